Background: an optimization exercise with open tools, aiming at small area, a short achievable clock period and few clock cycles. Do not read the settings as production practice.
At most, simulation tests tie the RTL to the original design; equivalence was not proved.
Runs are listed by start time; runs that overlapped did not see each other's results, and the first one shown may already differ from the original design.
Not every run is shown, and edits may drop behaviour that the tests do not exercise.
No functional check of the RTL was part of runs 4 and 5.

==> design.v <==
module cf2_blframer (
    input  wire        clk,
    input  wire        rst,           
    input  wire        boot_stay,     
    input  wire [31:0] app_word,      
    input  wire        rx_valid,
    input  wire [7:0]  rx_data,
    output wire        rx_ready,      
    output reg         tx_valid,
    output reg  [7:0]  tx_data,
    input  wire        tx_ready,
    output reg         stg_we,
    output reg         stg_re,
    output reg  [13:0] stg_addr,
    output reg  [7:0]  stg_wdata,
    input  wire [7:0]  stg_rdata,
    output reg         fc_we,
    output reg  [1:0]  fc_reg,        
    output wire [31:0] fc_addr,
    output reg  [31:0] fc_wdata,
    input  wire        fc_busy,
    output reg         diag_valid,
    output reg  [1:0]  diag_code,     
    output wire        idle,
    output wire        app_mode,
    output wire        fault
);
    localparam [7:0]  SYNC1 = 8'hBC;
    localparam [7:0]  SYNC2 = 8'hCF;
    localparam [31:0] FC_KEY1     = 32'h4567_0123;
    localparam [31:0] FC_KEY2     = 32'hCDEF_89AB;
    localparam [31:0] PROGRAM_CFG = 32'h0000_0201;    
    localparam [1:0] REG_KEY = 2'd0, REG_CFG = 2'd1, REG_WORD = 2'd2;
    localparam [1:0] DIAG_CKSUM = 2'd1, DIAG_BOUNDS = 2'd2, DIAG_STAGE = 2'd3;
    localparam [6:0] RING_LAST = 7'd97;
    function automatic [6:0] inc(input [6:0] p);
        inc = (p == RING_LAST) ? 7'd0 : p + 7'd1;
    endfunction
    reg app_r;
    always @(posedge clk)
        if (rst)
            app_r <= !boot_stay && (app_word != 32'hFFFF_FFFF);
    reg [7:0] ring [0:97];
    reg [6:0] wp;          
    reg [6:0] tp;          
    reg       rdy;
    assign rx_ready = rdy;
    wire push = rx_valid && rdy;
    always @(posedge clk)
        if (push)
            ring[wp] <= rx_data;
    localparam [2:0] C_IDLE = 3'd0, C_LOAD = 3'd1, C_FLASH = 3'd2, C_SEND = 3'd3,
                     C_FAULT = 3'd4;
    reg [2:0] cmd;
    reg [6:0] cmd_ptr;     
    wire       port_cmd = (cmd == C_LOAD) || (cmd == C_SEND);
    reg  [6:0] fp;         
    wire [6:0] rd_addr = port_cmd ? cmd_ptr : fp;
    wire [7:0] ring_rd = ring[rd_addr];
    localparam [2:0] F_SYNC1 = 3'd0, F_SYNC2 = 3'd1, F_TYPE = 3'd2, F_LEN = 3'd3,
                     F_PAYLOAD = 3'd4, F_CKLO = 3'd5, F_CKHI = 3'd6;
    localparam [2:0] OP_NONE = 3'd0, OP_INFO = 3'd1, OP_LOAD = 3'd2, OP_WRITE = 3'd3,
                     OP_STAT = 3'd4;
    reg        fb_v;       
    reg  [7:0] fb;
    reg  [6:0] cpos;
    reg  [2:0] fst;
    reg  [4:0] fcnt;
    reg  [7:0] ck_a, ck_b;
    reg        ck_lo_ok;
    reg  [7:0] ftype;
    reg  [5:0] flen;
    reg  [6:0] fbase;      
    reg  [6:0] p7pos;      
    reg        p1ff;
    reg  [2:0] opc;
    reg        pg_ok;
    reg  [3:0] pg;
    reg  [7:0] p5, p6, p7, p8;
    reg        pend;
    reg        pgood;
    reg  [6:0] pend_end;
    wire dispatch  = pend && (cmd == C_IDLE);
    wire f_block   = (fst == F_TYPE) && pend && !dispatch;
    wire f_consume = fb_v && !f_block;
    wire can_fetch = !app_r && (!fb_v || f_consume);
    wire fetch_byp = can_fetch && (fp == wp) && push;
    wire fetch_rng = can_fetch && (fp != wp) && !port_cmd;
    wire [7:0] b = fb;
    wire [7:0] ck_a_n = ck_a + b;
    wire [7:0] ck_b_n = ck_b + ck_a_n;
    always @(posedge clk) begin
        if (rst) begin
            fp   <= 7'd0;
            cpos <= 7'd0;
            fb_v <= 1'b0;
            fst  <= F_SYNC1;
        end else begin
            if (fetch_byp || fetch_rng) begin
                fb   <= fetch_byp ? rx_data : ring_rd;
                fb_v <= 1'b1;
                fp   <= inc(fp);
            end else if (f_consume)
                fb_v <= 1'b0;
            if (f_consume) begin
                cpos <= inc(cpos);
                case (fst)
                F_SYNC1: if (b == SYNC1) fst <= F_SYNC2;
                F_SYNC2: fst <= (b == SYNC2) ? F_TYPE : F_SYNC1;
                F_TYPE: begin
                    ftype <= b;
                    ck_a  <= b;
                    ck_b  <= b;
                    p1ff  <= 1'b0;
                    opc   <= OP_NONE;
                    pg_ok <= 1'b1;
                    pg    <= 4'd0;
                    p5    <= 8'd0;
                    p6    <= 8'd0;
                    p7    <= 8'd0;
                    p8    <= 8'd0;
                    fst   <= F_LEN;
                end
                F_LEN: begin
                    flen  <= b[5:0];
                    ck_a  <= ck_a_n;
                    ck_b  <= ck_b_n;
                    fbase <= inc(cpos);
                    fcnt  <= 5'd0;
                    if (b > 8'd32)      fst <= F_SYNC1;
                    else if (b == 8'd0) fst <= F_CKLO;
                    else                fst <= F_PAYLOAD;
                end
                F_PAYLOAD: begin
                    ck_a <= ck_a_n;
                    ck_b <= ck_b_n;
                    fcnt <= fcnt + 5'd1;
                    case (fcnt)
                    5'd1: p1ff <= (b == 8'hFF);
                    5'd2: case (b)
                              8'h10:   opc <= OP_INFO;
                              8'h14:   opc <= OP_LOAD;
                              8'h18:   opc <= OP_WRITE;
                              8'h19:   opc <= OP_STAT;
                              default: opc <= OP_NONE;
                          endcase
                    5'd3: begin pg_ok <= (b <= 8'd9); pg <= b[3:0]; end
                    5'd4: if (b != 8'd0) pg_ok <= 1'b0;
                    5'd5: p5 <= b;
                    5'd6: begin p6 <= b; p7pos <= inc(cpos); end
                    5'd7: p7 <= b;
                    5'd8: p8 <= b;
                    default: ;
                    endcase
                    if ({1'b0, fcnt} + 6'd1 == flen)
                        fst <= F_CKLO;
                end
                F_CKLO: begin
                    ck_lo_ok <= (b == ck_a);
                    fst      <= F_CKHI;
                end
                default: begin  
                    fst <= F_SYNC1;
                end
                endcase
            end
        end
    end
    wire f_done = f_consume && (fst == F_CKHI);
    wire [6:0] cpos_n = f_consume ? inc(cpos) : cpos;
    wire [6:0] tp_n   = dispatch ? pend_end :
                        (cmd == C_IDLE && !pend) ? cpos_n : tp;
    wire [7:0] dq_raw = {1'b0, wp} - {1'b0, tp_n};
    wire [6:0] dq     = dq_raw[7] ? dq_raw[6:0] + 7'd98 : dq_raw[6:0];
    always @(posedge clk) begin
        if (rst) begin
            wp   <= 7'd0;
            tp   <= 7'd0;
            rdy  <= 1'b1;
            pend <= 1'b0;
        end else begin
            if (push) wp <= inc(wp);
            tp  <= tp_n;
            rdy <= push ? (dq != 7'd63) : (dq != 7'd64);
            if (f_done) begin
                pend     <= 1'b1;
                pgood    <= ck_lo_ok && (b == ck_b);
                pend_end <= inc(cpos);
            end else if (dispatch)
                pend <= 1'b0;
        end
    end
    assign idle     = !app_r && (cmd == C_IDLE) && !pend && (wp == tp);
    assign app_mode = app_r;
    assign fault    = (cmd == C_FAULT);
    wire       admit    = (flen >= 6'd3) && p1ff;
    wire [5:0] lb_count = flen - 6'd7;
    wire       lb_ok    = (flen >= 6'd7) && pg_ok &&
                          ({1'b0, p6, p5} + {11'd0, lb_count} <= 17'd1024);
    reg  [4:0]  lcnt;
    reg  [7:0]  rtype;
    reg  [5:0]  rlen;      
    reg         rgi;       
    reg  [5:0]  tidx;
    reg  [7:0]  rb;        
    reg  [7:0]  tx_a, tx_b;
    localparam [3:0] FP_PAGE = 4'd0, FP_EK1 = 4'd1, FP_EK2 = 4'd2, FP_ECFG = 4'd3,
                     FP_PK1 = 4'd4, FP_PK2 = 4'd5, FP_PCFG = 4'd6, FP_WORDS = 4'd7,
                     FP_NEXT = 4'd8;
    reg  [3:0]  fls;
    reg  [16:0] pnum;      
    reg  [15:0] nrem;      
    reg  [3:0]  pidx;      
    reg  [3:0]  sect;
    reg  [10:0] rdc;       
    reg  [7:0]  wr_w;      
    reg         unsched;   
    reg         wfull;     
    reg         rv;        
    reg  [1:0]  rk;        
    reg  [31:0] word;
    reg         fsub;      
    wire fc_bz     = (fc_reg == REG_WORD) || (fc_reg == REG_CFG && fsub);
    wire can_sched = !fc_busy && !(fc_we && fc_bz);
    wire wready    = wfull || (rv && rk == 2'd3);
    wire rd_act    = (cmd == C_FLASH) && (fls != FP_PAGE) && (fls != FP_NEXT) && !rdc[10];
    wire rd_go     = rd_act && ((rdc[1:0] != 2'd0) || !unsched ||
                                (fls == FP_WORDS && can_sched));
    wire wr_go     = (cmd == C_FLASH) && (fls == FP_WORDS) && wready && can_sched;
    assign fc_addr = {4'd0, 1'b1, pnum, wr_w, 2'b00};
    always @(*) begin
        case (fc_reg)
            REG_KEY: fc_wdata = fsub ? FC_KEY2 : FC_KEY1;
            REG_CFG: fc_wdata = fsub ? {15'd0, 1'b1, 6'd0, 2'b10, 1'b0, sect, 3'b010}
                                     : PROGRAM_CFG;
            default: fc_wdata = word;
        endcase
    end
    function automatic [4:0] sector_of(input [16:0] p);
        case (p)
            17'd0:   sector_of = {1'b1, 4'd0};
            17'd16:  sector_of = {1'b1, 4'd1};
            17'd32:  sector_of = {1'b1, 4'd2};
            17'd48:  sector_of = {1'b1, 4'd3};
            17'd64:  sector_of = {1'b1, 4'd4};
            17'd128: sector_of = {1'b1, 4'd5};
            17'd256: sector_of = {1'b1, 4'd6};
            17'd384: sector_of = {1'b1, 4'd7};
            17'd512: sector_of = {1'b1, 4'd8};
            17'd640: sector_of = {1'b1, 4'd9};
            17'd768: sector_of = {1'b1, 4'd10};
            17'd896: sector_of = {1'b1, 4'd11};
            default: sector_of = 5'd0;
        endcase
    endfunction
    wire [4:0] psect = sector_of(pnum);
    wire [5:0] nlen = rgi ? 6'd24 : 6'd5;
    wire [5:0] pj   = tidx - 6'd4;
    reg  [7:0] pay;
    always @(*) begin
        pay = (pj < rlen) ? rb : 8'd0;
        if (rgi) begin
            case (pj)
                6'd3:  pay = 8'h00;
                6'd4:  pay = 8'h04;
                6'd5:  pay = 8'h0A;
                6'd6:  pay = 8'h00;
                6'd7:  pay = 8'h00;
                6'd8:  pay = 8'h04;
                6'd9:  pay = 8'h10;
                6'd10: pay = 8'h00;
                6'd23: pay = 8'h10;
                default: ;
            endcase
        end else begin
            case (pj)
                6'd3: pay = 8'h01;
                6'd4: pay = 8'h00;
                default: ;
            endcase
        end
    end
    reg [7:0] tsel;
    always @(*) begin
        if (tidx == 6'd0)              tsel = SYNC1;
        else if (tidx == 6'd1)         tsel = SYNC2;
        else if (tidx == 6'd2)         tsel = rtype;
        else if (tidx == 6'd3)         tsel = {2'b00, nlen};
        else if (tidx < nlen + 6'd4)   tsel = pay;
        else if (tidx == nlen + 6'd4)  tsel = tx_a;
        else                           tsel = tx_b;
    end
    wire tx_ld = !tx_valid || tx_ready;
    always @(posedge clk) begin
        stg_we     <= 1'b0;
        stg_re     <= 1'b0;
        fc_we      <= 1'b0;
        diag_valid <= 1'b0;
        rv         <= stg_re;
        rk         <= stg_addr[1:0];
        if (rst) begin
            cmd      <= C_IDLE;
            tx_valid <= 1'b0;
            fc_reg   <= REG_KEY;
            fsub     <= 1'b0;
        end else begin
            case (cmd)
            C_IDLE: if (dispatch) begin
                rtype   <= ftype;
                rlen    <= flen;
                cmd_ptr <= fbase;
                tidx    <= 6'd0;
                tx_a    <= 8'd0;
                tx_b    <= 8'd0;
                if (!pgood) begin
                    diag_valid <= 1'b1;
                    diag_code  <= DIAG_CKSUM;
                end else if (admit) begin
                    case (opc)
                    OP_INFO: begin
                        rgi <= 1'b1;
                        cmd <= C_SEND;
                    end
                    OP_STAT: begin
                        rgi <= 1'b0;
                        cmd <= C_SEND;
                    end
                    OP_LOAD: begin
                        if (lb_ok) begin
                            lcnt     <= lb_count[4:0];
                            cmd_ptr  <= p7pos;
                            stg_addr <= {pg, p6[1:0], p5};
                            if (lb_count != 6'd0)
                                cmd <= C_LOAD;
                        end else begin
                            diag_valid <= 1'b1;
                            diag_code  <= DIAG_BOUNDS;
                        end
                    end
                    OP_WRITE: begin
                        rgi  <= 1'b0;
                        pnum <= {1'b0, p6, p5};
                        nrem <= {p8, p7};
                        pidx <= 4'd0;
                        fls  <= FP_PAGE;
                        cmd  <= C_FLASH;
                    end
                    default: ;
                    endcase
                end
            end
            C_LOAD: begin
                stg_we    <= 1'b1;
                stg_wdata <= ring_rd;
                if (stg_we) stg_addr <= stg_addr + 14'd1;
                cmd_ptr   <= inc(cmd_ptr);
                lcnt      <= lcnt - 5'd1;
                if (lcnt == 5'd1)
                    cmd <= C_IDLE;
            end
            C_SEND: if (tx_ld) begin
                if (tidx == nlen + 6'd6) begin
                    tx_valid <= 1'b0;
                    cmd      <= C_IDLE;
                end else begin
                    tx_valid <= 1'b1;
                    tx_data  <= tsel;
                    tidx     <= tidx + 6'd1;
                    if (tidx >= 6'd2 && tidx < nlen + 6'd4) begin
                        tx_a <= tx_a + tsel;
                        tx_b <= tx_b + tx_a + tsel;
                    end
                    if (tidx >= 6'd3 && tidx < nlen + 6'd3) begin
                        rb      <= ring_rd;
                        cmd_ptr <= inc(cmd_ptr);
                    end
                end
            end
            C_FLASH: begin
                if (rv) word <= {stg_rdata, word[31:8]};
                if (fc_we && fc_reg == REG_WORD) wr_w <= wr_w + 8'd1;
                if (wr_go)
                    wfull <= 1'b0;
                else if (rv && rk == 2'd3)
                    wfull <= 1'b1;
                if (wr_go)
                    unsched <= 1'b0;
                if (rd_go) begin
                    stg_re   <= 1'b1;
                    stg_addr <= {pidx, rdc[9:0]};
                    rdc      <= rdc + 11'd1;
                    if (rdc[1:0] == 2'd3) unsched <= 1'b1;
                end
                case (fls)
                FP_PAGE: begin
                    rdc     <= 11'd0;
                    wr_w    <= 8'd0;
                    unsched <= 1'b0;
                    wfull   <= 1'b0;
                    sect    <= psect[3:0];
                    if (nrem == 16'd0) begin
                        tidx <= 6'd0;
                        tx_a <= 8'd0;
                        tx_b <= 8'd0;
                        cmd  <= C_SEND;
                    end else if (pidx == 4'd10) begin
                        diag_valid <= 1'b1;
                        diag_code  <= DIAG_STAGE;
                        cmd        <= C_FAULT;
                    end else
                        fls <= psect[4] ? FP_EK1 : FP_PK1;
                end
                FP_EK1, FP_EK2, FP_ECFG, FP_PK1, FP_PK2, FP_PCFG: if (can_sched) begin
                    fc_we  <= 1'b1;
                    fc_reg <= (fls == FP_ECFG || fls == FP_PCFG) ? REG_CFG : REG_KEY;
                    fsub   <= (fls == FP_EK2 || fls == FP_ECFG || fls == FP_PK2);
                    fls    <= fls + 4'd1;
                end
                FP_WORDS: begin
                    if (wr_go) begin
                        fc_we   <= 1'b1;
                        fc_reg  <= REG_WORD;
                        fsub    <= 1'b0;
                        if (wr_w == 8'd255) fls <= FP_NEXT;
                    end
                end
                default: begin  
                    pnum <= pnum + 17'd1;
                    nrem <= nrem - 16'd1;
                    pidx <= pidx + 4'd1;
                    fls  <= FP_PAGE;
                end
                endcase
            end
            default: ;  
            endcase
        end
    end
endmodule
==> run.sh <==
#!/bin/bash
# synth_recipe.tcl (not shown) runs the flow's synth.tcl, then flattens the netlist and writes it again
# the make line also repeats each setting of config.mk as NAME=value (left out here)
make -C /OpenROAD-flow-scripts/flow DESIGN_CONFIG=/design/flow/config.mk WORK_HOME=/design/flow/orfs CLKGATE_MAP_FILE= SYNTH_SCRIPT=/design/flow/synth_recipe.tcl finish
==> config.mk <==
export PLATFORM = sky130hd
export DESIGN_NAME = cf2_blframer
export DESIGN_NICKNAME = cf2_blframer
export VERILOG_FILES = /design/flow/design.v
export SDC_FILE = /design/flow/constraint.sdc
export NUM_CORES = 4
export LEC_CHECK = 0
export CAP_MARGIN = 20
export CORE_MARGIN = 2
export CORE_UTILIZATION = 40
export PLACE_DENSITY = 0.6
export SLEW_MARGIN = 20
==> constraint.sdc <==
create_clock -name core_clock -period 8.0 [get_ports {clk}]
set_input_delay 1.6000 -clock core_clock [delete_from_list [all_inputs] [get_ports {clk}]]
set_output_delay 1.6000 -clock core_clock [all_outputs]
set_load 0.01 [all_outputs]
==> results of run 1 <==
## metal layers
| layer | routed length, um | global-route usage (%) |
|---|---|---|
| met1 | 56200 | 28.6 |
| met2 | 60800 | 32.0 |
| met3 | 8960 | 2.98 |
| met4 | 3000 | 5.43 |
| met5 | 0 | 0 |
## cells in the final DEF, fill, tap and decap left out, types with 21 or more instances in the layout
| master | count |
|---|---|
| nand4_1 | 22 |
| ha_1 | 89 |
| o22ai_1 | 105 |
| clkinv_1 | 24 |
| and3_1 | 40 |
| edfxtp_1 | 1079 |
| a22oi_1 | 33 |
| a21o_1 | 34 |
| xor2_1 | 70 |
| o21ai_0 | 100 |
| buf_4 | 64 |
| clkdlybuf4s50_1 | 144 |
| clkbuf_16 | 116 |
| a21oi_1 | 121 |
| mux4_2 | 72 |
| nand2b_1 | 21 |
| xnor2_1 | 88 |
| mux2i_1 | 228 |
| nand2_1 | 300 |
| clkbuf_1 | 32 |
| dfxtp_1 | 48 |
| nor4_1 | 24 |
| nor2_1 | 291 |
| nand3_1 | 66 |
| inv_1 | 85 |
| a31oi_1 | 29 |
| nor3_1 | 48 |
| nor2b_1 | 24 |
## kinds of logic after synthesis
family | count (synthesis)
AOI/OAI and AO/OA | 590
xor gates and xnor gates | 159
adders and majority gates | 102
buffers and inverters | 262
DFF | 1127
muxes | 318
other | 2
and+or+nand+nor | 924
## worst max-delay path, cell delays in order, from the launching register on
cell	delay (ns)
edfxtp_1	0.54
inv_1	0.20
ha_1	0.25
xor2_1	0.25
ha_1	0.29
a21oi_1	0.22
o2111a_1	0.23
a211oi_1	0.08
nor3_2	0.35
a21oi_1	0.13
o32a_1	0.37
a21oi_1	0.25
fa_1	0.47
ha_1	0.24
fa_1	0.42
a21o_1	0.20
a21oi_1	0.21
o21bai_1	0.09
a21oi_1	0.18
xnor2_1	0.15
xnor2_1	0.15
xnor2_1	0.13
nor2_1	0.05
## path summary, 6_finish.rpt
path | endpoint | cells past startpoint | slack (ns)
hold reg to reg | rv | 0 | 0.35
hold / removal | rv | 0 | 0.35
setup reg to reg | tx_b[7] | 22 | 2.27
setup / recovery | tx_b[7] | 22 | 2.27
## final cells by class
| cell class | count | area (sq um) |
|---|---|---|
| multi-input combinational | 2100 | 15200 |
| clock buffer | 153 | 3090 |
| fill | 10900 | 66600 |
| inverter | 86 | 323 |
| clock inverter | 65 | 701 |
| sequential | 1127 | 33400 |
| tap | 1637 | 2050 |
| timing repair buffer | 216 | 2070 |
## metrics by stage
stage                     hold slack, ns  cell area [sq um]  worst slack (ns)  utilization, %  instances
after floorplan                    0.382              49600              2.85               -       3489
after global placement             0.336              52900              2.38            42.9       5162
after detailed placement           0.339              52900              2.30            42.9       5164
after CTS                          0.351              56700              2.30            46.0       5382
after global routing               0.358              56800              1.89            46.0       5384
final                              0.350              56800              2.27            46.0       5384
## synth_stat cells, types with 8 or more instances
| cell | count |
|---|---|
| nor3_1 | 52 |
| a221o_1 | 9 |
| nand3_1 | 66 |
| ha_1 | 89 |
| fa_1 | 13 |
| a211oi_1 | 12 |
| nand2_1 | 301 |
| nand4_1 | 22 |
| buf_2 | 50 |
| clkbuf_1 | 94 |
| nor3b_1 | 9 |
| nor2_1 | 294 |
| a2111oi_0 | 8 |
| and3_1 | 40 |
| a22oi_1 | 33 |
| mux2_2 | 13 |
| o21ai_0 | 101 |
| inv_1 | 85 |
| o211ai_1 | 13 |
| o21a_1 | 10 |
| mux2i_1 | 230 |
| and2_1 | 20 |
| xor2_1 | 70 |
| xnor2_1 | 88 |
| nor2b_1 | 24 |
| a21o_1 | 34 |
| a22o_1 | 10 |
| nand2b_1 | 21 |
| o41ai_1 | 20 |
| a21oi_1 | 121 |
| dfxtp_1 | 48 |
| nor4_1 | 25 |
| a31oi_1 | 29 |
| o22ai_1 | 105 |
| mux4_2 | 72 |
| or3_1 | 15 |
| edfxtp_1 | 1079 |
| buf_4 | 22 |
==> flow_metrics.tcl, run 1 <==
set metrics [dict create \
    synth.area.mux_share_pct 8.31 \
    grt_pass1_wl_um 192000 \
    grtUsageTotal_pct 20.0 \
    avgRoutedWirePerCell_um 23.9 \
    diodes 0 \
    fin_nets 3803 \
    endpoint_kind "register" \
    synth_edf_count 1079 \
    dieArea_sq_mm 0.127 \
    tns_ns 0 \
    status "finished clean" \
    synth-seq-area-share_pct 67.2 \
    critPathLaunch "tidx[2]" \
    synth_cell_types 98 \
    syn_to_final_growth_pct 14.4 \
    cts_setup_buffers 0 \
    largest_register_ffs 784 \
    dp_hpwl_um 83400 \
    finalClockSkew_ns 0.0586 \
    io_pins 161 \
    slew_headroom_pct 21.1 \
    clk_pin_slew_ns 0.06 \
    synth_largest_area_cell "edfxtp_1" \
    antenna_found_initial 2 \
    post_synth_fa_ha_maj_area_fraction_pct 2.77 \
    die_w_um 356 \
    vias 30000 \
    vias_per_cell 5.57 \
    critPathKind "reg2reg" \
    max-cap-violations 0 \
    start_util_pct 40.2 \
    cts-hold-fix-buffers 0 \
    cts_resized 0 \
    grt_pass1_vias 29100 \
    cts-root-buf "clkbuf_16" \
    rows 129 \
    largest_register "ring" \
    grt_max_degree 140 \
    tightest_slew_ns 1.18 \
    grt-ovfl-total 0 \
    period_share_pct 71.6 \
    period_needed_ns 5.73 \
    synth-main-ff-cell "edfxtp_1" \
    clk_latency_ns 0.73 \
    drc 0 \
    synth-simple-area-share_pct 8.56 \
    synth_comb_area_leader "simple AND/OR/NAND/NOR gates" \
    synthCells 3484 \
    critPathArrivalTime_ns 6.18 \
    cp-start-kind "register" \
    hold_class "reg2reg" \
    synth_warnings 1 \
    yosys-top-cells-area "edfxtp_1 (65%), mux2i_1 (4.6%), mux4_2 (3.3%), nand2_1 (2.3%), ha_1 (2.2%)" \
    yosys.area.top_type_share_pct 65.3 \
    drive_above_1_share_pct 9.61 \
    cts_tree "done" \
    cts_buffers 116 \
    netlist_area_sq_mm 0.0496 \
    rsz0062_at_grt "no" \
    reg_top3 "ring (784), word (32), pnum (17)" \
    portBuffers 153 \
    ant_nets 0 \
    place.gp.congestion 0.862 \
    hold_start "stg_re" \
    clock_sinks 1127 \
    clock_path_buffers 3 \
    htreeDepth 3 \
    finalMaxSlewViolations 0 \
    setup_viol 0 \
    async_flop_share_pct 0 \
    drt_pass1_iterations 6 \
    synth-seq-cells 1127 \
    r2r_start "tidx[2]" \
    drt_wl_total_um 129000 \
    synthXorXnorAreaFrac_pct 2.83 \
    die_h_um 356 \
    finalHoldViolCount 0 \
    drtIter0Drc 3360 \
    crit_fanout 9 \
    synth_area_per_cell_sq_um 14.2 \
    synth-compound-area-share_pct 7.89 \
    coreArea_sq_mm 0.123 \
    fmaxAchievable_ghz 0.175 \
    cp.required_ns 8.45 \
]
Testbench counts, summed over its fixed seeds: cycles 41,902.
Power of run 1 is not shown: the default activity estimate is doubtful for this run.
==> run 2, diff against run 1 <==
==> design.v (replaced) <==
module cf2_blframer (
    input  wire        clk,
    input  wire        rst,           
    input  wire        boot_stay,     
    input  wire [31:0] app_word,      
    input  wire        rx_valid,
    input  wire [7:0]  rx_data,
    output wire        rx_ready,      
    output reg         tx_valid,
    output reg  [7:0]  tx_data,
    input  wire        tx_ready,
    output reg         stg_we,
    output reg         stg_re,
    output reg  [13:0] stg_addr,
    output reg  [7:0]  stg_wdata,
    input  wire [7:0]  stg_rdata,
    output reg         fc_we,
    output reg  [1:0]  fc_reg,        
    output wire [31:0] fc_addr,
    output wire [31:0] fc_wdata,
    input  wire        fc_busy,
    output reg         diag_valid,
    output reg  [1:0]  diag_code,     
    output wire        idle,
    output wire        app_mode,
    output wire        fault
);
    localparam [7:0]  SYNC1 = 8'hBC;
    localparam [7:0]  SYNC2 = 8'hCF;
    localparam [31:0] FC_KEY1     = 32'h4567_0123;
    localparam [31:0] FC_KEY2     = 32'hCDEF_89AB;
    localparam [31:0] PROGRAM_CFG = 32'h0000_0201;    
    localparam [1:0] REG_KEY = 2'd0, REG_CFG = 2'd1, REG_WORD = 2'd2;
    localparam [1:0] DIAG_CKSUM = 2'd1, DIAG_BOUNDS = 2'd2, DIAG_STAGE = 2'd3;
    localparam [6:0] RING_LAST = 7'd97;
    function automatic [6:0] inc(input [6:0] p);
        inc = (p == RING_LAST) ? 7'd0 : p + 7'd1;
    endfunction
    function automatic [6:0] addmod(input [6:0] p, input [6:0] k);
        reg [7:0] s;
        begin
            s = {1'b0, p} + {1'b0, k};
            addmod = (s >= 8'd98) ? s[6:0] - 7'd98 : s[6:0];
        end
    endfunction
    reg app_r;
    always @(posedge clk)
        if (rst)
            app_r <= !boot_stay && (app_word != 32'hFFFF_FFFF);
    reg [7:0] ring [0:97];
    reg [6:0] wp;          
    reg [6:0] tp;          
    reg       rdy;
    assign rx_ready = rdy;
    wire push = rx_valid && rdy;
    always @(posedge clk)
        if (push)
            ring[wp] <= rx_data;
    localparam [2:0] C_IDLE = 3'd0, C_LOAD = 3'd1, C_FLASH = 3'd2, C_SEND = 3'd3,
                     C_FAULT = 3'd4;
    reg [2:0] cmd;
    reg       flt;
    reg  [6:0] rp;
    wire [7:0] ring_rd = ring[rp];
    localparam [2:0] F_SYNC1 = 3'd0, F_SYNC2 = 3'd1, F_TYPE = 3'd2, F_LEN = 3'd3,
                     F_PAYLOAD = 3'd4, F_CKLO = 3'd5, F_CKHI = 3'd6;
    localparam [2:0] OP_NONE = 3'd0, OP_INFO = 3'd1, OP_LOAD = 3'd2, OP_WRITE = 3'd3,
                     OP_STAT = 3'd4;
    reg  [6:0] fp;         
    reg        fb_v;       
    reg  [7:0] fb;
    reg  [6:0] cpos;
    reg  [2:0] fst;
    reg  [4:0] fcnt;
    reg  [7:0] ck_a, ck_b;
    reg        ck_lo_ok;
    reg  [7:0] ftype;
    reg  [5:0] flen;
    reg  [6:0] fbase;      
    reg  [6:0] p7pos;      
    reg        p1ff;
    reg  [2:0] opc;
    reg        pg_ok;
    reg  [3:0] pg;
    reg  [7:0] p5, p6, p7, p8;    
    reg        pn16;
    reg        pend;
    reg        pgood;
    reg        lbok;
    reg  [6:0] pend_end;
    wire admit     = (flen >= 6'd3) && p1ff;
    wire dispatch  = pend && (cmd == C_IDLE);
    wire wf_disp   = pgood && admit && (opc == OP_WRITE);
    wire f_block   = (fst == F_TYPE) &&
                     ((pend && !(dispatch && !wf_disp)) || (cmd == C_FLASH));
    wire f_consume = fb_v && !f_block;
    wire can_fetch = !app_r && (!fb_v || f_consume);
    wire fetch_byp = can_fetch && (fp == wp) && push;
    wire fetch_rng = can_fetch && (fp != wp) && (cmd == C_IDLE);
    wire fetch     = fetch_byp || fetch_rng;
    wire [6:0] fp_n = fetch ? inc(fp) : fp;
    wire fl_next;
    wire [7:0] b = fb;
    wire [7:0] ck_a_n = ck_a + b;
    wire [7:0] ck_b_n = ck_b + ck_a_n;
    wire [5:0] lb_cnt_f = flen - 6'd7;
    always @(posedge clk) begin
        if (rst) begin
            fp   <= 7'd0;
            cpos <= 7'd0;
            fb_v <= 1'b0;
            fst  <= F_SYNC1;
        end else begin
            fp <= fp_n;
            if (fetch) begin
                fb   <= fetch_byp ? rx_data : ring_rd;
                fb_v <= 1'b1;
            end else if (f_consume)
                fb_v <= 1'b0;
            if (f_consume) begin
                cpos <= inc(cpos);
                case (fst)
                F_SYNC1: if (b == SYNC1) fst <= F_SYNC2;
                F_SYNC2: fst <= (b == SYNC2) ? F_TYPE : F_SYNC1;
                F_TYPE: begin
                    ftype <= b;
                    ck_a  <= b;
                    ck_b  <= b;
                    p1ff  <= 1'b0;
                    opc   <= OP_NONE;
                    pg_ok <= 1'b1;
                    pg    <= 4'd0;
                    p5    <= 8'd0;
                    p6    <= 8'd0;
                    p7    <= 8'd0;
                    p8    <= 8'd0;
                    pn16  <= 1'b0;
                    fst   <= F_LEN;
                end
                F_LEN: begin
                    flen  <= b[5:0];
                    ck_a  <= ck_a_n;
                    ck_b  <= ck_b_n;
                    fbase <= inc(cpos);
                    fcnt  <= 5'd0;
                    if (b > 8'd32)      fst <= F_SYNC1;
                    else if (b == 8'd0) fst <= F_CKLO;
                    else                fst <= F_PAYLOAD;
                end
                F_PAYLOAD: begin
                    ck_a <= ck_a_n;
                    ck_b <= ck_b_n;
                    fcnt <= fcnt + 5'd1;
                    case (fcnt)
                    5'd1: p1ff <= (b == 8'hFF);
                    5'd2: case (b)
                              8'h10:   opc <= OP_INFO;
                              8'h14:   opc <= OP_LOAD;
                              8'h18:   opc <= OP_WRITE;
                              8'h19:   opc <= OP_STAT;
                              default: opc <= OP_NONE;
                          endcase
                    5'd3: begin pg_ok <= (b <= 8'd9); pg <= b[3:0]; end
                    5'd4: if (b != 8'd0) pg_ok <= 1'b0;
                    5'd5: p5 <= b;
                    5'd6: begin p6 <= b; p7pos <= inc(cpos); end
                    5'd7: p7 <= b;
                    5'd8: p8 <= b;
                    default: ;
                    endcase
                    if ({1'b0, fcnt} + 6'd1 == flen)
                        fst <= F_CKLO;
                end
                F_CKLO: begin
                    ck_lo_ok <= (b == ck_a);
                    lbok     <= (flen >= 6'd7) && pg_ok &&
                                ({1'b0, p6, p5} + {11'd0, lb_cnt_f} <= 17'd1024);
                    fst      <= F_CKHI;
                end
                default: begin  
                    fst <= F_SYNC1;
                end
                endcase
            end
            if (fl_next) begin
                {pn16, p6, p5} <= {pn16, p6, p5} + 17'd1;
                {p8, p7}       <= {p8, p7} - 16'd1;
            end
        end
    end
    wire f_done = f_consume && (fst == F_CKHI);
    wire [6:0] cpos_n = f_consume ? inc(cpos) : cpos;
    wire [6:0] tp_n   = dispatch ? pend_end :
                        (cmd == C_IDLE && !pend) ? cpos_n : tp;
    wire       q63    = (wp == addmod(tp, 7'd63));
    wire       q64    = (wp == addmod(tp, 7'd64));
    reg        idle_r;
    always @(posedge clk) begin
        if (rst) begin
            wp     <= 7'd0;
            tp     <= 7'd0;
            rdy    <= 1'b1;
            pend   <= 1'b0;
            idle_r <= 1'b0;
        end else begin
            if (push) wp <= inc(wp);
            tp     <= tp_n;
            rdy    <= push ? !q63 : !q64;
            idle_r <= !app_r && (cmd == C_IDLE) && !pend && (wp == tp) && !push;
            if (f_done) begin
                pend     <= 1'b1;
                pgood    <= ck_lo_ok && (b == ck_b);
                pend_end <= inc(cpos);
            end else if (dispatch)
                pend <= 1'b0;
        end
    end
    assign idle     = idle_r;
    assign app_mode = app_r;
    assign fault    = flt;
    reg  [10:0] cnt;       
    localparam [2:0] T_H0 = 3'd0, T_H1 = 3'd1, T_TYPE = 3'd2, T_LEN = 3'd3, T_PAY = 3'd4,
                     T_CKA = 3'd5, T_CKB = 3'd6, T_END = 3'd7;
    reg  [2:0]  tph;
    reg  [7:0]  rtype;
    reg  [5:0]  rlen;      
    reg         rgi;       
    wire [5:0]  pq   = cnt[5:0];           
    wire [7:0]  rb   = stg_wdata;          
    reg  [31:0] word;                      
    wire [7:0]  tx_a = word[7:0];
    wire [7:0]  tx_b = word[15:8];
    localparam [3:0] FP_PAGE = 4'd0, FP_EK1 = 4'd1, FP_EK2 = 4'd2, FP_ECFG = 4'd3,
                     FP_PK1 = 4'd4, FP_PK2 = 4'd5, FP_PCFG = 4'd6, FP_WORDS = 4'd7,
                     FP_NEXT = 4'd8;
    reg  [3:0]  fls;
    wire [16:0] pnum = {pn16, p6, p5};    
    wire [15:0] nrem = {p8, p7};          
    reg  [3:0]  pidx;      
    wire [10:0] rdc = cnt;   
    reg  [7:0]  wr_w;      
    reg         unsched;   
    reg         wfull;     
    reg         rv;        
    reg  [1:0]  rk;        
    reg         fbz;       
    assign fl_next = (cmd == C_FLASH) && (fls == FP_NEXT);
    wire can_sched = !fc_busy && !(fc_we && fbz);
    wire wready    = wfull || (rv && rk == 2'd3);
    wire rd_act    = (cmd == C_FLASH) && !rdc[10] &&
                     (fls == FP_PCFG || fls == FP_WORDS || (fls == FP_PK2 && can_sched));
    wire rd_go     = rd_act && ((rdc[1:0] != 2'd0) || !unsched ||
                                (fls == FP_WORDS && can_sched));
    wire wr_go     = (cmd == C_FLASH) && (fls == FP_WORDS) && wready && can_sched;
    assign fc_addr  = {4'd0, 1'b1, pnum, wr_w, 2'b00};
    assign fc_wdata = word;
    function automatic [4:0] sector_of(input [16:0] p);
        case (p)
            17'd0:   sector_of = {1'b1, 4'd0};
            17'd16:  sector_of = {1'b1, 4'd1};
            17'd32:  sector_of = {1'b1, 4'd2};
            17'd48:  sector_of = {1'b1, 4'd3};
            17'd64:  sector_of = {1'b1, 4'd4};
            17'd128: sector_of = {1'b1, 4'd5};
            17'd256: sector_of = {1'b1, 4'd6};
            17'd384: sector_of = {1'b1, 4'd7};
            17'd512: sector_of = {1'b1, 4'd8};
            17'd640: sector_of = {1'b1, 4'd9};
            17'd768: sector_of = {1'b1, 4'd10};
            17'd896: sector_of = {1'b1, 4'd11};
            default: sector_of = 5'd0;
        endcase
    endfunction
    wire [4:0] psect = sector_of(pnum);
    wire [5:0] nlen = rgi ? 6'd24 : 6'd5;
    reg        povr;
    reg  [7:0] pval;
    always @(*) begin
        povr = 1'b1;
        pval = 8'h00;
        if (rgi) begin
            case (pq)
                6'd3:  pval = 8'h00;
                6'd4:  pval = 8'h04;
                6'd5:  pval = 8'h0A;
                6'd6:  pval = 8'h00;
                6'd7:  pval = 8'h00;
                6'd8:  pval = 8'h04;
                6'd9:  pval = 8'h10;
                6'd10: pval = 8'h00;
                6'd23: pval = 8'h10;
                default: povr = 1'b0;
            endcase
        end else begin
            case (pq)
                6'd3: pval = 8'h01;
                6'd4: pval = 8'h00;
                default: povr = 1'b0;
            endcase
        end
        if (!povr && pq >= rlen)
            povr = 1'b1;             
    end
    wire [7:0] pre_b = povr ? pval : ring_rd;
    reg [7:0] tsel;
    always @(*) begin
        case (tph)
            T_H0:    tsel = SYNC1;
            T_H1:    tsel = SYNC2;
            T_TYPE:  tsel = rtype;
            T_LEN:   tsel = {2'b00, nlen};
            T_PAY:   tsel = rb;
            T_CKA:   tsel = tx_a;
            default: tsel = tx_b;
        endcase
    end
    wire tx_ld  = !tx_valid || tx_ready;
    wire pf_go  = (tph == T_LEN) || (tph == T_PAY && pq != nlen);
    reg [6:0] rp_n;
    always @(*) begin
        rp_n = fp_n;
        case (cmd)
        C_IDLE: if (dispatch && pgood && admit) begin
            if (opc == OP_LOAD) begin
                if (lbok && lb_cnt_f != 6'd0)
                    rp_n = p7pos;
            end
            else if (opc == OP_INFO || opc == OP_STAT || opc == OP_WRITE)
                rp_n = fbase;
        end
        C_LOAD:  rp_n = (cnt[4:0] == 5'd1) ? fp_n : inc(rp);
        C_SEND:  rp_n = (tx_ld && tph == T_END) ? fp_n :
                        (tx_ld && pf_go) ? inc(rp) : rp;
        C_FLASH: rp_n = rp;
        default: rp_n = fp_n;
        endcase
    end
    always @(posedge clk) begin
        stg_we     <= 1'b0;
        stg_re     <= 1'b0;
        fc_we      <= 1'b0;
        diag_valid <= 1'b0;
        rv         <= stg_re;
        rk         <= stg_addr[1:0];
        rp         <= rp_n;
        if (rst) begin
            cmd      <= C_IDLE;
            flt      <= 1'b0;
            tx_valid <= 1'b0;
            fc_reg   <= REG_KEY;
            fbz      <= 1'b0;
        end else begin
            case (cmd)
            C_IDLE: if (dispatch) begin
                rtype      <= ftype;
                rlen       <= flen;
                tph        <= T_H0;
                cnt        <= 11'd0;
                word[15:0] <= 16'd0;
                if (!pgood) begin
                    diag_valid <= 1'b1;
                    diag_code  <= DIAG_CKSUM;
                end else if (admit) begin
                    case (opc)
                    OP_INFO: begin
                        rgi <= 1'b1;
                        cmd <= C_SEND;
                    end
                    OP_STAT: begin
                        rgi <= 1'b0;
                        cmd <= C_SEND;
                    end
                    OP_LOAD: begin
                        if (lbok) begin
                            cnt      <= {6'd0, lb_cnt_f[4:0]};
                            stg_addr <= {pg, p6[1:0], p5};
                            if (lb_cnt_f != 6'd0)
                                cmd <= C_LOAD;
                        end else begin
                            diag_valid <= 1'b1;
                            diag_code  <= DIAG_BOUNDS;
                        end
                    end
                    OP_WRITE: begin
                        rgi  <= 1'b0;
                        pidx <= 4'd0;
                        fls  <= FP_PAGE;
                        cmd  <= C_FLASH;
                    end
                    default: ;
                    endcase
                end
            end
            C_LOAD: begin
                stg_we    <= 1'b1;
                stg_wdata <= ring_rd;
                if (stg_we) stg_addr <= stg_addr + 14'd1;
                cnt       <= cnt - 11'd1;
                if (cnt[4:0] == 5'd1)
                    cmd <= C_IDLE;
            end
            C_SEND: if (tx_ld) begin
                tx_data <= tsel;
                if (tph == T_END) begin
                    tx_valid <= 1'b0;
                    cmd      <= C_IDLE;
                end else
                    tx_valid <= 1'b1;
                if (tph == T_TYPE || tph == T_LEN || tph == T_PAY) begin
                    word[7:0]  <= tx_a + tsel;
                    word[15:8] <= tx_b + tx_a;
                end
                if (tph == T_CKA)
                    word[15:8] <= tx_b + tx_a;
                if (pf_go) begin
                    stg_wdata <= pre_b;
                    cnt       <= cnt + 11'd1;
                end
                if (tph != T_PAY || pq == nlen)
                    tph <= tph + 3'd1;
            end
            C_FLASH: begin
                if (fc_we && fc_reg == REG_WORD) wr_w <= wr_w + 8'd1;
                if (wr_go)
                    wfull <= 1'b0;
                else if (rv && rk == 2'd3)
                    wfull <= 1'b1;
                if (wr_go)
                    unsched <= 1'b0;
                if (rd_go) begin
                    stg_re   <= 1'b1;
                    stg_addr <= {pidx, rdc[9:0]};
                    cnt      <= cnt + 11'd1;
                    if (rdc[1:0] == 2'd3) unsched <= 1'b1;
                end
                if (rv) word <= {stg_rdata, word[31:8]};
                case (fls)
                FP_PAGE: begin
                    cnt     <= 11'd0;
                    wr_w    <= 8'd0;
                    unsched <= 1'b0;
                    wfull   <= 1'b0;
                    if (nrem == 16'd0) begin
                        tph        <= T_H0;
                        word[15:0] <= 16'd0;
                        cmd        <= C_SEND;
                    end else if (pidx == 4'd10) begin
                        diag_valid <= 1'b1;
                        diag_code  <= DIAG_STAGE;
                        flt        <= 1'b1;
                        cmd        <= C_FAULT;
                    end else
                        fls <= psect[4] ? FP_EK1 : FP_PK1;
                end
                FP_EK1, FP_EK2, FP_ECFG, FP_PK1, FP_PK2, FP_PCFG: if (can_sched) begin
                    fc_we  <= 1'b1;
                    fc_reg <= (fls == FP_ECFG || fls == FP_PCFG) ? REG_CFG : REG_KEY;
                    fbz    <= (fls == FP_ECFG);
                    case (fls)
                        FP_EK1, FP_PK1: word <= FC_KEY1;
                        FP_EK2, FP_PK2: word <= FC_KEY2;
                        FP_ECFG:        word <= {15'd0, 1'b1, 6'd0, 2'b10, 1'b0,
                                                 psect[3:0], 3'b010};
                        default:        word <= PROGRAM_CFG;
                    endcase
                    fls    <= fls + 4'd1;
                end
                FP_WORDS: begin
                    if (wr_go) begin
                        fc_we  <= 1'b1;
                        fc_reg <= REG_WORD;
                        fbz    <= 1'b1;
                        if (wr_w == 8'd255) fls <= FP_NEXT;
                    end
                end
                default: begin  
                    pidx <= pidx + 4'd1;
                    fls  <= FP_PAGE;
                end
                endcase
            end
            default: ;  
            endcase
        end
    end
endmodule
==> run 2 against run 1 <==
Net effect:
- setup slack gained 1.6 ns
- via count is 7.8% lower
- wire length decreased by 6.8%
- clock skew is 0.0093 ns lower
- worst hold slack gained 0.0074 ns
- non-clock buffer count is 29 lower
- die area shrank 3.4%
- design area is 3.5% lower
- critical endpoint is now word[6]
==> flow_metrics.tcl, run 2 <==
set metrics [dict create \
    drt_pass1_iterations 6 \
    dieArea_sq_mm 0.123 \
    grt-ovfl-total 0 \
    setup_viol 0 \
    cts-hold-fix-buffers 0 \
    cts_buffers 108 \
    clk_pin_slew_ns 0.06 \
    critPathArrivalTime_ns 4.53 \
    finalMaxSlewViolations 0 \
    yosys.area.top_type_share_pct 63.4 \
    clock_path_buffers 3 \
    start_util_pct 40.5 \
    die_w_um 350 \
    cts_setup_buffers 0 \
    endpoint_kind "register" \
    rsz0062_at_grt "no" \
    synth-main-ff-cell "edfxtp_1" \
    ant_nets 0 \
    fill_cells 10100 \
    avgRoutedWirePerCell_um 24.4 \
    finalHoldViolCount 0 \
    vias 27600 \
    cts-root-buf "clkbuf_16" \
    async_flop_share_pct 0 \
    drc 0 \
    coreArea_sq_mm 0.118 \
    synth_warnings 1 \
    portBuffers 153 \
    status "finished clean" \
    cp.required_ns 8.39 \
    cts_resized 0 \
    syn_to_final_growth_pct 14.3 \
    largest_register_ffs 784 \
    fin_nets 3360 \
    max-cap-violations 0 \
    drive_above_1_share_pct 15.4 \
    grtUsageTotal_pct 19.5 \
    slew_headroom_pct 25.9 \
    clock_sinks 1073 \
    final_cell_mix "edfxtp_1 (1012), nor2_1 (278), mux4_2 (232)" \
    io_pins 161 \
    cts_tree "done" \
    cp-start-kind "register" \
    critPathKind "reg2reg" \
    crit_fanout 12 \
    largest_register "ring" \
    finalClockSkew_ns 0.0493 \
    tns_ns 0 \
    ys_top_cells_by_count "edfxtp_1 (1012), nor2_1 (279), mux4_2 (232)" \
    drtIter0Drc 2629 \
    period_needed_ns 4.14 \
    synth_edf_count 1012 \
    grt_pass1_vias 27600 \
    tightest_slew_ns 1.11 \
    clk_latency_ns 0.73 \
    diodes 0 \
    antenna_found_initial 1 \
    netlist_area_sq_mm 0.0479 \
    grt_max_degree 131 \
    vias_per_cell 5.62 \
    period_share_pct 51.7 \
    reg_top3 "ring (784), word (32), stg_addr (14)" \
    synth_largest_area_cell "edfxtp_1" \
    final_common_cell "edfxtp_1" \
    fmaxAchievable_ghz 0.242 \
    drt_wl_total_um 120000 \
    grt_pass1_wl_um 179000 \
    place.gp.congestion 0.846 \
    die_h_um 350 \
    synthCells 3097 \
    rows 126 \
    synth-seq-area-share_pct 66.0 \
    synth-seq-cells 1073 \
    yosysMostFrequentCell "edfxtp_1" \
    synth_cell_types 82 \
    synth_area_per_cell_sq_um 15.5 \
    yosys-top-cells-area "edfxtp_1 (63%), mux4_2 (11%), dfxtp_1 (2.5%), nor2_1 (2.2%), ha_1 (2.1%)" \
    htreeDepth 3 \
    dp_hpwl_um 78500 \
    hold_class "reg2reg" \
]
## run 2: cell count changes in the layout (fill, tap and decap cells not counted), sizes merged, moves of 13 or more
cell / before / now
mux2i: 232 / 78
mux4: 72 / 232
o22ai: 105 / 23
nor2: 295 / 279
dfxtp: 48 / 61
o41ai: 21 / 4
buf: 71 / 43
edfxtp: 1079 / 1012
nand2: 302 / 155
inv: 88 / 60
clkbuf: 154 / 133
a31oi: 30 / 17
## run 2: worst max-delay path, stage by stage (launching register included)
cell	delay, ns
edfxtp_1	0.44
ha_1	0.39
or2_2	0.41
nor3_1	0.76
a21oi_1	0.23
ha_1	0.27
fa_1	0.41
a21o_1	0.17
a21o_1	0.19
a21o_1	0.18
a21oi_1	0.17
xor2_1	0.16
o22ai_1	0.09
## run 2: path summary, 6_finish.rpt
kind                from       to  slack (ns)  cells after the start
setup / recovery  tph[0]  word[6]        3.86                     12
hold / removal    stg_re       rv        0.36                      0
setup reg to reg  tph[0]  word[6]        3.86                     12
hold reg to reg   stg_re       rv        0.36                      0
## run 2: per-stage QoR
| step | hold slack (ns) | setup WS (ns) | instance area [sq um] | utilization, % | std cells |
|---|---|---|---|---|---|
| CTS | 0.359 | 3.83 | 54800 | 46.2 | 4914 |
| floorplan | 0.382 | 3.69 | 47900 | - | 3102 |
| finish | 0.357 | 3.86 | 54800 | 46.3 | 4914 |
| detailed placement | 0.347 | 3.25 | 51000 | 43.1 | 4711 |
| global route | 0.371 | 3.53 | 54800 | 46.3 | 4914 |
| global placement | 0.346 | 3.36 | 51000 | 43.1 | 4711 |
## run 2: routing by layer
metal,GRT usage (%),wire length [um],vias to the layer above
met5,0,0,-
met4,6.18,3340,0
met3,2.77,7090,184
met2,32.5,58700,959
met1,26.6,51000,14100
li1,-,-,12400
## run 2: final cells by class
cell class,count,area (sq um),area share (%)
clock buffers,133,2910,5.31
clock inverters,70,808,1.48
inverters,58,218,0.398
multi-input cells,1793,15400,28.1
flip-flops and latches,1073,31600,57.7
well taps,1600,2000,3.66
repair buffers,187,1810,3.30
## run 2: cell families (layout without fill, tap and decap cells)
| family | count (synthesis) | after routing | synth area share, % |
|---|---|---|---|
| adder cells (fa/ha/maj) | 85 | 85 | 2.30 |
| AO/OA/AOI/OAI | 467 | 467 | 6.39 |
| AND/OR/NAND/NOR | 755 | 755 | 7.56 |
| buffers and inverters | 236 | 448 | 1.97 |
| other | 2 | 7 | 0.0157 |
| XOR/XNOR | 146 | 146 | 2.70 |
| flip-flops | 1073 | 1073 | 66.0 |
| multiplexers | 333 | 333 | 13.1 |
Testbench counts for the RTL of run 2, summed over its fixed seeds: cycles 41,977.
Power of run 2 is not shown: the default activity estimate is doubtful for this run.
==> run 3, diff against run 2 <==
--- a/config.mk
+++ b/config.mk
@@ -8,5 +8,7 @@
 export CAP_MARGIN = 20
 export CORE_MARGIN = 2
 export CORE_UTILIZATION = 40
+export CTS_CLUSTER_SIZE = 30
 export PLACE_DENSITY = 0.6
+export SETUP_SLACK_MARGIN = 4.4
 export SLEW_MARGIN = 20
==> run 3 against run 2 <==
Net effect:
- still clean on timing, DRC and antenna
- die area is the same
- via count grew 0.57%
- global-route usage rose by 0.16 points
==> flow_metrics.tcl, run 3 <==
set metrics [dict create \
    status "finished clean" \
    synth_comb_area_leader "multiplexers" \
    finalClockSkew_ns 0.0341 \
    synth_edf_count 1012 \
    reg2reg_to "fb[4]" \
    synth_area_per_cell_sq_um 15.5 \
    synthXorXnorAreaFrac_pct 2.70 \
    slowest_delay_ns 0.69 \
    cp.required_ns 8.42 \
    crit_fanout 73 \
    drt_wl_total_um 122000 \
    synth_largest_area_cell "edfxtp_1" \
    period_share_pct 43.9 \
    die_w_um 350 \
    finalHoldViolCount 0 \
    coreArea_sq_mm 0.118 \
    clock_sinks 1073 \
    synthCells 3097 \
    rrSetupSlack_ns 4.49 \
    yosysMostFrequentCell "edfxtp_1" \
    final_common_cell "edfxtp_1" \
    vias_per_cell 5.62 \
    multi_input_area_sq_mm 0.0155 \
    clock_path_buffers 3 \
    grt-ovfl-total 0 \
    hold_start "stg_re" \
    synth-seq-area-share_pct 66.0 \
    cts_buffers 110 \
    post_synth_fa_ha_maj_area_fraction_pct 2.30 \
    hold_class "reg2reg" \
    drtIter0Drc 2533 \
    cts_tree "done" \
    min_path_cells 0 \
    worstPathCellList "buf_16 -> mux4_2 -> mux4_2 -> a221oi_1 -> a221o_1 -> mux2i_1" \
    drive_above_1_share_pct 16.5 \
    tightest_slew_ns 1.08 \
    max-cap-violations 0 \
    netlist_area_sq_mm 0.0479 \
    final_cell_mix "edfxtp_1 (1012), nor2_1 (259), mux4_2 (232)" \
    crit_slowest_cell "dfxtp_4" \
    synth-main-ff-cell "edfxtp_1" \
    grtUsageTotal_pct 19.7 \
    fmaxAchievable_ghz 0.285 \
    io_pins 161 \
    yosys.area.top_type_share_pct 63.4 \
    worstHoldEndpoint "rv" \
    clk_latency_ns 0.70 \
    cp-start-kind "register" \
    synth.area.mux_share_pct 13.1 \
    grt_pass1_wl_um 181000 \
    tns_ns 0 \
    synth-seq-cells 1073 \
    endpoint_kind "register" \
    ant_nets 0 \
    grt_max_degree 100 \
    setup_viol 0 \
    critPathKind "reg2reg" \
    avgRoutedWirePerCell_um 24.7 \
    vias 27800 \
    htreeDepth 3 \
    synth-compound-area-share_pct 6.39 \
    clk_pin_slew_ns 0.06 \
    grt_pass1_vias 27600 \
    drt_pass1_iterations 8 \
    portBuffers 153 \
    ys_top_cells_by_count "edfxtp_1 (1012), nor2_1 (279), mux4_2 (232)" \
    largest_register_ffs 784 \
    synth-simple-area-share_pct 7.56 \
    synth_warnings 1 \
    drc 0 \
    place.gp.congestion 0.849 \
    cts-hold-fix-buffers 0 \
    die_h_um 350 \
    rows 126 \
    rsz0062_at_grt "yes" \
    largest_register "ring" \
    syn_to_final_growth_pct 15.0 \
    start_util_pct 40.5 \
    worstRegToRegCells 6 \
    fin_nets 3385 \
    dieArea_sq_mm 0.123 \
    antenna_found_initial 2 \
    seq_area_sq_mm 0.0316 \
    diodes 0 \
    synth_cell_types 82 \
    finalMaxSlewViolations 0 \
    yosys-top-cells-area "edfxtp_1 (63%), mux4_2 (11%), dfxtp_1 (2.5%), nor2_1 (2.2%), ha_1 (2.1%)" \
    critPathArrivalTime_ns 3.94 \
    reg_top3 "ring (784), word (32), stg_addr (14)" \
    cts-root-buf "clkbuf_16" \
    slew_headroom_pct 27.7 \
    period_needed_ns 3.51 \
    crit_top_cell "mux4_2" \
    dp_hpwl_um 78600 \
    fill_cells 10200 \
    async_flop_share_pct 0 \
]
run 3: worst max-delay path by stage:
stage / start / to / cells past startpoint
after global routing: tph[0] / word[6] / 14
after global placement: rx_valid / ring[28][2] / 4
after floorplan: rx_valid / ring[40][0] / 4
after CTS: tph[0] / word[6] / 14
final: register / fb[4] / 6
after detailed placement: rx_valid / ring[20][5] / 4
run 3: cells by family (layout without fill, tap and decap cells):
group                      Yosys count  count (layout)
muxes                              333             333
buffers and inverters              236             476
AOI/OAI and AO/OA                  467             468
and+or+nand+nor                    755             755
DFF                               1073            1073
other                                2               7
xor gates and xnor gates           146             146
adders and majority gates           85              85
run 3: critical path, delay by kind of cell (launching register included):
kind | cells | cell delay (ns)
AO/OA/AOI/OAI | 2 | 0.91
flip-flops | 1 | 0.69
buffers and inverters | 1 | 0.34
multiplexers | 3 | 1.11
run 3: area by class of cell:
| class | count | share of cell area, % |
|---|---|---|
| Clock inverter | 69 | 1.23 |
| Timing Repair Buffer | 209 | 3.80 |
| Inverter | 58 | 0.395 |
| Tap cell | 1600 | 3.63 |
| Sequential cell | 1073 | 57.4 |
| Multi-Input combinational cell | 1794 | 28.2 |
| Clock buffer | 140 | 5.30 |
run 3: metal layers:
| layer | wire length (um) | share of wire (%) | global-route usage [%] |
|---|---|---|---|
| met4 | 3200 | 2.6 | 5.46 |
| met2 | 60300 | 49 | 33.1 |
| met1 | 51700 | 42 | 26.6 |
| met5 | 25 | 0.020 | 0 |
| met3 | 6800 | 5.6 | 3.17 |
run 3: repair_timing:
item	CTS	global route
setup buffers	12	4
gates cloned	2	1
endpoints found under the setup margin	140	222
resized for setup	16	29
pin swaps	1	2
endpoints found under the hold margin	0	0
run 3: per-stage QoR:
stage / hold slack (ns) / cells / cell area, sq um / setup WS (ns) / utilization [%]
after detailed placement: 0.333 / 4715 / 51100 / 3.37 / 43.1
after floorplan: 0.382 / 3102 / 47900 / 4.43 / -
after CTS: 0.341 / 4938 / 54900 / 4.27 / 46.4
after global routing: 0.344 / 4943 / 55100 / 4.28 / 46.5
final: 0.342 / 4943 / 55100 / 4.49 / 46.5
after global placement: 0.333 / 4715 / 51100 / 3.39 / 43.1
Power of run 3 is not shown: the default activity estimate is doubtful for this run.
==> run 4, diff against run 3 <==
--- a/design.v
+++ b/design.v
@@ -36,13 +36,6 @@
     function automatic [6:0] inc(input [6:0] p);
         inc = (p == RING_LAST) ? 7'd0 : p + 7'd1;
     endfunction
-    function automatic [6:0] addmod(input [6:0] p, input [6:0] k);
-        reg [7:0] s;
-        begin
-            s = {1'b0, p} + {1'b0, k};
-            addmod = (s >= 8'd98) ? s[6:0] - 7'd98 : s[6:0];
-        end
-    endfunction
     reg app_r;
     always @(posedge clk)
         if (rst)
@@ -82,8 +75,10 @@
     reg  [2:0] opc;
     reg        pg_ok;
     reg  [3:0] pg;
-    reg  [7:0] p5, p6, p7, p8;    
+    reg  [7:0] p5, p6;            
     reg        pn16;
+    reg  [3:0] n7;                
+    reg        n7big, n8nz;       
     reg        pend;
     reg        pgood;
     reg        lbok;
@@ -132,8 +127,9 @@
                     pg    <= 4'd0;
                     p5    <= 8'd0;
                     p6    <= 8'd0;
-                    p7    <= 8'd0;
-                    p8    <= 8'd0;
+                    n7    <= 4'd0;
+                    n7big <= 1'b0;
+                    n8nz  <= 1'b0;
                     pn16  <= 1'b0;
                     fst   <= F_LEN;
                 end
@@ -164,8 +160,8 @@
                     5'd4: if (b != 8'd0) pg_ok <= 1'b0;
                     5'd5: p5 <= b;
                     5'd6: begin p6 <= b; p7pos <= inc(cpos); end
-                    5'd7: p7 <= b;
-                    5'd8: p8 <= b;
+                    5'd7: begin n7 <= b[3:0]; n7big <= (b > 8'd10); end
+                    5'd8: n8nz <= (b != 8'd0);
                     default: ;
                     endcase
                     if ({1'b0, fcnt} + 6'd1 == flen)
@@ -173,8 +169,8 @@
                 end
                 F_CKLO: begin
                     ck_lo_ok <= (b == ck_a);
-                    lbok     <= (flen >= 6'd7) && pg_ok &&
-                                ({1'b0, p6, p5} + {11'd0, lb_cnt_f} <= 17'd1024);
+                    lbok     <= (flen >= 6'd7) && pg_ok && (p6[7:3] == 5'd0) &&
+                                ({1'b0, p6[2:0], p5} + {7'd0, lb_cnt_f[4:0]} <= 12'd1024);
                     fst      <= F_CKHI;
                 end
                 default: begin  
@@ -182,18 +178,18 @@
                 end
                 endcase
             end
-            if (fl_next) begin
+            if (fl_next)
                 {pn16, p6, p5} <= {pn16, p6, p5} + 17'd1;
-                {p8, p7}       <= {p8, p7} - 16'd1;
-            end
         end
     end
     wire f_done = f_consume && (fst == F_CKHI);
     wire [6:0] cpos_n = f_consume ? inc(cpos) : cpos;
     wire [6:0] tp_n   = dispatch ? pend_end :
                         (cmd == C_IDLE && !pend) ? cpos_n : tp;
-    wire       q63    = (wp == addmod(tp, 7'd63));
-    wire       q64    = (wp == addmod(tp, 7'd64));
+    wire [7:0] dq_raw = {1'b0, wp} - {1'b0, tp};
+    wire [6:0] dq     = dq_raw[7] ? dq_raw[6:0] + 7'd98 : dq_raw[6:0];
+    wire       q63    = (dq == 7'd63);
+    wire       q64    = (dq == 7'd64);
     reg        idle_r;
     always @(posedge clk) begin
         if (rst) begin
@@ -219,9 +215,9 @@
     assign app_mode = app_r;
     assign fault    = flt;
     reg  [10:0] cnt;       
-    localparam [2:0] T_H0 = 3'd0, T_H1 = 3'd1, T_TYPE = 3'd2, T_LEN = 3'd3, T_PAY = 3'd4,
-                     T_CKA = 3'd5, T_CKB = 3'd6, T_END = 3'd7;
-    reg  [2:0]  tph;
+    localparam T_H0 = 0, T_H1 = 1, T_TYPE = 2, T_LEN = 3, T_PAY = 4, T_CKA = 5, T_CKB = 6,
+               T_END = 7;
+    reg  [7:0]  tph;
     reg  [7:0]  rtype;
     reg  [5:0]  rlen;      
     reg         rgi;       
@@ -235,7 +231,8 @@
                      FP_NEXT = 4'd8;
     reg  [3:0]  fls;
     wire [16:0] pnum = {pn16, p6, p5};    
-    wire [15:0] nrem = {p8, p7};          
+    wire        nflt = n7big || n8nz;     
+    wire [3:0]  npg  = nflt ? 4'd10 : n7;  
     reg  [3:0]  pidx;      
     wire [10:0] rdc = cnt;   
     reg  [7:0]  wr_w;      
@@ -301,21 +298,16 @@
         if (!povr && pq >= rlen)
             povr = 1'b1;             
     end
-    wire [7:0] pre_b = povr ? pval : ring_rd;
-    reg [7:0] tsel;
-    always @(*) begin
-        case (tph)
-            T_H0:    tsel = SYNC1;
-            T_H1:    tsel = SYNC2;
-            T_TYPE:  tsel = rtype;
-            T_LEN:   tsel = {2'b00, nlen};
-            T_PAY:   tsel = rb;
-            T_CKA:   tsel = tx_a;
-            default: tsel = tx_b;
-        endcase
-    end
+    wire [7:0] st_d = (cmd == C_SEND && povr) ? pval : ring_rd;
+    wire [7:0] tsel = ({8{tph[T_H0]}}   & SYNC1) |
+                      ({8{tph[T_H1]}}   & SYNC2) |
+                      ({8{tph[T_TYPE]}} & rtype) |
+                      ({8{tph[T_LEN]}}  & {2'b00, nlen}) |
+                      ({8{tph[T_PAY]}}  & rb) |
+                      ({8{tph[T_CKA]}}  & tx_a) |
+                      ({8{tph[T_CKB]}}  & tx_b);
     wire tx_ld  = !tx_valid || tx_ready;
-    wire pf_go  = (tph == T_LEN) || (tph == T_PAY && pq != nlen);
+    wire pf_go  = tph[T_LEN] || (tph[T_PAY] && pq != nlen);
     reg [6:0] rp_n;
     always @(*) begin
         rp_n = fp_n;
@@ -328,8 +320,8 @@
             else if (opc == OP_INFO || opc == OP_STAT || opc == OP_WRITE)
                 rp_n = fbase;
         end
-        C_LOAD:  rp_n = (cnt[4:0] == 5'd1) ? fp_n : inc(rp);
-        C_SEND:  rp_n = (tx_ld && tph == T_END) ? fp_n :
+        C_LOAD:  rp_n = (cnt[4:0] == 5'd31) ? fp_n : inc(rp);
+        C_SEND:  rp_n = (tx_ld && tph[T_END]) ? fp_n :
                         (tx_ld && pf_go) ? inc(rp) : rp;
         C_FLASH: rp_n = rp;
         default: rp_n = fp_n;
@@ -354,7 +346,7 @@
             C_IDLE: if (dispatch) begin
                 rtype      <= ftype;
                 rlen       <= flen;
-                tph        <= T_H0;
+                tph        <= 8'd1;
                 cnt        <= 11'd0;
                 word[15:0] <= 16'd0;
                 if (!pgood) begin
@@ -372,7 +364,7 @@
                     end
                     OP_LOAD: begin
                         if (lbok) begin
-                            cnt      <= {6'd0, lb_cnt_f[4:0]};
+                            cnt      <= {6'd0, 5'd7 - flen[4:0]};    
                             stg_addr <= {pg, p6[1:0], p5};
                             if (lb_cnt_f != 6'd0)
                                 cmd <= C_LOAD;
@@ -393,31 +385,31 @@
             end
             C_LOAD: begin
                 stg_we    <= 1'b1;
-                stg_wdata <= ring_rd;
+                stg_wdata <= st_d;
                 if (stg_we) stg_addr <= stg_addr + 14'd1;
-                cnt       <= cnt - 11'd1;
-                if (cnt[4:0] == 5'd1)
+                cnt       <= cnt + 11'd1;
+                if (cnt[4:0] == 5'd31)
                     cmd <= C_IDLE;
             end
             C_SEND: if (tx_ld) begin
                 tx_data <= tsel;
-                if (tph == T_END) begin
+                if (tph[T_END]) begin
                     tx_valid <= 1'b0;
                     cmd      <= C_IDLE;
                 end else
                     tx_valid <= 1'b1;
-                if (tph == T_TYPE || tph == T_LEN || tph == T_PAY) begin
+                if (tph[T_TYPE] || tph[T_LEN] || tph[T_PAY]) begin
                     word[7:0]  <= tx_a + tsel;
                     word[15:8] <= tx_b + tx_a;
                 end
-                if (tph == T_CKA)
+                if (tph[T_CKA])
                     word[15:8] <= tx_b + tx_a;
                 if (pf_go) begin
-                    stg_wdata <= pre_b;
+                    stg_wdata <= st_d;
                     cnt       <= cnt + 11'd1;
                 end
-                if (tph != T_PAY || pq == nlen)
-                    tph <= tph + 3'd1;
+                if (!tph[T_PAY] || pq == nlen)
+                    tph <= {tph[6:0], 1'b0};
             end
             C_FLASH: begin
                 if (fc_we && fc_reg == REG_WORD) wr_w <= wr_w + 8'd1;
@@ -440,11 +432,11 @@
                     wr_w    <= 8'd0;
                     unsched <= 1'b0;
                     wfull   <= 1'b0;
-                    if (nrem == 16'd0) begin
-                        tph        <= T_H0;
+                    if (pidx == npg && !nflt) begin
+                        tph        <= 8'd1;
                         word[15:0] <= 16'd0;
                         cmd        <= C_SEND;
-                    end else if (pidx == 4'd10) begin
+                    end else if (pidx == npg) begin
                         diag_valid <= 1'b1;
                         diag_code  <= DIAG_STAGE;
                         flt        <= 1'b1;
==> flow/run.sh (new file) <==
#!/bin/bash
# The standard layout, with plain buffers (buf_2) on the ports in place of the
# delay-cell buffers buffer_ports picks by default. Every port still gets its
# own buffer; all other steps are standard.sh unchanged.
set -euo pipefail
bash standard.sh "BUFFER_PORTS_ARGS=-buffer_cell sky130_fd_sc_hd__buf_2" finish > standard_flow.log 2>&1
==> standard.sh (new file) <==
#!/bin/bash
# synth_recipe.tcl (not shown) runs the flow's synth.tcl, then flattens the netlist and writes it again
# the make line also repeats each setting of config.mk as NAME=value (left out here)
make -C /OpenROAD-flow-scripts/flow DESIGN_CONFIG=/design/flow/config.mk WORK_HOME=/design/flow/orfs CLKGATE_MAP_FILE= SYNTH_SCRIPT=/design/flow/synth_recipe.tcl "${@:-finish}"
--- a/config.mk
+++ b/config.mk
@@ -8,7 +8,8 @@
 export CAP_MARGIN = 20
 export CORE_MARGIN = 2
 export CORE_UTILIZATION = 40
-export CTS_CLUSTER_SIZE = 30
+export CTS_CLUSTER_DIAMETER = 80
+export CTS_CLUSTER_SIZE = 25
 export PLACE_DENSITY = 0.6
-export SETUP_SLACK_MARGIN = 4.4
+export SETUP_SLACK_MARGIN = 5.0
 export SLEW_MARGIN = 20
removed: run.sh
==> run 4 against run 3 <==
Net effect:
- setup slack improved by 0.39 ns
- area after synthesis down 2.4%
- synthesized cell count fell by 5.8%
- wire length fell by 2.2%
- critical path depth increased by 5
- die area decreased by 2.4%
- sequential cell count is 5 lower
- via count down 3.9%
- final cell count is 4.6% lower
- register-to-register slack better by 0.48 ns
- design area shrank 3.3%
- sequential share of layout area grew 1.7 points
- critical path type is now in2reg
==> flow_metrics.tcl, run 4 <==
set metrics [dict create \
    grtUsageTotal_pct 19.5 \
    ant_nets 0 \
    grt_pass1_wl_um 176000 \
    drt_pass1_iterations 6 \
    synth-main-ff-cell "edfxtp_1" \
    die_w_um 346 \
    synth_edf_count 1007 \
    max-cap-violations 0 \
    hold_class "reg2reg" \
    rows 125 \
    synth_area_per_cell_sq_um 16.0 \
    critPathArrivalTime_ns 3.72 \
    antenna_found_initial 0 \
    place_area_sq_mm 0.0493 \
    cp-start-kind "primary input" \
    final_common_cell "edfxtp_1" \
    avgRoutedWirePerCell_um 25.3 \
    finalMaxSlewViolations 0 \
    status "finished clean" \
    place.gp.congestion 0.850 \
    yosysMostFrequentCell "edfxtp_1" \
    dieArea_sq_mm 0.120 \
    coreArea_sq_mm 0.116 \
    grt-ovfl-total 0 \
    async_flop_share_pct 0 \
    rsz0062_at_grt "yes" \
    worstRegToRegCells 12 \
    clock_sinks 1068 \
    grt_pass1_vias 26400 \
    slew_headroom_pct 19.8 \
    netlist_area_sq_mm 0.0468 \
    endpoint_kind "register" \
    tns_ns 0 \
    period_needed_ns 3.13 \
    min_path_cells 0 \
    largest_register_ffs 784 \
    synth_warnings 1 \
    setup_viol 0 \
    synth-seq-area-share_pct 67.3 \
    dp_hpwl_um 74300 \
    final_cell_mix "edfxtp_1 (1007), mux4_2 (232), nor2_1 (193)" \
    cts_buffers 53 \
    drive_above_1_share_pct 26.3 \
    drc 0 \
    tightest_slew_ns 1.20 \
    hold_ws_ns 0.354 \
    cts_tree "done" \
    clk_latency_ns 0.70 \
    synth_cell_types 98 \
    period_share_pct 39.1 \
    largest_register "ring" \
    vias_per_cell 5.67 \
    htreeDepth 2 \
    yosys.area.top_type_share_pct 64.7 \
    yosys-top-cells-area "edfxtp_1 (65%), mux4_2 (11%), dfxtp_1 (2.6%), nor2_1 (2.0%), ha_1 (2.0%)" \
    cp.required_ns 8.59 \
    reg_top3 "ring (784), word (32), stg_addr (14)" \
    drtIter0Drc 2791 \
    finalHoldViolCount 0 \
    grt_max_degree 100 \
    drt_wl_total_um 119000 \
    syn_to_final_growth_pct 13.9 \
    clock_path_buffers 3 \
    start_util_pct 40.3 \
    fin_nets 3288 \
    clk_pin_slew_ns 0.10 \
    portBuffers 153 \
    finalClockSkew_ns 0.0430 \
    ys_top_cells_by_count "edfxtp_1 (1007), nor2_1 (248), mux4_2 (232)" \
    synthCells 2918 \
    fin_area_sq_mm 0.0533 \
    cts-root-buf "clkbuf_16" \
    crit_fanout 9 \
    synth_largest_area_cell "edfxtp_1" \
    synth-seq-cells 1068 \
    cts-hold-fix-buffers 0 \
    io_pins 161 \
    vias 26700 \
    die_h_um 346 \
    fmaxAchievable_ghz 0.320 \
    critPathKind "in2reg" \
]
run 4: changes by cell type after synthesis, sizes merged, moves of 8 or more:
cell,change
nor2,-31
clkbuf,-30
xnor2,-22
a211oi,-13
nand2,-13
nor3,-13
a21oi,-12
o21ai,-12
mux2i,-11
o22ai,-10
or3,+8
run 4: worst paths after layout:
check        endpoint      from  slack, ns
max reg2reg  register    cnt[0]       4.97
max          register  tx_ready       4.87
min reg2reg        rv    stg_re       0.35
min                rv    stg_re       0.35
run 4: area by class of cell:
type                       count  area (sq um)
multi-input combinational   1648         15300
antenna                        1          2.50
sequential                  1068         31500
clock buffer                  72          1400
tap                         1524          1910
timing repair inverter         1          5.00
clock inverter                19           284
inverter                      55           226
fill                       10100         62800
timing repair buffer         327          2620
run 4: logic make-up (layout without fill, tap and decap cells):
| logic type | count (synthesis) | count (layout) | share of synthesized area, % |
|---|---|---|---|
| AOI/OAI and AO/OA | 402 | 404 | 5.62 |
| xor gates and xnor gates | 124 | 124 | 2.35 |
| adders and majority gates | 81 | 81 | 2.26 |
| buffers and inverters | 209 | 474 | 1.91 |
| DFF | 1068 | 1068 | 67.3 |
| muxes | 321 | 321 | 13.1 |
| other | 2 | 8 | 0.0161 |
| and+or+nand+nor | 711 | 711 | 7.43 |
run 4: worst max-delay path, cell delays in order:
cell	delay (ns)
buf_2	0.11
nand2b_4	0.18
nand2_1	0.06
or3_1	0.31
a22o_2	0.29
or2_4	0.27
buf_12	0.14
clkinv_8	0.05
mux2_4	0.29
maj3_2	0.30
o21ai_1	0.11
run 4: layer usage:
metal | GRT usage [%] | vias to the layer above | wire length [um]
met2 | 33.1 | 873 | 59200
met3 | 2.49 | 152 | 6850
met1 | 26.4 | 13700 | 50000
met4 | 5.61 | 0 | 3340
li1 | - | 12000 | -
met5 | 0 | - | 0
run 4: timing repair:
action                                  in CTS  in global routing
gates cloned                                 8                  6
endpoints found under the setup margin     467                247
setup buffers                               85                 45
endpoints found under the hold margin        0                  0
resized for setup                           97                 75
pin swaps                                   19                 27
run 4: per-stage QoR:
step	util, %	setup WS, ns	std cells
floorplan	-	4.31	2923
global placement	42.5	3.82	4475
detailed placement	42.5	3.80	4475
CTS	45.1	4.92	4659
global route	45.9	4.86	4714
finish	45.9	4.87	4715
Power of run 4 is not shown: the default activity estimate is doubtful for this run.
==> run 5, diff against run 4 <==
==> run.sh (new file) <==
#!/bin/bash
# synth_recipe.tcl (not shown) runs the flow's synth.tcl, then flattens the netlist and writes it again
# the make line also repeats each setting of config.mk as NAME=value (left out here)
make -C /OpenROAD-flow-scripts/flow DESIGN_CONFIG=/design/flow/config.mk WORK_HOME=/design/flow/orfs CLKGATE_MAP_FILE= SYNTH_SCRIPT=/design/flow/synth_recipe.tcl finish
--- a/config.mk
+++ b/config.mk
@@ -11,5 +11,5 @@
 export CTS_CLUSTER_DIAMETER = 80
 export CTS_CLUSTER_SIZE = 25
 export PLACE_DENSITY = 0.6
-export SETUP_SLACK_MARGIN = 5.0
+export SETUP_SLACK_MARGIN = 4.9
 export SLEW_MARGIN = 20
removed: flow/run.sh
removed: standard.sh
==> run 5 against run 4 <==
Net effect:
- first-iteration DRC count is 8.1% higher
- via count is 2.2% higher
- final cell count is 0.28% higher
- core utilization is 0.69 points higher
- critical path depth stayed put
- sequential cell count stayed put
- critical path type unchanged
- largest cell class unchanged
==> flow_metrics.tcl, run 5 <==
set metrics [dict create \
    die_h_um 346 \
    clock_sinks 1068 \
    post_synth_fa_ha_maj_area_fraction_pct 2.26 \
    synth_cell_types 98 \
    ys_top_cells_by_count "edfxtp_1 (1007), nor2_1 (248), mux4_2 (232)" \
    place.gp.congestion 0.870 \
    finalHoldViolCount 0 \
    portBuffers 153 \
    period_needed_ns 3.11 \
    synth.area.mux_share_pct 13.1 \
    drt_wl_total_um 123000 \
    reg_top3 "ring (784), word (32), stg_addr (14)" \
    cts-hold-fix-buffers 0 \
    dieArea_sq_mm 0.120 \
    vias 27300 \
    crit_fanout 5 \
    tns_ns 0 \
    synthXorXnorAreaFrac_pct 2.35 \
    path_depth 11 \
    crit_slowest_cell "a311o_1" \
    fill_cells 9945 \
    status "finished clean" \
    rsz0062_at_grt "yes" \
    worstPathCellList "buf_6 -> a21oi_4 -> nand3_2 -> a311o_1 -> a22o_4 -> or2_4 -> buf_12 -> clkinv_8 -> mux2_4 -> maj3_2 -> o21ai_2" \
    largest_register "ring" \
    ant_nets 0 \
    coreArea_sq_mm 0.116 \
    grt_max_degree 100 \
    yosys.area.top_type_share_pct 64.7 \
    setup_viol 0 \
    endpoint_kind "register" \
    synth-main-ff-cell "edfxtp_1" \
    drc 0 \
    finalClockSkew_ns 0.0592 \
    synth_comb_area_leader "multiplexers" \
    hold_class "reg2reg" \
    cp.required_ns 8.60 \
    clk_latency_ns 0.69 \
    drtIter0Drc 3016 \
    cts-root-buf "clkbuf_16" \
    synth_edf_count 1007 \
    cts_tree "done" \
    grt_pass1_wl_um 180000 \
    crit_family "compound AO/OA/AOI/OAI gates" \
    max-cap-violations 0 \
    rrSetupSlack_ns 4.91 \
    antenna_found_initial 1 \
    io_pins 161 \
    dp_hpwl_um 76500 \
    fin_nets 3310 \
    netlist_area_sq_mm 0.0468 \
    cts_buffers 53 \
    clk_pin_slew_ns 0.09 \
    die_w_um 346 \
    critPathKind "in2reg" \
    synthCells 2918 \
    grt-ovfl-total 0 \
    async_flop_share_pct 0 \
    avgRoutedWirePerCell_um 26.0 \
    start_util_pct 40.3 \
    finalMaxSlewViolations 0 \
    synth-compound-area-share_pct 5.62 \
    synth_warnings 1 \
    grtUsageTotal_pct 20.0 \
    fin_area_sq_mm 0.0541 \
    vias_per_cell 5.77 \
    slew_headroom_pct 33.7 \
    final_common_cell "edfxtp_1" \
    fmaxAchievable_ghz 0.322 \
    drive_above_1_share_pct 23.7 \
    synth-seq-cells 1068 \
    drt_pass1_iterations 5 \
    critPathArrivalTime_ns 3.71 \
    synth_area_per_cell_sq_um 16.0 \
    tightest_slew_ns 0.992 \
    syn_to_final_growth_pct 15.6 \
    diodes 0 \
    place_area_sq_mm 0.0500 \
    synth_largest_area_cell "edfxtp_1" \
    largest_register_ffs 784 \
    yosys-top-cells-area "edfxtp_1 (65%), mux4_2 (11%), dfxtp_1 (2.6%), nor2_1 (2.0%), ha_1 (2.0%)" \
    final_cell_mix "edfxtp_1 (1007), mux4_2 (232), nor2_1 (163), buf_4 (163), nand2_1 (141)" \
    slowest_delay_ns 0.36 \
    synth-simple-area-share_pct 7.43 \
    yosysMostFrequentCell "edfxtp_1" \
    cp-start-kind "primary input" \
    crit_buf_inv 3 \
    critPathLaunch "fc_busy" \
    rows 125 \
    clock_path_buffers 3 \
    grt_pass1_vias 27200 \
    htreeDepth 2 \
    worstRegToRegCells 7 \
    reg2reg_to "fb[7]" \
    period_share_pct 38.9 \
    synth-seq-area-share_pct 67.3 \
]
-- run 5: cell counts after synthesis --
No cell type changed its count.
-- run 5: kinds of logic (layout without fill, tap and decap cells) --
group | count (synthesis) | in the layout
AO/OA/AOI/OAI | 402 | 402
XOR/XNOR | 124 | 124
adder cells (fa/ha/maj) | 81 | 81
buffers and inverters | 209 | 490
flip-flops | 1068 | 1068
multiplexers | 321 | 321
other | 2 | 7
AND/OR/NAND/NOR | 711 | 711
-- run 5: routing by layer --
| layer | wire length (um) | share of wire [%] | up-vias | global-route usage [%] |
|---|---|---|---|---|
| li1 | - | - | 12000 | - |
| met1 | 50900 | 41 | 14000 | 26.9 |
| met2 | 60200 | 49 | 1055 | 33.0 |
| met3 | 7630 | 6.2 | 208 | 3.07 |
| met4 | 4370 | 3.5 | 0 | 7.57 |
| met5 | 0 | 0 | - | 0 |
-- run 5: per-stage QoR --
stage / util [%] / cells / hold slack, ns / worst slack (ns)
2_1_floorplan: - / 2923 / 0.382 / 4.31
3_3_place_gp: 43.1 / 4477 / 0.367 / 3.46
3_5_place_dp: 43.1 / 4477 / 0.368 / 3.39
4_1_cts: 45.8 / 4675 / 0.380 / 4.73
5_1_grt: 46.6 / 4728 / 0.389 / 4.77
6_report: 46.6 / 4728 / 0.385 / 4.89
-- run 5: how the worst min path moves through the flow --
stage                start  end  cells past startpoint
floorplan           stg_re   rv                      0
global placement    stg_re   rv                      0
detailed placement  stg_re   rv                      0
CTS                 stg_re   rv                      0
global route        stg_re   rv                      0
finish              stg_re   rv                      0
-- run 5: repair_timing --
action,CTS,global route
gates resized for setup,280,72
cloned,8,6
pin swaps,19,18
setup endpoints to repair,872,512
setup buffers,107,47
-- run 5: area by class of cell --
class	count	area, sq um	share of cell area [%]
clock buffer	67	1440	2.67
clock inverter	16	193	0.356
inverter	55	230	0.426
multi-input combinational	1646	15300	28.4
sequential	1068	31500	58.2
tap	1524	1910	3.53
timing repair buffer	351	3450	6.39
timing repair inverter	1	5.00	0.00926
Power of run 5 is not shown: the default activity estimate is doubtful for this run.
==> run 6, diff against run 5 <==
--- a/design.v
+++ b/design.v
@@ -53,8 +53,29 @@
                      C_FAULT = 3'd4;
     reg [2:0] cmd;
     reg       flt;
-    reg  [6:0] rp;
-    wire [7:0] ring_rd = ring[rp];
+    reg  [6:0]  rp;
+    reg  [12:0] rp_row;
+    reg  [7:0]  rp_col;
+    wire [7:0]  ring_rd;
+    wire [7:0]  row_rd [0:12];
+    genvar gr, gc;
+    generate
+        for (gr = 0; gr < 13; gr = gr + 1) begin : g_row
+            wire [7:0] t [0:7];
+            for (gc = 0; gc < 8; gc = gc + 1) begin : g_col
+                if (8 * gr + gc < 98) begin : g_slot
+                    assign t[gc] = {8{rp_col[gc]}} & ring[8 * gr + gc];
+                end else begin : g_none
+                    assign t[gc] = 8'd0;
+                end
+            end
+            assign row_rd[gr] = {8{rp_row[gr]}} &
+                                (t[0] | t[1] | t[2] | t[3] | t[4] | t[5] | t[6] | t[7]);
+        end
+    endgenerate
+    assign ring_rd = row_rd[0] | row_rd[1] | row_rd[2]  | row_rd[3]  | row_rd[4] |
+                     row_rd[5] | row_rd[6] | row_rd[7]  | row_rd[8]  | row_rd[9] |
+                     row_rd[10] | row_rd[11] | row_rd[12];
     localparam [2:0] F_SYNC1 = 3'd0, F_SYNC2 = 3'd1, F_TYPE = 3'd2, F_LEN = 3'd3,
                      F_PAYLOAD = 3'd4, F_CKLO = 3'd5, F_CKHI = 3'd6;
     localparam [2:0] OP_NONE = 3'd0, OP_INFO = 3'd1, OP_LOAD = 3'd2, OP_WRITE = 3'd3,
@@ -335,7 +356,12 @@
         rv         <= stg_re;
         rk         <= stg_addr[1:0];
         rp         <= rp_n;
+        rp_row     <= 13'd1 << rp_n[6:3];
+        rp_col     <= 8'd1 << rp_n[2:0];
         if (rst) begin
+            rp       <= 7'd0;
+            rp_row   <= 13'd1;
+            rp_col   <= 8'd1;
             cmd      <= C_IDLE;
             flt      <= 1'b0;
             tx_valid <= 1'b0;
==> run 6 against run 5 <==
Net effect:
- via count increased by 12%
- global-route usage increased by 1.9 points
- clock-buffer cell count fell by 7
- core utilization decreased by 0.64 points
- non-clock buffer count fell by 30
- register-to-register slack got worse by 0.07 ns
- critical path type unchanged
- final cell count is 7.0% higher
- sequential share of layout area increased by 2.1 points
- highest routed layer unchanged
==> flow_metrics.tcl, run 6 <==
set metrics [dict create \
    antenna_found_initial 1 \
    synth_area_per_cell_sq_um 13.8 \
    hold_class "reg2reg" \
    dp_hpwl_um 85300 \
    syn_to_final_growth_pct 14.0 \
    ys_top_cells_by_count "edfxtp_1 (1000), a22oi_1 (453), nor2_1 (282)" \
    cts-root-buf "clkbuf_16" \
    diodes 0 \
    drt_wl_total_um 133000 \
    largest_register_ffs 784 \
    drc 0 \
    grtUsageMet3_pct 2.81 \
    htreeDepth 2 \
    rows 124 \
    min_path_cells 0 \
    cts_buffers 54 \
    dieArea_sq_mm 0.118 \
    clock_path_buffers 3 \
    setup_viol 0 \
    grt-ovfl-total 0 \
    status "finished clean" \
    rrSetupSlack_ns 4.84 \
    largest_register "ring" \
    synth-main-ff-cell "edfxtp_1" \
    slew_headroom_pct 33.1 \
    critPathLaunch "tx_ready" \
    vias_per_cell 6.03 \
    grtUsageTotal_pct 21.9 \
    period_share_pct 39.6 \
    tns_ns 0 \
    vias 30500 \
    max-cap-violations 0 \
    synth-seq-cells 1082 \
    clk_pin_slew_ns 0.10 \
    worstRegToRegCells 11 \
    synthCells 3348 \
    slowest_delay_ns 0.43 \
    synth_largest_area_cell "edfxtp_1" \
    worstPathCellList "dlygate4sd2_1 -> nand2b_4 -> a21oi_4 -> o211ai_1 -> a221o_1 -> a41oi_2 -> a2bb2oi_4 -> or3_4 -> nor2_2" \
    reg_top3 "ring (784), word (32), stg_addr (14)" \
    yosysMostFrequentCell "edfxtp_1" \
    tightest_slew_ns 0.999 \
    grtUsageMet1_pct 32.9 \
    die_w_um 343 \
    period_needed_ns 3.16 \
    yosys.area.top_type_share_pct 65.2 \
    finalMaxSlewViolations 0 \
    r2r_start "cnt[1]" \
    io_pins 161 \
    start_util_pct 40.3 \
    cp-start-kind "primary input" \
    endpoint_kind "register" \
    crit_slowest_cell "a221o_1" \
    clk_latency_ns 0.73 \
    gr-max-usage-layer "met2" \
    grt_pass1_vias 28800 \
    drtIter0Drc 4029 \
    fin_nets 3655 \
    portBuffers 153 \
    critPathArrivalTime_ns 3.76 \
    rsz0062_at_grt "yes" \
    grt_max_degree 73 \
    place.gp.congestion 0.888 \
    cts_tree "done" \
    critPathKind "in2reg" \
    cts-hold-fix-buffers 0 \
    final_cell_mix "edfxtp_1 (1000), a22oi_1 (446), nor2_1 (231)" \
    crit_fanout 8 \
    reg2reg_to "rp_row[3]" \
    grt_pass1_wl_um 195000 \
    synth_warnings 1 \
    worstHoldEndpoint "rv" \
    synth_edf_count 1000 \
    fmaxAchievable_ghz 0.316 \
    synth-seq-area-share_pct 68.7 \
    final_common_cell "edfxtp_1" \
    use_met2_pct 34.4 \
    async_flop_share_pct 0 \
    drive_above_1_share_pct 13.2 \
    ant_nets 0 \
    netlist_area_sq_mm 0.0461 \
    cp.required_ns 8.60 \
    yosys-top-cells-area "edfxtp_1 (65%), a22oi_1 (7.4%), dfxtp_1 (3.6%), nor2_1 (2.3%), ha_1 (2.0%)" \
    die_h_um 343 \
    hold_start "stg_re" \
    synth_cell_types 103 \
    coreArea_sq_mm 0.114 \
    avgRoutedWirePerCell_um 26.4 \
    clock_sinks 1082 \
    finalClockSkew_ns 0.0861 \
    drt_pass1_iterations 7 \
    finalHoldViolCount 0 \
]
run 6: changes by cell type after synthesis, sizes merged, moves of 13 or more:
cell and change:
a22oi +430, mux4 -232, nand4 +100, clkbuf +60, nor2 +35, dfxtp +21
mux2i -18, a21oi +13, nand3 +13, xor2 -13
run 6: cells by family (layout without fill, tap and decap cells):
| kind of cell | after synthesis | in the layout | synth area share, % |
|---|---|---|---|
| multiplexers | 59 | 59 | 1.31 |
| AND/OR/NAND/NOR | 875 | 875 | 9.74 |
| buffers and inverters | 264 | 456 | 2.32 |
| other | 2 | 7 | 0.0163 |
| AO/OA/AOI/OAI | 871 | 871 | 13.4 |
| XOR/XNOR | 114 | 114 | 2.17 |
| flip-flops | 1082 | 1082 | 68.7 |
| adder cells (fa/ha/maj) | 81 | 81 | 2.29 |
run 6: critical path: cells and delay by family:
| family | cells | cell delay (ns) |
|---|---|---|
| AOI/OAI and AO/OA | 5 | 1.17 |
| buffers and inverters | 1 | 0.29 |
| and+or+nand+nor | 3 | 0.68 |
run 6: repair_timing:
item,in CTS,in global routing
pin swaps,32,45
resized for setup,207,102
setup endpoints to repair,867,195
setup buffers,94,44
run 6: final cells by class:
cell class / count / area [sq um]
Clock buffer: 60 / 1380
Clock inverter: 20 / 254
Fill cell: 10100 / 61800
Inverter: 55 / 214
Multi-Input combinational cell: 2007 / 14300
Sequential cell: 1082 / 31700
Tap cell: 1512 / 1890
Timing Repair Buffer: 321 / 2770
run 6: worst max-delay path by stage:
stage / end
3_3_place_gp: register
3_5_place_dp: register
2_1_floorplan: register
4_1_cts: rp_row[3]
5_1_grt: rp_row[0]
6_report: rp_row[3]
run 6: routing by layer:
layer	share of wire [%]	vias to the layer above
li1	-	13500
met1	44	15400
met2	46	1420
met3	8.3	132
met4	1.9	0
met5	0	-
run 6: metrics by stage:
step,hold slack (ns),setup slack [ns],std cells,instance area [sq um],util (%)
3_3_place_gp,0.343,3.37,4839,49100,43.0
6_report,0.351,4.84,5057,52500,45.9
2_1_floorplan,0.382,4.18,3353,46400,-
5_1_grt,0.369,4.71,5057,52500,45.9
4_1_cts,0.356,4.81,5013,51800,45.3
3_5_place_dp,0.346,3.39,4839,49100,43.0
Testbench counts for the RTL of run 6, summed over its fixed seeds: cycles 41,977.
Power of run 6 is not shown: the default activity estimate is doubtful for this run.
==> run 7, diff against run 6 <==
--- a/design.v
+++ b/design.v
@@ -112,13 +112,13 @@
     wire f_consume = fb_v && !f_block;
     wire can_fetch = !app_r && (!fb_v || f_consume);
     wire fetch_byp = can_fetch && (fp == wp) && push;
-    wire fetch_rng = can_fetch && (fp != wp) && (cmd == C_IDLE);
+    wire fetch_rng = can_fetch && (fp != wp) && (cmd == C_IDLE) && (rp == fp);
     wire fetch     = fetch_byp || fetch_rng;
     wire [6:0] fp_n = fetch ? inc(fp) : fp;
     wire fl_next;
     wire [7:0] b = fb;
     wire [7:0] ck_a_n = ck_a + b;
-    wire [7:0] ck_b_n = ck_b + ck_a_n;
+    wire [7:0] ck_b_n = ck_b + ck_a;
     wire [5:0] lb_cnt_f = flen - 6'd7;
     always @(posedge clk) begin
         if (rst) begin
@@ -141,7 +141,7 @@
                 F_TYPE: begin
                     ftype <= b;
                     ck_a  <= b;
-                    ck_b  <= b;
+                    ck_b  <= 8'd0;
                     p1ff  <= 1'b0;
                     opc   <= OP_NONE;
                     pg_ok <= 1'b1;
@@ -190,8 +190,7 @@
                 end
                 F_CKLO: begin
                     ck_lo_ok <= (b == ck_a);
-                    lbok     <= (flen >= 6'd7) && pg_ok && (p6[7:3] == 5'd0) &&
-                                ({1'b0, p6[2:0], p5} + {7'd0, lb_cnt_f[4:0]} <= 12'd1024);
+                    ck_b     <= ck_b_n;
                     fst      <= F_CKHI;
                 end
                 default: begin  
@@ -204,6 +203,9 @@
         end
     end
     wire f_done = f_consume && (fst == F_CKHI);
+    always @(posedge clk)
+        lbok <= (flen >= 6'd7) && pg_ok && (p6[7:3] == 5'd0) &&
+                ({1'b0, p6[2:0], p5} + {7'd0, lb_cnt_f[4:0]} <= 12'd1024);
     wire [6:0] cpos_n = f_consume ? inc(cpos) : cpos;
     wire [6:0] tp_n   = dispatch ? pend_end :
                         (cmd == C_IDLE && !pend) ? cpos_n : tp;
@@ -329,25 +331,39 @@
                       ({8{tph[T_CKB]}}  & tx_b);
     wire tx_ld  = !tx_valid || tx_ready;
     wire pf_go  = tph[T_LEN] || (tph[T_PAY] && pq != nlen);
-    reg [6:0] rp_n;
+    reg       rp_ld;
+    reg [6:0] rp_v;
     always @(*) begin
-        rp_n = fp_n;
+        rp_ld = 1'b1;
+        rp_v  = fetch_rng ? inc(fp) : fp;
         case (cmd)
         C_IDLE: if (dispatch && pgood && admit) begin
             if (opc == OP_LOAD) begin
                 if (lbok && lb_cnt_f != 6'd0)
-                    rp_n = p7pos;
+                    rp_v = p7pos;
             end
             else if (opc == OP_INFO || opc == OP_STAT || opc == OP_WRITE)
-                rp_n = fbase;
+                rp_v = fbase;
         end
-        C_LOAD:  rp_n = (cnt[4:0] == 5'd31) ? fp_n : inc(rp);
-        C_SEND:  rp_n = (tx_ld && tph[T_END]) ? fp_n :
-                        (tx_ld && pf_go) ? inc(rp) : rp;
-        C_FLASH: rp_n = rp;
-        default: rp_n = fp_n;
+        C_LOAD:  rp_v = (cnt[4:0] == 5'd31) ? fp : inc(rp);
+        C_SEND: begin
+            rp_ld = tx_ld && (pf_go || tph[T_END]);
+            rp_v  = tph[T_END] ? fp : inc(rp);
+        end
+        C_FLASH: rp_ld = 1'b0;
+        default: ;
         endcase
     end
+    wire        cnt_clr  = dispatch || (cmd == C_FLASH && fls == FP_PAGE);
+    wire [10:0] cnt_init = (dispatch && opc == OP_LOAD) ? {6'd0, 5'd7 - flen[4:0]} : 11'd0;
+    wire        cnt_inc  = (cmd == C_LOAD) || (cmd == C_SEND && tx_ld && pf_go) ||
+                           (cmd == C_FLASH && rd_go);
+    always @(posedge clk) begin
+        if (cnt_clr)
+            cnt <= cnt_init;       
+        else if (cnt_inc)
+            cnt <= cnt + 11'd1;
+    end
     always @(posedge clk) begin
         stg_we     <= 1'b0;
         stg_re     <= 1'b0;
@@ -355,9 +371,11 @@
         diag_valid <= 1'b0;
         rv         <= stg_re;
         rk         <= stg_addr[1:0];
-        rp         <= rp_n;
-        rp_row     <= 13'd1 << rp_n[6:3];
-        rp_col     <= 8'd1 << rp_n[2:0];
+        if (rp_ld) begin
+            rp     <= rp_v;
+            rp_row <= 13'd1 << rp_v[6:3];
+            rp_col <= 8'd1 << rp_v[2:0];
+        end
         if (rst) begin
             rp       <= 7'd0;
             rp_row   <= 13'd1;
@@ -373,7 +391,6 @@
                 rtype      <= ftype;
                 rlen       <= flen;
                 tph        <= 8'd1;
-                cnt        <= 11'd0;
                 word[15:0] <= 16'd0;
                 if (!pgood) begin
                     diag_valid <= 1'b1;
@@ -390,7 +407,6 @@
                     end
                     OP_LOAD: begin
                         if (lbok) begin
-                            cnt      <= {6'd0, 5'd7 - flen[4:0]};    
                             stg_addr <= {pg, p6[1:0], p5};
                             if (lb_cnt_f != 6'd0)
                                 cmd <= C_LOAD;
@@ -413,7 +429,6 @@
                 stg_we    <= 1'b1;
                 stg_wdata <= st_d;
                 if (stg_we) stg_addr <= stg_addr + 14'd1;
-                cnt       <= cnt + 11'd1;
                 if (cnt[4:0] == 5'd31)
                     cmd <= C_IDLE;
             end
@@ -432,7 +447,6 @@
                     word[15:8] <= tx_b + tx_a;
                 if (pf_go) begin
                     stg_wdata <= st_d;
-                    cnt       <= cnt + 11'd1;
                 end
                 if (!tph[T_PAY] || pq == nlen)
                     tph <= {tph[6:0], 1'b0};
@@ -448,13 +462,11 @@
                 if (rd_go) begin
                     stg_re   <= 1'b1;
                     stg_addr <= {pidx, rdc[9:0]};
-                    cnt      <= cnt + 11'd1;
                     if (rdc[1:0] == 2'd3) unsched <= 1'b1;
                 end
                 if (rv) word <= {stg_rdata, word[31:8]};
                 case (fls)
                 FP_PAGE: begin
-                    cnt     <= 11'd0;
                     wr_w    <= 8'd0;
                     unsched <= 1'b0;
                     wfull   <= 1'b0;
--- a/config.mk
+++ b/config.mk
@@ -11,5 +11,5 @@
 export CTS_CLUSTER_DIAMETER = 80
 export CTS_CLUSTER_SIZE = 25
 export PLACE_DENSITY = 0.6
-export SETUP_SLACK_MARGIN = 4.9
+export SETUP_SLACK_MARGIN = 5.0
 export SLEW_MARGIN = 20
==> run 7 against run 6 <==
Net effect:
- highest routed layer unchanged
- still clean
- sequential share of layout area down 0.78 points
- clock skew shrank 0.0063 ns
- wire length rose by 1.7%
- design area is 1.3% higher
==> flow_metrics.tcl, run 7 <==
set metrics [dict create \
    crit_family "compound AO/OA/AOI/OAI gates" \
    drt_wl_total_um 136000 \
    netlist_area_sq_mm 0.0458 \
    cp.required_ns 8.62 \
    synth_largest_area_cell "edfxtp_1" \
    portBuffers 153 \
    grt-ovfl-total 0 \
    yosys.area.top_type_share_pct 65.5 \
    drc 0 \
    yosys-top-cells-area "edfxtp_1 (65%), a22oi_1 (7.4%), dfxtp_1 (3.6%), nor2_1 (2.2%), ha_1 (2.0%)" \
    cts-root-buf "clkbuf_16" \
    status "finished clean" \
    period_share_pct 38.7 \
    max-cap-violations 0 \
    ant_nets 0 \
    slew_headroom_pct 32.0 \
    synth-seq-cells 1082 \
    finalHoldViolCount 0 \
    cp-start-kind "register" \
    synth_warnings 1 \
    worstPathCellList "ha_4 -> buf_4 -> xor2_2 -> ha_4 -> a21o_1 -> a21oi_2 -> xnor2_1 -> or4_4 -> a2111oi_4 -> o2111ai_1 -> a31oi_1" \
    final_common_cell "edfxtp_1" \
    io_pins 161 \
    synthCells 3315 \
    place.gp.congestion 0.870 \
    fmaxAchievable_ghz 0.323 \
    htreeDepth 2 \
    syn_to_final_growth_pct 16.2 \
    critPathKind "reg2reg" \
    setup_viol 0 \
    layout_setup_ws_ns 4.90 \
    die_w_um 342 \
    period_needed_ns 3.10 \
    yosysMostFrequentCell "edfxtp_1" \
    synth-seq-area-share_pct 69.1 \
    cts_buffers 53 \
    pre_cts_slack_ns 3.36 \
    start_util_pct 40.2 \
    stdcell_count 5117 \
    vias 30600 \
    hold_class "reg2reg" \
    clock_sinks 1082 \
    fill_cells 9983 \
    vias_per_cell 5.99 \
    crit_slowest_cell "or4_4" \
    reg_top3 "ring (784), word (32), stg_addr (14)" \
    slowest_delay_ns 0.51 \
    synth_edf_count 999 \
    critPathArrivalTime_ns 3.72 \
    coreArea_sq_mm 0.114 \
    crit_fanout 4 \
    ys_top_cells_by_count "edfxtp_1 (999), a22oi_1 (451), nor2_1 (272)" \
    async_flop_share_pct 0 \
    dp_hpwl_um 84600 \
    die_h_um 342 \
    clk_latency_ns 0.73 \
    final_cell_mix "edfxtp_1 (999), a22oi_1 (443), buf_4 (209)" \
    multi_input_area_sq_mm 0.0144 \
    antenna_found_initial 3 \
    grt_max_degree 65 \
    rows 124 \
    drive_above_1_share_pct 18.4 \
    endpoint_kind "register" \
    synth-main-ff-cell "edfxtp_1" \
    crit_buf_inv 1 \
    post-route-util_pct 46.7 \
    dieArea_sq_mm 0.117 \
    cts_tree "done" \
    synth_cell_types 89 \
    clock_path_buffers 3 \
    drtIter0Drc 3680 \
    grt_pass1_vias 29300 \
    avgRoutedWirePerCell_um 26.5 \
    tightest_slew_ns 1.02 \
    grt_pass1_wl_um 196000 \
    finalMaxSlewViolations 0 \
    crit_top_cell "ha_4" \
    finalClockSkew_ns 0.0798 \
    dp.cells 4823 \
    fin_nets 3693 \
    tns_ns 0 \
    grtUsageTotal_pct 22.4 \
    largest_register_ffs 784 \
    largest_register "ring" \
    synth_area_per_cell_sq_um 13.8 \
    seq_area_sq_mm 0.0317 \
    rsz0062_at_grt "yes" \
    drt_pass1_iterations 6 \
    cts-hold-fix-buffers 0 \
    clk_pin_slew_ns 0.11 \
]
run 7: cell count changes after synthesis, sizes merged, moves of 8 or more:
cell and change:
a22o +12, clkbuf +9, xor2 +15, nor3 +12
o211ai -12, a21oi -8, nand2 -13, nor2 -11
buf -10, or3 -12, a31oi -8
run 7: layout make-up:
class / instances / share of cell area [%]
clock buffer: 84 / 2.77
inverter: 62 / 0.447
antenna: 1 / 0.00470
sequential: 1082 / 59.6
multi-input combinational: 1969 / 27.1
tap: 1512 / 3.55
clock inverter: 16 / 0.463
timing repair buffer: 391 / 6.08
run 7: cell families after synthesis:
kind of cell	share of synthesized area, %
XOR/XNOR	2.60
buffers and inverters	2.32
flip-flops	69.1
adder cells (fa/ha/maj)	2.31
AO/OA/AOI/OAI	13.2
multiplexers	1.33
AND/OR/NAND/NOR	9.07
other	0.0164
run 7: stage by stage:
stage               cell area [sq um]  hold WS, ns
floorplan                       46100        0.382
global placement                49100        0.374
detailed placement              49100        0.376
CTS                             52400        0.402
global route                    53200        0.414
finish                          53200        0.395
run 7: routing by layer:
layer | GRT usage [%] | wire length (um)
met1 | 31.4 | 56800
met3 | 3.32 | 11300
met5 | 0 | 0
met4 | 6.17 | 3750
met2 | 36.3 | 63700
run 7: repair_timing:
action,in CTS,in global routing
setup buffers,143,48
pin swaps,22,38
gates cloned,0,2
resized for setup,476,154
setup endpoints to repair,878,670
run 7: path summary, 6_finish.rpt:
kind / start / to / slack (ns) / cells after the start
setup / recovery: flen[1] / lbok / 4.90 / 11
hold reg to reg: ftype[7] / rtype[7] / 0.39 / 0
setup reg to reg: flen[1] / lbok / 4.90 / 11
hold / removal: ftype[7] / rtype[7] / 0.39 / 0
run 7: worst register-to-register path: cells and delay by family (launching register included):
kind	cells	cell delay, ns
AND/OR/NAND/NOR	1	0.51
XOR/XNOR	2	0.27
buffers and inverters	1	0.14
flip-flops	1	0.48
AO/OA/AOI/OAI	5	1.14
adder cells (fa/ha/maj)	2	0.46
Testbench counts for the RTL of run 7, summed over its fixed seeds: cycles 41,977.
Power of run 7 is not shown: the default activity estimate is doubtful for this run.
==> run 8, diff against run 7 <==
==> flow/run.sh (new file) <==
#!/bin/bash
# The standard layout, with plain buffers (buf_2) on the ports in place of the
# delay-cell buffers buffer_ports picks by default. Every port still gets its
# own buffer; all other steps are standard.sh unchanged.
set -euo pipefail
bash standard.sh "BUFFER_PORTS_ARGS=-buffer_cell sky130_fd_sc_hd__buf_2" finish > standard_flow.log 2>&1
==> standard.sh (new file) <==
#!/bin/bash
# synth_recipe.tcl (not shown) runs the flow's synth.tcl, then flattens the netlist and writes it again
# the make line also repeats each setting of config.mk as NAME=value (left out here)
make -C /OpenROAD-flow-scripts/flow DESIGN_CONFIG=/design/flow/config.mk WORK_HOME=/design/flow/orfs CLKGATE_MAP_FILE= SYNTH_SCRIPT=/design/flow/synth_recipe.tcl "${@:-finish}"
removed: run.sh
==> run 8 against run 7 <==
Net effect:
- worst hold slack improved by 0.014 ns
- critical path type is now in2reg
- sequential share of layout area is 1.7 points higher
- setup slack improved by 0.069 ns
- synthesized cell count stayed put
- sequential cell count unchanged
- core utilization shrank 1.3 points
- wire length fell by 0.30%
- non-clock buffer count decreased by 72
- final cell count down 1.9%
- critical path depth down 5
- clock-buffer cell count is 24 lower
==> flow_metrics.tcl, run 8 <==
set metrics [dict create \
    cp.required_ns 8.33 \
    finalHoldViolCount 0 \
    dp_hpwl_um 84000 \
    vias 30200 \
    place.gp.congestion 0.879 \
    cts-root-buf "clkbuf_16" \
    tightest_slew_ns 1.06 \
    synth-seq-cells 1082 \
    final_common_cell "edfxtp_1" \
    antenna_found_initial 2 \
    cp-start-kind "primary input" \
    crit_fanout 10 \
    final_cell_mix "edfxtp_1 (999), a22oi_1 (438), nor2_1 (207)" \
    avgRoutedWirePerCell_um 26.9 \
    largest_register_ffs 784 \
    period_share_pct 37.9 \
    die_h_um 342 \
    finalMaxSlewViolations 0 \
    worstRegToRegCells 8 \
    clock_path_buffers 3 \
    yosys.area.top_type_share_pct 65.5 \
    finalClockSkew_ns 0.113 \
    grt-ovfl-total 0 \
    max-cap-violations 0 \
    worstHoldEndpoint "rv" \
    rows 124 \
    ant_nets 0 \
    slew_headroom_pct 29.1 \
    htreeDepth 2 \
    rrSetupSlack_ns 5.00 \
    cts_tree "done" \
    synth_largest_area_cell "edfxtp_1" \
    largest_register "ring" \
    min_path_cells 0 \
    period_needed_ns 3.03 \
    rsz0062_at_grt "yes" \
    critPathLaunch "rx_valid" \
    hold_start "stg_re" \
    setup_viol 0 \
    drc 0 \
    cts_buffers 54 \
    drtIter0Drc 3507 \
    die_w_um 342 \
    synth-seq-area-share_pct 69.1 \
    pre_cts_slack_ns 3.80 \
    layout_setup_ws_ns 4.97 \
    clk_pin_slew_ns 0.11 \
    critPathArrivalTime_ns 3.36 \
    synth_area_per_cell_sq_um 13.8 \
    async_flop_share_pct 0 \
    synthCells 3315 \
    fmaxAchievable_ghz 0.330 \
    endpoint_kind "register" \
    cts-hold-fix-buffers 0 \
    fin_nets 3622 \
    grtUsageTotal_pct 22.2 \
    grt_pass1_wl_um 194000 \
    synth_edf_count 999 \
    synth_warnings 1 \
    yosysMostFrequentCell "edfxtp_1" \
    coreArea_sq_mm 0.114 \
    critPathKind "in2reg" \
    hold_class "reg2reg" \
    tns_ns 0 \
    clock_sinks 1082 \
    synth_cell_types 89 \
    diodes 0 \
    vias_per_cell 6.01 \
    drt_wl_total_um 135000 \
    io_pins 161 \
    yosys-top-cells-area "edfxtp_1 (65%), a22oi_1 (7.4%), dfxtp_1 (3.6%), nor2_1 (2.2%), ha_1 (2.0%)" \
    grt_max_degree 76 \
    drt_pass1_iterations 6 \
    dieArea_sq_mm 0.117 \
    drive_above_1_share_pct 17.6 \
    reg_top3 "ring (784), word (32), stg_addr (14)" \
    r2r_start "rp_col[1]" \
    status "finished clean" \
    netlist_area_sq_mm 0.0458 \
    reg2reg_to "fb[6]" \
    start_util_pct 40.2 \
    grt_pass1_vias 28500 \
    ys_top_cells_by_count "edfxtp_1 (999), a22oi_1 (451), nor2_1 (272)" \
    synth-main-ff-cell "edfxtp_1" \
    syn_to_final_growth_pct 13.0 \
    portBuffers 153 \
    clk_latency_ns 0.74 \
]
==> run 8: cell counts after synthesis <==
Identical to the previous run, type by type.
==> run 8: worst max-delay path: stages <==
cell and delay, ns:
buf_2 0.09, nand2_1 0.21, nor2_1 0.38, nand3_1 0.13, buf_4 0.27, nor2_1 0.66
==> run 8: worst max-delay path by stage <==
stage	endpoint	slack, ns
after floorplan	register	4.63
after global placement	ring[52][4]	3.85
after detailed placement	ring[55][2]	3.80
after CTS	stg_wdata[4]	4.96
after global routing	register	4.90
final	ring[13][1]	4.97
==> run 8: repair_timing <==
action,in CTS,in global routing
resized for setup,107,72
setup endpoints to repair,402,257
pin swaps,11,30
setup buffers,76,49
gates cloned,0,1
==> run 8: per-layer routing <==
metal | up-vias | wire length [um] | global-route usage [%]
li1 | 13400 | - | -
met1 | 15200 | 57400 | 31.6
met2 | 1388 | 62400 | 35.1
met3 | 214 | 10900 | 3.37
met4 | 2 | 4370 | 6.51
met5 | - | 8 | 0
==> run 8: cell families after synthesis <==
kind of cell | share of synthesized area [%]
AO/OA/AOI/OAI | 13.2
XOR/XNOR | 2.60
adder cells (fa/ha/maj) | 2.31
buffers and inverters | 2.32
flip-flops | 69.1
multiplexers | 1.33
other | 0.0164
AND/OR/NAND/NOR | 9.07
==> run 8: layout make-up <==
| type | instances | area, sq um |
|---|---|---|
| clock buffers | 60 | 1390 |
| clock inverters | 17 | 258 |
| fillers | 10100 | 62300 |
| inverters | 62 | 234 |
| multi-input cells | 1969 | 14000 |
| flip-flops and latches | 1082 | 31700 |
| well taps | 1512 | 1890 |
| repair buffers | 319 | 2300 |
==> run 8: metrics by stage <==
step	std cells	utilization, %	instance area (sq um)	hold WS (ns)
after global placement	4817	42.3	48300	0.375
after floorplan	3320	-	46100	0.382
after global routing	5021	45.4	51800	0.418
after detailed placement	4818	42.4	48300	0.372
final	5021	45.4	51800	0.409
after CTS	4971	44.7	51000	0.402
Power of run 8 is not shown: the default activity estimate is doubtful for this run.
==> run 9, diff against run 8 <==
--- a/config.mk
+++ b/config.mk
@@ -7,9 +7,9 @@
 export LEC_CHECK = 0
 export CAP_MARGIN = 20
 export CORE_MARGIN = 2
-export CORE_UTILIZATION = 40
+export CORE_UTILIZATION = 55
 export CTS_CLUSTER_DIAMETER = 80
 export CTS_CLUSTER_SIZE = 25
-export PLACE_DENSITY = 0.6
+export PLACE_DENSITY = 0.7
 export SETUP_SLACK_MARGIN = 5.0
 export SLEW_MARGIN = 20
==> run 9 against run 8 <==
Net effect:
- critical path type is now reg2reg
- critical path depth stayed put
- first-iteration DRC count is 11% higher
- die area is 27% lower
- synthesized cell count stayed put
- core utilization is 17 points higher
- via count is 2.0% higher
- clock skew is 0.063 ns lower
- global-route usage is 7.0 points higher
- non-clock buffer count is 47 lower
==> flow_metrics.tcl, run 9 <==
set metrics [dict create \
    grt-ovfl-total 0 \
    clk_latency_ns 0.68 \
    drc 0 \
    cts-root-buf "clkbuf_16" \
    netlist_area_sq_mm 0.0458 \
    drt_wl_total_um 129000 \
    yosysMostFrequentCell "edfxtp_1" \
    clock_sinks 1082 \
    tightest_slew_ns 1.06 \
    hold_class "reg2reg" \
    period_needed_ns 3.10 \
    hold_start "stg_re" \
    finalHoldViolCount 0 \
    rows 105 \
    synthCells 3315 \
    endpoint_kind "register" \
    period_share_pct 38.7 \
    synth_warnings 1 \
    dieArea_sq_mm 0.0856 \
    min_path_cells 0 \
    cp-start-kind "register" \
    critPathArrivalTime_ns 3.52 \
    vias_per_cell 6.76 \
    grtUsageTotal_pct 29.1 \
    finalClockSkew_ns 0.0501 \
    htreeDepth 2 \
    grt_pass1_vias 29100 \
    status "finished clean" \
    grt_pass1_wl_um 188000 \
    dp_hpwl_um 82100 \
    fin_nets 3574 \
    coreArea_sq_mm 0.0822 \
    synth_edf_count 999 \
    avgRoutedWirePerCell_um 28.4 \
    drt_pass1_iterations 8 \
    synth-main-ff-cell "edfxtp_1" \
    drive_above_1_share_pct 16.7 \
    synth_cell_types 89 \
    syn_to_final_growth_pct 11.3 \
    clock_path_buffers 3 \
    cts_tree "done" \
    grt_max_degree 81 \
    vias 30800 \
    synth_largest_area_cell "edfxtp_1" \
    antenna_found_initial 1 \
    slew_headroom_pct 28.8 \
    clk_pin_slew_ns 0.10 \
    synth_area_per_cell_sq_um 13.8 \
    async_flop_share_pct 0 \
    synth-seq-area-share_pct 69.1 \
    start_util_pct 55.7 \
    reg2reg_to "fb[0]" \
    rrSetupSlack_ns 4.90 \
    max-cap-violations 0 \
    fmaxAchievable_ghz 0.323 \
    worstRegToRegCells 6 \
    place.gp.congestion 0.925 \
    largest_register "ring" \
    ant_nets 0 \
    critPathKind "reg2reg" \
    die_h_um 293 \
    synth-seq-cells 1082 \
    worstHoldEndpoint "rv" \
    largest_register_ffs 784 \
    setup_viol 0 \
    portBuffers 153 \
    final_cell_mix "edfxtp_1 (999), a22oi_1 (440), nor2_1 (197)" \
    tns_ns 0 \
    cts_buffers 53 \
    io_pins 161 \
    yosys-top-cells-area "edfxtp_1 (65%), a22oi_1 (7.4%), dfxtp_1 (3.6%), nor2_1 (2.2%), ha_1 (2.0%)" \
    drtIter0Drc 3881 \
    die_w_um 293 \
    ys_top_cells_by_count "edfxtp_1 (999), a22oi_1 (451), nor2_1 (272)" \
    cts-hold-fix-buffers 0 \
    reg_top3 "ring (784), word (32), stg_addr (14)" \
    r2r_start "rp_col[7]" \
    cp.required_ns 8.42 \
    finalMaxSlewViolations 0 \
    rsz0062_at_grt "yes" \
    crit_fanout 57 \
    yosys.area.top_type_share_pct 65.5 \
    final_common_cell "edfxtp_1" \
]
[run 9: cell counts after synthesis]
No cell type changed its count.
[run 9: layout make-up]
cell class,count,area [sq um]
Tap cell,1070,1340
Sequential cell,1082,31700
Timing Repair Buffer,272,1860
Clock inverter,14,203
Antenna cell,1,2.50
Multi-Input combinational cell,1969,14100
Clock buffer,86,1480
Fill cell,6146,31300
Inverter,62,235
[run 9: timing repair]
| item | 4_1_cts | 5_1_grt |
|---|---|---|
| pin swaps | 10 | 20 |
| setup buffers | 45 | 36 |
| endpoints found under the setup margin | 504 | 513 |
| cloned | 0 | 1 |
| hold endpoints to repair | 0 | 0 |
| gates resized for setup | 104 | 110 |
[run 9: metrics by stage]
step / area, sq um / utilization (%) / instances / worst slack (ns) / hold WS, ns
floorplan: 46100 / - / 3320 / 4.63 / 0.382
global placement: 47700 / 58.0 / 4373 / 3.73 / 0.330
detailed placement: 47700 / 58.0 / 4373 / 3.69 / 0.338
CTS: 50200 / 61.0 / 4518 / 4.91 / 0.350
global route: 51000 / 62.0 / 4555 / 4.87 / 0.363
finish: 51000 / 62.0 / 4556 / 4.90 / 0.343
[run 9: worst max path at each step]
stage | cells after the start | startpoint | slack, ns | end
2_1_floorplan | 7 | fc_busy | 4.63 | register
3_3_place_gp | 5 | rx_valid | 3.73 | ring[53][5]
3_5_place_dp | 5 | rx_valid | 3.69 | fb[1]
4_1_cts | 5 | rx_valid | 4.91 | ring[37][2]
5_1_grt | 12 | flen[0] | 4.87 | lbok
6_report | 6 | rp_col[7] | 4.90 | fb[0]
[run 9: layer usage]
metal,GRT usage [%],vias to the layer above,part of all wire (%)
li1,-,13300,-
met1,40.5,15400,39
met2,47.0,1883,47
met3,4.04,278,9.4
met4,11.1,0,4.1
met5,0,-,0
[run 9: cells by family after synthesis]
family	count (synthesis)	synth area share, %
muxes	59	1.33
other	2	0.0164
and+or+nand+nor	832	9.07
adders and majority gates	81	2.31
DFF	1082	69.1
xor gates and xnor gates	136	2.60
AOI/OAI and AO/OA	853	13.2
buffers and inverters	270	2.32
[run 9: worst max-delay path, stage by stage, from the launching register on]
cell	delay, ns
dfxtp_4	0.48
buf_8	0.27
a22oi_1	0.34
nand4_1	0.27
a222oi_1	0.60
nand4_1	0.43
mux2_2	0.39
Power of run 9 is not shown: the default activity estimate is doubtful for this run.
==> run 10, diff against run 9 <==
--- a/config.mk
+++ b/config.mk
@@ -7,9 +7,9 @@
 export LEC_CHECK = 0
 export CAP_MARGIN = 20
 export CORE_MARGIN = 2
-export CORE_UTILIZATION = 55
+export CORE_UTILIZATION = 40
 export CTS_CLUSTER_DIAMETER = 80
 export CTS_CLUSTER_SIZE = 25
-export PLACE_DENSITY = 0.7
-export SETUP_SLACK_MARGIN = 5.0
+export PLACE_DENSITY = 0.6
+export SETUP_SLACK_MARGIN = 4.8
 export SLEW_MARGIN = 20
==> run 10 against run 9 <==
Net effect:
- still clean on timing, DRC and antenna
- design area is 1.0% lower
- synthesized cell count stayed put
- final cell count is 8.6% higher
- die area is 37% higher
- global-route usage is 7.7 points lower
- critical path depth is 2 lower
- register-to-register slack worse by 0.10 ns
- wire length is 0.82% higher
- via count is 3.0% lower
==> flow_metrics.tcl, run 10 <==
set metrics [dict create \
    status "finished clean" \
    drtIter0Drc 3432 \
    portBuffers 153 \
    reg2reg_to "fb[6]" \
    antenna_found_initial 2 \
    syn_to_final_growth_pct 10.1 \
    synth-main-ff-cell "edfxtp_1" \
    yosys.area.top_type_share_pct 65.5 \
    synth-seq-area-share_pct 69.1 \
    r2r_start "rp_col[0]" \
    largest_register_ffs 784 \
    synth_area_per_cell_sq_um 13.8 \
    grt_pass1_vias 28400 \
    dieArea_sq_mm 0.117 \
    crit_family "simple AND/OR/NAND/NOR gates" \
    fin_nets 3527 \
    endpoint_kind "register" \
    grtUsageTotal_pct 21.5 \
    vias_per_cell 6.04 \
    max-cap-violations 0 \
    crit_slowest_cell "or3_1" \
    period_needed_ns 3.25 \
    finalMaxSlewViolations 0 \
    grtUsageMet1_pct 30.1 \
    synthCells 3315 \
    cts_tree "done" \
    crit_fanout 10 \
    rrSetupSlack_ns 4.80 \
    cts_buffers 53 \
    cts-hold-fix-buffers 0 \
    worstHoldEndpoint "rv" \
    die_h_um 342 \
    async_flop_share_pct 0 \
    dp_hpwl_um 83900 \
    htreeDepth 2 \
    drc 0 \
    clk_latency_ns 0.72 \
    tns_ns 0 \
    yosys-top-cells-area "edfxtp_1 (65%), a22oi_1 (7.4%), dfxtp_1 (3.6%), nor2_1 (2.2%), ha_1 (2.0%)" \
    critPathArrivalTime_ns 3.60 \
    multi_input_area_sq_mm 0.0136 \
    die_w_um 342 \
    largest_register "ring" \
    gr-max-usage-layer "met2" \
    worstPathCellList "buf_2 -> nand2_1 -> or3_1 -> nor2_1" \
    rows 124 \
    grt_max_degree 78 \
    fmaxAchievable_ghz 0.307 \
    setup_viol 0 \
    hold_start "stg_re" \
    use_met2_pct 34.3 \
    finalHoldViolCount 0 \
    reg_top3 "ring (784), word (32), stg_addr (14)" \
    worstRegToRegCells 9 \
    synth_largest_area_cell "edfxtp_1" \
    io_pins 161 \
    netlist_area_sq_mm 0.0458 \
    clk_pin_slew_ns 0.10 \
    cp-start-kind "primary input" \
    grtUsageMet3_pct 3.51 \
    ys_top_cells_by_count "edfxtp_1 (999), a22oi_1 (451), nor2_1 (272)" \
    rsz0062_at_grt "yes" \
    hold_class "reg2reg" \
    vias 29900 \
    start_util_pct 40.2 \
    synth_warnings 1 \
    avgRoutedWirePerCell_um 26.4 \
    slew_headroom_pct 13.0 \
    tightest_slew_ns 1.31 \
    slowest_delay_ns 0.95 \
    final_common_cell "edfxtp_1" \
    drt_wl_total_um 130000 \
    drt_pass1_iterations 5 \
    critPathKind "in2reg" \
    finalClockSkew_ns 0.0907 \
    grt-ovfl-total 0 \
    synth_cell_types 89 \
    clock_sinks 1082 \
    synth_edf_count 999 \
    place.gp.congestion 0.903 \
    cp.required_ns 8.35 \
    clock_path_buffers 3 \
    coreArea_sq_mm 0.114 \
    crit_buf_inv 1 \
    fill_cells 10200 \
    final_cell_mix "edfxtp_1 (999), a22oi_1 (449), nor2_1 (250)" \
    cts-root-buf "clkbuf_16" \
    yosysMostFrequentCell "edfxtp_1" \
    seq_area_sq_mm 0.0317 \
    period_share_pct 40.7 \
    grt_pass1_wl_um 189000 \
    min_path_cells 0 \
    ant_nets 0 \
    synth-seq-cells 1082 \
    drive_above_1_share_pct 12.4 \
]
run 10: cell count changes in the layout (fill, tap and decap cells not counted), sizes merged:
cell / previous run / this run
inv: 68 / 73
a211o: 4 / 3
bufinv: 0 / 1
buf: 272 / 224
clkbuf: 86 / 80
clkinv: 8 / 6
clkdlybuf4s15: 0 / 1
o32a: 1 / 2
run 10: final cells by class:
class,count,share of cell area (%)
multi-input combinational,1969,26.9
tap,1512,3.75
sequential,1082,62.8
clock inverter,18,0.459
antenna,1,0.00496
clock buffer,80,2.87
inverter,62,0.461
timing repair buffer,225,2.74
run 10: logic make-up after synthesis:
| group | Yosys count | synth area share (%) |
|---|---|---|
| other | 2 | 0.0164 |
| adder cells (fa/ha/maj) | 81 | 2.31 |
| multiplexers | 59 | 1.33 |
| AO/OA/AOI/OAI | 853 | 13.2 |
| buffers and inverters | 270 | 2.32 |
| AND/OR/NAND/NOR | 832 | 9.07 |
| XOR/XNOR | 136 | 2.60 |
| flip-flops | 1082 | 69.1 |
run 10: per-stage QoR:
stage,cells,util (%),hold slack (ns),setup slack (ns),instance area (sq um)
2_1_floorplan,3320,-,0.382,4.60,45900
5_1_grt,4948,44.2,0.384,4.71,50400
3_3_place_gp,4814,42.2,0.367,3.76,48100
3_5_place_dp,4814,42.2,0.364,3.77,48100
6_report,4949,44.2,0.380,4.75,50400
4_1_cts,4928,43.9,0.378,4.73,50000
run 10: how the worst max path moves through the flow:
stage,from,to,slack [ns],cells past startpoint
global placement,rx_valid,ring[60][3],3.76,4
detailed placement,rx_valid,ring[60][3],3.77,4
global route,cnt[0],rp_row[0],4.71,13
floorplan,fc_busy,register,4.60,7
CTS,fls[0],register,4.73,9
finish,rx_valid,ring[66][3],4.75,4
run 10: routing by layer:
metal	share of wire (%)	up-vias
met3	8.0	186
met4	3.0	0
li1	-	13200
met5	0	-
met2	47	1424
met1	42	15100
run 10: timing repair:
action | in CTS | in global routing
pin swaps | 11 | 8
setup buffers | 16 | 18
endpoints found under the setup margin | 318 | 178
cloned | 0 | 2
resized for setup | 39 | 57
Power of run 10 is not shown: the default activity estimate is doubtful for this run.
==> run 11, diff against run 10 <==
--- a/config.mk
+++ b/config.mk
@@ -8,8 +8,8 @@
 export CAP_MARGIN = 20
 export CORE_MARGIN = 2
 export CORE_UTILIZATION = 40
-export CTS_CLUSTER_DIAMETER = 80
-export CTS_CLUSTER_SIZE = 25
+export CTS_CLUSTER_DIAMETER = 90
+export CTS_CLUSTER_SIZE = 30
 export PLACE_DENSITY = 0.6
-export SETUP_SLACK_MARGIN = 4.8
+export SETUP_SLACK_MARGIN = 5.0
 export SLEW_MARGIN = 20
==> run 11 against run 10 <==
Net effect:
- die area unchanged
- clock-buffer cell count decreased by 18
- via count increased by 0.90%
- area after synthesis unchanged
- critical path depth increased by 6
- design area increased by 2.6%
- first-iteration DRC count decreased by 5.4%
- sequential share of layout area decreased by 1.6 points
- synthesized cell count unchanged
- maximum frequency increased by 6.2%
==> flow_metrics.tcl, run 11 <==
set metrics [dict create \
    synth_warnings 1 \
    grt-ovfl-total 0 \
    largest_register_ffs 784 \
    netlist_area_sq_mm 0.0458 \
    yosysMostFrequentCell "edfxtp_1" \
    layout_setup_ws_ns 4.94 \
    synthCells 3315 \
    multi_input_area_sq_mm 0.0139 \
    dieArea_sq_mm 0.117 \
    cts_tree "done" \
    dp_hpwl_um 84000 \
    finalHoldViolCount 0 \
    grtUsageTotal_pct 22.1 \
    fill_cells 10100 \
    vias_per_cell 5.98 \
    cp.required_ns 8.60 \
    synth-seq-area-share_pct 69.1 \
    crit_family "simple AND/OR/NAND/NOR gates" \
    drive_above_1_share_pct 17.4 \
    seq_area_sq_mm 0.0317 \
    dp.cells 4818 \
    antenna_found_initial 4 \
    rows 124 \
    synth_edf_count 999 \
    finalMaxSlewViolations 0 \
    period_share_pct 38.3 \
    slowest_delay_ns 0.58 \
    yosys-top-cells-area "edfxtp_1 (65%), a22oi_1 (7.4%), dfxtp_1 (3.6%), nor2_1 (2.2%), ha_1 (2.0%)" \
    synth-main-ff-cell "edfxtp_1" \
    rsz0062_at_grt "yes" \
    clock_path_buffers 3 \
    critPathKind "reg2reg" \
    ys_top_cells_by_count "edfxtp_1 (999), a22oi_1 (451), nor2_1 (272)" \
    synth_area_per_cell_sq_um 13.8 \
    finalClockSkew_ns 0.0803 \
    tns_ns 0 \
    drt_pass1_iterations 6 \
    drt_wl_total_um 135000 \
    tightest_slew_ns 1.04 \
    grt_max_degree 76 \
    setup_viol 0 \
    yosys.area.top_type_share_pct 65.5 \
    status "finished clean" \
    crit_slowest_cell "or4_1" \
    crit_top_cell "buf_4" \
    stdcell_count 5038 \
    die_w_um 342 \
    coreArea_sq_mm 0.114 \
    crit_fanout 9 \
    clk_pin_slew_ns 0.11 \
    path_depth 10 \
    clock_sinks 1082 \
    fmaxAchievable_ghz 0.326 \
    grt_pass1_wl_um 193000 \
    io_pins 161 \
    clk_latency_ns 0.70 \
    pre_cts_slack_ns 3.80 \
    fin_nets 3626 \
    cts_buffers 47 \
    place.gp.congestion 0.879 \
    final_cell_mix "edfxtp_1 (999), a22oi_1 (439), nor2_1 (206)" \
    final_common_cell "edfxtp_1" \
    start_util_pct 40.2 \
    largest_register "ring" \
    htreeDepth 2 \
    drtIter0Drc 3245 \
    synth_largest_area_cell "edfxtp_1" \
    synth_cell_types 89 \
    synth-seq-cells 1082 \
    crit_buf_inv 2 \
    max-cap-violations 0 \
    critPathArrivalTime_ns 3.67 \
    min_path_cells 0 \
    syn_to_final_growth_pct 13.0 \
    endpoint_kind "register" \
    vias 30200 \
    cp-start-kind "register" \
    grt_pass1_vias 28400 \
    die_h_um 342 \
    portBuffers 153 \
    worstRegToRegCells 10 \
    avgRoutedWirePerCell_um 26.8 \
    worstPathCellList "buf_4 -> nor4_2 -> a21o_1 -> nor2_2 -> or4_1 -> o221ai_1 -> a222oi_1 -> buf_4 -> nor2b_1 -> a32o_2" \
    reg_top3 "ring (784), word (32), stg_addr (14)" \
    slew_headroom_pct 30.5 \
    period_needed_ns 3.06 \
    cts-root-buf "clkbuf_16" \
    async_flop_share_pct 0 \
    hold_class "reg2reg" \
    ant_nets 0 \
    post-route-util_pct 45.4 \
    drc 0 \
]
-- run 11: cell counts after synthesis --
Identical to the previous run, type by type.
-- run 11: cell type report --
type	count	area share, %
Multi-Input combinational cell	1968	26.9
Clock inverter	19	0.525
Clock buffer	62	2.38
Sequential cell	1082	61.3
Inverter	62	0.457
Tap cell	1512	3.66
Timing Repair Buffer	331	4.77
Antenna cell	2	0.00967
-- run 11: final timing paths --
check             startpoint   endpoint  slack [ns]
hold / removal        stg_re         rv        0.39
setup reg to reg     flen[3]  rp_col[4]        4.94
setup / recovery     flen[3]  rp_col[4]        4.94
hold reg to reg       stg_re         rv        0.39
-- run 11: cell families (layout without fill, tap and decap cells) --
kind of cell | count (synthesis) | in the layout | share of synthesized area (%)
AO/OA/AOI/OAI | 853 | 853 | 13.2
XOR/XNOR | 136 | 136 | 2.60
adder cells (fa/ha/maj) | 81 | 81 | 2.31
buffers and inverters | 270 | 474 | 2.32
flip-flops | 1082 | 1082 | 69.1
multiplexers | 59 | 59 | 1.33
other | 2 | 9 | 0.0164
AND/OR/NAND/NOR | 832 | 832 | 9.07
-- run 11: repair_timing --
item / 4_1_cts / 5_1_grt
resized for setup: 107 / 62
cloned: 0 / 1
hold buffers: 0 / 0
setup buffers: 81 / 55
pin swaps: 13 / 21
setup endpoints to repair: 397 / 256
hold endpoints to repair: 0 / 0
-- run 11: through the flow --
| step | hold slack [ns] | area [sq um] |
|---|---|---|
| 4_1_cts | 0.386 | 50900 |
| 3_3_place_gp | 0.375 | 48300 |
| 5_1_grt | 0.399 | 51700 |
| 6_report | 0.393 | 51800 |
| 2_1_floorplan | 0.382 | 46100 |
| 3_5_place_dp | 0.372 | 48300 |
-- run 11: worst register-to-register path: cells and delay by family, from the launching register on --
family | cells | cell delay (ns)
AND/OR/NAND/NOR | 4 | 1.20
AO/OA/AOI/OAI | 4 | 0.88
flip-flops | 1 | 0.49
buffers and inverters | 2 | 0.39
-- run 11: layer usage --
layer / global-route usage, % / part of all wire [%] / routed length [um]
met5: 0 / 0.021 / 28
met4: 7.67 / 3.8 / 5120
met3: 4.19 / 9.0 / 12200
met2: 34.6 / 46 / 61800
met1: 31.0 / 41 / 55700
Power of run 11 is not shown: the default activity estimate is doubtful for this run.
==> run 12, diff against run 11 <==
--- a/config.mk
+++ b/config.mk
@@ -8,8 +8,8 @@
 export CAP_MARGIN = 20
 export CORE_MARGIN = 2
 export CORE_UTILIZATION = 40
-export CTS_CLUSTER_DIAMETER = 90
-export CTS_CLUSTER_SIZE = 30
-export PLACE_DENSITY = 0.6
+export CTS_CLUSTER_DIAMETER = 80
+export CTS_CLUSTER_SIZE = 25
+export PLACE_DENSITY = 0.75
 export SETUP_SLACK_MARGIN = 5.0
 export SLEW_MARGIN = 20
==> run 12 against run 11 <==
Net effect:
- design area down 0.25%
- register-to-register slack better by 0.07 ns
- setup slack better by 0.061 ns
- core utilization down 0.11 points
- non-clock buffer count down 34
- still clean on timing, DRC and antenna
- area after synthesis unchanged
- wire length down 4.4%
- highest routed layer is now met4
- first-iteration DRC count up 40%
- sequential share of layout area up 0.16 points
==> flow_metrics.tcl, run 12 <==
set metrics [dict create \
    status "finished clean" \
    vias_per_cell 6.18 \
    period_share_pct 37.5 \
    largest_register "ring" \
    synth_largest_area_cell "edfxtp_1" \
    clk_pin_slew_ns 0.09 \
    critPathArrivalTime_ns 3.37 \
    synth-seq-area-share_pct 69.1 \
    cp-start-kind "primary input" \
    ant_nets 0 \
    clock_path_buffers 3 \
    synthCells 3315 \
    io_pins 161 \
    antenna_found_initial 1 \
    tightest_slew_ns 1.10 \
    synth_warnings 1 \
    avgRoutedWirePerCell_um 25.7 \
    drc 0 \
    synth-seq-cells 1082 \
    largest_register_ffs 784 \
    synth_edf_count 999 \
    async_flop_share_pct 0 \
    hold_start "stg_re" \
    grt_pass1_wl_um 185000 \
    clk_latency_ns 0.69 \
    crit_fanout 13 \
    finalMaxSlewViolations 0 \
    dieArea_sq_mm 0.117 \
    synth-main-ff-cell "edfxtp_1" \
    drt_pass1_iterations 11 \
    grt_max_degree 80 \
    grt_pass1_vias 29000 \
    die_h_um 342 \
    cp.required_ns 8.36 \
    slew_headroom_pct 26.6 \
    ys_top_cells_by_count "edfxtp_1 (999), a22oi_1 (451), nor2_1 (272)" \
    r2r_start "cnt[0]" \
    cts-hold-fix-buffers 0 \
    synth_cell_types 89 \
    rrSetupSlack_ns 5.01 \
    cts-root-buf "clkbuf_16" \
    cts_buffers 53 \
    setup_viol 0 \
    netlist_area_sq_mm 0.0458 \
    coreArea_sq_mm 0.114 \
    finalClockSkew_ns 0.0435 \
    clock_sinks 1082 \
    final_cell_mix "edfxtp_1 (999), a22oi_1 (441), nor2_1 (197)" \
    place.gp.congestion 0.934 \
    yosysMostFrequentCell "edfxtp_1" \
    start_util_pct 40.2 \
    critPathKind "in2reg" \
    grt-ovfl-total 0 \
    tns_ns 0 \
    syn_to_final_growth_pct 12.7 \
    max-cap-violations 0 \
    fin_nets 3599 \
    yosys-top-cells-area "edfxtp_1 (65%), a22oi_1 (7.4%), dfxtp_1 (3.6%), nor2_1 (2.2%), ha_1 (2.0%)" \
    endpoint_kind "register" \
    drtIter0Drc 4556 \
    synth_area_per_cell_sq_um 13.8 \
    finalHoldViolCount 0 \
    portBuffers 153 \
    worstRegToRegCells 12 \
    rsz0062_at_grt "yes" \
    rows 124 \
    vias 31000 \
    cp-endpoint "ring[31][4]" \
    yosys.area.top_type_share_pct 65.5 \
    final_common_cell "edfxtp_1" \
    reg2reg_to "rp_row[9]" \
    fmaxAchievable_ghz 0.333 \
    grtUsageTotal_pct 20.6 \
    cts_tree "done" \
    drt_wl_total_um 129000 \
    period_needed_ns 3.00 \
    htreeDepth 2 \
    dp_hpwl_um 79900 \
    die_w_um 342 \
    drive_above_1_share_pct 16.9 \
    reg_top3 "ring (784), word (32), stg_addr (14)" \
    min_path_cells 0 \
    hold_class "reg2reg" \
    critPathLaunch "rx_valid" \
]
run 12: cell counts after synthesis:
No cell type changed its count.
run 12: worst max-delay path, stage by stage:
cell and delay [ns]:
buf_2 0.16, nand2_1 0.28, nor2_2 0.39, nand3_4 0.48, nor2_4 0.43
run 12: cell type report:
type | count | area [sq um]
inverters | 62 | 239
fillers | 9826 | 62400
diodes | 1 | 2.50
repair buffers | 297 | 2080
clock inverters | 17 | 205
multi-input cells | 1969 | 14100
flip-flops and latches | 1082 | 31700
well taps | 1512 | 1890
clock buffers | 72 | 1430
run 12: per-stage QoR:
step / utilization [%] / area (sq um) / hold slack, ns / cells / setup WS [ns]
after floorplan: - / 46100 / 0.382 / 3320 / 4.63
after global placement: 42.3 / 48200 / 0.357 / 4812 / 3.76
after detailed placement: 42.3 / 48200 / 0.359 / 4812 / 3.68
after CTS: 44.5 / 50800 / 0.372 / 4955 / 4.92
after global routing: 45.3 / 51600 / 0.382 / 5011 / 4.91
final: 45.3 / 51600 / 0.373 / 5012 / 5.00
run 12: cell families (layout without fill, tap and decap cells):
group | after synthesis | after routing | synth area share [%]
xor gates and xnor gates | 136 | 136 | 2.60
muxes | 59 | 60 | 1.33
other | 2 | 8 | 0.0164
adders and majority gates | 81 | 81 | 2.31
AOI/OAI and AO/OA | 853 | 853 | 13.2
buffers and inverters | 270 | 448 | 2.32
and+or+nand+nor | 832 | 832 | 9.07
DFF | 1082 | 1082 | 69.1
run 12: metal layers:
metal	up-vias	wire [um]	share of wire [%]	track usage, %
li1	13300	-	-	-
met1	15300	49100	38	27.8
met2	2110	60100	47	33.1
met3	293	15000	12	4.22
met4	0	4770	3.7	7.45
met5	-	0	0	0
run 12: worst min-delay path by stage:
stage	end	slack, ns
3_3_place_gp	rv	0.36
3_5_place_dp	rv	0.36
2_1_floorplan	rv	0.38
6_report	rv	0.37
5_1_grt	rv	0.38
4_1_cts	rv	0.37
run 12: timing repair:
| action | CTS | global route |
|---|---|---|
| gates resized for setup | 119 | 77 |
| cloned | 0 | 1 |
| setup buffers | 54 | 54 |
| pin swaps | 15 | 9 |
| endpoints found under the setup margin | 636 | 381 |
Power of run 12 is not shown: the default activity estimate is doubtful for this run.
==> run 13, diff against run 12 <==
--- a/design.v
+++ b/design.v
@@ -36,10 +36,17 @@
     function automatic [6:0] inc(input [6:0] p);
         inc = (p == RING_LAST) ? 7'd0 : p + 7'd1;
     endfunction
-    reg app_r;
+    reg  app_r;
+    reg  mdec;             
     always @(posedge clk)
-        if (rst)
+        if (rst) begin
+            app_r <= 1'b0;
+            mdec  <= 1'b0;
+        end else if (!mdec) begin
             app_r <= !boot_stay && (app_word != 32'hFFFF_FFFF);
+            mdec  <= 1'b1;
+        end
+    wire boot = mdec && !app_r;    
     reg [7:0] ring [0:97];
     reg [6:0] wp;          
     reg [6:0] tp;          
@@ -208,7 +215,7 @@
                 ({1'b0, p6[2:0], p5} + {7'd0, lb_cnt_f[4:0]} <= 12'd1024);
     wire [6:0] cpos_n = f_consume ? inc(cpos) : cpos;
     wire [6:0] tp_n   = dispatch ? pend_end :
-                        (cmd == C_IDLE && !pend) ? cpos_n : tp;
+                        (cmd == C_IDLE && !pend && boot) ? cpos_n : tp;
     wire [7:0] dq_raw = {1'b0, wp} - {1'b0, tp};
     wire [6:0] dq     = dq_raw[7] ? dq_raw[6:0] + 7'd98 : dq_raw[6:0];
     wire       q63    = (dq == 7'd63);
@@ -225,7 +232,7 @@
             if (push) wp <= inc(wp);
             tp     <= tp_n;
             rdy    <= push ? !q63 : !q64;
-            idle_r <= !app_r && (cmd == C_IDLE) && !pend && (wp == tp) && !push;
+            idle_r <= boot && (cmd == C_IDLE) && !pend && (wp == tp) && !push;
             if (f_done) begin
                 pend     <= 1'b1;
                 pgood    <= ck_lo_ok && (b == ck_b);
--- a/config.mk
+++ b/config.mk
@@ -10,6 +10,6 @@
 export CORE_UTILIZATION = 40
 export CTS_CLUSTER_DIAMETER = 80
 export CTS_CLUSTER_SIZE = 25
-export PLACE_DENSITY = 0.75
+export PLACE_DENSITY = 0.6
 export SETUP_SLACK_MARGIN = 5.0
 export SLEW_MARGIN = 20
==> run 13 against run 12 <==
Net effect:
- still clean on timing, DRC and antenna
- clock skew is 0.015 ns higher
- setup slack worse by 0.064 ns
- global-route usage is 0.87 points higher
- clock-buffer cell count up 14
- sequential cell count increased by 1
- synthesized cell count increased by 0.39%
- critical path depth is 4 higher
- area after synthesis rose by 0.16%
- register-to-register slack got worse by 0.04 ns
- design area decreased by 0.62%
- critical path type unchanged
==> flow_metrics.tcl, run 13 <==
set metrics [dict create \
    cp.required_ns 8.64 \
    yosys-top-cells-area "edfxtp_1 (65%), a22oi_1 (7.4%), dfxtp_1 (3.7%), nor2_1 (2.4%), ha_1 (2.0%)" \
    vias 29700 \
    synthXorXnorAreaFrac_pct 2.66 \
    cts_tree "done" \
    die_h_um 343 \
    avgRoutedWirePerCell_um 25.9 \
    syn_to_final_growth_pct 11.8 \
    drc 0 \
    slowest_delay_ns 0.52 \
    status "finished clean" \
    finalClockSkew_ns 0.0581 \
    antenna_found_initial 2 \
    fin_area_sq_mm 0.0513 \
    dp_hpwl_um 83700 \
    synth-main-ff-cell "edfxtp_1" \
    portBuffers 153 \
    rsz0062_at_grt "yes" \
    largest_register "ring" \
    reg_top3 "ring (784), word (32), stg_addr (14)" \
    synth_comb_area_leader "compound AO/OA/AOI/OAI gates" \
    synth.area.mux_share_pct 1.17 \
    critPathKind "in2reg" \
    grt_pass1_wl_um 189000 \
    layout_setup_ws_ns 4.93 \
    cts_buffers 54 \
    finalHoldViolCount 0 \
    synth_warnings 1 \
    tns_ns 0 \
    endpoint_kind "register" \
    synth-seq-cells 1083 \
    yosysMostFrequentCell "edfxtp_1" \
    stdcell_count 5019 \
    critPathArrivalTime_ns 3.71 \
    place_area_sq_mm 0.0484 \
    cts-hold-fix-buffers 0 \
    drt_pass1_iterations 8 \
    clk_latency_ns 0.71 \
    synthCells 3328 \
    cts-root-buf "clkbuf_16" \
    period_share_pct 38.3 \
    crit_fanout 8 \
    htreeDepth 2 \
    fmaxAchievable_ghz 0.326 \
    drtIter0Drc 3319 \
    crit_family "simple AND/OR/NAND/NOR gates" \
    coreArea_sq_mm 0.114 \
    hold_class "reg2reg" \
    dieArea_sq_mm 0.117 \
    io_pins 161 \
    tightest_slew_ns 1.11 \
    async_flop_share_pct 0 \
    synth-simple-area-share_pct 9.19 \
    start_util_pct 40.2 \
    grt_pass1_vias 28200 \
    grtUsageTotal_pct 21.5 \
    worstPathCellList "buf_2 -> a21oi_4 -> a21oi_2 -> nor4_4 -> nand2b_1 -> nor3_1 -> or2_2 -> or4_1 -> a21oi_1" \
    final_cell_mix "edfxtp_1 (998), a22oi_1 (451), nor2_1 (225)" \
    drt_wl_total_um 130000 \
    synth_area_per_cell_sq_um 13.8 \
    slew_headroom_pct 25.6 \
    ant_nets 0 \
    setup_viol 0 \
    final_common_cell "edfxtp_1" \
    synth_cell_types 93 \
    pre_cts_slack_ns 4.17 \
    netlist_area_sq_mm 0.0459 \
    clk_pin_slew_ns 0.10 \
    clock_path_buffers 3 \
    yosys.area.top_type_share_pct 65.3 \
    rows 124 \
    clock_sinks 1083 \
    largest_register_ffs 784 \
    dp.cells 4830 \
    vias_per_cell 5.91 \
    die_w_um 343 \
    max-cap-violations 0 \
    synth_edf_count 998 \
    finalMaxSlewViolations 0 \
    synth-seq-area-share_pct 69.0 \
    ys_top_cells_by_count "edfxtp_1 (998), a22oi_1 (451), nor2_1 (288)" \
    grt-ovfl-total 0 \
    post_synth_fa_ha_maj_area_fraction_pct 2.28 \
    synth-compound-area-share_pct 13.3 \
    crit_slowest_cell "or4_1" \
    grt_max_degree 88 \
    drive_above_1_share_pct 15.5 \
    crit_buf_inv 1 \
    fin_nets 3594 \
    synth_largest_area_cell "edfxtp_1" \
    period_needed_ns 3.07 \
    cp-start-kind "primary input" \
    place.gp.congestion 0.878 \
]
-- run 13: changes by cell type after synthesis, moves of 6 or more --
cell and change:
nor2_1 +16, nand4_1 -6, a32o_1 +9, o21ai_0 -11, nor3_1 -14, clkbuf_1 +11, a21oi_1 +13, a21o_1 -7
xnor2_1 +6, a221oi_1 -7, buf_1 -7, a211oi_1 +6, a22o_1 -7
-- run 13: per-layer routing --
| metal | global-route usage, % | up-vias | share of wire (%) |
|---|---|---|---|
| li1 | - | 13300 | - |
| met1 | 30.8 | 14900 | 43 |
| met2 | 34.4 | 1276 | 47 |
| met3 | 3.26 | 175 | 8.1 |
| met4 | 5.47 | 2 | 2.7 |
| met5 | 0 | - | 0.0062 |
-- run 13: cell type report --
class	count	area, sq um
Antenna cell	1	2.50
Clock buffer	86	1500
Clock inverter	16	251
Fill cell	10200	62700
Inverter	69	264
Multi-Input combinational cell	1973	13900
Sequential cell	1083	31700
Tap cell	1512	1890
Timing Repair Buffer	279	1820
-- run 13: timing repair --
action / 4_1_cts / 5_1_grt
setup buffers: 51 / 34
cloned: 0 / 1
gates resized for setup: 64 / 53
setup endpoints to repair: 283 / 190
pin swaps: 12 / 23
-- run 13: final timing paths --
check,cells after the start,slack [ns],endpoint,from
worst max-delay path,9,4.93,register,fc_busy
worst min-delay path,0,0.36,rv,stg_re
worst max register to register,11,4.97,rp_row[9],cnt[1]
worst min register to register,0,0.36,rv,stg_re
-- run 13: logic make-up (layout without fill, tap and decap cells) --
| kind of cell | count (synthesis) | count (layout) |
|---|---|---|
| compound gates | 854 | 854 |
| flops | 1083 | 1083 |
| xor+xnor | 138 | 138 |
| mux | 52 | 52 |
| other cells | 2 | 8 |
| fa+ha+maj | 80 | 80 |
| buf+inv | 278 | 450 |
| simple gates | 841 | 842 |
-- run 13: metrics by stage --
step	util (%)	hold WS, ns
3_5_place_dp	42.4	0.349
4_1_cts	44.6	0.362
3_3_place_gp	42.4	0.345
2_1_floorplan	-	0.382
6_report	45.0	0.358
5_1_grt	45.0	0.370
Testbench counts for the RTL of run 13, summed over its fixed seeds: cycles 41,977.
Power of run 13 is not shown: the default activity estimate is doubtful for this run.
==> run 14, diff against run 13 <==
--- a/config.mk
+++ b/config.mk
@@ -10,6 +10,6 @@
 export CORE_UTILIZATION = 40
 export CTS_CLUSTER_DIAMETER = 80
 export CTS_CLUSTER_SIZE = 25
-export PLACE_DENSITY = 0.6
+export PLACE_DENSITY = 0.75
 export SETUP_SLACK_MARGIN = 5.0
 export SLEW_MARGIN = 20
==> run 14 against run 13 <==
Net effect:
- worst hold slack about the same
- core utilization decreased by 0.088 points
- still clean on timing, DRC and antenna
- critical path type unchanged
- final cell count decreased by 0.14%
- first-iteration DRC count increased by 34%
- global-route usage decreased by 1.4 points
- clock-buffer cell count unchanged
- design area decreased by 0.20%
- synthesized cell count unchanged
==> flow_metrics.tcl, run 14 <==
set metrics [dict create \
    netlist_area_sq_mm 0.0459 \
    drt_pass1_iterations 9 \
    start_util_pct 40.2 \
    rows 124 \
    antenna_found_initial 1 \
    cts-hold-fix-buffers 0 \
    period_needed_ns 3.10 \
    cts_buffers 52 \
    cp-start-kind "primary input" \
    place.gp.congestion 0.939 \
    synth_largest_area_cell "edfxtp_1" \
    setup_viol 0 \
    critPathKind "in2reg" \
    grt_pass1_wl_um 182000 \
    synth-seq-area-share_pct 69.0 \
    period_share_pct 38.7 \
    grt_pass1_vias 28600 \
    clk_pin_slew_ns 0.11 \
    avgRoutedWirePerCell_um 24.7 \
    final_common_cell "edfxtp_1" \
    tightest_slew_ns 1.05 \
    clock_sinks 1083 \
    drt_wl_total_um 124000 \
    cp.required_ns 8.60 \
    grtUsageTotal_pct 20.1 \
    dp_hpwl_um 79100 \
    synth_area_per_cell_sq_um 13.8 \
    yosysMostFrequentCell "edfxtp_1" \
    drtIter0Drc 4463 \
    finalMaxSlewViolations 0 \
    cts-root-buf "clkbuf_16" \
    io_pins 161 \
    clk_latency_ns 0.72 \
    async_flop_share_pct 0 \
    hold_class "reg2reg" \
    use_met2_pct 32.5 \
    synth-main-ff-cell "edfxtp_1" \
    synth_cell_types 93 \
    ys_top_cells_by_count "edfxtp_1 (998), a22oi_1 (451), nor2_1 (288)" \
    drc 0 \
    ant_nets 0 \
    synth_edf_count 998 \
    slew_headroom_pct 29.6 \
    dieArea_sq_mm 0.117 \
    yosys-top-cells-area "edfxtp_1 (65%), a22oi_1 (7.4%), dfxtp_1 (3.7%), nor2_1 (2.4%), ha_1 (2.0%)" \
    cts_tree "done" \
    grtUsageMet3_pct 3.49 \
    synthCells 3328 \
    vias 30600 \
    die_w_um 343 \
    tns_ns 0 \
    endpoint_kind "register" \
    fin_nets 3589 \
    die_h_um 343 \
    synth_warnings 1 \
    vias_per_cell 6.11 \
    drive_above_1_share_pct 15.2 \
    status "finished clean" \
    finalHoldViolCount 0 \
    critPathArrivalTime_ns 3.70 \
    yosys.area.top_type_share_pct 65.3 \
    rsz0062_at_grt "yes" \
    portBuffers 153 \
    grtUsageMet1_pct 27.6 \
    htreeDepth 2 \
    place_area_sq_mm 0.0483 \
    clock_path_buffers 3 \
    grt_max_degree 99 \
    grt-ovfl-total 0 \
    coreArea_sq_mm 0.114 \
    max-cap-violations 0 \
    gr-max-usage-layer "met2" \
    largest_register "ring" \
    syn_to_final_growth_pct 11.6 \
    largest_register_ffs 784 \
    crit_fanout 9 \
    finalClockSkew_ns 0.0697 \
    fmaxAchievable_ghz 0.323 \
    reg_top3 "ring (784), word (32), stg_addr (14)" \
    synth-seq-cells 1083 \
    final_cell_mix "edfxtp_1 (998), a22oi_1 (451), nor2_1 (230)" \
    fin_area_sq_mm 0.0512 \
]
## run 14: per-layer routing
layer / vias up / routed length [um]
li1: 13300 / -
met1: 15100 / 48500
met2: 1964 / 57900
met3: 259 / 13100
met4: 2 / 4290
met5: - / 12
## run 14: final cells by class
cell class                 instances  area [sq um]
fill                            9913         62800
clock inverter                    12           216
timing repair buffer             277          1780
clock buffer                      86          1490
multi-input combinational       1972         13800
tap                             1512          1890
sequential                      1083         31700
inverter                          69           265
antenna                            1          2.50
## run 14: logic make-up after synthesis
family          share of synthesized area (%)
fa+ha+maj                                2.28
xor+xnor                                 2.66
buf+inv                                  2.36
other cells                            0.0164
mux                                      1.17
compound gates                           13.3
flops                                    69.0
simple gates                             9.19
## run 14: stage by stage
stage,setup slack [ns],cells,util [%],hold slack (ns)
floorplan,4.55,3333,-,0.382
global placement,3.98,4821,42.4,0.344
detailed placement,3.97,4821,42.4,0.344
CTS,4.82,4960,44.4,0.359
global route,4.79,5011,44.9,0.374
finish,4.90,5012,44.9,0.358
## run 14: what timing repair did
action                                  CTS  global route
pin swaps                                10            19
gates resized for setup                  58            53
endpoints found under the setup margin  336           171
setup buffers                            41            51
## run 14: critical path, stage by stage
cell and delay [ns]:
buf_2 0.12, nand2b_1 0.25, nand2_1 0.13, o21ai_1 0.11, a41oi_2 0.34, nand2_4 0.16
mux2_4 0.36, or4_1 0.47, a21oi_1 0.16
## run 14: path summary, 6_finish.rpt
| kind | start | endpoint | slack [ns] | cells after the start |
|---|---|---|---|---|
| hold / removal | stg_re | rv | 0.36 | 0 |
| setup reg to reg | cmd[2] | register | 4.96 | 9 |
| hold reg to reg | stg_re | rv | 0.36 | 0 |
| setup / recovery | tx_ready | register | 4.90 | 9 |
Power of run 14 is not shown: the default activity estimate is doubtful for this run.

what the ideal ports hide:
Ports are ideal in the flow. The routed layouts listed here were re-timed in OpenROAD.
Step 1, drivers: a clkbuf_16 drives clk and a buf_2 each remaining input, both assumed.
Step 2 times the ports against the registers' clock, not the clock port: input delays grow and output delays shrink by t, the midpoint of the rising clock arrivals with the driver on.
Three values: ideal, step 1, step 2; two values: the first two.
run | t (ns) | slack for setup (ns) | worst slew at a driven data input, ns
run 1 | 0.780 | 2.272 / 2.272 / 2.272 | 0.07
run 2 | 0.768 | 3.863 / 3.863 / 3.099 | 0.15
run 3 | 0.768 | 4.487 / 4.414 / 3.685 | 0.13
run 4 | 0.744 | 4.874 / 4.904 / 4.165 | 0.06
run 5 | 0.732 | 4.890 / 4.850 / 4.189 | 0.09
run 6 | 0.755 | 4.835 / 4.812 / 4.109 | 0.06
run 7 | 0.758 | 4.902 / 4.848 / 4.090 | 0.17
run 8 | 0.754 | 4.970 / 4.876 / 4.122 | 0.16
run 9 | 0.725 | 4.901 / 4.901 / 4.269 | 0.12
run 10 | 0.747 | 4.746 / 4.644 / 3.897 | 0.16
run 11 | 0.732 | 4.937 / 4.886 / 4.154 | 0.16
run 12 | 0.732 | 4.998 / 4.939 / 4.270 | 0.06
run 13 | 0.746 | 4.934 / 4.914 / 4.232 | 0.12
run 14 | 0.742 | 4.904 / 4.946 / 4.203 | 0.09
After both steps every run listed still meets setup and hold. The setup slack of run 10, which loses most, moves by -0.102 ns with the drivers and by -0.849 ns with both steps.
